What follows belongs to an exercise in optimizing a design on an open flow for small area; a production flow would make more cautious choices.
Where RTL was checked, it was by simulation tests only, not by an equivalence proof against the original.
Runs are listed by start time; runs that overlapped did not see each other's results, and the first one shown may already differ from the original design.
Some runs may be left out. An edit can pass the tests and still lose a function that they never use.
No functional check of the RTL was part of runs 3 to 5.

**flow/design.v**
```verilog
module ota_core (
    input  wire        clk,
    input  wire        rst,
    input  wire        cmd_valid,
    output wire        cmd_ready,
    input  wire [2:0]  cmd_op,
    input  wire [31:0] cmd_arg,
    input  wire        in_valid,
    output wire        in_ready,
    input  wire [7:0]  in_data,
    output reg         rsp_valid,
    output reg  [31:0] rsp_data,
    output reg         out_valid,
    output reg  [7:0]  out_data,
    output reg         dict_we,
    output reg  [10:0] dict_waddr,
    output reg  [7:0]  dict_wdata,
    output reg  [10:0] dict_raddr,       
    input  wire [7:0]  dict_rdata
);
    localparam [31:0] MAGIC_DEFAULT = 32'h45535033;
    localparam [10:0] WCUR_INIT     = 11'd2031;
    localparam [7:0]  SPACE         = 8'h20;
    localparam [7:0]  TAIL_INIT     = 8'h00;
    localparam [2:0] OP_CFG_MAGIC = 3'd1;
    localparam [2:0] OP_START     = 3'd2;
    localparam [2:0] OP_POLL      = 3'd3;
    localparam [2:0] OP_PROGRESS  = 3'd4;
    localparam [2:0] OP_VERIFY    = 3'd5;
    localparam [2:0] OP_RELEASE   = 3'd6;
    localparam [31:0] RES_INPROGRESS = 32'd0;
    localparam [31:0] RES_DONE       = 32'd1;
    localparam [31:0] ERR_HDR_LENGTH = -32'sd8;
    localparam [31:0] ERR_HDR_MAGIC  = -32'sd9;
    localparam [31:0] ERR_CHECKSUM   = -32'sd10;
    localparam [31:0] ERR_DOWNLOAD   = -32'sd11;
    localparam [2:0] ST_IDLE      = 3'd0;
    localparam [2:0] ST_HEADER    = 3'd1;
    localparam [2:0] ST_FILE      = 3'd2;
    localparam [2:0] ST_COMPLETED = 3'd3;
    localparam [2:0] ST_MAGIC     = 3'd4;
    localparam [2:0] ST_ERROR     = 3'd5;
    localparam [2:0] PH_CMD    = 3'd0;   
    localparam [2:0] PH_INIT   = 3'd1;   
    localparam [2:0] PH_BYTE   = 3'd2;   
    localparam [2:0] PH_HDRCHK = 3'd3;   
    localparam [2:0] PH_DECODE = 3'd4;   
    localparam [2:0] PH_CPRD   = 3'd5;   
    localparam [2:0] PH_CPWR   = 3'd6;   
    localparam [2:0] PH_END    = 3'd7;   
    reg [2:0]  phase;
    reg [2:0]  st;
    reg        err_is_len;       
    reg [31:0] magic_cfg;
    reg [31:0] declared_len;
    reg [31:0] received;
    reg [31:0] written;
    reg [31:0] crc;
    reg [4:0]  hdr_fill;
    reg [31:0] hdr_length;
    reg [31:0] hdr_crc32;
    reg [31:0] hdr_magic;
    reg [10:0] wcur;
    reg [22:0] bitq;             
    reg [4:0]  bitcnt;           
    reg [31:0] chunk_left;       
    reg [10:0] init_addr;
    reg [4:0]  ref_cnt;          
    reg [31:0] crc_next;
    integer i;
    always @* begin
        crc_next = crc ^ {24'd0, in_data};
        for (i = 0; i < 8; i = i + 1)
            crc_next = crc_next[0] ? ((crc_next >> 1) ^ 32'hEDB88320) : (crc_next >> 1);
    end
    wire        tok_lit = (bitcnt >= 5'd9)  &&  bitq[22];
    wire        tok_ref = (bitcnt >= 5'd16) && !bitq[22];
    wire [7:0]  lit_byte = bitq[21:14];
    wire [10:0] ref_off  = bitq[21:11];
    wire [3:0]  ref_len  = bitq[10:7];
    wire active = (st == ST_HEADER) || (st == ST_FILE) || (st == ST_COMPLETED);
    wire [31:0] err_code = (st == ST_MAGIC) ? ERR_HDR_MAGIC :
                           (err_is_len      ? ERR_HDR_LENGTH : ERR_DOWNLOAD);
    assign cmd_ready = (phase == PH_CMD);
    assign in_ready  = (phase == PH_BYTE) && (chunk_left != 32'd0);
    wire cmd_fire = cmd_valid && cmd_ready;
    wire in_fire  = in_valid && in_ready;
    always @(posedge clk) begin
        if (rst) begin
            phase      <= PH_CMD;
            st         <= ST_IDLE;
            magic_cfg  <= MAGIC_DEFAULT;
            rsp_valid  <= 1'b0;
            out_valid  <= 1'b0;
            dict_we    <= 1'b0;
            dict_raddr <= 11'd0;
        end else begin
            rsp_valid <= 1'b0;
            out_valid <= 1'b0;
            dict_we   <= 1'b0;
            case (phase)
            PH_CMD: if (cmd_fire) begin
                case (cmd_op)
                OP_CFG_MAGIC: begin
                    rsp_valid <= 1'b1;
                    if (active) begin
                        rsp_data <= ERR_DOWNLOAD;
                    end else begin
                        magic_cfg <= cmd_arg;
                        rsp_data  <= RES_DONE;
                    end
                end
                OP_START: begin
                    if (active) begin
                        rsp_valid <= 1'b1;
                        rsp_data  <= ERR_DOWNLOAD;
                    end else begin
                        declared_len <= cmd_arg;
                        received     <= 32'd0;
                        written      <= 32'd0;
                        crc          <= 32'hFFFFFFFF;
                        hdr_fill     <= 5'd0;
                        wcur         <= WCUR_INIT;
                        bitq         <= 23'd0;
                        bitcnt       <= 5'd0;
                        init_addr    <= 11'd0;
                        st           <= ST_HEADER;
                        phase        <= PH_INIT;
                    end
                end
                OP_POLL: begin
                    chunk_left <= cmd_arg;
                    phase      <= PH_BYTE;
                end
                OP_PROGRESS: begin
                    rsp_valid <= 1'b1;
                    if (st == ST_IDLE)
                        rsp_data <= ERR_DOWNLOAD;
                    else if (active)
                        rsp_data <= written;
                    else
                        rsp_data <= err_code;
                end
                OP_VERIFY: begin
                    rsp_valid <= 1'b1;
                    if (st == ST_COMPLETED)
                        rsp_data <= (~crc == hdr_crc32) ? RES_DONE : ERR_CHECKSUM;
                    else if (st == ST_MAGIC || st == ST_ERROR)
                        rsp_data <= err_code;
                    else
                        rsp_data <= ERR_DOWNLOAD;
                end
                OP_RELEASE: begin
                    st        <= ST_IDLE;
                    rsp_valid <= 1'b1;
                    rsp_data  <= RES_DONE;
                end
                default: begin
                    rsp_valid <= 1'b1;
                    rsp_data  <= ERR_DOWNLOAD;
                end
                endcase
            end
            PH_INIT: begin
                dict_we    <= 1'b1;
                dict_waddr <= init_addr;
                dict_wdata <= (init_addr < WCUR_INIT) ? SPACE : TAIL_INIT;
                init_addr  <= init_addr + 11'd1;
                if (init_addr == 11'd2047) begin
                    rsp_valid <= 1'b1;
                    rsp_data  <= declared_len;
                    phase     <= PH_CMD;
                end
            end
            PH_BYTE: begin
                if (chunk_left == 32'd0) begin
                    phase <= PH_END;
                end else if (in_fire) begin
                    chunk_left <= chunk_left - 32'd1;
                    if (st == ST_HEADER) begin
                        case (hdr_fill[4:2])
                        3'd0: hdr_length[8*hdr_fill[1:0] +: 8] <= in_data;
                        3'd1: hdr_crc32 [8*hdr_fill[1:0] +: 8] <= in_data;
                        3'd2: hdr_magic [8*hdr_fill[1:0] +: 8] <= in_data;
                        default: ;
                        endcase
                        if (hdr_fill >= 5'd8)
                            crc <= crc_next;
                        hdr_fill <= hdr_fill + 5'd1;
                        received <= received + 32'd1;
                        if (hdr_fill == 5'd19)
                            phase <= PH_HDRCHK;
                    end else if (st == ST_FILE) begin
                        crc      <= crc_next;
                        received <= received + 32'd1;
                        bitq     <= bitq | ({in_data, 15'd0} >> bitcnt);
                        bitcnt   <= bitcnt + 5'd8;
                        phase    <= PH_DECODE;
                    end
                end
            end
            PH_HDRCHK: begin
                if ({1'b0, hdr_length} + 33'd8 != {1'b0, declared_len}) begin
                    st         <= ST_ERROR;
                    err_is_len <= 1'b1;
                end else if (hdr_magic != magic_cfg) begin
                    st <= ST_MAGIC;
                end else begin
                    st <= ST_FILE;
                end
                phase <= PH_BYTE;
            end
            PH_DECODE: begin
                if (tok_lit) begin
                    out_valid  <= 1'b1;
                    out_data   <= lit_byte;
                    dict_we    <= 1'b1;
                    dict_waddr <= wcur;
                    dict_wdata <= lit_byte;
                    wcur       <= wcur + 11'd1;
                    written    <= written + 32'd1;
                    bitq       <= bitq << 9;
                    bitcnt     <= bitcnt - 5'd9;
                    phase      <= PH_BYTE;
                end else if (tok_ref) begin
                    dict_raddr <= ref_off;
                    ref_cnt    <= {1'b0, ref_len} + 5'd2;
                    bitq       <= bitq << 16;
                    bitcnt     <= bitcnt - 5'd16;
                    phase      <= PH_CPRD;
                end else begin
                    phase      <= PH_BYTE;
                end
            end
            PH_CPRD: begin
                phase      <= PH_CPWR;
            end
            PH_CPWR: begin
                out_valid  <= 1'b1;
                out_data   <= dict_rdata;
                dict_we    <= 1'b1;
                dict_waddr <= wcur;
                dict_wdata <= dict_rdata;
                wcur       <= wcur + 11'd1;
                written    <= written + 32'd1;
                dict_raddr <= dict_raddr + 11'd1;
                ref_cnt    <= ref_cnt - 5'd1;
                phase      <= (ref_cnt == 5'd1) ? PH_BYTE : PH_CPRD;
            end
            PH_END: begin
                rsp_valid <= 1'b1;
                phase     <= PH_CMD;
                case (st)
                ST_IDLE:      rsp_data <= ERR_DOWNLOAD;
                ST_HEADER:    rsp_data <= RES_INPROGRESS;
                ST_COMPLETED: rsp_data <= RES_DONE;
                ST_FILE: begin
                    if (received == declared_len) begin
                        st       <= ST_COMPLETED;
                        rsp_data <= RES_DONE;
                    end else if (received > declared_len) begin
                        st         <= ST_ERROR;
                        err_is_len <= 1'b0;
                        rsp_data   <= ERR_DOWNLOAD;
                    end else begin
                        rsp_data <= RES_INPROGRESS;
                    end
                end
                default:      rsp_data <= err_code;
                endcase
            end
            default: phase <= PH_CMD;
            endcase
        end
    end
endmodule
```
**flow/run.sh**
```bash
#!/bin/bash
# synth_recipe.tcl (not shown) runs the flow's synth.tcl, then flattens the netlist and writes it again
# the make line also repeats each setting of config.mk as NAME=value (left out here)
make -C /OpenROAD-flow-scripts/flow DESIGN_CONFIG=/design/flow/config.mk WORK_HOME=/design/flow/orfs CLKGATE_MAP_FILE= SYNTH_SCRIPT=/design/flow/synth_recipe.tcl finish
```
**flow/config.mk**
```make
export PLATFORM = sky130hd
export DESIGN_NAME = ota_core
export DESIGN_NICKNAME = ota_core
export VERILOG_FILES = /design/flow/design.v
export SDC_FILE = /design/flow/constraint.sdc
export NUM_CORES = 4
export LEC_CHECK = 0
export CAP_MARGIN = 20
export CORE_MARGIN = 2
export CORE_UTILIZATION = 40
export SLEW_MARGIN = 20
```
**flow/constraint.sdc**
```tcl
create_clock -name core_clock -period 10.0 [get_ports {clk}]
set_input_delay 2.0000 -clock core_clock [delete_from_list [all_inputs] [get_ports {clk}]]
set_output_delay 2.0000 -clock core_clock [all_outputs]
set_load 0.01 [all_outputs]
```
==> impl_table.tex, run 1 <==
\begin{tabular}{lr}
\hline
Metric & Value \\
\hline
\multicolumn{2}{l}{\textbf{Synth}} \\
Async SR Flop Fraction & 0\% \\
Yosys warns & 1 \\
Main flop type after synthesis & edfxtp\_1 \\
Sequential fraction of the synthesis area & 53.2\% \\
Number of flip-flops and latches in the synthesized netlist & between 400 and 500 \\
Distinct cell type count of the synthesized netlist & between 60 and 70 \\
Post-Syn Instances & around 2300 \\
Number of flops mapped to enable cells by yosys & 376 \\
Net count after synthesis & 2414 \\
Synthesized area per cell & 10.0 sq um \\
Netlist area before placement & 23200 sq um \\
\multicolumn{2}{l}{\textbf{Critical path}} \\
R2R cell count & 8 \\
Cell with the largest stage delay on the worst path & or4\_4 \\
Kind of end point of the critical path & output pin \\
Bufs and invs on worst path & 1 \\
Maximum cell stage delay along the critical path & 580 ps \\
Worst reg-to-reg setup slack & 6050 ps \\
Worst reg2reg path endpoint & st[2]\$\_SDFFE\_PP0P\_ \\
Category of the critical setup timing path & reg -> out \\
Cell family with most CP delay & simple AND/OR/NAND/NOR gates \\
Reg2Reg Launch Point & hdr\_length[9]\$\_DFFE\_PP\_ \\
Worst Path Required & 8000 ps \\
Top cell by count, worst path & or4\_4 \\
Biggest fanout along the worst timing path & 5 \\
Cell chain of the critical path & or4\_4 -> or4\_4 -> or4\_4 -> or4\_4 -> and2\_4 -> clkdlybuf4s50\_1 \\
Data arrival time of the critical path & approximately 3800 ps \\
Launching element type of the critical path & flop \\
\multicolumn{2}{l}{\textbf{Floorplanning}} \\
Std-Cell Rows & 88 \\
Number of top-level design ports & 130 \\
Die width & 245 um \\
Full die area & 59900 sq um \\
Starting density of the core & 40.4\% \\
Area of the core & 57500 sq um \\
Y dimension of the die & 245 um \\
\multicolumn{2}{l}{\textbf{Routing}} \\
Total length of routed wires & between 60 and 70 mm \\
Post-DR vias/cell & roughly 5.5 \\
Antenna-violating nets left & 0 \\
Wire per inst & 20.7 um \\
First DRT Iteration DRCs & approximately 1700 \\
Total number of vias & around 18000 \\
1st-pass router iterations & 5 \\
Total DRC errors in the routed layout & 0 \\
\multicolumn{2}{l}{\textbf{Timing}} \\
Setup total negative slack & 0 ps \\
Final period util & 58.4\% \\
Unrepaired setup endpoints after global routing & false \\
Achievable Freq & roughly 170 MHz \\
Worst Max-Slew Pin Slew & 1150 ps \\
Relative slew slack & about 23\% \\
Final hold violation count & 0 \\
Setup skew after layout & 16.4 ps \\
Final number of max-transition violations & 0 \\
Final setup violation count & 0 \\
Post-layout min period & 5840 ps \\
\multicolumn{2}{l}{\textbf{Worst hold path}} \\
Path class of the lowest-slack min-delay path & reg -> reg \\
Hold Path Sink & magic\_cfg[3]\$\_SDFFE\_PP0P\_ \\
Hold Crit Start & magic\_cfg[3]\$\_SDFFE\_PP0P\_ \\
Hold Path Stages & 2 \\
\multicolumn{2}{l}{\textbf{Global routing}} \\
Overflow after GRT & 0 \\
Number of antenna violations at the first check in global routing & 3 \\
Via count of the first global-routing pass & 17039 \\
All-Layer GR Usage & a little over a fifth \\
First-pass GRT wire length & 101 mm \\
Maximum number of pins on one net before global-route repair & 100 \\
\multicolumn{2}{l}{\textbf{Final layout}} \\
Layout cell share with drive strength beyond 1 & 5.52\% \\
Fill count & 5351 \\
Count of nets after finishing & roughly 2500 \\
Final Instance Area & 27000 sq um \\
P\&R area growth vs syn & 16.3\% \\
Leading cell types in the layout, fill and taps excluded & edfxtp\_1, nand2\_1, o21ai\_0 \\
Post-route non-filler standard cell count & 3212 \\
Core occupancy in the finished layout & a little under half \\
Leading cell type in the layout, fill and taps excluded & edfxtp\_1 \\
\multicolumn{2}{l}{\textbf{Clock network}} \\
Buffer depth of the longest clock path & 3 \\
Gates resized, CTS repair & 0 \\
Clock tree root buffer cell & clkbuf\_16 \\
TritonCTS buffer count & 49 \\
TritonCTS clock tree & done \\
Post-CTS setup repair buffer count & 0 \\
H-Tree Depth & 2 \\
Clock-pin slew reported for the worst setup and hold paths after clock tree synthesis & 60 ps \\
\# clock sinks & 428 \\
Source-to-sink clock delay at the later pin of the worst-skew pair & around 600 ps \\
\# hold bufs at CTS & 0 \\
\multicolumn{2}{l}{\textbf{Run status}} \\
Run status & finished clean \\
\multicolumn{2}{l}{\textbf{Placed design}} \\
Dpl cells & about 3100 \\
HPWL after detailed placement & 47.2 mm \\
Final estimated routing congestion in global placement & 0.881 \\
Post-Place Cell Area & $\sim$25000 sq um \\
Port Buffers & 129 \\
\multicolumn{2}{l}{\textbf{Flow run}} \\
Count of maximum capacitance violations & 0 \\
\hline
\end{tabular}
through the flow:
step | setup WS [ps] | hold WS, ps
2_1_floorplan | 4420 | 448
3_3_place_gp | 4780 | 458
3_5_place_dp | 4740 | 467
4_1_cts | 4110 | 475
5_1_grt | 4060 | 497
6_report | 4160 | 474
cells in the mapped netlist (5+ instances only):
library cell,n,area [sq um]
edfxtp_1,376,11300
mux2_2,10,113
a22oi_1,8,60.1
a21oi_1,102,510
nor3_1,35,175
a211oi_1,11,82.6
nand4_1,39,244
o31ai_1,5,37.5
and2_1,15,93.8
nand3b_1,9,67.6
xnor2_1,144,1260
nor2_1,181,679
nand2_1,322,1210
xor2_1,136,1190
ha_1,49,613
nand3_1,73,365
a221oi_1,6,52.6
dfxtp_1,52,1040
and4_1,5,43.8
o21ai_0,208,1040
nor3b_1,6,45.0
o21a_1,6,45.0
mux2i_1,25,250
o22ai_1,16,100
and3_1,27,169
a2111oi_0,5,43.8
or2_2,5,31.3
buf_2,5,25.0
or3_1,15,93.8
nor2b_1,16,100
nor4_1,32,200
nand2b_1,14,87.6
clkbuf_1,98,368
inv_1,152,571
a31oi_1,13,81.3
a211o_1,30,263
how the worst max path moves through the flow:
stage,from,endpoint,slack [ps],depth (start not counted)
2_1_floorplan,cmd_op[1],wcur[0]$_SDFFCE_PP1P_,4420,8
3_3_place_gp,chunk_left[13]$_DFFE_PP_,in_ready,4780,6
6_report,chunk_left[13]$_DFFE_PP_,in_ready,4160,6
3_5_place_dp,cmd_op[0],bitq[1]$_DFFE_PP_,4740,8
5_1_grt,chunk_left[0]$_DFFE_PP_,in_ready,4060,8
4_1_cts,chunk_left[13]$_DFFE_PP_,in_ready,4110,6
routing by layer:
layer	global-route usage (%)	wire length, um
met3	4.06	4280
met5	0	0
met1	29.8	29000
met2	34.7	30800
met4	8.18	2330
cells by family after synthesis:
group,synth area share (%)
AND/OR/NAND/NOR,16.2
AO/OA/AOI/OAI,11.6
flip-flops,53.2
XOR/XNOR,10.7
buffers and inverters,4.19
adder cells (fa/ha/maj),2.64
multiplexers,1.56
worst reg2reg max path: stages (launching register included):
cell,delay (ps)
edfxtp_1,500
nand3_1,410
nor4_2,670
and3_1,260
a21oi_1,80
a2111oi_0,720
nand4_1,420
or3_1,550
a32o_1,240
state kept, by name, summed over array words and instances, names as in the netlist, 8 cells and up:
signal and flops:
bitq 23, chunk_left 32, crc 32, declared_len 32
dict_raddr 11, dict_waddr 11, dict_wdata 8, hdr_crc32 32
hdr_length 32, hdr_magic 32, init_addr 11, magic_cfg 32
out_data 8, received 32, rsp_data 32, wcur 11
written 32
cell type report:
| cell class | count | area [sq um] | share of cell area (%) |
|---|---|---|---|
| repair buffers | 147 | 1430 | 5.29 |
| clock inverters | 28 | 342 | 1.27 |
| inverters | 152 | 571 | 2.11 |
| multi-input cells | 1625 | 9980 | 37.0 |
| well taps | 765 | 957 | 3.55 |
| clock buffers | 64 | 1360 | 5.05 |
| diodes | 3 | 7.51 | 0.0278 |
| flip-flops and latches | 428 | 12300 | 45.7 |
Power of run 1 is not shown: the default activity estimate is doubtful for this run.
==> run 2: changes to the inputs <==
==> flow/design.v (replaced) <==
module ota_core (
    input  wire        clk,
    input  wire        rst,
    input  wire        cmd_valid,
    output wire        cmd_ready,
    input  wire [2:0]  cmd_op,
    input  wire [31:0] cmd_arg,
    input  wire        in_valid,
    output wire        in_ready,
    input  wire [7:0]  in_data,
    output reg         rsp_valid,
    output wire [31:0] rsp_data,
    output wire        out_valid,
    output wire [7:0]  out_data,
    output wire        dict_we,
    output wire [10:0] dict_waddr,
    output wire [7:0]  dict_wdata,
    output wire [10:0] dict_raddr,
    input  wire [7:0]  dict_rdata
);
    localparam [31:0] MAGIC_DEFAULT = 32'h45535033;
    localparam [2:0] OP_CFG_MAGIC = 3'd1;
    localparam [2:0] OP_START     = 3'd2;
    localparam [2:0] OP_POLL      = 3'd3;
    localparam [2:0] OP_PROGRESS  = 3'd4;
    localparam [2:0] OP_VERIFY    = 3'd5;
    localparam [2:0] OP_RELEASE   = 3'd6;
    localparam [2:0] ST_IDLE   = 3'd0;
    localparam [2:0] ST_HEADER = 3'd1;
    localparam [2:0] ST_FILE   = 3'd2;
    localparam [2:0] ST_DONE   = 3'd3;    
    localparam [2:0] ST_MAGIC  = 3'd4;
    localparam [2:0] ST_ELEN   = 3'd5;    
    localparam [2:0] ST_EDL    = 3'd6;    
    localparam [2:0] SQ_RINIT = 3'd0;     
    localparam [2:0] SQ_CMD   = 3'd1;     
    localparam [2:0] SQ_EXEC  = 3'd2;     
    localparam [2:0] SQ_VCMP  = 3'd3;     
    localparam [2:0] SQ_INIT  = 3'd4;     
    localparam [2:0] SQ_POLL  = 3'd5;     
    localparam [2:0] SQ_PEND1 = 3'd6;     
    localparam [2:0] SQ_PEND2 = 3'd7;     
    localparam [2:0] R_ZERO = 3'd0;
    localparam [2:0] R_ONE  = 3'd1;
    localparam [2:0] R_M8   = 3'd2;
    localparam [2:0] R_M9   = 3'd3;
    localparam [2:0] R_M10  = 3'd4;
    localparam [2:0] R_M11  = 3'd5;
    localparam [2:0] R_KEEP = 3'd6;
    localparam [2:0] R_WR   = 3'd7;
    localparam [1:0] T_FLAG = 2'd0;
    localparam [1:0] T_COL  = 2'd1;
    localparam [1:0] T_CPW  = 2'd2;
    localparam [1:0] T_CPY  = 2'd3;
    reg [4:0]  ph;
    reg [2:0]  sq;
    reg [2:0]  st;
    reg [2:0]  op;
    reg [31:0] L, D, M, H, C, W;
    reg        lb;           
    reg        db;           
    reg        wc;           
    reg        zacc;         
    reg        bq;           
    reg        neg;          
    reg [1:0]  c2;           
    reg        wrapf;        
    reg [4:0]  hf;           
    reg        len_bad;
    reg        mag_bad;
    reg [10:0] wcur;
    reg [14:0] tok;
    reg        tt;           
    reg [3:0]  tc;           
    reg [1:0]  ts;
    reg [3:0]  bcnt;         
    reg        lemit;        
    wire ph0  = (ph == 5'd0);
    wire ph31 = (ph == 5'd31);
    wire active = (st == ST_HEADER) || (st == ST_FILE) || (st == ST_DONE);
    assign cmd_ready = (sq == SQ_CMD) && ph31;
    wire   cmd_fire  = cmd_valid && cmd_ready;
    wire bact = (sq == SQ_POLL) && in_valid && (ph0 || bq);
    assign in_ready = bact && ph31;
    wire bit_l = in_data[ph[2:0]];               
    wire hd   = bact && (st == ST_HEADER);
    wire fd   = bact && (st == ST_FILE);
    wire win  = (ph[4:3] == hf[1:0]);
    wire init    = (sq == SQ_INIT);
    wire cpy     = (ts == T_CPY);
    wire emit    = lemit || cpy;
    wire init_hi = (wcur[10:4] == 7'h7F) || (wcur[10:4] == 7'h7E && wcur[3:0] == 4'hF);
    assign dict_we    = init || emit;
    assign dict_waddr = wcur;
    assign dict_raddr = tok[14:4];
    assign dict_wdata = cpy  ? dict_rdata :
                        init ? {2'b00, ~init_hi, 5'b00000} : tok[7:0];
    assign out_valid  = emit;
    assign out_data   = dict_wdata;
    wire wcur_2030 = (wcur == 11'd2030);
    reg [2:0] rk;
    always @* begin
        rk = R_M11;
        if (sq == SQ_INIT) begin
            rk = R_KEEP;
        end else if (sq == SQ_PEND2) begin
            case (st)
            ST_HEADER, ST_FILE: rk = R_ZERO;
            ST_DONE:  rk = R_ONE;
            ST_MAGIC: rk = R_M9;
            ST_ELEN:  rk = R_M8;
            default:  rk = R_M11;
            endcase
        end else begin
            case (op)
            OP_CFG_MAGIC: rk = active ? R_M11 : R_ONE;
            OP_PROGRESS, OP_VERIFY: begin
                case (st)
                ST_IDLE:  rk = R_M11;
                ST_MAGIC: rk = R_M9;
                ST_ELEN:  rk = R_M8;
                ST_EDL:   rk = R_M11;
                default:  rk = (op == OP_PROGRESS) ? R_WR :
                               (st != ST_DONE)     ? R_M11 :
                               bq                  ? R_M10 : R_ONE;
                endcase
            end
            OP_RELEASE: rk = R_ONE;
            default:    rk = R_M11;
            endcase
        end
    end
    wire ws   = wcur[ph[3:0]];
    wire wk   = (ph == 5'd0) || (ph == 5'd4);
    wire wci  = ph0 ? 1'b0 : wc;
    wire wsum = ws ^ wk ^ wci;
    wire wlo_c = (ws & wk) | (ws & wci) | (wk & wci);
    reg rbit;
    always @* begin
        case (rk)
        R_ZERO: rbit = 1'b0;
        R_ONE:  rbit = ph0;
        R_M8:   rbit = (ph >= 5'd3);
        R_M9:   rbit = (ph != 5'd3);
        R_M10:  rbit = (ph != 5'd0) && (ph != 5'd3);
        R_M11:  rbit = (ph != 5'd1) && (ph != 5'd3);
        R_KEEP: rbit = L[0];
        default: rbit = (ph < 5'd11) ? wsum : W[0];
        endcase
    end
    wire lbi   = ph0 ? 1'b1 : lb;
    wire l_dec = L[0] ^ lbi;
    wire lbo   = lbi & ~L[0];
    wire dk   = fd ? ph0 :
                (hf == 5'd19) ? ((ph == 5'd2) || (ph == 5'd4)) :
                (ph == 5'd3);
    wire dbi  = ph0 ? 1'b0 : db;
    wire d_sub = D[0] ^ dk ^ dbi;
    wire dbo  = (~D[0] & (dk | dbi)) | (dk & dbi);
    wire dwr  = fd || (hd && hf == 5'd19);
    wire wcarry = (ph == 5'd11) ? wrapf : wc;
    wire w_inc  = W[0] ^ wcarry;
    reg c_tap;
    always @* begin
        case (c2)
        2'd0: c_tap = C[0];
        2'd1: c_tap = C[8];
        2'd2: c_tap = C[16];
        default: c_tap = C[24];
        endcase
    end
    wire crc_rd = fd || (hd && (hf[4] || hf[3]));
    wire crc_en = crc_rd && (ph[4:3] == c2);
    wire crc_fb = C[0] ^ bit_l;
    wire crc_g  = crc_en & crc_fb;
    localparam [31:0] POLY = 32'hEDB88320;
    wire       pbit  = in_data[~bcnt[2:0]];     
    wire       parse = fd && !bcnt[3] && (ts == T_FLAG || ts == T_COL);
    wire [4:0] ccnt  = {tt, tok[3:0]};
    wire [4:0] ccnt_n = ccnt - 5'd1;
    always @(posedge clk) begin
        L <= {L[0], L[31:1]};
        D <= {D[0], D[31:1]};
        M <= {M[0], M[31:1]};
        H <= {H[0], H[31:1]};
        W <= {W[0], W[31:1]};
        C <= {C[0], C[31:1]} ^ ({32{crc_g}} & {1'b0, POLY[30:0]}) ^ {crc_en & bit_l, 31'd0};
        if (rst) begin
            ph        <= 5'd0;
            sq        <= SQ_RINIT;
            st        <= ST_IDLE;
            rsp_valid <= 1'b0;
            ts        <= T_FLAG;
            lemit     <= 1'b0;
            wrapf     <= 1'b0;
            L[31]     <= 1'b0;
        end else begin
            ph        <= ph + 5'd1;
            rsp_valid <= 1'b0;
            lemit     <= 1'b0;
            case (sq)
            SQ_RINIT, SQ_CMD: L[31] <= 1'b0;
            SQ_POLL:          L[31] <= bact ? l_dec : L[0];
            SQ_EXEC, SQ_PEND2, SQ_INIT: L[31] <= rbit;
            default: ;
            endcase
            if (cmd_fire)
                L <= {1'b0, L[31:1]} | cmd_arg;    
            if (sq == SQ_RINIT)
                M[31] <= MAGIC_DEFAULT[ph];
            else if (sq == SQ_EXEC && op == OP_CFG_MAGIC && !active)
                M[31] <= L[0];
            if (init)
                D[31] <= L[0];
            else if (dwr)
                D[31] <= d_sub;
            if (hd || fd)
                db <= dbo;
            if (init)
                W[31] <= 1'b0;
            else if (ph >= 5'd11)
                W[31] <= w_inc;
            if (ph < 5'd11)
                wc <= wlo_c;
            else
                wc <= wcarry & W[0];
            if (init)
                C[31] <= 1'b1;
            if (hd && hf[4:2] == 3'd1 && win)
                H[31] <= bit_l;
            case (sq)
            SQ_POLL:  zacc <= (ph0 ? 1'b0 : zacc) | (bact ? l_dec : L[0]);
            SQ_PEND1: zacc <= (ph0 ? 1'b0 : zacc) | D[0];
            default:  zacc <= (ph0 ? 1'b0 : zacc) | ~(c_tap ^ H[0]);
            endcase
            lb <= lbo;
            if (hd && hf[4:2] == 3'd0) begin
                if (win && (d_sub != bit_l))
                    len_bad <= 1'b1;
                if (ph31 && hf[1:0] == 2'd3 && dbo)
                    len_bad <= 1'b1;
            end
            if (hd && hf[4:2] == 3'd2 && win && (M[0] != bit_l))
                mag_bad <= 1'b1;
            if (crc_rd && ph31)
                c2 <= c2 + 2'd1;
            if (ph == 5'd11)
                wrapf <= emit && wcur_2030;
            else if (emit && wcur_2030)
                wrapf <= 1'b1;
            if (dict_we)
                wcur <= wcur + 11'd1;
            if (ph31)
                bcnt <= 4'd0;
            else if (parse)
                bcnt <= bcnt + 4'd1;
            case (ts)
            T_FLAG: if (parse) begin
                tt <= pbit;
                tc <= pbit ? 4'd7 : 4'd14;
                ts <= T_COL;
            end
            T_COL: if (parse) begin
                tok <= {tok[13:0], pbit};
                tc  <= tc - 4'd1;
                if (tc == 4'd0) begin
                    if (tt) begin
                        lemit <= 1'b1;
                        ts    <= T_FLAG;
                    end else begin
                        ts    <= T_CPW;
                    end
                end
            end
            T_CPW: begin
                tok[14:4] <= tok[14:4] + 11'd1;
                ts <= T_CPY;
            end
            default: begin
                tok[14:4] <= tok[14:4] + 11'd1;
                {tt, tok[3:0]} <= ccnt_n;
                if (ccnt == 5'b11111)
                    ts <= T_FLAG;
            end
            endcase
            if (sq == SQ_POLL && ph0)
                bq <= in_valid;
            case (sq)
            SQ_RINIT: if (ph31) sq <= SQ_CMD;
            SQ_CMD: if (cmd_fire) begin
                op <= cmd_op;
                if (cmd_op == OP_START && !active) begin
                    sq      <= SQ_INIT;
                    st      <= ST_HEADER;
                    wcur    <= 11'd2031;
                    ts      <= T_FLAG;
                    hf      <= 5'd0;
                    len_bad <= 1'b0;
                    mag_bad <= 1'b0;
                    neg     <= 1'b0;
                    c2      <= 2'd0;
                    wrapf   <= 1'b0;
                end else if (cmd_op == OP_POLL) begin
                    sq <= SQ_POLL;
                end else if (cmd_op == OP_VERIFY && st == ST_DONE) begin
                    sq <= SQ_VCMP;
                end else begin
                    sq <= SQ_EXEC;
                end
            end
            SQ_EXEC: if (ph31) begin
                sq        <= SQ_CMD;
                rsp_valid <= 1'b1;
                if (op == OP_RELEASE)
                    st <= ST_IDLE;
            end
            SQ_VCMP: if (ph31) begin
                sq <= SQ_EXEC;
                bq <= zacc | ~(c_tap ^ H[0]);
            end
            SQ_INIT: if (ph31 && wcur_2030) begin
                sq        <= SQ_CMD;
                rsp_valid <= 1'b1;
            end
            SQ_POLL: if (ph31) begin
                if (hd) begin
                    hf <= hf + 5'd1;
                    if (hf == 5'd19) begin
                        neg <= dbo;
                        st  <= len_bad ? ST_ELEN : mag_bad ? ST_MAGIC : ST_FILE;
                    end
                end
                if (fd && dbo)
                    neg <= 1'b1;
                if (!(zacc | (bact ? l_dec : L[0])))
                    sq <= SQ_PEND1;
            end
            SQ_PEND1: if (ph31) begin
                sq <= SQ_PEND2;
                if (st == ST_FILE) begin
                    if (neg)
                        st <= ST_EDL;
                    else if (!(zacc | D[0]))
                        st <= ST_DONE;
                end
            end
            default: if (ph31) begin   
                sq        <= SQ_CMD;
                rsp_valid <= 1'b1;
            end
            endcase
        end
    end
    assign rsp_data = L;
endmodule
==> impl_table.tex, run 2 <==
\begin{tabular}{lr}
\hline
Metric & Value \\
\hline
\multicolumn{2}{l}{\textbf{Run status}} \\
Run status & finished clean \\
\multicolumn{2}{l}{\textbf{Clock network}} \\
TritonCTS clock tree & done \\
Clock-pin slew reported for the worst setup and hold paths after clock tree synthesis & 60 ps (about the same) \\
Post-CTS setup repair buffer count & 0 (unchanged) \\
Clock tree root buffer cell & clkbuf\_16 \\
\# clock sinks & 261 (-39\%) \\
Buffer depth of the longest clock path & 3 (unchanged) \\
Gates resized, CTS repair & 0 (unchanged) \\
Source-to-sink clock delay at the later pin of the worst-skew pair & 530 ps (-80 ps) \\
TritonCTS buffer count & 26 (-47\%) \\
H-Tree Depth & 1 (-1) \\
\# hold bufs at CTS & 0 (unchanged) \\
\multicolumn{2}{l}{\textbf{Synth}} \\
Number of flip-flops and latches in the synthesized netlist & 261 (-39\%) \\
Sequential fraction of the synthesis area & 60.6\% (+7.4 points) \\
Net count after synthesis & 899 (-63\%) \\
Most area-consuming cells after synthesis & dfxtp\_1, edfxtp\_1, ha\_1, nand2\_1, a21o\_1 \\
Most common library cells after synthesis & dfxtp\_1, nand2\_1, edfxtp\_1 \\
Async SR Flop Fraction & 0\% (unchanged) \\
Area share of the largest cell type after synthesis & 43.8\% (-4.8 points) \\
Main flop type after synthesis & dfxtp\_1 \\
Distinct cell type count of the synthesized netlist & 75 (+10\%) \\
Cell type with the largest total area after synthesis & dfxtp\_1 \\
Netlist area before placement & 9500 sq um (-59\%) \\
Post-Syn Instances & 819 (-65\%) \\
Cell with the most instances after synthesis & dfxtp\_1 \\
Synthesized area per cell & 11.6 sq um (+16\%) \\
Yosys warns & 1 (unchanged) \\
Number of flops mapped to enable cells by yosys & 53 (-86\%) \\
\multicolumn{2}{l}{\textbf{Final layout}} \\
Leading cell types in the layout, fill and taps excluded & dfxtp\_1, clkdlybuf4s50\_1, nand2\_1 \\
Core occupancy in the finished layout & 50.7\% (+3.8 points) \\
Leading cell type in the layout, fill and taps excluded & dfxtp\_1 \\
Count of nets after finishing & 1016 (-59\%) \\
Layout cell share with drive strength beyond 1 & 8.38\% (+2.9 points) \\
Post-route non-filler standard cell count & 1274 (-60\%) \\
Number of antenna cells inserted & 0 (-3) \\
P\&R area growth vs syn & 24.9\% \\
\multicolumn{2}{l}{\textbf{Global routing}} \\
Overflow after GRT & 0 (unchanged) \\
Via count of the first global-routing pass & 6220 (-63\%) \\
All-Layer GR Usage & 15.7\% (-6.2 points) \\
Maximum number of pins on one net before global-route repair & 35 (-65\%) \\
First-pass GRT wire length & 31.7 mm (-69\%) \\
Number of antenna violations at the first check in global routing & 0 (-3) \\
\multicolumn{2}{l}{\textbf{Timing}} \\
Relative slew slack & 32.2\% (+9.1 points) \\
Final number of max-transition violations & 0 (unchanged) \\
Final setup violation count & 0 (unchanged) \\
Final hold violation count & 0 (unchanged) \\
Post-layout min period & 5540 ps (-294 ps) \\
Worst Max-Slew Pin Slew & 1020 ps (-132 ps) \\
Achievable Freq & 180 MHz (+5.3\%) \\
Unrepaired setup endpoints after global routing & false \\
Setup total negative slack & 0 ps (unchanged) \\
Setup skew after layout & 16.3 ps (-0.128 ps) \\
Final period util & 55.4\% (-2.9 points) \\
\multicolumn{2}{l}{\textbf{Routing}} \\
First DRT Iteration DRCs & 390 (-77\%) \\
Antenna-violating nets left & 0 (unchanged) \\
Total length of routed wires & 19.3 mm (-71\%) \\
Total DRC errors in the routed layout & 0 (unchanged) \\
Wire per inst & 15.1 um (-27\%) \\
Post-DR vias/cell & 4.98 (-9.4\%) \\
1st-pass router iterations & 5 (unchanged) \\
Total number of vias & 6349 (-64\%) \\
\multicolumn{2}{l}{\textbf{Critical path}} \\
Cell chain of the critical path & clkdlybuf4s50\_1 -> o21a\_4 -> nand2\_2 -> nor2\_1 -> clkdlybuf4s50\_1 \\
Kind of end point of the critical path & output pin \\
Worst Path Required & 8000 ps (about the same) \\
Category of the critical setup timing path & in -> out \\
Biggest fanout along the worst timing path & 5 (unchanged) \\
Cell with the largest stage delay on the worst path & clkdlybuf4s50\_1 \\
Worst reg-to-reg setup slack & 6310 ps (+260 ps) \\
Launching element type of the critical path & input port \\
Data arrival time of the critical path & 3540 ps (-300 ps) \\
Maximum cell stage delay along the critical path & 570 ps (about the same) \\
Top cell by count, worst path & clkdlybuf4s50\_1 \\
\multicolumn{2}{l}{\textbf{Flow run}} \\
Count of maximum capacitance violations & 0 (unchanged) \\
\multicolumn{2}{l}{\textbf{Floorplanning}} \\
Full die area & 25000 sq um (-58\%) \\
Die width & 158 um (-35\%) \\
Std-Cell Rows & 56 (-36\%) \\
Number of top-level design ports & 130 (unchanged) \\
Y dimension of the die & 158 um (-35\%) \\
Starting density of the core & 40.6\% (+0.23 points) \\
Area of the core & 23400 sq um (-59\%) \\
\multicolumn{2}{l}{\textbf{Placed design}} \\
HPWL after detailed placement & 13.1 mm (-72\%) \\
Final estimated routing congestion in global placement & 0.883 (+0.20\%) \\
Port Buffers & 129 (unchanged) \\
Dpl cells & 1227 (-61\%) \\
\multicolumn{2}{l}{\textbf{Worst hold path}} \\
Path class of the lowest-slack min-delay path & reg -> reg \\
\hline
\end{tabular}
[run 2: metrics by stage]
stage	setup WS [ps]	hold slack, ps	instance area (sq um)
2_1_floorplan	5600	310	9500
3_3_place_gp	4440	310	11000
3_5_place_dp	4410	312	11000
4_1_cts	4410	322	11900
5_1_grt	4310	329	11900
6_report	4460	321	11900
[run 2: critical path, delay by kind of cell]
family | cells | cell delay [ps]
buffers and inverters | 2 | 1130
AND/OR/NAND/NOR | 2 | 240
AO/OA/AOI/OAI | 1 | 170
[run 2: layout make-up]
| type | count | area (sq um) |
|---|---|---|
| Timing Repair Buffer | 134 | 1330 |
| Fill cell | 2109 | 11500 |
| Inverter | 26 | 97.6 |
| Clock inverter | 7 | 75.1 |
| Multi-Input combinational cell | 487 | 3400 |
| Clock buffer | 40 | 817 |
| Tap cell | 319 | 399 |
| Sequential cell | 261 | 5760 |
[run 2: worst paths after layout]
kind / end / from / cells after the start
worst max-delay path: in_ready / in_valid / 5
worst min-delay path: M[28]$_DFF_P_ / M[29]$_DFF_P_ / 0
worst max register to register: bcnt[1]$_SDFFCE_PP0P_ / ph[1]$_SDFF_PP0_ / 7
worst min register to register: M[28]$_DFF_P_ / M[29]$_DFF_P_ / 0
[run 2: cell families after synthesis]
logic type	synth area share, %
compound gates	11.9
xor+xnor	5.22
fa+ha+maj	3.45
mux	3.00
simple gates	12.2
flops	60.6
buf+inv	3.66
[run 2: routing by layer]
layer / vias up / part of all wire [%] / GRT usage [%]
li1: 3110 / - / -
met1: 3016 / 49 / 22.5
met2: 191 / 43 / 24.1
met3: 32 / 5.6 / 2.85
met4: 0 / 2.5 / 4.76
met5: - / 0 / 0
Power of run 2 is not shown: the default activity estimate is doubtful for this run.
==> run 3: changes to the inputs <==
--- a/flow/design.v
+++ b/flow/design.v
@@ -39,13 +39,12 @@
     localparam [2:0] SQ_INIT  = 3'd4;     
     localparam [2:0] SQ_POLL  = 3'd5;     
-    localparam [2:0] SQ_PEND1 = 3'd6;     
-    localparam [2:0] SQ_PEND2 = 3'd7;     
+    localparam [2:0] SQ_PEND  = 3'd6;     
     localparam [2:0] R_ZERO = 3'd0;
     localparam [2:0] R_ONE  = 3'd1;
-    localparam [2:0] R_M8   = 3'd2;
-    localparam [2:0] R_M9   = 3'd3;
-    localparam [2:0] R_M10  = 3'd4;
-    localparam [2:0] R_M11  = 3'd5;
-    localparam [2:0] R_KEEP = 3'd6;
+    localparam [2:0] R_CFG  = 3'd2;       
+    localparam [2:0] R_M8   = 3'd3;
+    localparam [2:0] R_M9   = 3'd4;
+    localparam [2:0] R_M10  = 3'd5;
+    localparam [2:0] R_M11  = 3'd6;
     localparam [2:0] R_WR   = 3'd7;
     localparam [1:0] T_FLAG = 2'd0;
@@ -56,7 +55,6 @@
     reg [2:0]  sq;
     reg [2:0]  st;
-    reg [2:0]  op;
+    reg [2:0]  rk;
     reg [31:0] L, D, M, H, C, W;
-    reg        lb;           
     reg        db;           
     reg        wc;           
@@ -66,5 +64,4 @@
     reg [1:0]  c2;           
     reg        wrapf;        
-    reg [4:0]  hf;           
     reg        len_bad;
     reg        mag_bad;
@@ -86,5 +83,12 @@
     wire hd   = bact && (st == ST_HEADER);
     wire fd   = bact && (st == ST_FILE);
-    wire win  = (ph[4:3] == hf[1:0]);
+    wire [4:0] hv  = {tt, tok[3:0]};             
+    wire [4:0] hv_n = hv - 5'd1;
+    wire win  = (ph[4:3] == ~hv[1:0]);
+    wire h_len = hv[4];                          
+    wire h_crc = (hv[4:2] == 3'b011);            
+    wire h_mag = (hv[4:2] == 3'b010);            
+    wire h_cov = !hv[4] && !(hv[3] && hv[2]);    
+    wire h_end = (hv == 5'd0);                   
     wire init    = (sq == SQ_INIT);
     wire cpy     = (ts == T_CPY);
@@ -99,36 +103,4 @@
     assign out_data   = dict_wdata;
     wire wcur_2030 = (wcur == 11'd2030);
-    reg [2:0] rk;
-    always @* begin
-        rk = R_M11;
-        if (sq == SQ_INIT) begin
-            rk = R_KEEP;
-        end else if (sq == SQ_PEND2) begin
-            case (st)
-            ST_HEADER, ST_FILE: rk = R_ZERO;
-            ST_DONE:  rk = R_ONE;
-            ST_MAGIC: rk = R_M9;
-            ST_ELEN:  rk = R_M8;
-            default:  rk = R_M11;
-            endcase
-        end else begin
-            case (op)
-            OP_CFG_MAGIC: rk = active ? R_M11 : R_ONE;
-            OP_PROGRESS, OP_VERIFY: begin
-                case (st)
-                ST_IDLE:  rk = R_M11;
-                ST_MAGIC: rk = R_M9;
-                ST_ELEN:  rk = R_M8;
-                ST_EDL:   rk = R_M11;
-                default:  rk = (op == OP_PROGRESS) ? R_WR :
-                               (st != ST_DONE)     ? R_M11 :
-                               bq                  ? R_M10 : R_ONE;
-                endcase
-            end
-            OP_RELEASE: rk = R_ONE;
-            default:    rk = R_M11;
-            endcase
-        end
-    end
     wire ws   = wcur[ph[3:0]];
     wire wk   = (ph == 5'd0) || (ph == 5'd4);
@@ -141,22 +113,30 @@
         R_ZERO: rbit = 1'b0;
         R_ONE:  rbit = ph0;
+        R_CFG:  rbit = ph0;
         R_M8:   rbit = (ph >= 5'd3);
         R_M9:   rbit = (ph != 5'd3);
         R_M10:  rbit = (ph != 5'd0) && (ph != 5'd3);
         R_M11:  rbit = (ph != 5'd1) && (ph != 5'd3);
-        R_KEEP: rbit = L[0];
         default: rbit = (ph < 5'd11) ? wsum : W[0];
         endcase
     end
-    wire lbi   = ph0 ? 1'b1 : lb;
-    wire l_dec = L[0] ^ lbi;
-    wire lbo   = lbi & ~L[0];
+    function [2:0] st_res(input [2:0] s);
+        case (s)
+        ST_HEADER, ST_FILE: st_res = R_ZERO;
+        ST_DONE:  st_res = R_ONE;
+        ST_MAGIC: st_res = R_M9;
+        ST_ELEN:  st_res = R_M8;
+        default:  st_res = R_M11;
+        endcase
+    endfunction
+    wire zin   = ph0 ? 1'b0 : zacc;
+    wire l_dec = L[0] ^ ~zin;
     wire dk   = fd ? ph0 :
-                (hf == 5'd19) ? ((ph == 5'd2) || (ph == 5'd4)) :
+                h_end ? ((ph == 5'd2) || (ph == 5'd4)) :
                 (ph == 5'd3);
     wire dbi  = ph0 ? 1'b0 : db;
     wire d_sub = D[0] ^ dk ^ dbi;
     wire dbo  = (~D[0] & (dk | dbi)) | (dk & dbi);
-    wire dwr  = fd || (hd && hf == 5'd19);
+    wire dwr  = fd || (hd && h_end);
     wire wcarry = (ph == 5'd11) ? wrapf : wc;
     wire w_inc  = W[0] ^ wcarry;
@@ -170,13 +150,15 @@
         endcase
     end
-    wire crc_rd = fd || (hd && (hf[4] || hf[3]));
+    wire crc_rd = fd || (hd && h_cov);
     wire crc_en = crc_rd && (ph[4:3] == c2);
     wire crc_fb = C[0] ^ bit_l;
     wire crc_g  = crc_en & crc_fb;
     localparam [31:0] POLY = 32'hEDB88320;
+    wire vmis = ~(c_tap ^ H[0]);                 
     wire       pbit  = in_data[~bcnt[2:0]];     
     wire       parse = fd && !bcnt[3] && (ts == T_FLAG || ts == T_COL);
-    wire [4:0] ccnt  = {tt, tok[3:0]};
-    wire [4:0] ccnt_n = ccnt - 5'd1;
+    wire [2:0] st_pend = (st != ST_FILE) ? st :
+                         neg             ? ST_EDL :
+                         !(zacc | D[0])  ? ST_DONE : ST_FILE;
     always @(posedge clk) begin
         L <= {L[0], L[31:1]};
@@ -202,5 +184,5 @@
             SQ_RINIT, SQ_CMD: L[31] <= 1'b0;
             SQ_POLL:          L[31] <= bact ? l_dec : L[0];
-            SQ_EXEC, SQ_PEND2, SQ_INIT: L[31] <= rbit;
+            SQ_EXEC:          L[31] <= rbit;
             default: ;
             endcase
@@ -209,5 +191,5 @@
             if (sq == SQ_RINIT)
                 M[31] <= MAGIC_DEFAULT[ph];
-            else if (sq == SQ_EXEC && op == OP_CFG_MAGIC && !active)
+            else if (sq == SQ_EXEC && rk == R_CFG)
                 M[31] <= L[0];
             if (init)
@@ -215,6 +197,5 @@
             else if (dwr)
                 D[31] <= d_sub;
-            if (hd || fd)
-                db <= dbo;
+            db <= dbo;
             if (init)
                 W[31] <= 1'b0;
@@ -227,19 +208,18 @@
             if (init)
                 C[31] <= 1'b1;
-            if (hd && hf[4:2] == 3'd1 && win)
+            if (hd && h_crc && win)
                 H[31] <= bit_l;
             case (sq)
-            SQ_POLL:  zacc <= (ph0 ? 1'b0 : zacc) | (bact ? l_dec : L[0]);
-            SQ_PEND1: zacc <= (ph0 ? 1'b0 : zacc) | D[0];
-            default:  zacc <= (ph0 ? 1'b0 : zacc) | ~(c_tap ^ H[0]);
+            SQ_POLL: zacc <= zin | L[0];
+            SQ_PEND: zacc <= zin | D[0];
+            default: zacc <= zin | vmis;
             endcase
-            lb <= lbo;
-            if (hd && hf[4:2] == 3'd0) begin
+            if (hd && h_len) begin
                 if (win && (d_sub != bit_l))
                     len_bad <= 1'b1;
-                if (ph31 && hf[1:0] == 2'd3 && dbo)
+                if (ph31 && hv[1:0] == 2'd0 && dbo)
                     len_bad <= 1'b1;
             end
-            if (hd && hf[4:2] == 3'd2 && win && (M[0] != bit_l))
+            if (hd && h_mag && win && (M[0] != bit_l))
                 mag_bad <= 1'b1;
             if (crc_rd && ph31)
@@ -279,9 +259,11 @@
             default: begin
                 tok[14:4] <= tok[14:4] + 11'd1;
-                {tt, tok[3:0]} <= ccnt_n;
-                if (ccnt == 5'b11111)
+                {tt, tok[3:0]} <= hv_n;
+                if (hv == 5'b11111)
                     ts <= T_FLAG;
             end
             endcase
+            if (hd && ph31)
+                {tt, tok[3:0]} <= hv_n;
             if (sq == SQ_POLL && ph0)
                 bq <= in_valid;
@@ -289,11 +271,14 @@
             SQ_RINIT: if (ph31) sq <= SQ_CMD;
             SQ_CMD: if (cmd_fire) begin
-                op <= cmd_op;
-                if (cmd_op == OP_START && !active) begin
+                sq <= SQ_EXEC;
+                rk <= R_M11;
+                case (cmd_op)
+                OP_CFG_MAGIC: if (!active) rk <= R_CFG;
+                OP_START: if (!active) begin
                     sq      <= SQ_INIT;
                     st      <= ST_HEADER;
                     wcur    <= 11'd2031;
                     ts      <= T_FLAG;
-                    hf      <= 5'd0;
+                    {tt, tok[3:0]} <= 5'd19;
                     len_bad <= 1'b0;
                     mag_bad <= 1'b0;
@@ -301,21 +286,27 @@
                     c2      <= 2'd0;
                     wrapf   <= 1'b0;
-                end else if (cmd_op == OP_POLL) begin
-                    sq <= SQ_POLL;
-                end else if (cmd_op == OP_VERIFY && st == ST_DONE) begin
-                    sq <= SQ_VCMP;
-                end else begin
-                    sq <= SQ_EXEC;
                 end
+                OP_POLL: sq <= SQ_POLL;
+                OP_PROGRESS: rk <= active ? R_WR : st_res(st);
+                OP_VERIFY: begin
+                    if (st == ST_DONE)
+                        sq <= SQ_VCMP;
+                    else if (!active)
+                        rk <= st_res(st);
+                end
+                OP_RELEASE: begin
+                    rk <= R_ONE;
+                    st <= ST_IDLE;
+                end
+                default: ;
+                endcase
             end
             SQ_EXEC: if (ph31) begin
                 sq        <= SQ_CMD;
                 rsp_valid <= 1'b1;
-                if (op == OP_RELEASE)
-                    st <= ST_IDLE;
             end
             SQ_VCMP: if (ph31) begin
                 sq <= SQ_EXEC;
-                bq <= zacc | ~(c_tap ^ H[0]);
+                rk <= (zacc | vmis) ? R_M10 : R_ONE;
             end
             SQ_INIT: if (ph31 && wcur_2030) begin
@@ -324,28 +315,17 @@
             end
             SQ_POLL: if (ph31) begin
-                if (hd) begin
-                    hf <= hf + 5'd1;
-                    if (hf == 5'd19) begin
-                        neg <= dbo;
-                        st  <= len_bad ? ST_ELEN : mag_bad ? ST_MAGIC : ST_FILE;
-                    end
+                if (hd && h_end) begin
+                    neg <= dbo;
+                    st  <= len_bad ? ST_ELEN : mag_bad ? ST_MAGIC : ST_FILE;
                 end
                 if (fd && dbo)
                     neg <= 1'b1;
-                if (!(zacc | (bact ? l_dec : L[0])))
-                    sq <= SQ_PEND1;
-            end
-            SQ_PEND1: if (ph31) begin
-                sq <= SQ_PEND2;
-                if (st == ST_FILE) begin
-                    if (neg)
-                        st <= ST_EDL;
-                    else if (!(zacc | D[0]))
-                        st <= ST_DONE;
-                end
+                if (!(zacc | L[0]))
+                    sq <= SQ_PEND;
             end
             default: if (ph31) begin   
-                sq        <= SQ_CMD;
-                rsp_valid <= 1'b1;
+                sq <= SQ_EXEC;
+                st <= st_pend;
+                rk <= st_res(st_pend);
             end
             endcase
--- a/flow/config.mk
+++ b/flow/config.mk
@@ -9,3 +9,4 @@
 export CORE_MARGIN = 2
 export CORE_UTILIZATION = 40
+export CTS_BUF_LIST = sky130_fd_sc_hd__clkbuf_4
 export SLEW_MARGIN = 20
==> impl_table.tex, run 3 <==
\begin{tabular}{lr}
\hline
Metric & Value \\
\hline
\multicolumn{2}{l}{\textbf{Timing}} \\
Post-layout min period & 5900 ps (+355 ps) \\
Final period util & 59.0\% (+3.5 points) \\
Final setup violation count & 0 (unchanged) \\
Relative slew slack & 36.3\% (+4.2 points) \\
Setup skew after layout & 26.2 ps (+9.91 ps) \\
Setup total negative slack & 0 ps (unchanged) \\
Worst Max-Slew Pin Slew & 951 ps (-65.9 ps) \\
Final hold violation count & 0 (unchanged) \\
Unrepaired setup endpoints after global routing & false \\
Final number of max-transition violations & 0 (unchanged) \\
Achievable Freq & 170 MHz (-6.0\%) \\
\multicolumn{2}{l}{\textbf{Final layout}} \\
Layout cell share with drive strength beyond 1 & 15.5\% (+7.1 points) \\
Leading cell types in the layout, fill and taps excluded & dfxtp\_1, clkdlybuf4s50\_1, clkbuf\_4 \\
P\&R area growth vs syn & 24.8\% \\
Count of nets after finishing & 1048 (+3.1\%) \\
Leading cell type in the layout, fill and taps excluded & dfxtp\_1 \\
Fill count & 2157 (+2.3\%) \\
\multicolumn{2}{l}{\textbf{Clock network}} \\
Buffer depth of the longest clock path & 3 (unchanged) \\
H-Tree Depth & 3 (+2) \\
\# hold bufs at CTS & 0 (unchanged) \\
Gates resized, CTS repair & 0 (unchanged) \\
TritonCTS buffer count & 66 (+150\%) \\
\# clock sinks & 255 (-2.3\%) \\
Source-to-sink clock delay at the later pin of the worst-skew pair & 660 ps (+130 ps) \\
Post-CTS setup repair buffer count & 0 (unchanged) \\
TritonCTS clock tree & done \\
Clock-pin slew reported for the worst setup and hold paths after clock tree synthesis & 60 ps (about the same) \\
Clock tree root buffer cell & clkbuf\_4 \\
\multicolumn{2}{l}{\textbf{Routing}} \\
Total length of routed wires & 20.3 mm (+5.4\%) \\
Antenna-violating nets left & 0 (unchanged) \\
1st-pass router iterations & 5 (unchanged) \\
Total DRC errors in the routed layout & 0 (unchanged) \\
First DRT Iteration DRCs & 359 (-7.9\%) \\
Total number of vias & 6692 (+5.4\%) \\
Post-DR vias/cell & 4.98 (-0.16\%) \\
Wire per inst & 15.1 um (-0.20\%) \\
\multicolumn{2}{l}{\textbf{Flow run}} \\
Count of maximum capacitance violations & 0 (unchanged) \\
\multicolumn{2}{l}{\textbf{Worst hold path}} \\
Path class of the lowest-slack min-delay path & reg -> reg \\
Hold Path Stages & 0 (unchanged) \\
\multicolumn{2}{l}{\textbf{Critical path}} \\
Kind of end point of the critical path & output pin \\
Launching element type of the critical path & input port \\
Maximum cell stage delay along the critical path & 580 ps (about the same) \\
R2R cell count & 7 (unchanged) \\
Data arrival time of the critical path & 3900 ps (+360 ps) \\
Category of the critical setup timing path & in -> out \\
Worst Path Required & 8000 ps (about the same) \\
Cell chain of the critical path & clkdlybuf4s50\_1 -> and4b\_2 -> o21ai\_1 -> nor2\_1 -> clkdlybuf4s50\_1 \\
Top cell by count, worst path & clkdlybuf4s50\_1 \\
Biggest fanout along the worst timing path & 5 (unchanged) \\
Cell with the largest stage delay on the worst path & clkdlybuf4s50\_1 \\
\multicolumn{2}{l}{\textbf{Synth}} \\
Most area-consuming cells after synthesis & dfxtp\_1, edfxtp\_1, ha\_1, a21o\_1, nand2\_1 \\
Yosys warns & 1 (unchanged) \\
Area share of the largest cell type after synthesis & 44.1\% (+0.28 points) \\
Async SR Flop Fraction & 0\% (unchanged) \\
Most common library cells after synthesis & dfxtp\_1, nand2\_1, edfxtp\_1 \\
Cell with the most instances after synthesis & dfxtp\_1 \\
Distinct cell type count of the synthesized netlist & 85 (+13\%) \\
Main flop type after synthesis & dfxtp\_1 \\
Number of flip-flops and latches in the synthesized netlist & 255 (-2.3\%) \\
Number of flops mapped to enable cells by yosys & 47 (-11\%) \\
Cell type with the largest total area after synthesis & dfxtp\_1 \\
Sequential fraction of the synthesis area & 59.1\% (-1.5 points) \\
Netlist area before placement & 9440 sq um (-0.63\%) \\
Synthesized area per cell & 11.6 sq um (-0.14\%) \\
Post-Syn Instances & 815 (-0.49\%) \\
Net count after synthesis & 894 (-0.56\%) \\
\multicolumn{2}{l}{\textbf{Floorplanning}} \\
Area of the core & 23300 sq um (-0.30\%) \\
Y dimension of the die & 158 um (-0.31\%) \\
Die width & 158 um (-0.31\%) \\
Std-Cell Rows & 56 (unchanged) \\
Starting density of the core & 40.5\% (-0.14 points) \\
Number of top-level design ports & 130 (unchanged) \\
Full die area & 24800 sq um (-0.62\%) \\
\multicolumn{2}{l}{\textbf{Global routing}} \\
Maximum number of pins on one net before global-route repair & 32 (-8.6\%) \\
Overflow after GRT & 0 (unchanged) \\
First-pass GRT wire length & 32.2 mm (+1.6\%) \\
Via count of the first global-routing pass & 6432 (+3.4\%) \\
All-Layer GR Usage & 16.5\% (+0.80 points) \\
Number of antenna violations at the first check in global routing & 1 (+1) \\
\multicolumn{2}{l}{\textbf{Placed design}} \\
HPWL after detailed placement & 13.4 mm (+2.1\%) \\
Port Buffers & 129 (unchanged) \\
Final estimated routing congestion in global placement & 0.802 (-9.2\%) \\
\multicolumn{2}{l}{\textbf{Run status}} \\
Run status & finished clean \\
\hline
\end{tabular}
run 3: layout make-up:
class / count / area [sq um] / area share (%)
antenna: 5 / 12.5 / 0.106
clock buffer: 98 / 736 / 6.25
clock inverter: 22 / 130 / 1.10
inverter: 31 / 116 / 0.988
multi-input combinational: 482 / 3490 / 29.6
sequential: 255 / 5580 / 47.3
tap: 319 / 399 / 3.39
timing repair buffer: 133 / 1320 / 11.2
run 3: metrics by stage:
| stage | worst slack (ps) | hold WS (ps) | cell area [sq um] | instances | utilization [%] |
|---|---|---|---|---|---|
| after floorplan | 5390 | 310 | 9440 | 815 | - |
| after global placement | 4130 | 310 | 10900 | 1220 | 46.7 |
| after detailed placement | 4090 | 312 | 10900 | 1220 | 46.7 |
| after CTS | 4090 | 315 | 11800 | 1340 | 50.4 |
| after global routing | 4030 | 315 | 11800 | 1345 | 50.5 |
| final | 4100 | 300 | 11800 | 1345 | 50.5 |
run 3: path summary, 6_finish.rpt:
check	startpoint	to	slack [ps]
hold / removal	C[15]$_DFF_P_	C[14]$_DFF_P_	300
setup / recovery	in_valid	in_ready	4100
hold reg to reg	C[15]$_DFF_P_	C[14]$_DFF_P_	300
setup reg to reg	ph[0]$_SDFF_PP0_	neg$_SDFFCE_PP0P_	6460
run 3: cell families (layout without fill, tap and decap cells):
family,count (synthesis),after routing,synth area share (%)
buffers and inverters,78,284,4.06
and+or+nand+nor,212,212,12.6
DFF,255,255,59.1
muxes,24,24,3.33
adders and majority gates,24,24,3.34
other,0,5,0
xor gates and xnor gates,40,40,4.11
AOI/OAI and AO/OA,182,182,13.5
run 3: worst max-delay path: cells and delay by family:
| family | cells | cell delay, ps |
|---|---|---|
| compound gates | 1 | 200 |
| buf+inv | 2 | 1140 |
| simple gates | 2 | 560 |
run 3: layer usage:
| metal | global-route usage, % | vias up | wire [um] |
|---|---|---|---|
| met4 | 9.39 | 0 | 688 |
| met1 | 20.5 | 3156 | 8880 |
| li1 | - | 3270 | - |
| met3 | 4.19 | 57 | 1320 |
| met5 | 0 | - | 0 |
| met2 | 26.0 | 209 | 9420 |
Power of run 3 is not shown: the default activity estimate is doubtful for this run.
==> run 4: changes to the inputs <==
--- a/flow/config.mk
+++ b/flow/config.mk
@@ -8,5 +8,5 @@
 export CAP_MARGIN = 20
 export CORE_MARGIN = 2
-export CORE_UTILIZATION = 40
-export CTS_BUF_LIST = sky130_fd_sc_hd__clkbuf_4
+export CORE_UTILIZATION = 65
+export CTS_BUF_LIST = sky130_fd_sc_hd__clkbuf_2 sky130_fd_sc_hd__clkbuf_4
 export SLEW_MARGIN = 20
==> impl_table.tex, run 4 <==
\begin{tabular}{lr}
\hline
Metric & Value \\
\hline
\multicolumn{2}{l}{\textbf{Run status}} \\
Run status & finished clean \\
\multicolumn{2}{l}{\textbf{Timing}} \\
Setup total negative slack & 0 ps (unchanged) \\
Unrepaired setup endpoints after global routing & false \\
Worst Max-Slew Pin Slew & 966 ps (+14.5 ps) \\
Final number of max-transition violations & 0 (unchanged) \\
Post-layout min period & 5870 ps (-29.1 ps) \\
Achievable Freq & 170 MHz (+0.49\%) \\
Final hold violation count & 0 (unchanged) \\
Final period util & 58.7\% (-0.29 points) \\
Relative slew slack & 35.3\% (-1.1 points) \\
Setup skew after layout & 23.6 ps (-2.52 ps) \\
Final setup violation count & 0 (unchanged) \\
\multicolumn{2}{l}{\textbf{Routing}} \\
Met2 WL post-DR & 10.2 mm (+8.5\%) \\
Top metal layer carrying routed signals & met4 \\
Wire length the detailed router placed on met1 & 8.61 mm (-3.0\%) \\
Sum of met3 wire segment lengths after detailed routing & 1.46 mm (+11\%) \\
Total length of routed wires & 20.8 mm (+2.2\%) \\
Post-DR vias/cell & 5.76 (+16\%) \\
Wire per inst & 17.4 um (+15\%) \\
Total DRC errors in the routed layout & 0 (unchanged) \\
First DRT Iteration DRCs & 545 (+52\%) \\
1st-pass router iterations & 5 (unchanged) \\
Antenna-violating nets left & 0 (unchanged) \\
Total number of vias & 6861 (+2.5\%) \\
\multicolumn{2}{l}{\textbf{Clock network}} \\
Clock-pin slew reported for the worst setup and hold paths after clock tree synthesis & 90 ps (+30 ps) \\
Post-CTS setup repair buffer count & 0 (unchanged) \\
TritonCTS buffer count & 58 (-12\%) \\
Source-to-sink clock delay at the later pin of the worst-skew pair & 670 ps (about the same) \\
TritonCTS clock tree & done \\
Gates resized, CTS repair & 0 (unchanged) \\
Clock tree root buffer cell & clkbuf\_4 \\
\# hold bufs at CTS & 0 (unchanged) \\
Buffer depth of the longest clock path & 3 (unchanged) \\
\# clock sinks & 255 (unchanged) \\
H-Tree Depth & 2 (-1) \\
\multicolumn{2}{l}{\textbf{Worst hold path}} \\
Hold Crit Start & M[26]\$\_DFF\_P\_ \\
Hold Path Stages & 0 (unchanged) \\
Hold Path Sink & M[25]\$\_DFF\_P\_ \\
Path class of the lowest-slack min-delay path & reg -> reg \\
\multicolumn{2}{l}{\textbf{Floorplanning}} \\
Full die area & 15500 sq um (-38\%) \\
Y dimension of the die & 125 um (-21\%) \\
Area of the core & 14400 sq um (-38\%) \\
Std-Cell Rows & 44 (-21\%) \\
Starting density of the core & 65.7\% (+25 points) \\
Number of top-level design ports & 130 (unchanged) \\
Die width & 125 um (-21\%) \\
\multicolumn{2}{l}{\textbf{Final layout}} \\
Layout cell share with drive strength beyond 1 & 13.4\% (-2.1 points) \\
Leading cell type in the layout, fill and taps excluded & dfxtp\_1 \\
Number of antenna cells inserted & 0 (-5) \\
Final Instance Area & 11500 sq um (-2.6\%) \\
Leading cell types in the layout, fill and taps excluded & dfxtp\_1, clkdlybuf4s50\_1, clkbuf\_4 \\
Count of nets after finishing & 1038 (-0.95\%) \\
P\&R area growth vs syn & 21.5\% \\
\multicolumn{2}{l}{\textbf{Critical path}} \\
Worst reg-to-reg setup slack & 6340 ps (-120 ps) \\
Category of the critical setup timing path & in -> out \\
Biggest fanout along the worst timing path & 5 (unchanged) \\
Worst reg2reg path endpoint & neg\$\_SDFFCE\_PP0P\_ \\
Reg2Reg Launch Point & ph[0]\$\_SDFF\_PP0\_ \\
Launching element type of the critical path & input port \\
Worst Path Required & 8000 ps (about the same) \\
Data arrival time of the critical path & 3870 ps (-30 ps) \\
R2R cell count & 7 (unchanged) \\
Kind of end point of the critical path & output pin \\
\multicolumn{2}{l}{\textbf{Synth}} \\
Area share of the largest cell type after synthesis & 44.1\% (unchanged) \\
Netlist area before placement & 9440 sq um (unchanged) \\
Most area-consuming cells after synthesis & dfxtp\_1, edfxtp\_1, ha\_1, a21o\_1, nand2\_1 \\
Synthesized area per cell & 11.6 sq um (unchanged) \\
Cell with the most instances after synthesis & dfxtp\_1 \\
Distinct cell type count of the synthesized netlist & 85 (unchanged) \\
Net count after synthesis & 894 (unchanged) \\
Async SR Flop Fraction & 0\% (unchanged) \\
Number of flip-flops and latches in the synthesized netlist & 255 (unchanged) \\
Post-Syn Instances & 815 (unchanged) \\
Main flop type after synthesis & dfxtp\_1 \\
Cell type with the largest total area after synthesis & dfxtp\_1 \\
Yosys warns & 1 (unchanged) \\
Sequential fraction of the synthesis area & 59.1\% (unchanged) \\
Number of flops mapped to enable cells by yosys & 47 (unchanged) \\
Most common library cells after synthesis & dfxtp\_1, nand2\_1, edfxtp\_1 \\
\multicolumn{2}{l}{\textbf{Placed design}} \\
Final estimated routing congestion in global placement & 0.899 (+12\%) \\
Port Buffers & 129 (unchanged) \\
Post-Place Cell Area & 10700 sq um (-1.7\%) \\
HPWL after detailed placement & 13.9 mm (+3.8\%) \\
\multicolumn{2}{l}{\textbf{Global routing}} \\
Number of antenna violations at the first check in global routing & 0 (-1) \\
All-Layer GR Usage & 26.7\% (+10 points) \\
Via count of the first global-routing pass & 6714 (+4.4\%) \\
First-pass GRT wire length & 33.8 mm (+4.9\%) \\
Maximum number of pins on one net before global-route repair & 32 (unchanged) \\
Overflow after GRT & 0 (unchanged) \\
\multicolumn{2}{l}{\textbf{Flow run}} \\
Count of maximum capacitance violations & 0 (unchanged) \\
\hline
\end{tabular}
-- run 4: area by class of cell --
type / count / area [sq um]
clock buffers: 78 / 586
clock inverters: 30 / 163
fillers: 870 / 2900
inverters: 31 / 116
multi-input cells: 482 / 3490
flip-flops and latches: 255 / 5580
well taps: 184 / 230
repair buffers: 131 / 1310
-- run 4: kinds of logic (layout without fill, tap and decap cells) --
logic type	after synthesis	count (layout)	share of synthesized area (%)
fa+ha+maj	24	24	3.34
flops	255	255	59.1
xor+xnor	40	40	4.11
compound gates	182	182	13.5
simple gates	212	212	12.6
mux	24	24	3.33
buf+inv	78	270	4.06
-- run 4: critical path: stages --
cell and delay [ps]:
clkdlybuf4s50_1 560, and4b_2 320, o21ai_1 180, nor2_1 240, clkdlybuf4s50_1 570
-- run 4: through the flow --
stage | utilization, % | cells | hold WS [ps] | worst slack (ps)
3_5_place_dp | 74.6 | 1083 | 312 | 4150
2_1_floorplan | - | 815 | 310 | 5390
3_3_place_gp | 74.6 | 1083 | 310 | 4180
6_report | 79.8 | 1191 | 315 | 4130
5_1_grt | 79.8 | 1191 | 286 | 4040
4_1_cts | 79.8 | 1191 | 301 | 4150
-- run 4: routing by layer --
layer / global-route usage (%) / vias up
li1: - / 3238
met1: 35.1 / 3284
met2: 43.8 / 297
met3: 5.71 / 42
met4: 9.72 / 0
met5: 0 / -
-- run 4: how the worst max path moves through the flow --
stage              from       end  depth (start not counted)
4_1_cts        in_valid  in_ready                          5
3_3_place_gp   in_valid  in_ready                          5
3_5_place_dp   in_valid  in_ready                          5
5_1_grt        in_valid  in_ready                          5
6_report       in_valid  in_ready                          5
2_1_floorplan  in_valid  in_ready                          3
Power of run 4 is not shown: the default activity estimate is doubtful for this run.
==> run 5: changes to the inputs <==
==> flow/flow/run.sh (new file) <==
#!/bin/bash
# Standard ORFS layout, with the port buffers made from the smallest buffer cell.
set -euo pipefail
export BUFFER_PORTS_ARGS="-buffer_cell sky130_fd_sc_hd__buf_1"
bash standard.sh > standard.log 2>&1
==> flow/standard.sh (new file) <==
#!/bin/bash
# synth_recipe.tcl (not shown) runs the flow's synth.tcl, then flattens the netlist and writes it again
# the make line also repeats each setting of config.mk as NAME=value (left out here)
make -C /OpenROAD-flow-scripts/flow DESIGN_CONFIG=/design/flow/config.mk WORK_HOME=/design/flow/orfs CLKGATE_MAP_FILE= SYNTH_SCRIPT=/design/flow/synth_recipe.tcl "${@:-finish}"
removed: flow/run.sh
==> impl_table.tex, run 5 <==
\begin{tabular}{lr}
\hline
Metric & Value \\
\hline
\multicolumn{2}{l}{\textbf{Synth}} \\
Cell with the most instances after synthesis & dfxtp\_1 \\
Most common library cells after synthesis & dfxtp\_1, nand2\_1, edfxtp\_1 \\
Area share of the largest cell type after synthesis & 44.1\% (unchanged) \\
Synthesized area per cell & 11.6 sq um (unchanged) \\
Async SR Flop Fraction & 0\% (unchanged) \\
Number of flops mapped to enable cells by yosys & 47 (unchanged) \\
Main flop type after synthesis & dfxtp\_1 \\
Number of flip-flops and latches in the synthesized netlist & 255 (unchanged) \\
Yosys warns & 1 (unchanged) \\
Cell type with the largest total area after synthesis & dfxtp\_1 \\
Distinct cell type count of the synthesized netlist & 85 (unchanged) \\
Sequential fraction of the synthesis area & 59.1\% (unchanged) \\
Post-Syn Instances & 815 (unchanged) \\
Netlist area before placement & 9440 sq um (unchanged) \\
Net count after synthesis & 894 (unchanged) \\
Most area-consuming cells after synthesis & dfxtp\_1, edfxtp\_1, ha\_1, a21o\_1, nand2\_1 \\
\multicolumn{2}{l}{\textbf{Routing}} \\
Antenna-violating nets left & 0 (unchanged) \\
Total length of routed wires & 20.3 mm (-2.3\%) \\
Post-DR vias/cell & 5.72 (-0.73\%) \\
First DRT Iteration DRCs & 448 (-18\%) \\
1st-pass router iterations & 5 (unchanged) \\
Wire per inst & 17.1 um (-1.9\%) \\
Total DRC errors in the routed layout & 0 (unchanged) \\
Total number of vias & 6782 (-1.2\%) \\
\multicolumn{2}{l}{\textbf{Global routing}} \\
First-pass GRT wire length & 33.5 mm (-0.85\%) \\
Number of antenna violations at the first check in global routing & 0 (unchanged) \\
All-Layer GR Usage & 26.4\% (-0.30 points) \\
Maximum number of pins on one net before global-route repair & 32 (unchanged) \\
Via count of the first global-routing pass & 6812 (+1.5\%) \\
Overflow after GRT & 0 (unchanged) \\
\multicolumn{2}{l}{\textbf{Critical path}} \\
Biggest fanout along the worst timing path & 13 (+8) \\
Kind of end point of the critical path & output pin \\
Launching element type of the critical path & flop \\
Data arrival time of the critical path & 3140 ps (-730 ps) \\
Worst Path Required & 8000 ps (about the same) \\
Category of the critical setup timing path & reg -> out \\
\multicolumn{2}{l}{\textbf{Timing}} \\
Final hold violation count & 0 (unchanged) \\
Achievable Freq & 194 MHz (+14\%) \\
Setup skew after layout & 35.4 ps (+11.8 ps) \\
Final number of max-transition violations & 0 (unchanged) \\
Post-layout min period & 5140 ps (-726 ps) \\
Setup total negative slack & 0 ps (unchanged) \\
Relative slew slack & 36.8\% (+1.5 points) \\
Final setup violation count & 0 (unchanged) \\
Worst Max-Slew Pin Slew & 943 ps (-22.3 ps) \\
Final period util & 51.4\% (-7.3 points) \\
Unrepaired setup endpoints after global routing & false \\
\multicolumn{2}{l}{\textbf{Placed design}} \\
Port Buffers & 129 (unchanged) \\
HPWL after detailed placement & 13.6 mm (-1.9\%) \\
Final estimated routing congestion in global placement & 0.847 (-5.8\%) \\
\multicolumn{2}{l}{\textbf{Floorplanning}} \\
Std-Cell Rows & 44 (unchanged) \\
Number of top-level design ports & 130 (unchanged) \\
Area of the core & 14400 sq um (unchanged) \\
Die width & 125 um (unchanged) \\
Full die area & 15500 sq um (unchanged) \\
Starting density of the core & 65.7\% (unchanged) \\
Y dimension of the die & 125 um (unchanged) \\
\multicolumn{2}{l}{\textbf{Clock network}} \\
\# clock sinks & 255 (unchanged) \\
Buffer depth of the longest clock path & 3 (unchanged) \\
Clock tree root buffer cell & clkbuf\_4 \\
TritonCTS buffer count & 58 (unchanged) \\
H-Tree Depth & 2 (unchanged) \\
TritonCTS clock tree & done \\
Clock-pin slew reported for the worst setup and hold paths after clock tree synthesis & 90 ps (about the same) \\
Post-CTS setup repair buffer count & 0 (unchanged) \\
Source-to-sink clock delay at the later pin of the worst-skew pair & 680 ps (about the same) \\
Gates resized, CTS repair & 0 (unchanged) \\
\# hold bufs at CTS & 0 (unchanged) \\
\multicolumn{2}{l}{\textbf{Final layout}} \\
P\&R area growth vs syn & 13.0\% \\
Number of antenna cells inserted & 0 (unchanged) \\
Count of nets after finishing & 1039 (+0.096\%) \\
Leading cell types in the layout, fill and taps excluded & dfxtp\_1, buf\_1, clkbuf\_4 \\
Fill count & 1003 (+15\%) \\
Layout cell share with drive strength beyond 1 & 14.5\% (+1.1 points) \\
Leading cell type in the layout, fill and taps excluded & dfxtp\_1 \\
\multicolumn{2}{l}{\textbf{Run status}} \\
Run status & finished clean \\
\multicolumn{2}{l}{\textbf{Worst hold path}} \\
Path class of the lowest-slack min-delay path & reg -> reg \\
\multicolumn{2}{l}{\textbf{Flow run}} \\
Count of maximum capacitance violations & 0 (unchanged) \\
\hline
\end{tabular}
run 5: cell count changes in the layout (fill, tap and decap cells not counted):
| cell | delta |
|---|---|
| clkinv_2 | -1 |
| inv_8 | -1 |
| bufinv_16 | -1 |
| clkinv_8 | +1 |
| clkbuf_4 | +11 |
| buf_4 | +1 |
| clkinv_1 | -15 |
| clkinv_4 | -1 |
| clkinvlp_4 | +1 |
| clkdlybuf4s50_1 | -129 |
| buf_1 | +129 |
run 5: final timing paths:
kind                          from                 to  slack [ps]  depth (start not counted)
setup / recovery  ph[0]$_SDFF_PP0_          cmd_ready        4860                          6
hold / removal        M[6]$_DFF_P_       M[5]$_DFF_P_         310                          0
setup reg to reg  ph[0]$_SDFF_PP0_  neg$_SDFFCE_PP0P_        6430                          7
hold reg to reg       M[6]$_DFF_P_       M[5]$_DFF_P_         310                          0
run 5: worst max-delay path: stages, from the launching register on:
cell	delay [ps]
dfxtp_1	630
ha_1	360
and3_1	190
ha_1	540
inv_1	240
nor3_1	290
buf_1	210
run 5: kinds of logic (layout without fill, tap and decap cells):
kind of cell	count (synthesis)	in the layout	share of synthesized area [%]
fa+ha+maj	24	24	3.34
xor+xnor	40	40	4.11
mux	24	24	3.33
buf+inv	78	265	4.06
flops	255	255	59.1
simple gates	212	212	12.6
compound gates	182	182	13.5
run 5: through the flow:
stage / cells / setup slack, ps / hold slack [ps] / cell area (sq um) / utilization (%)
after floorplan: 815 / 5390 / 310 / 9440 / -
after global placement: 1084 / 4930 / 310 / 9920 / 69.0
after detailed placement: 1084 / 4900 / 312 / 9920 / 69.0
after CTS: 1186 / 4860 / 321 / 10700 / 74.2
after global routing: 1186 / 4630 / 308 / 10700 / 74.2
final: 1186 / 4860 / 309 / 10700 / 74.2
run 5: cell type report:
| cell class | instances | area (sq um) | share of cell area (%) |
|---|---|---|---|
| Clock buffer | 89 | 668 | 6.26 |
| Tap cell | 184 | 230 | 2.16 |
| Sequential cell | 255 | 5580 | 52.3 |
| Clock inverter | 13 | 75.1 | 0.704 |
| Inverter | 31 | 116 | 1.09 |
| Timing Repair Buffer | 132 | 507 | 4.75 |
| Multi-Input combinational cell | 482 | 3490 | 32.8 |
run 5: layer usage:
metal | global-route usage, % | routed length, um
met4 | 8.99 | 331
met3 | 5.88 | 1140
met5 | 0 | 0
met1 | 34.6 | 8830
met2 | 43.5 | 9980
Power of run 5 is not shown: the default activity estimate is doubtful for this run.
==> run 6: changes to the inputs <==
--- a/flow/design.v
+++ b/flow/design.v
@@ -9,5 +9,5 @@
     output wire        in_ready,
     input  wire [7:0]  in_data,
-    output reg         rsp_valid,
+    output wire        rsp_valid,
     output wire [31:0] rsp_data,
     output wire        out_valid,
@@ -40,4 +40,5 @@
     localparam [2:0] SQ_POLL  = 3'd5;     
     localparam [2:0] SQ_PEND  = 3'd6;     
+    localparam [2:0] SQ_RSP   = 3'd7;     
     localparam [2:0] R_ZERO = 3'd0;
     localparam [2:0] R_ONE  = 3'd1;
@@ -69,5 +70,4 @@
     reg [14:0] tok;
     reg        tt;           
-    reg [3:0]  tc;           
     reg [1:0]  ts;
     reg [3:0]  bcnt;         
@@ -76,5 +76,6 @@
     wire ph31 = (ph == 5'd31);
     wire active = (st == ST_HEADER) || (st == ST_FILE) || (st == ST_DONE);
-    assign cmd_ready = (sq == SQ_CMD) && ph31;
+    assign cmd_ready = (sq == SQ_CMD || sq == SQ_RSP) && ph31;
+    assign rsp_valid = (sq == SQ_RSP) && ph0;
     wire   cmd_fire  = cmd_valid && cmd_ready;
     wire bact = (sq == SQ_POLL) && in_valid && (ph0 || bq);
@@ -172,5 +173,4 @@
             sq        <= SQ_RINIT;
             st        <= ST_IDLE;
-            rsp_valid <= 1'b0;
             ts        <= T_FLAG;
             lemit     <= 1'b0;
@@ -179,8 +179,7 @@
         end else begin
             ph        <= ph + 5'd1;
-            rsp_valid <= 1'b0;
             lemit     <= 1'b0;
             case (sq)
-            SQ_RINIT, SQ_CMD: L[31] <= 1'b0;
+            SQ_RINIT, SQ_CMD, SQ_RSP: L[31] <= 1'b0;
             SQ_POLL:          L[31] <= bact ? l_dec : L[0];
             SQ_EXEC:          L[31] <= rbit;
@@ -237,12 +236,11 @@
             case (ts)
             T_FLAG: if (parse) begin
-                tt <= pbit;
-                tc <= pbit ? 4'd7 : 4'd14;
-                ts <= T_COL;
+                tt  <= pbit;
+                tok <= 15'd1;
+                ts  <= T_COL;
             end
             T_COL: if (parse) begin
                 tok <= {tok[13:0], pbit};
-                tc  <= tc - 4'd1;
-                if (tc == 4'd0) begin
+                if (tt ? tok[7] : tok[14]) begin
                     if (tt) begin
                         lemit <= 1'b1;
@@ -270,5 +268,5 @@
             case (sq)
             SQ_RINIT: if (ph31) sq <= SQ_CMD;
-            SQ_CMD: if (cmd_fire) begin
+            SQ_CMD, SQ_RSP: if (cmd_fire) begin
                 sq <= SQ_EXEC;
                 rk <= R_M11;
@@ -302,16 +300,10 @@
                 endcase
             end
-            SQ_EXEC: if (ph31) begin
-                sq        <= SQ_CMD;
-                rsp_valid <= 1'b1;
-            end
+            SQ_EXEC: if (ph31) sq <= SQ_RSP;
             SQ_VCMP: if (ph31) begin
                 sq <= SQ_EXEC;
                 rk <= (zacc | vmis) ? R_M10 : R_ONE;
             end
-            SQ_INIT: if (ph31 && wcur_2030) begin
-                sq        <= SQ_CMD;
-                rsp_valid <= 1'b1;
-            end
+            SQ_INIT: if (ph31 && wcur_2030) sq <= SQ_RSP;
             SQ_POLL: if (ph31) begin
                 if (hd && h_end) begin
@@ -324,9 +316,10 @@
                     sq <= SQ_PEND;
             end
-            default: if (ph31) begin   
+            SQ_PEND: if (ph31) begin
                 sq <= SQ_EXEC;
                 st <= st_pend;
                 rk <= st_res(st_pend);
             end
+            default: if (ph31) sq <= SQ_CMD;    
             endcase
         end
--- a/flow/config.mk
+++ b/flow/config.mk
@@ -9,4 +9,6 @@
 export CORE_MARGIN = 2
 export CORE_UTILIZATION = 65
-export CTS_BUF_LIST = sky130_fd_sc_hd__clkbuf_2 sky130_fd_sc_hd__clkbuf_4
+export CTS_BUF_LIST = sky130_fd_sc_hd__clkbuf_16
+export CTS_CLUSTER_DIAMETER = 100
+export CTS_CLUSTER_SIZE = 24
 export SLEW_MARGIN = 20
==> impl_table.tex, run 6 <==
\begin{tabular}{lr}
\hline
Metric & Value \\
\hline
\multicolumn{2}{l}{\textbf{Routing}} \\
Total DRC errors in the routed layout & 0 (unchanged) \\
Post-DR vias/cell & 5.90 (+3.1\%) \\
Antenna-violating nets left & 0 (unchanged) \\
Total length of routed wires & 19.9 mm (-1.6\%) \\
Total number of vias & 6388 (-5.8\%) \\
First DRT Iteration DRCs & 523 (+17\%) \\
Wire per inst & 18.4 um (+7.7\%) \\
1st-pass router iterations & 5 (unchanged) \\
\multicolumn{2}{l}{\textbf{Synth}} \\
Async SR Flop Fraction & 0\% (unchanged) \\
XOR/XNOR Fraction of Synth Area & 3.83\% (-0.28 points) \\
Cell with the most instances after synthesis & dfxtp\_1 \\
Post-synthesis simple-gate area fraction & 11.9\% (-0.66 points) \\
Cell type with the largest total area after synthesis & dfxtp\_1 \\
Area share of the largest cell type after synthesis & 45.3\% (+1.1 points) \\
Main flop type after synthesis & dfxtp\_1 \\
Yosys warns & 1 (unchanged) \\
Post-Syn Instances & 796 (-2.3\%) \\
Share of synthesized cell area in full adder, half adder and majority cells & 3.31\% (-0.033 points) \\
Sequential fraction of the synthesis area & 59.4\% (+0.30 points) \\
Most common library cells after synthesis & dfxtp\_1, nand2\_1, edfxtp\_1 \\
Synthesized area per cell & 11.5 sq um (-0.69\%) \\
Number of flip-flops and latches in the synthesized netlist & 250 (-2.0\%) \\
Number of flops mapped to enable cells by yosys & 43 (-8.5\%) \\
Distinct cell type count of the synthesized netlist & 78 (-8.2\%) \\
Most area-consuming cells after synthesis & dfxtp\_1, edfxtp\_1, a21o\_1, ha\_1, xnor2\_1 \\
Main combinational cell family by area after synthesis & compound AO/OA/AOI/OAI gates \\
Multiplexer share of the synthesized area & 3.70\% (+0.38 points) \\
Netlist area before placement & 9160 sq um (-3.0\%) \\
Area fraction in compound gates after synthesis & 14.4\% (+0.92 points) \\
Net count after synthesis & 874 (-2.2\%) \\
\multicolumn{2}{l}{\textbf{Global routing}} \\
Overflow after GRT & 0 (unchanged) \\
Number of antenna violations at the first check in global routing & 0 (unchanged) \\
All-Layer GR Usage & 26.1\% (-0.31 points) \\
First-pass GRT wire length & 31.0 mm (-7.5\%) \\
Maximum number of pins on one net before global-route repair & 33 (+3.1\%) \\
Via count of the first global-routing pass & 6083 (-11\%) \\
\multicolumn{2}{l}{\textbf{Timing}} \\
Final hold violation count & 0 (unchanged) \\
Worst Max-Slew Pin Slew & 1110 ps (+163 ps) \\
Post-layout min period & 5140 ps (-5.54 ps) \\
Final setup violation count & 0 (unchanged) \\
Setup total negative slack & 0 ps (unchanged) \\
Final number of max-transition violations & 0 (unchanged) \\
Achievable Freq & 195 MHz (+0.11\%) \\
Final period util & 51.4\% (-0.055 points) \\
Relative slew slack & 26.3\% (-11 points) \\
Unrepaired setup endpoints after global routing & false \\
Setup skew after layout & 36.8 ps (+1.37 ps) \\
\multicolumn{2}{l}{\textbf{Clock network}} \\
H-Tree Depth & 1 (-1) \\
\# clock sinks & 250 (-2.0\%) \\
TritonCTS buffer count & 14 (-76\%) \\
Source-to-sink clock delay at the later pin of the worst-skew pair & 500 ps (-180 ps) \\
Post-CTS setup repair buffer count & 0 (unchanged) \\
TritonCTS clock tree & done \\
\# hold bufs at CTS & 0 (unchanged) \\
Clock tree root buffer cell & clkbuf\_16 \\
Gates resized, CTS repair & 0 (unchanged) \\
Clock-pin slew reported for the worst setup and hold paths after clock tree synthesis & 90 ps (about the same) \\
Buffer depth of the longest clock path & 3 (unchanged) \\
\multicolumn{2}{l}{\textbf{Final layout}} \\
Leading cell type in the layout, fill and taps excluded & dfxtp\_1 \\
Layout cell share with drive strength beyond 1 & 5.98\% (-8.5 points) \\
P\&R area growth vs syn & 10.3\% \\
Fill count & 978 (-2.5\%) \\
Leading cell types in the layout, fill and taps excluded & dfxtp\_1, buf\_1, nand2\_1 \\
Number of antenna cells inserted & 0 (unchanged) \\
Count of nets after finishing & 974 (-6.3\%) \\
\multicolumn{2}{l}{\textbf{Critical path}} \\
Reg2Reg Launch Point & ph[0]\$\_SDFF\_PP0\_ \\
Launching element type of the critical path & input port \\
Startpoint of the worst setup timing path & in\_valid \\
Worst Path Required & 8000 ps (about the same) \\
Biggest fanout along the worst timing path & 6 (-7) \\
Category of the critical setup timing path & in -> out \\
Kind of end point of the critical path & output pin \\
Data arrival time of the critical path & 3140 ps (about the same) \\
\multicolumn{2}{l}{\textbf{Floorplanning}} \\
Y dimension of the die & 123 um (-1.5\%) \\
Std-Cell Rows & 43 (-2.3\%) \\
Number of top-level design ports & 130 (unchanged) \\
Area of the core & 13800 sq um (-3.8\%) \\
Die width & 123 um (-1.5\%) \\
Starting density of the core & 66.2\% (+0.52 points) \\
Full die area & 15100 sq um (-2.9\%) \\
\multicolumn{2}{l}{\textbf{Worst hold path}} \\
Hold Crit Start & W[8]\$\_DFF\_P\_ \\
Path class of the lowest-slack min-delay path & reg -> reg \\
\multicolumn{2}{l}{\textbf{Placed design}} \\
HPWL after detailed placement & 12.7 mm (-6.8\%) \\
Final estimated routing congestion in global placement & 0.930 (+9.9\%) \\
Port Buffers & 129 (unchanged) \\
\multicolumn{2}{l}{\textbf{Run status}} \\
Run status & finished clean \\
\multicolumn{2}{l}{\textbf{Flow run}} \\
Count of maximum capacitance violations & 0 (unchanged) \\
\hline
\end{tabular}
[run 6: cell types whose count changed after synthesis, moves of 5 or more]
cell / change
a21o_1: +6
a31oi_1: -6
clkbuf_1: +12
inv_1: -12
nand3_1: +8
nor2_1: -12
nor3_1: -8
xnor2_1: +6
xnor2_2: -5
[run 6: worst paths after layout]
check	depth (start not counted)	slack (ps)	endpoint
setup / recovery	5	4860	in_ready
hold / removal	0	320	W[7]$_DFF_P_
setup reg to reg	8	6310	tok[3]$_DFFE_PN_
hold reg to reg	0	320	W[7]$_DFF_P_
[run 6: kinds of logic after synthesis]
logic type	after synthesis
flops	250
simple gates	204
compound gates	186
buf+inv	69
xor+xnor	40
mux	24
fa+ha+maj	23
[run 6: area by class of cell]
| type | instances | area [sq um] | area share, % |
|---|---|---|---|
| flip-flops and latches | 250 | 5440 | 53.8 |
| inverters | 19 | 71.3 | 0.706 |
| multi-input cells | 477 | 3410 | 33.8 |
| clock inverters | 7 | 33.8 | 0.334 |
| well taps | 180 | 225 | 2.23 |
| clock buffers | 16 | 400 | 3.96 |
| repair buffers | 134 | 522 | 5.16 |
[run 6: through the flow]
stage	cells	worst slack (ps)	hold slack (ps)	util [%]	instance area, sq um
final	1083	4860	315	73.1	10100
after global routing	1083	4800	328	73.1	10100
after CTS	1083	4890	321	73.0	10100
after detailed placement	1060	4910	312	69.9	9660
after global placement	1060	4960	310	69.9	9660
after floorplan	796	5260	310	-	9160
[run 6: worst max-delay path, cell delays in order]
cell and delay (ps):
buf_1 140, and4b_1 370, o21a_1 250, and2_1 220
buf_1 170
[run 6: routing by layer]
layer | global-route usage [%] | share of wire, % | vias up
met5 | 0 | 0 | -
met4 | 7.90 | 2.4 | 0
met1 | 35.5 | 44 | 3080
li1 | - | - | 3018
met2 | 43.3 | 48 | 249
met3 | 3.86 | 6.5 | 41
Power of run 6 is not shown: the default activity estimate is doubtful for this run.
==> run 7: changes to the inputs <==
--- a/flow/config.mk
+++ b/flow/config.mk
@@ -9,6 +9,6 @@
 export CORE_MARGIN = 2
 export CORE_UTILIZATION = 65
-export CTS_BUF_LIST = sky130_fd_sc_hd__clkbuf_16
-export CTS_CLUSTER_DIAMETER = 100
-export CTS_CLUSTER_SIZE = 24
+export CTS_BUF_LIST = sky130_fd_sc_hd__clkbuf_8
+export CTS_CLUSTER_DIAMETER = 60
+export CTS_CLUSTER_SIZE = 14
 export SLEW_MARGIN = 20
==> impl_table.tex, run 7 <==
\begin{tabular}{lr}
\hline
Metric & Value \\
\hline
\multicolumn{2}{l}{\textbf{Clock network}} \\
TritonCTS buffer count & 22 (+8) \\
\# hold bufs at CTS & 0 (unchanged) \\
Clock-pin slew reported for the worst setup and hold paths after clock tree synthesis & 110 ps (+20 ps) \\
TritonCTS clock tree & done \\
Buffer depth of the longest clock path & 3 (unchanged) \\
\# clock sinks & 250 (unchanged) \\
Gates resized, CTS repair & 0 (unchanged) \\
H-Tree Depth & 1 (unchanged) \\
Post-CTS setup repair buffer count & 0 (unchanged) \\
Clock tree root buffer cell & clkbuf\_8 \\
Source-to-sink clock delay at the later pin of the worst-skew pair & 550 ps (+50 ps) \\
\multicolumn{2}{l}{\textbf{Synth}} \\
Most area-consuming cells after synthesis & dfxtp\_1, edfxtp\_1, a21o\_1, ha\_1, xnor2\_1 \\
Distinct cell type count of the synthesized netlist & 78 (unchanged) \\
Yosys warns & 1 (unchanged) \\
Post-Syn Instances & 796 (unchanged) \\
Netlist area before placement & 9160 sq um (unchanged) \\
Synthesized area per cell & 11.5 sq um (unchanged) \\
Area share of the largest cell type after synthesis & 45.3\% (unchanged) \\
Net count after synthesis & 874 (unchanged) \\
Main flop type after synthesis & dfxtp\_1 \\
Most common library cells after synthesis & dfxtp\_1, nand2\_1, edfxtp\_1 \\
Sequential fraction of the synthesis area & 59.4\% (unchanged) \\
Number of flip-flops and latches in the synthesized netlist & 250 (unchanged) \\
Cell type with the largest total area after synthesis & dfxtp\_1 \\
Cell with the most instances after synthesis & dfxtp\_1 \\
Async SR Flop Fraction & 0\% (unchanged) \\
Number of flops mapped to enable cells by yosys & 43 (unchanged) \\
\multicolumn{2}{l}{\textbf{Critical path}} \\
Data arrival time of the critical path & 3150 ps (about the same) \\
Launching element type of the critical path & input port \\
Worst Path Required & 8000 ps (about the same) \\
Category of the critical setup timing path & in -> out \\
Biggest fanout along the worst timing path & 6 (unchanged) \\
Kind of end point of the critical path & output pin \\
\multicolumn{2}{l}{\textbf{Final layout}} \\
P\&R area growth vs syn & 9.61\% \\
Layout cell share with drive strength beyond 1 & 6.79\% (+0.81 points) \\
Leading cell types in the layout, fill and taps excluded & dfxtp\_1, buf\_1, nand2\_1 \\
Leading cell type in the layout, fill and taps excluded & dfxtp\_1 \\
Count of nets after finishing & 982 (+0.82\%) \\
Number of antenna cells inserted & 0 (unchanged) \\
\multicolumn{2}{l}{\textbf{Routing}} \\
Total number of vias & 6377 (-0.17\%) \\
Antenna-violating nets left & 0 (unchanged) \\
Post-DR vias/cell & 5.83 (-1.1\%) \\
1st-pass router iterations & 5 (unchanged) \\
Wire per inst & 17.5 um (-5.1\%) \\
Total DRC errors in the routed layout & 0 (unchanged) \\
Total length of routed wires & 19.1 mm (-4.2\%) \\
First DRT Iteration DRCs & 691 (+32\%) \\
\multicolumn{2}{l}{\textbf{Global routing}} \\
All-Layer GR Usage & 24.7\% (-1.4 points) \\
First-pass GRT wire length & 29.6 mm (-4.6\%) \\
Maximum number of pins on one net before global-route repair & 33 (unchanged) \\
Overflow after GRT & 0 (unchanged) \\
Via count of the first global-routing pass & 5972 (-1.8\%) \\
Number of antenna violations at the first check in global routing & 0 (unchanged) \\
\multicolumn{2}{l}{\textbf{Timing}} \\
Final setup violation count & 0 (unchanged) \\
Final hold violation count & 0 (unchanged) \\
Relative slew slack & 28.4\% (+2.2 points) \\
Worst Max-Slew Pin Slew & 1070 ps (-32.3 ps) \\
Setup total negative slack & 0 ps (unchanged) \\
Final number of max-transition violations & 0 (unchanged) \\
Final period util & 51.5\% (+0.066 points) \\
Setup skew after layout & 30.7 ps (-6.07 ps) \\
Achievable Freq & 194 MHz (-0.13\%) \\
Unrepaired setup endpoints after global routing & false \\
Post-layout min period & 5150 ps (+6.62 ps) \\
\multicolumn{2}{l}{\textbf{Floorplanning}} \\
Y dimension of the die & 123 um (unchanged) \\
Std-Cell Rows & 43 (unchanged) \\
Area of the core & 13800 sq um (unchanged) \\
Full die area & 15100 sq um (unchanged) \\
Number of top-level design ports & 130 (unchanged) \\
Die width & 123 um (unchanged) \\
Starting density of the core & 66.2\% (unchanged) \\
\multicolumn{2}{l}{\textbf{Flow run}} \\
Count of maximum capacitance violations & 0 (unchanged) \\
\multicolumn{2}{l}{\textbf{Placed design}} \\
Port Buffers & 129 (unchanged) \\
Final estimated routing congestion in global placement & 0.930 (unchanged) \\
HPWL after detailed placement & 12.7 mm (unchanged) \\
\multicolumn{2}{l}{\textbf{Run status}} \\
Run status & finished clean \\
\multicolumn{2}{l}{\textbf{Worst hold path}} \\
Path class of the lowest-slack min-delay path & reg -> reg \\
\hline
\end{tabular}
==> run 7: cell count changes in the layout (fill, tap and decap cells not counted), sizes merged <==
cell	change
clkbuf	+6
inv	+2
clkinv	+1
clkinvlp	+1
==> run 7: cell families (layout without fill, tap and decap cells) <==
family                   after synthesis  after routing  share of synthesized area (%)
flip-flops                           250            250                           59.4
AND/OR/NAND/NOR                      204            204                           11.9
AO/OA/AOI/OAI                        186            186                           14.4
buffers and inverters                 69            186                           3.43
XOR/XNOR                              40             40                           3.83
multiplexers                          24             24                           3.70
adder cells (fa/ha/maj)               23             23                           3.31
==> run 7: layout make-up <==
class / count / area, sq um
tap: 180 / 225
multi-input combinational: 477 / 3410
sequential: 250 / 5440
inverter: 19 / 71.3
clock buffer: 22 / 303
fill: 992 / 3790
clock inverter: 11 / 65.1
timing repair buffer: 134 / 522
==> run 7: final timing paths <==
kind / cells past startpoint / slack, ps / to / startpoint
min reg2reg: 0 / 310 / M[4]$_DFF_P_ / M[5]$_DFF_P_
min: 0 / 310 / M[4]$_DFF_P_ / M[5]$_DFF_P_
max reg2reg: 8 / 6310 / tok[3]$_DFFE_PN_ / ph[0]$_SDFF_PP0_
max: 5 / 4850 / in_ready / in_valid
==> run 7: stage by stage <==
step	cell area (sq um)	std cells	utilization, %	setup slack (ps)	hold slack (ps)
2_1_floorplan	9160	796	-	5260	310
6_report	10000	1093	72.6	4850	308
3_3_place_gp	9660	1060	69.9	4960	310
5_1_grt	10000	1093	72.6	4810	326
3_5_place_dp	9660	1060	69.9	4910	312
4_1_cts	10000	1093	72.5	4900	327
==> run 7: critical path, stage by stage <==
cell     delay [ps]
buf_1           140
and4b_1         370
o21a_1          250
and2_1          220
buf_1           170
==> run 7: per-layer routing <==
metal / GRT usage [%] / vias to the layer above / wire [um]
met5: 0 / - / 0
met4: 7.47 / 0 / 472
met1: 34.7 / 3059 / 8600
met2: 39.2 / 238 / 8750
met3: 4.51 / 38 / 1280
li1: - / 3042 / -
Power of run 7 is not shown: the default activity estimate is doubtful for this run.
==> run 8: changes to the inputs <==
==> flow/flow/run.sh (replaced) <==
#!/bin/bash
# Standard ORFS layout, with the port buffers made from the smallest buffer
# cell and a clock tree without dummy loads.
set -euo pipefail
export BUFFER_PORTS_ARGS="-buffer_cell sky130_fd_sc_hd__buf_1"
export CTS_ARGS="-sink_clustering_enable -repair_clock_nets -dont_use_dummy_load -sink_clustering_size 14 -sink_clustering_max_diameter 60 -buf_list sky130_fd_sc_hd__clkbuf_8"
bash standard.sh > standard.log 2>&1
==> impl_table.tex, run 8 <==
\begin{tabular}{lr}
\hline
Metric & Value \\
\hline
\multicolumn{2}{l}{\textbf{Timing}} \\
Unrepaired setup endpoints after global routing & false \\
Post-layout min period & 5110 ps (-33.3 ps) \\
Hold Slack & 314 ps (+5.60 ps) \\
Final period util & 51.1\% (-0.33 points) \\
Setup skew after layout & 74.1 ps (+43.4 ps) \\
Final number of max-transition violations & 0 (unchanged) \\
Setup total negative slack & 0 ps (unchanged) \\
Achievable Freq & 196 MHz (+0.65\%) \\
Relative slew slack & 28.7\% (+0.28 points) \\
Final hold violation count & 0 (unchanged) \\
Worst Max-Slew Pin Slew & 1070 ps (-4.24 ps) \\
Final setup violation count & 0 (unchanged) \\
\multicolumn{2}{l}{\textbf{Flow run}} \\
Count of maximum capacitance violations & 0 (unchanged) \\
\multicolumn{2}{l}{\textbf{Routing}} \\
1st-pass router iterations & 5 (unchanged) \\
Post-DR vias/cell & 5.82 (-0.30\%) \\
Total length of routed wires & 19.0 mm (-0.59\%) \\
First DRT Iteration DRCs & 510 (-26\%) \\
Wire per inst & 17.6 um (+0.42\%) \\
Antenna-violating nets left & 0 (unchanged) \\
Total DRC errors in the routed layout & 0 (unchanged) \\
Total number of vias & 6294 (-1.3\%) \\
\multicolumn{2}{l}{\textbf{Synth}} \\
Main combinational cell family by area after synthesis & compound AO/OA/AOI/OAI gates \\
Net count after synthesis & 874 (unchanged) \\
Number of flops mapped to enable cells by yosys & 43 (unchanged) \\
XOR/XNOR Fraction of Synth Area & 3.83\% (unchanged) \\
Number of flip-flops and latches in the synthesized netlist & 250 (unchanged) \\
Synthesized area per cell & 11.5 sq um (unchanged) \\
Main flop type after synthesis & dfxtp\_1 \\
Share of synthesized cell area in full adder, half adder and majority cells & 3.31\% (unchanged) \\
Yosys warns & 1 (unchanged) \\
Area fraction in compound gates after synthesis & 14.4\% (unchanged) \\
Cell type with the largest total area after synthesis & dfxtp\_1 \\
Post-synthesis simple-gate area fraction & 11.9\% (unchanged) \\
Post-Syn Instances & 796 (unchanged) \\
Area share of the largest cell type after synthesis & 45.3\% (unchanged) \\
Sequential fraction of the synthesis area & 59.4\% (unchanged) \\
Most area-consuming cells after synthesis & dfxtp\_1, edfxtp\_1, a21o\_1, ha\_1, xnor2\_1 \\
Async SR Flop Fraction & 0\% (unchanged) \\
Most common library cells after synthesis & dfxtp\_1, nand2\_1, edfxtp\_1 \\
Distinct cell type count of the synthesized netlist & 78 (unchanged) \\
Multiplexer share of the synthesized area & 3.70\% (unchanged) \\
Cell with the most instances after synthesis & dfxtp\_1 \\
Netlist area before placement & 9160 sq um (unchanged) \\
\multicolumn{2}{l}{\textbf{Critical path}} \\
Category of the critical setup timing path & in -> out \\
Biggest fanout along the worst timing path & 6 (unchanged) \\
Kind of end point of the critical path & output pin \\
Worst Path Required & 8000 ps (about the same) \\
Top cell by count, worst path & buf\_1 \\
Cell with the largest stage delay on the worst path & and4b\_1 \\
Maximum cell stage delay along the critical path & 370 ps (about the same) \\
Launching element type of the critical path & input port \\
Cell chain of the critical path & buf\_1 -> and4b\_1 -> o21a\_1 -> and2\_1 -> buf\_1 \\
Data arrival time of the critical path & 3110 ps (-40 ps) \\
\multicolumn{2}{l}{\textbf{Final layout}} \\
Fill count & 1005 (+1.3\%) \\
Layout cell share with drive strength beyond 1 & 6.54\% (-0.25 points) \\
Number of antenna cells inserted & 0 (unchanged) \\
Count of nets after finishing & 982 (unchanged) \\
Leading cell type in the layout, fill and taps excluded & dfxtp\_1 \\
P\&R area growth vs syn & 8.90\% \\
Leading cell types in the layout, fill and taps excluded & dfxtp\_1, buf\_1, nand2\_1 \\
Final Instance Area & 9970 sq um (-0.65\%) \\
Core occupancy in the finished layout & 72.1\% (-0.47 points) \\
\multicolumn{2}{l}{\textbf{Clock network}} \\
Buffer depth of the longest clock path & 3 (unchanged) \\
TritonCTS clock tree & done \\
TritonCTS buffer count & 22 (unchanged) \\
Clock-pin slew reported for the worst setup and hold paths after clock tree synthesis & 80 ps (-30 ps) \\
\# hold bufs at CTS & 0 (unchanged) \\
Post-CTS setup repair buffer count & 0 (unchanged) \\
Clock tree root buffer cell & clkbuf\_8 \\
Source-to-sink clock delay at the later pin of the worst-skew pair & 540 ps (about the same) \\
\# clock sinks & 250 (unchanged) \\
Gates resized, CTS repair & 0 (unchanged) \\
H-Tree Depth & 1 (unchanged) \\
\multicolumn{2}{l}{\textbf{Floorplanning}} \\
Full die area & 15100 sq um (unchanged) \\
Std-Cell Rows & 43 (unchanged) \\
Y dimension of the die & 123 um (unchanged) \\
Starting density of the core & 66.2\% (unchanged) \\
Die width & 123 um (unchanged) \\
Number of top-level design ports & 130 (unchanged) \\
Area of the core & 13800 sq um (unchanged) \\
\multicolumn{2}{l}{\textbf{Global routing}} \\
Number of antenna violations at the first check in global routing & 0 (unchanged) \\
Via count of the first global-routing pass & 5952 (-0.33\%) \\
First-pass GRT wire length & 29.6 mm (about the same) \\
All-Layer GR Usage & 24.7\% (about the same) \\
Overflow after GRT & 0 (unchanged) \\
Maximum number of pins on one net before global-route repair & 33 (unchanged) \\
\multicolumn{2}{l}{\textbf{Run status}} \\
Run status & finished clean \\
\multicolumn{2}{l}{\textbf{Worst hold path}} \\
Path class of the lowest-slack min-delay path & reg -> reg \\
\multicolumn{2}{l}{\textbf{Placed design}} \\
Port Buffers & 129 (unchanged) \\
Post-Place Cell Area & 9660 sq um (unchanged) \\
Final estimated routing congestion in global placement & 0.930 (unchanged) \\
HPWL after detailed placement & 12.7 mm (unchanged) \\
\hline
\end{tabular}
## run 8: cell counts after synthesis
No cell type changed its count.
## run 8: path summary, 6_finish.rpt
path / to / cells past startpoint / slack (ps) / startpoint
worst min-delay path: W[21]$_DFF_P_ / 0 / 310 / W[22]$_DFF_P_
worst max-delay path: in_ready / 5 / 4890 / in_valid
worst min register to register: W[21]$_DFF_P_ / 0 / 310 / W[22]$_DFF_P_
worst max register to register: tok[3]$_DFFE_PN_ / 8 / 6340 / ph[0]$_SDFF_PP0_
## run 8: cell type report
type                       count  area, sq um  share of cell area [%]
clock buffer                  22          303                    3.04
inverter                      19         71.3                   0.715
multi-input combinational    477         3410                    34.2
sequential                   250         5440                    54.5
tap                          180          225                    2.26
timing repair buffer         134          522                    5.23
## run 8: kinds of logic (layout without fill, tap and decap cells)
logic type                 after synthesis  count (layout)
DFF                                    250             250
and+or+nand+nor                        204             204
AOI/OAI and AO/OA                      186             186
buffers and inverters                   69             175
xor gates and xnor gates                40              40
muxes                                   24              24
adders and majority gates               23              23
## run 8: layer usage
| metal | part of all wire (%) | GRT usage [%] |
|---|---|---|
| met2 | 45 | 39.1 |
| met4 | 2.8 | 8.05 |
| met1 | 45 | 34.7 |
| met5 | 0 | 0 |
| met3 | 6.9 | 4.37 |
## run 8: worst max-delay path, delay by kind of cell
family / cells / cell delay, ps
compound gates: 1 / 240
buf+inv: 2 / 300
simple gates: 2 / 570
## run 8: metrics by stage
step | worst slack (ps) | std cells
finish | 4890 | 1082
global route | 4810 | 1082
CTS | 4900 | 1082
detailed placement | 4910 | 1060
global placement | 4960 | 1060
floorplan | 5260 | 796
Power of run 8 is not shown: the default activity estimate is doubtful for this run.
==> run 9: changes to the inputs <==
--- a/flow/design.v
+++ b/flow/design.v
@@ -43,10 +43,10 @@
     localparam [2:0] R_ZERO = 3'd0;
     localparam [2:0] R_ONE  = 3'd1;
-    localparam [2:0] R_CFG  = 3'd2;       
-    localparam [2:0] R_M8   = 3'd3;
-    localparam [2:0] R_M9   = 3'd4;
-    localparam [2:0] R_M10  = 3'd5;
-    localparam [2:0] R_M11  = 3'd6;
-    localparam [2:0] R_WR   = 3'd7;
+    localparam [2:0] R_WR   = 3'd2;
+    localparam [2:0] R_CFG  = 3'd3;       
+    localparam [2:0] R_M8   = 3'd4;
+    localparam [2:0] R_M9   = 3'd5;
+    localparam [2:0] R_M10  = 3'd6;
+    localparam [2:0] R_M11  = 3'd7;
     localparam [1:0] T_FLAG = 2'd0;
     localparam [1:0] T_COL  = 2'd1;
@@ -109,17 +109,8 @@
     wire wsum = ws ^ wk ^ wci;
     wire wlo_c = (ws & wk) | (ws & wci) | (wk & wci);
-    reg rbit;
-    always @* begin
-        case (rk)
-        R_ZERO: rbit = 1'b0;
-        R_ONE:  rbit = ph0;
-        R_CFG:  rbit = ph0;
-        R_M8:   rbit = (ph >= 5'd3);
-        R_M9:   rbit = (ph != 5'd3);
-        R_M10:  rbit = (ph != 5'd0) && (ph != 5'd3);
-        R_M11:  rbit = (ph != 5'd1) && (ph != 5'd3);
-        default: rbit = (ph < 5'd11) ? wsum : W[0];
-        endcase
-    end
+    wire [3:0] nib = rk[2] ? {~(rk[1] | rk[0]), rk[1] | rk[0], rk[1] ^ rk[0], rk[0]}
+                           : {3'b000, rk[0]};
+    wire rbit = (rk == R_WR)    ? ((ph < 5'd11) ? wsum : W[0]) :
+                (ph[4:2] != 3'd0) ? rk[2] : nib[ph[1:0]];
     function [2:0] st_res(input [2:0] s);
         case (s)
@@ -133,11 +124,10 @@
     wire zin   = ph0 ? 1'b0 : zacc;
     wire l_dec = L[0] ^ ~zin;
-    wire dk   = fd ? ph0 :
-                h_end ? ((ph == 5'd2) || (ph == 5'd4)) :
-                (ph == 5'd3);
+    wire dsrc = init ? L[0] : D[0];
+    wire dk   = init ? (ph == 5'd3) : ph0;
     wire dbi  = ph0 ? 1'b0 : db;
-    wire d_sub = D[0] ^ dk ^ dbi;
-    wire dbo  = (~D[0] & (dk | dbi)) | (dk & dbi);
-    wire dwr  = fd || (hd && h_end);
+    wire d_sub = dsrc ^ dk ^ dbi;
+    wire dbo  = (~dsrc & (dk | dbi)) | (dk & dbi);
+    wire dwr  = fd || (hd && h_cov);
     wire wcarry = (ph == 5'd11) ? wrapf : wc;
     wire w_inc  = W[0] ^ wcarry;
@@ -192,7 +182,5 @@
             else if (sq == SQ_EXEC && rk == R_CFG)
                 M[31] <= L[0];
-            if (init)
-                D[31] <= L[0];
-            else if (dwr)
+            if (init || dwr)
                 D[31] <= d_sub;
             db <= dbo;
@@ -214,10 +202,8 @@
             default: zacc <= zin | vmis;
             endcase
-            if (hd && h_len) begin
-                if (win && (d_sub != bit_l))
-                    len_bad <= 1'b1;
-                if (ph31 && hv[1:0] == 2'd0 && dbo)
-                    len_bad <= 1'b1;
-            end
+            if (hd && h_len && win && (D[0] != bit_l))
+                len_bad <= 1'b1;
+            if (init && ph31 && dbo)             
+                len_bad <= 1'b1;
             if (hd && h_mag && win && (M[0] != bit_l))
                 mag_bad <= 1'b1;
@@ -307,9 +293,7 @@
             SQ_INIT: if (ph31 && wcur_2030) sq <= SQ_RSP;
             SQ_POLL: if (ph31) begin
-                if (hd && h_end) begin
-                    neg <= dbo;
+                if (hd && h_end)
                     st  <= len_bad ? ST_ELEN : mag_bad ? ST_MAGIC : ST_FILE;
-                end
-                if (fd && dbo)
+                if (dwr && dbo)
                     neg <= 1'b1;
                 if (!(zacc | L[0]))
==> flow/flow/run.sh (replaced) <==
#!/bin/bash
# Standard ORFS layout, with the port buffers made from the smallest buffer
# cell and a clock tree without dummy loads.
set -euo pipefail
export BUFFER_PORTS_ARGS="-buffer_cell sky130_fd_sc_hd__buf_1"
export CTS_ARGS="-sink_clustering_enable -repair_clock_nets -dont_use_dummy_load -sink_clustering_size 8 -sink_clustering_max_diameter 40 -buf_list sky130_fd_sc_hd__clkbuf_4"
bash standard.sh > standard.log 2>&1
--- a/flow/config.mk
+++ b/flow/config.mk
@@ -9,6 +9,3 @@
 export CORE_MARGIN = 2
 export CORE_UTILIZATION = 65
-export CTS_BUF_LIST = sky130_fd_sc_hd__clkbuf_8
-export CTS_CLUSTER_DIAMETER = 60
-export CTS_CLUSTER_SIZE = 14
 export SLEW_MARGIN = 20
==> impl_table.tex, run 9 <==
\begin{tabular}{lr}
\hline
Metric & Value \\
\hline
\multicolumn{2}{l}{\textbf{Global routing}} \\
Overflow after GRT & 0 (unchanged) \\
Maximum number of pins on one net before global-route repair & 32 (-3.0\%) \\
All-Layer GR Usage & 25.5\% (+0.83 points) \\
First-pass GRT wire length & 30.7 mm (+3.7\%) \\
Via count of the first global-routing pass & 6254 (+5.1\%) \\
Number of antenna violations at the first check in global routing & 0 (unchanged) \\
\multicolumn{2}{l}{\textbf{Critical path}} \\
Cell with the largest stage delay on the worst path & dfxtp\_1 \\
Termination of the worst setup path & in\_ready \\
Maximum cell stage delay along the critical path & 650 ps (+280 ps) \\
R2R cell count & 8 (unchanged) \\
Data arrival time of the critical path & 3000 ps (-110 ps) \\
Cell chain of the critical path & ha\_1 -> nand2\_1 -> nor2\_1 -> ha\_1 -> inv\_1 -> nor2\_1 -> buf\_1 \\
Startpoint of the worst setup timing path & ph[1]\$\_SDFF\_PP0\_ \\
Category of the critical setup timing path & reg -> out \\
Kind of end point of the critical path & output pin \\
Number of cells on the critical path & 7 (+2) \\
Worst Path Required & 8000 ps (about the same) \\
Worst reg-to-reg setup slack & 6450 ps (+110 ps) \\
Worst reg2reg path endpoint & tok[1]\$\_DFFE\_PN\_ \\
Reg2Reg Launch Point & ph[1]\$\_SDFF\_PP0\_ \\
Launching element type of the critical path & flop \\
Cell family with most CP delay & adder cells \\
Bufs and invs on worst path & 2 (unchanged) \\
Biggest fanout along the worst timing path & 19 (+13) \\
\multicolumn{2}{l}{\textbf{Synth}} \\
Cell with the most instances after synthesis & dfxtp\_1 \\
Net count after synthesis & 908 (+3.9\%) \\
Yosys warns & 1 (unchanged) \\
Post-Syn Instances & 828 (+4.0\%) \\
Distinct cell type count of the synthesized netlist & 77 (-1.3\%) \\
Netlist area before placement & 9250 sq um (+1.0\%) \\
Number of flops mapped to enable cells by yosys & 43 (unchanged) \\
Cell type with the largest total area after synthesis & dfxtp\_1 \\
Async SR Flop Fraction & 0\% (unchanged) \\
Area share of the largest cell type after synthesis & 44.8\% (-0.45 points) \\
Synthesized area per cell & 11.2 sq um (-2.9\%) \\
Main flop type after synthesis & dfxtp\_1 \\
Most area-consuming cells after synthesis & dfxtp\_1, edfxtp\_1, xnor2\_1, ha\_1, a21o\_1 \\
Sequential fraction of the synthesis area & 58.8\% (-0.59 points) \\
Most common library cells after synthesis & dfxtp\_1, nand2\_1, edfxtp\_1 \\
Number of flip-flops and latches in the synthesized netlist & 250 (unchanged) \\
\multicolumn{2}{l}{\textbf{Final layout}} \\
Leading cell types in the layout, fill and taps excluded & dfxtp\_1, buf\_1, nand2\_1 \\
Number of antenna cells inserted & 0 (unchanged) \\
Leading cell type in the layout, fill and taps excluded & dfxtp\_1 \\
Layout cell share with drive strength beyond 1 & 7.15\% (+0.61 points) \\
Count of nets after finishing & 1033 (+5.2\%) \\
P\&R area growth vs syn & 8.66\% \\
Final Instance Area & 10000 sq um (+0.79\%) \\
\multicolumn{2}{l}{\textbf{Clock network}} \\
Clock-pin slew reported for the worst setup and hold paths after clock tree synthesis & 80 ps (about the same) \\
TritonCTS buffer count & 39 (+77\%) \\
Gates resized, CTS repair & 0 (unchanged) \\
Post-CTS setup repair buffer count & 0 (unchanged) \\
TritonCTS clock tree & done \\
\# hold bufs at CTS & 0 (unchanged) \\
Buffer depth of the longest clock path & 3 (unchanged) \\
\# clock sinks & 250 (unchanged) \\
Source-to-sink clock delay at the later pin of the worst-skew pair & 620 ps (+80 ps) \\
Clock tree root buffer cell & clkbuf\_4 \\
H-Tree Depth & 2 (+1) \\
\multicolumn{2}{l}{\textbf{Routing}} \\
1st-pass router iterations & 5 (unchanged) \\
Total number of vias & 6526 (+3.7\%) \\
Total DRC errors in the routed layout & 0 (unchanged) \\
Post-DR vias/cell & 5.77 (-0.81\%) \\
Wire per inst & 16.9 um (-3.5\%) \\
Total length of routed wires & 19.2 mm (+0.84\%) \\
Antenna-violating nets left & 0 (unchanged) \\
First DRT Iteration DRCs & 616 (+21\%) \\
\multicolumn{2}{l}{\textbf{Floorplanning}} \\
Std-Cell Rows & 43 (unchanged) \\
Starting density of the core & 66.6\% (+0.41 points) \\
Full die area & 15200 sq um (+0.98\%) \\
Y dimension of the die & 123 um (+0.49\%) \\
Number of top-level design ports & 130 (unchanged) \\
Die width & 123 um (+0.49\%) \\
Area of the core & 13900 sq um (+0.39\%) \\
\multicolumn{2}{l}{\textbf{Timing}} \\
Worst Max-Slew Pin Slew & 902 ps (-168 ps) \\
Final period util & 50.0\% (-1.2 points) \\
Unrepaired setup endpoints after global routing & false \\
Final number of max-transition violations & 0 (unchanged) \\
Relative slew slack & 39.9\% (+11 points) \\
Post-layout min period & 5000 ps (-116 ps) \\
Setup skew after layout & 56.0 ps (-18.1 ps) \\
Setup total negative slack & 0 ps (unchanged) \\
Final setup violation count & 0 (unchanged) \\
Achievable Freq & 200 MHz (+2.3\%) \\
Final hold violation count & 0 (unchanged) \\
\multicolumn{2}{l}{\textbf{Placed design}} \\
Final estimated routing congestion in global placement & 0.899 (-3.4\%) \\
HPWL after detailed placement & 12.9 mm (+1.8\%) \\
Port Buffers & 129 (unchanged) \\
Post-Place Cell Area & 9750 sq um (+0.88\%) \\
\multicolumn{2}{l}{\textbf{Worst hold path}} \\
Path class of the lowest-slack min-delay path & reg -> reg \\
\multicolumn{2}{l}{\textbf{Run status}} \\
Run status & finished clean \\
\multicolumn{2}{l}{\textbf{Flow run}} \\
Count of maximum capacitance violations & 0 (unchanged) \\
\hline
\end{tabular}
## run 9: worst min-delay path by stage
stage                        startpoint       endpoint  depth (start not counted)
after global routing      W[27]$_DFF_P_  W[26]$_DFF_P_                          0
final                     C[23]$_DFF_P_  C[22]$_DFF_P_                          0
after detailed placement  W[13]$_DFF_P_  W[12]$_DFF_P_                          0
after CTS                 W[27]$_DFF_P_  W[26]$_DFF_P_                          0
after global placement     M[1]$_DFF_P_   M[0]$_DFF_P_                          0
after floorplan            C[1]$_DFF_P_   C[0]$_DFF_P_                          0
## run 9: kinds of logic (layout without fill, tap and decap cells)
kind of cell	Yosys count	in the layout	share of synthesized area, %
xor+xnor	45	45	4.26
fa+ha+maj	25	25	3.54
flops	250	250	58.8
buf+inv	79	202	3.80
simple gates	226	226	12.6
mux	17	17	3.12
compound gates	186	186	13.9
## run 9: cell type report
type | instances | area (sq um)
clock buffers | 39 | 293
fillers | 1043 | 3830
inverters | 31 | 116
multi-input cells | 499 | 3470
flip-flops and latches | 250 | 5440
well taps | 180 | 225
repair buffers | 132 | 507
## run 9: through the flow
step	util (%)	hold WS, ps	worst slack (ps)	instances
after global placement	70.2	312	5290	1092
after floorplan	-	310	5600	828
after global routing	72.4	310	4770	1131
after CTS	72.3	308	5000	1131
final	72.4	299	5000	1131
after detailed placement	70.2	312	5170	1092
## run 9: metal layers
metal | wire length [um] | vias up | GRT usage [%] | part of all wire (%)
met4 | 416 | 0 | 9.52 | 2.2
li1 | - | 3186 | - | -
met5 | 0 | - | 0 | 0
met1 | 8670 | 3078 | 34.9 | 45
met3 | 1070 | 42 | 4.70 | 5.6
met2 | 8990 | 220 | 40.8 | 47
Power of run 9 is not shown: the default activity estimate is doubtful for this run.
==> run 10: changes to the inputs <==
==> flow/flow/run.sh (replaced) <==
#!/bin/bash
# Standard ORFS layout, with the port buffers made from the smallest buffer
# cell and a clock tree without dummy loads.
set -euo pipefail
export BUFFER_PORTS_ARGS="-buffer_cell sky130_fd_sc_hd__buf_1"
export CTS_ARGS="-sink_clustering_enable -repair_clock_nets -dont_use_dummy_load -sink_clustering_size 10 -sink_clustering_max_diameter 45 -buf_list sky130_fd_sc_hd__clkbuf_4"
bash standard.sh > standard.log 2>&1
--- a/flow/config.mk
+++ b/flow/config.mk
@@ -8,4 +8,4 @@
 export CAP_MARGIN = 20
 export CORE_MARGIN = 2
-export CORE_UTILIZATION = 65
+export CORE_UTILIZATION = 72
 export SLEW_MARGIN = 20
==> impl_table.tex, run 10 <==
\begin{tabular}{lr}
\hline
Metric & Value \\
\hline
\multicolumn{2}{l}{\textbf{Routing}} \\
Post-DR vias/cell & 5.97 (+3.4\%) \\
First DRT Iteration DRCs & 674 (+9.4\%) \\
Antenna-violating nets left & 0 (unchanged) \\
1st-pass router iterations & 5 (unchanged) \\
Total number of vias & 6648 (+1.9\%) \\
Total DRC errors in the routed layout & 0 (unchanged) \\
Wire per inst & 17.4 um (+2.9\%) \\
Total length of routed wires & 19.4 mm (+1.4\%) \\
\multicolumn{2}{l}{\textbf{Floorplanning}} \\
Full die area & 13800 sq um (-9.4\%) \\
Number of top-level design ports & 130 (unchanged) \\
Area of the core & 12600 sq um (-9.5\%) \\
Std-Cell Rows & 41 (-4.7\%) \\
Die width & 117 um (-4.8\%) \\
Starting density of the core & 73.6\% (+7.0 points) \\
Y dimension of the die & 117 um (-4.8\%) \\
\multicolumn{2}{l}{\textbf{Synth}} \\
Async SR Flop Fraction & 0\% (unchanged) \\
Number of flops mapped to enable cells by yosys & 43 (unchanged) \\
Most common library cells after synthesis & dfxtp\_1, nand2\_1, edfxtp\_1 \\
Synthesized area per cell & 11.2 sq um (unchanged) \\
Net count after synthesis & 908 (unchanged) \\
Post-Syn Instances & 828 (unchanged) \\
Number of flip-flops and latches in the synthesized netlist & 250 (unchanged) \\
Netlist area before placement & 9250 sq um (unchanged) \\
Yosys warns & 1 (unchanged) \\
Sequential fraction of the synthesis area & 58.8\% (unchanged) \\
Area share of the largest cell type after synthesis & 44.8\% (unchanged) \\
Most area-consuming cells after synthesis & dfxtp\_1, edfxtp\_1, xnor2\_1, ha\_1, a21o\_1 \\
Main flop type after synthesis & dfxtp\_1 \\
Distinct cell type count of the synthesized netlist & 77 (unchanged) \\
Cell type with the largest total area after synthesis & dfxtp\_1 \\
Cell with the most instances after synthesis & dfxtp\_1 \\
\multicolumn{2}{l}{\textbf{Critical path}} \\
Kind of end point of the critical path & output pin \\
Worst Path Required & 8000 ps (about the same) \\
Category of the critical setup timing path & reg -> out \\
R2R cell count & 8 (unchanged) \\
Data arrival time of the critical path & 3150 ps (+150 ps) \\
Biggest fanout along the worst timing path & 19 (unchanged) \\
Launching element type of the critical path & flop \\
\multicolumn{2}{l}{\textbf{Global routing}} \\
Via count of the first global-routing pass & 6611 (+5.7\%) \\
All-Layer GR Usage & 28.4\% (+2.9 points) \\
First-pass GRT wire length & 32.3 mm (+5.0\%) \\
Overflow after GRT & 0 (unchanged) \\
Number of antenna violations at the first check in global routing & 0 (unchanged) \\
Maximum number of pins on one net before global-route repair & 32 (unchanged) \\
\multicolumn{2}{l}{\textbf{Final layout}} \\
Count of nets after finishing & 1024 (-0.87\%) \\
P\&R area growth vs syn & 7.82\% \\
Layout cell share with drive strength beyond 1 & 6.26\% (-0.89 points) \\
Number of antenna cells inserted & 0 (unchanged) \\
Leading cell types in the layout, fill and taps excluded & dfxtp\_1, buf\_1, nand2\_1 \\
Leading cell type in the layout, fill and taps excluded & dfxtp\_1 \\
\multicolumn{2}{l}{\textbf{Clock network}} \\
H-Tree Depth & 1 (-1) \\
\# clock sinks & 250 (unchanged) \\
Gates resized, CTS repair & 0 (unchanged) \\
\# hold bufs at CTS & 0 (unchanged) \\
Clock tree root buffer cell & clkbuf\_4 \\
TritonCTS buffer count & 30 (-23\%) \\
TritonCTS clock tree & done \\
Clock-pin slew reported for the worst setup and hold paths after clock tree synthesis & 110 ps (+30 ps) \\
Source-to-sink clock delay at the later pin of the worst-skew pair & 650 ps (+30 ps) \\
Buffer depth of the longest clock path & 3 (unchanged) \\
Post-CTS setup repair buffer count & 0 (unchanged) \\
\multicolumn{2}{l}{\textbf{Placed design}} \\
Port Buffers & 129 (unchanged) \\
DP Worst Slack & 5230 ps (+58.0 ps) \\
HPWL after detailed placement & 13.5 mm (+4.1\%) \\
Final estimated routing congestion in global placement & 0.967 (+7.6\%) \\
\multicolumn{2}{l}{\textbf{Timing}} \\
Worst Max-Slew Pin Slew & 872 ps (-29.6 ps) \\
Unrepaired setup endpoints after global routing & false \\
Achievable Freq & 194 MHz (-2.9\%) \\
Relative slew slack & 41.8\% (+1.9 points) \\
Post-layout min period & 5150 ps (+148 ps) \\
Final number of max-transition violations & 0 (unchanged) \\
Setup total negative slack & 0 ps (unchanged) \\
Setup skew after layout & 59.4 ps (+3.44 ps) \\
Final setup violation count & 0 (unchanged) \\
Final hold violation count & 0 (unchanged) \\
Final period util & 51.5\% (+1.5 points) \\
Setup slack after layout & 4850 ps (-148 ps) \\
\multicolumn{2}{l}{\textbf{Worst hold path}} \\
Path class of the lowest-slack min-delay path & reg -> reg \\
Hold Path Stages & 0 (unchanged) \\
\multicolumn{2}{l}{\textbf{Run status}} \\
Run status & finished clean \\
\multicolumn{2}{l}{\textbf{Flow run}} \\
Count of maximum capacitance violations & 0 (unchanged) \\
\hline
\end{tabular}
==> run 10: changes by cell type in the layout (fill, tap and decap cells not counted), sizes merged <==
cell,delta
clkbuf,-9
==> run 10: metal layers <==
metal  vias up  global-route usage, %  routed length, um  share of wire, %
met2       282                   49.3               9720                50
met1      3154                   37.0               8030                41
met5         -                      0                  0                 0
met3        54                   4.62               1180               6.1
met4         0                   8.36                485               2.5
li1       3158                      -                  -                 -
==> run 10: cells by family (layout without fill, tap and decap cells) <==
kind of cell	after synthesis	in the layout	synth area share, %
flops	250	250	58.8
simple gates	226	226	12.6
compound gates	186	186	13.9
buf+inv	79	193	3.80
xor+xnor	45	45	4.26
fa+ha+maj	25	25	3.54
mux	17	17	3.12
==> run 10: worst max-delay path, stage by stage (launching register included) <==
cell     delay, ps
dfxtp_1        650
ha_1           300
nand2_1        100
nor2_1         200
ha_1           660
inv_1          170
nor2_1         230
buf_1          180
==> run 10: per-stage QoR <==
step                hold WS, ps  instance area, sq um  util [%]  cells
floorplan                   310                  9250         -    828
finish                      322                  9970      79.3   1114
global placement            312                  9740      77.5   1084
global route                320                  9970      79.3   1114
CTS                         321                  9960      79.3   1114
detailed placement          312                  9740      77.5   1084
==> run 10: final timing paths <==
path / endpoint / from / slack (ps)
max reg2reg: tok[3]$_DFFE_PN_ / ph[1]$_SDFF_PP0_ / 6300
min: M[0]$_DFF_P_ / M[1]$_DFF_P_ / 320
max: in_ready / ph[1]$_SDFF_PP0_ / 4850
min reg2reg: M[0]$_DFF_P_ / M[1]$_DFF_P_ / 320
==> run 10: area by class of cell <==
| cell class | instances | area [sq um] |
|---|---|---|
| Clock buffer | 30 | 225 |
| Sequential cell | 250 | 5440 |
| Multi-Input combinational cell | 499 | 3470 |
| Timing Repair Buffer | 132 | 507 |
| Tap cell | 172 | 215 |
| Fill cell | 826 | 2600 |
| Inverter | 31 | 116 |
Power of run 10 is not shown: the default activity estimate is doubtful for this run.
==> run 11: changes to the inputs <==
==> flow/design.v: back to that of run 6 <==
==> flow/flow/run.sh (replaced) <==
#!/bin/bash
# Standard ORFS layout, with the port buffers made from the smallest buffer
# cell and a clock tree without dummy loads.
set -euo pipefail
export BUFFER_PORTS_ARGS="-buffer_cell sky130_fd_sc_hd__buf_1"
export CTS_ARGS="-sink_clustering_enable -repair_clock_nets -dont_use_dummy_load -sink_clustering_size 8 -sink_clustering_max_diameter 40 -buf_list sky130_fd_sc_hd__clkbuf_4"
bash standard.sh > standard.log 2>&1
--- a/flow/config.mk
+++ b/flow/config.mk
@@ -8,4 +8,4 @@
 export CAP_MARGIN = 20
 export CORE_MARGIN = 2
-export CORE_UTILIZATION = 72
+export CORE_UTILIZATION = 65
 export SLEW_MARGIN = 20
==> impl_table.tex, run 11 <==
\begin{tabular}{lr}
\hline
Metric & Value \\
\hline
\multicolumn{2}{l}{\textbf{Final layout}} \\
P\&R area growth vs syn & 8.70\% \\
Leading cell type in the layout, fill and taps excluded & dfxtp\_1 \\
Core occupancy in the finished layout & 72.0\% (-7.4 points) \\
Leading cell types in the layout, fill and taps excluded & dfxtp\_1, buf\_1, nand2\_1 \\
Number of antenna cells inserted & 0 (unchanged) \\
Layout cell share with drive strength beyond 1 & 8.17\% (+1.9 points) \\
Count of nets after finishing & 998 (-2.5\%) \\
\multicolumn{2}{l}{\textbf{Synth}} \\
Most area-consuming cells after synthesis & dfxtp\_1, edfxtp\_1, a21o\_1, ha\_1, xnor2\_1 \\
Net count after synthesis & 874 (-3.7\%) \\
Number of flip-flops and latches in the synthesized netlist & 250 (unchanged) \\
Cell with the most instances after synthesis & dfxtp\_1 \\
Post-Syn Instances & 796 (-3.9\%) \\
Yosys warns & 1 (unchanged) \\
Distinct cell type count of the synthesized netlist & 78 (+1.3\%) \\
Most common library cells after synthesis & dfxtp\_1, nand2\_1, edfxtp\_1 \\
Area share of the largest cell type after synthesis & 45.3\% (+0.45 points) \\
Sequential fraction of the synthesis area & 59.4\% (+0.59 points) \\
Main flop type after synthesis & dfxtp\_1 \\
Cell type with the largest total area after synthesis & dfxtp\_1 \\
Netlist area before placement & 9160 sq um (-1.0\%) \\
Async SR Flop Fraction & 0\% (unchanged) \\
Number of flops mapped to enable cells by yosys & 43 (unchanged) \\
Synthesized area per cell & 11.5 sq um (+3.0\%) \\
\multicolumn{2}{l}{\textbf{Routing}} \\
Total length of routed wires & 18.8 mm (-3.2\%) \\
Total DRC errors in the routed layout & 0 (unchanged) \\
Antenna-violating nets left & 0 (unchanged) \\
Post-DR vias/cell & 5.84 (-2.1\%) \\
First DRT Iteration DRCs & 532 (-21\%) \\
1st-pass router iterations & 5 (unchanged) \\
Wire per inst & 17.1 um (-1.8\%) \\
Total number of vias & 6412 (-3.5\%) \\
\multicolumn{2}{l}{\textbf{Critical path}} \\
Cell with the largest stage delay on the worst path & and4b\_1 \\
Kind of end point of the critical path & output pin \\
Launching element type of the critical path & input port \\
Maximum cell stage delay along the critical path & 370 ps (-290 ps) \\
Worst Path Required & 8000 ps (about the same) \\
Category of the critical setup timing path & in -> out \\
Cell chain of the critical path & buf\_1 -> and4b\_1 -> o21a\_1 -> and2\_1 -> buf\_1 \\
Data arrival time of the critical path & 3150 ps (about the same) \\
Top cell by count, worst path & buf\_1 \\
Biggest fanout along the worst timing path & 6 (-13) \\
\multicolumn{2}{l}{\textbf{Global routing}} \\
Via count of the first global-routing pass & 6055 (-8.4\%) \\
Overflow after GRT & 0 (unchanged) \\
First-pass GRT wire length & 29.5 mm (-8.5\%) \\
All-Layer GR Usage & 24.8\% (-3.6 points) \\
Maximum number of pins on one net before global-route repair & 33 (+3.1\%) \\
Number of antenna violations at the first check in global routing & 0 (unchanged) \\
\multicolumn{2}{l}{\textbf{Clock network}} \\
Clock tree root buffer cell & clkbuf\_4 \\
TritonCTS clock tree & done \\
Post-CTS setup repair buffer count & 0 (unchanged) \\
Source-to-sink clock delay at the later pin of the worst-skew pair & 590 ps (-60 ps) \\
TritonCTS buffer count & 38 (+27\%) \\
\# clock sinks & 250 (unchanged) \\
Clock-pin slew reported for the worst setup and hold paths after clock tree synthesis & 80 ps (-30 ps) \\
Buffer depth of the longest clock path & 3 (unchanged) \\
\# hold bufs at CTS & 0 (unchanged) \\
H-Tree Depth & 2 (+1) \\
Gates resized, CTS repair & 0 (unchanged) \\
\multicolumn{2}{l}{\textbf{Timing}} \\
Setup skew after layout & 67.1 ps (+7.71 ps) \\
Achievable Freq & 194 MHz (about the same) \\
Hold Slack & 296 ps (-25.7 ps) \\
Post-layout min period & 5150 ps (+0.220 ps) \\
Final setup violation count & 0 (unchanged) \\
Setup total negative slack & 0 ps (unchanged) \\
Worst Max-Slew Pin Slew & 1130 ps (+260 ps) \\
Final hold violation count & 0 (unchanged) \\
Relative slew slack & 24.5\% (-17 points) \\
Final period util & 51.5\% (about the same) \\
Unrepaired setup endpoints after global routing & false \\
Final number of max-transition violations & 0 (unchanged) \\
\multicolumn{2}{l}{\textbf{Placed design}} \\
Final estimated routing congestion in global placement & 0.930 (-3.8\%) \\
Port Buffers & 129 (unchanged) \\
HPWL after detailed placement & 12.7 mm (-5.6\%) \\
\multicolumn{2}{l}{\textbf{Flow run}} \\
Count of maximum capacitance violations & 0 (unchanged) \\
\multicolumn{2}{l}{\textbf{Run status}} \\
Run status & finished clean \\
\multicolumn{2}{l}{\textbf{Floorplanning}} \\
Die width & 123 um (+4.6\%) \\
Y dimension of the die & 123 um (+4.6\%) \\
Full die area & 15100 sq um (+9.3\%) \\
Starting density of the core & 66.2\% (-7.4 points) \\
Area of the core & 13800 sq um (+10\%) \\
Std-Cell Rows & 43 (+4.9\%) \\
Number of top-level design ports & 130 (unchanged) \\
\multicolumn{2}{l}{\textbf{Worst hold path}} \\
Path class of the lowest-slack min-delay path & reg -> reg \\
\hline
\end{tabular}
==> run 11: worst max-delay path: cells and delay by family <==
kind            cells  cell delay [ps]
compound gates      1              250
simple gates        2              580
buf+inv             2              310
==> run 11: worst paths after layout <==
kind	cells after the start	slack, ps	start	end
max reg2reg	8	6350	ph[0]$_SDFF_PP0_	tok[3]$_DFFE_PN_
min reg2reg	0	300	C[12]$_DFF_P_	C[11]$_DFF_P_
max	5	4850	in_valid	in_ready
min	0	300	C[12]$_DFF_P_	C[11]$_DFF_P_
==> run 11: stage by stage <==
| stage | setup slack (ps) | area, sq um | cells |
|---|---|---|---|
| after floorplan | 5260 | 9160 | 796 |
| after global placement | 4960 | 9660 | 1060 |
| after detailed placement | 4910 | 9660 | 1060 |
| after CTS | 4900 | 9950 | 1098 |
| after global routing | 4810 | 9950 | 1098 |
| final | 4850 | 9950 | 1098 |
==> run 11: kinds of logic after synthesis <==
| logic type | share of synthesized area [%] |
|---|---|
| AOI/OAI and AO/OA | 14.4 |
| xor gates and xnor gates | 3.83 |
| adders and majority gates | 3.31 |
| buffers and inverters | 3.43 |
| DFF | 59.4 |
| muxes | 3.70 |
| and+or+nand+nor | 11.9 |
==> run 11: cell type report <==
type / instances / area (sq um)
well taps: 180 / 225
repair buffers: 134 / 522
clock buffers: 38 / 285
multi-input cells: 477 / 3410
inverters: 19 / 71.3
fillers: 1001 / 3870
flip-flops and latches: 250 / 5440
==> run 11: routing by layer <==
layer	vias to the layer above	global-route usage, %	part of all wire [%]
li1	3071	-	-
met1	3056	34.4	44
met2	249	38.8	47
met3	36	4.93	7.0
met4	0	8.84	2.0
met5	-	0	0
Power of run 11 is not shown: the default activity estimate is doubtful for this run.
==> run 12: changes to the inputs <==
--- a/flow/config.mk
+++ b/flow/config.mk
@@ -6,4 +6,5 @@
 export NUM_CORES = 4
 export LEC_CHECK = 0
+export ABC_AREA = 1
 export CAP_MARGIN = 20
 export CORE_MARGIN = 2
==> impl_table.tex, run 12 <==
\begin{tabular}{lr}
\hline
Metric & Value \\
\hline
\multicolumn{2}{l}{\textbf{Worst hold path}} \\
Hold Path Stages & 0 (unchanged) \\
Path class of the lowest-slack min-delay path & reg -> reg \\
\multicolumn{2}{l}{\textbf{Final layout}} \\
P\&R area growth vs syn & 9.52\% \\
Leading cell type in the layout, fill and taps excluded & dfxtp\_1 \\
Leading cell types in the layout, fill and taps excluded & dfxtp\_1, nand2\_1, buf\_1 \\
Layout cell share with drive strength beyond 1 & 9.17\% (+1.0 points) \\
Area used by sequential logic in the layout & 5440 sq um (unchanged) \\
Core occupancy in the finished layout & 72.6\% (+0.57 points) \\
Number of antenna cells inserted & 0 (unchanged) \\
Fill count & 1075 (+7.4\%) \\
Count of nets after finishing & 1170 (+17\%) \\
Area of the multi-input gates & 3110 sq um (-8.8\%) \\
\multicolumn{2}{l}{\textbf{Critical path}} \\
Maximum cell stage delay along the critical path & 750 ps (+380 ps) \\
Cell with the largest stage delay on the worst path & dfxtp\_1 \\
Launching element type of the critical path & flop \\
R2R cell count & 12 (+4) \\
Number of cells on the critical path & 7 (+2) \\
Bufs and invs on worst path & 3 (+1) \\
Category of the critical setup timing path & reg -> out \\
Biggest fanout along the worst timing path & 21 (+15) \\
Cell family with most CP delay & flip-flops \\
Data arrival time of the critical path & 2960 ps (-190 ps) \\
Cell chain of the critical path & ha\_1 -> inv\_1 -> nor2\_1 -> ha\_1 -> inv\_1 -> nor2\_1 -> buf\_1 \\
Kind of end point of the critical path & output pin \\
Worst Path Required & 8000 ps (about the same) \\
\multicolumn{2}{l}{\textbf{Global routing}} \\
Maximum number of pins on one net before global-route repair & 63 (+91\%) \\
Overflow after GRT & 0 (unchanged) \\
Via count of the first global-routing pass & 6309 (+4.2\%) \\
First-pass GRT wire length & 30.2 mm (+2.4\%) \\
Number of antenna violations at the first check in global routing & 0 (unchanged) \\
All-Layer GR Usage & 25.5\% (+0.71 points) \\
\multicolumn{2}{l}{\textbf{Flow run}} \\
Count of maximum capacitance violations & 0 (unchanged) \\
\multicolumn{2}{l}{\textbf{Timing}} \\
Final period util & 49.6\% (-1.9 points) \\
Final hold violation count & 0 (unchanged) \\
Final setup violation count & 0 (unchanged) \\
Worst Max-Slew Pin Slew & 1130 ps (-4.19 ps) \\
Achievable Freq & 202 MHz (+3.8\%) \\
Setup skew after layout & 63.0 ps (-4.09 ps) \\
Setup total negative slack & 0 ps (unchanged) \\
Post-layout min period & 4960 ps (-190 ps) \\
Relative slew slack & 24.8\% (+0.28 points) \\
Final number of max-transition violations & 0 (unchanged) \\
Hold Slack & 291 ps (-4.51 ps) \\
Setup slack after layout & 5040 ps (+190 ps) \\
Unrepaired setup endpoints after global routing & false \\
\multicolumn{2}{l}{\textbf{Synth}} \\
Net count after synthesis & 1027 (+18\%) \\
Main flop type after synthesis & dfxtp\_1 \\
Yosys warns & 1 (unchanged) \\
Area share of the largest cell type after synthesis & 45.4\% (+0.16 points) \\
Number of flops mapped to enable cells by yosys & 43 (unchanged) \\
Most common library cells after synthesis & dfxtp\_1, nand2\_1, inv\_1 \\
Async SR Flop Fraction & 0\% (unchanged) \\
Distinct cell type count of the synthesized netlist & 43 (-45\%) \\
Synthesized area per cell & 9.62 sq um (-16\%) \\
Post-Syn Instances & 949 (+19\%) \\
Number of flip-flops and latches in the synthesized netlist & 250 (unchanged) \\
Cell type with the largest total area after synthesis & dfxtp\_1 \\
Cell with the most instances after synthesis & dfxtp\_1 \\
Most area-consuming cells after synthesis & dfxtp\_1, edfxtp\_1, nand2\_1, inv\_1, o21ai\_0 \\
Sequential fraction of the synthesis area & 59.6\% (+0.20 points) \\
Netlist area before placement & 9130 sq um (-0.34\%) \\
\multicolumn{2}{l}{\textbf{Floorplanning}} \\
Full die area & 15000 sq um (-0.33\%) \\
Starting density of the core & 66.3\% (about the same) \\
Std-Cell Rows & 43 (unchanged) \\
Y dimension of the die & 122 um (-0.16\%) \\
Number of top-level design ports & 130 (unchanged) \\
Die width & 122 um (-0.16\%) \\
Area of the core & 13800 sq um (-0.39\%) \\
\multicolumn{2}{l}{\textbf{Clock network}} \\
Source-to-sink clock delay at the later pin of the worst-skew pair & 610 ps (+20 ps) \\
H-Tree Depth & 2 (unchanged) \\
\# hold bufs at CTS & 0 (unchanged) \\
Clock tree root buffer cell & clkbuf\_4 \\
TritonCTS clock tree & done \\
\# clock sinks & 250 (unchanged) \\
Gates resized, CTS repair & 0 (unchanged) \\
Buffer depth of the longest clock path & 3 (unchanged) \\
Clock-pin slew reported for the worst setup and hold paths after clock tree synthesis & 90 ps (about the same) \\
TritonCTS buffer count & 40 (+5.3\%) \\
Post-CTS setup repair buffer count & 0 (unchanged) \\
\multicolumn{2}{l}{\textbf{Routing}} \\
1st-pass router iterations & 5 (unchanged) \\
First DRT Iteration DRCs & 541 (+1.7\%) \\
Antenna-violating nets left & 0 (unchanged) \\
Total number of vias & 6934 (+8.1\%) \\
Total DRC errors in the routed layout & 0 (unchanged) \\
Wire per inst & 15.0 um (-13\%) \\
Post-DR vias/cell & 5.46 (-6.5\%) \\
Total length of routed wires & 19.0 mm (+1.1\%) \\
\multicolumn{2}{l}{\textbf{Run status}} \\
Run status & finished clean \\
\multicolumn{2}{l}{\textbf{Placed design}} \\
Final estimated routing congestion in global placement & 0.943 (+1.4\%) \\
DP Worst Slack & 5220 ps (+312 ps) \\
HPWL after detailed placement & 13.4 mm (+5.2\%) \\
Port Buffers & 129 (unchanged) \\
\hline
\end{tabular}
-- run 12: worst paths after layout --
check	from	end	slack, ps
min reg2reg	H[2]$_DFF_P_	H[1]$_DFF_P_	290
max	ph[0]$_SDFF_PP0_	in_ready	5040
max reg2reg	ph[0]$_SDFF_PP0_	tok[3]$_DFFE_PN_	6350
min	H[2]$_DFF_P_	H[1]$_DFF_P_	290
-- run 12: cell type report --
cell class                 count  area share [%]
multi-input combinational    557            31.2
timing repair buffer         131            5.00
clock buffer                  40            3.00
sequential                   250            54.4
inverter                     112            4.21
tap                          180            2.25
-- run 12: logic make-up after synthesis --
| kind of cell | synth area share (%) |
|---|---|
| xor+xnor | 2.87 |
| buf+inv | 6.43 |
| fa+ha+maj | 3.32 |
| flops | 59.6 |
| simple gates | 15.7 |
| compound gates | 12.1 |
-- run 12: through the flow --
step	std cells	instance area (sq um)
floorplan	949	9130
global placement	1230	9690
detailed placement	1230	9690
CTS	1270	9990
global route	1270	9990
finish	1270	9990
-- run 12: per-layer routing --
| layer | up-vias | GRT usage [%] | part of all wire [%] |
|---|---|---|---|
| met5 | - | 0 | 0 |
| met4 | 0 | 8.62 | 2.4 |
| met3 | 46 | 4.41 | 6.9 |
| met2 | 251 | 38.6 | 45 |
| li1 | 3434 | - | - |
| met1 | 3203 | 37.2 | 46 |
Power of run 12 is not shown: the default activity estimate is doubtful for this run.
==> run 13: changes to the inputs <==
==> flow/flow/run.sh (replaced) <==
#!/bin/bash
# Standard ORFS layout, with the port buffers made from the smallest buffer
# cell and a clock tree without dummy loads.
set -euo pipefail
export BUFFER_PORTS_ARGS="-buffer_cell sky130_fd_sc_hd__buf_1"
export CTS_ARGS="-sink_clustering_enable -repair_clock_nets -dont_use_dummy_load -sink_clustering_size 10 -sink_clustering_max_diameter 45 -buf_list sky130_fd_sc_hd__clkbuf_4"
bash standard.sh > standard.log 2>&1
--- a/flow/config.mk
+++ b/flow/config.mk
@@ -6,5 +6,4 @@
 export NUM_CORES = 4
 export LEC_CHECK = 0
-export ABC_AREA = 1
 export CAP_MARGIN = 20
 export CORE_MARGIN = 2
==> impl_table.tex, run 13 <==
\begin{tabular}{lr}
\hline
Metric & Value \\
\hline
\multicolumn{2}{l}{\textbf{Clock network}} \\
H-Tree Depth & 1 (-1) \\
\# clock sinks & 250 (unchanged) \\
TritonCTS clock tree & done \\
Post-CTS setup repair buffer count & 0 (unchanged) \\
Clock-pin slew reported for the worst setup and hold paths after clock tree synthesis & 100 ps (about the same) \\
Clock tree root buffer cell & clkbuf\_4 \\
Source-to-sink clock delay at the later pin of the worst-skew pair & 640 ps (+30 ps) \\
Buffer depth of the longest clock path & 3 (unchanged) \\
Gates resized, CTS repair & 0 (unchanged) \\
\# hold bufs at CTS & 0 (unchanged) \\
TritonCTS buffer count & 31 (-23\%) \\
\multicolumn{2}{l}{\textbf{Floorplanning}} \\
Starting density of the core & 66.2\% (about the same) \\
Y dimension of the die & 123 um (+0.16\%) \\
Std-Cell Rows & 43 (unchanged) \\
Number of top-level design ports & 130 (unchanged) \\
Area of the core & 13800 sq um (+0.39\%) \\
Die width & 123 um (+0.16\%) \\
Full die area & 15100 sq um (+0.33\%) \\
\multicolumn{2}{l}{\textbf{Synth}} \\
Main flop type after synthesis & dfxtp\_1 \\
Net count after synthesis & 874 (-15\%) \\
Number of flip-flops and latches in the synthesized netlist & 250 (unchanged) \\
Distinct cell type count of the synthesized netlist & 78 (+81\%) \\
Most common library cells after synthesis & dfxtp\_1, nand2\_1, edfxtp\_1 \\
Synthesized area per cell & 11.5 sq um (+20\%) \\
Area share of the largest cell type after synthesis & 45.3\% (-0.16 points) \\
Cell with the most instances after synthesis & dfxtp\_1 \\
Netlist area before placement & 9160 sq um (+0.34\%) \\
Yosys warns & 1 (unchanged) \\
Post-Syn Instances & 796 (-16\%) \\
Most area-consuming cells after synthesis & dfxtp\_1, edfxtp\_1, a21o\_1, ha\_1, xnor2\_1 \\
Cell type with the largest total area after synthesis & dfxtp\_1 \\
Number of flops mapped to enable cells by yosys & 43 (unchanged) \\
Async SR Flop Fraction & 0\% (unchanged) \\
Sequential fraction of the synthesis area & 59.4\% (-0.20 points) \\
\multicolumn{2}{l}{\textbf{Worst hold path}} \\
Path class of the lowest-slack min-delay path & reg -> reg \\
\multicolumn{2}{l}{\textbf{Final layout}} \\
Layout cell share with drive strength beyond 1 & 7.46\% (-1.7 points) \\
Leading cell types in the layout, fill and taps excluded & dfxtp\_1, buf\_1, nand2\_1 \\
Fill count & 1023 (-4.8\%) \\
Leading cell type in the layout, fill and taps excluded & dfxtp\_1 \\
Number of antenna cells inserted & 0 (unchanged) \\
P\&R area growth vs syn & 8.13\% \\
Count of nets after finishing & 991 (-15\%) \\
\multicolumn{2}{l}{\textbf{Placed design}} \\
Port Buffers & 129 (unchanged) \\
HPWL after detailed placement & 12.7 mm (-5.0\%) \\
Final estimated routing congestion in global placement & 0.930 (-1.3\%) \\
\multicolumn{2}{l}{\textbf{Global routing}} \\
Via count of the first global-routing pass & 5970 (-5.4\%) \\
Overflow after GRT & 0 (unchanged) \\
First-pass GRT wire length & 29.4 mm (-2.8\%) \\
Number of antenna violations at the first check in global routing & 0 (unchanged) \\
All-Layer GR Usage & 24.4\% (-1.0 points) \\
Maximum number of pins on one net before global-route repair & 33 (-48\%) \\
\multicolumn{2}{l}{\textbf{Timing}} \\
Setup total negative slack & 0 ps (unchanged) \\
Final setup violation count & 0 (unchanged) \\
Setup skew after layout & 49.8 ps (-13.2 ps) \\
Final period util & 51.1\% (+1.6 points) \\
Relative slew slack & 28.5\% (+3.7 points) \\
Achievable Freq & 196 MHz (-3.0\%) \\
Final hold violation count & 0 (unchanged) \\
Final number of max-transition violations & 0 (unchanged) \\
Worst Max-Slew Pin Slew & 1070 ps (-56.0 ps) \\
Post-layout min period & 5110 ps (+156 ps) \\
Unrepaired setup endpoints after global routing & false \\
\multicolumn{2}{l}{\textbf{Critical path}} \\
Category of the critical setup timing path & in -> out \\
Cell with the largest stage delay on the worst path & and4b\_1 \\
Biggest fanout along the worst timing path & 6 (-71\%) \\
Launching element type of the critical path & input port \\
Top cell by count, worst path & buf\_1 \\
Kind of end point of the critical path & output pin \\
Worst Path Required & 8000 ps (about the same) \\
Data arrival time of the critical path & 3110 ps (+150 ps) \\
Maximum cell stage delay along the critical path & 370 ps (-380 ps) \\
Cell chain of the critical path & buf\_1 -> and4b\_1 -> o21a\_1 -> and2\_1 -> buf\_1 \\
\multicolumn{2}{l}{\textbf{Routing}} \\
Antenna-violating nets left & 0 (unchanged) \\
Post-DR vias/cell & 5.84 (+7.0\%) \\
Total number of vias & 6371 (-8.1\%) \\
Wire per inst & 17.2 um (+15\%) \\
1st-pass router iterations & 5 (unchanged) \\
Total DRC errors in the routed layout & 0 (unchanged) \\
Total length of routed wires & 18.8 mm (-1.2\%) \\
First DRT Iteration DRCs & 613 (+13\%) \\
\multicolumn{2}{l}{\textbf{Run status}} \\
Run status & finished clean \\
\multicolumn{2}{l}{\textbf{Flow run}} \\
Count of maximum capacitance violations & 0 (unchanged) \\
\hline
\end{tabular}
-- run 13: critical path, delay by kind of cell --
| family | cells | cell delay [ps] |
|---|---|---|
| AND/OR/NAND/NOR | 2 | 570 |
| buffers and inverters | 2 | 300 |
| AO/OA/AOI/OAI | 1 | 240 |
-- run 13: routing by layer --
metal / routed length (um) / track usage, %
met5: 0 / 0
met3: 1280 / 4.37
met1: 8430 / 34.3
met4: 356 / 7.40
met2: 8720 / 38.9
-- run 13: through the flow --
step	utilization, %	area [sq um]	hold WS (ps)	setup slack [ps]	instances
final	71.6	9900	305	4890	1091
after CTS	71.6	9900	312	4900	1091
after global placement	69.9	9660	310	4960	1060
after detailed placement	69.9	9660	312	4910	1060
after global routing	71.6	9900	316	4810	1091
after floorplan	-	9160	310	5260	796
-- run 13: worst paths after layout --
check	from	end	slack [ps]	cells past startpoint
max	in_valid	in_ready	4890	5
min	W[17]$_DFF_P_	W[16]$_DFF_P_	300	0
max reg2reg	ph[0]$_SDFF_PP0_	tok[3]$_DFFE_PN_	6340	8
min reg2reg	W[17]$_DFF_P_	W[16]$_DFF_P_	300	0
-- run 13: logic make-up after synthesis --
kind of cell	count (synthesis)	share of synthesized area [%]
fa+ha+maj	23	3.31
compound gates	186	14.4
mux	24	3.70
flops	250	59.4
xor+xnor	40	3.83
buf+inv	69	3.43
simple gates	204	11.9
-- run 13: final cells by class --
type                            instances  area [sq um]  area share (%)
Clock buffer                           31           233            2.35
Inverter                               19          71.3           0.720
Multi-Input combinational cell        477          3410            34.5
Sequential cell                       250          5440            54.9
Tap cell                              180           225            2.27
Timing Repair Buffer                  134           522            5.27
Power of run 13 is not shown: the default activity estimate is doubtful for this run.
==> run 14: changes to the inputs <==
--- a/flow/config.mk
+++ b/flow/config.mk
@@ -8,4 +8,4 @@
 export CAP_MARGIN = 20
 export CORE_MARGIN = 2
-export CORE_UTILIZATION = 65
+export CORE_UTILIZATION = 70
 export SLEW_MARGIN = 20
==> impl_table.tex, run 14 <==
\begin{tabular}{lr}
\hline
Metric & Value \\
\hline
\multicolumn{2}{l}{\textbf{Run status}} \\
Run status & finished clean \\
\multicolumn{2}{l}{\textbf{Routing}} \\
Wire per inst & 19.0 um (+11\%) \\
Post-DR vias/cell & 6.11 (+4.7\%) \\
Total DRC errors in the routed layout & 0 (unchanged) \\
Total number of vias & 6607 (+3.7\%) \\
Total length of routed wires & 20.6 mm (+9.7\%) \\
First DRT Iteration DRCs & 816 (+33\%) \\
1st-pass router iterations & 5 (unchanged) \\
Antenna-violating nets left & 0 (unchanged) \\
\multicolumn{2}{l}{\textbf{Placed design}} \\
Port Buffers & 129 (unchanged) \\
DP Worst Slack & 4890 ps (-14.2 ps) \\
HPWL after detailed placement & 13.7 mm (+8.0\%) \\
Dpl cells & 1052 (-0.75\%) \\
Final estimated routing congestion in global placement & 0.978 (+5.2\%) \\
Post-Place Cell Area & 9650 sq um (-0.10\%) \\
\multicolumn{2}{l}{\textbf{Floorplanning}} \\
Y dimension of the die & 118 um (-3.5\%) \\
Die width & 118 um (-3.5\%) \\
Std-Cell Rows & 41 (-4.7\%) \\
Number of top-level design ports & 130 (unchanged) \\
Full die area & 14000 sq um (-6.9\%) \\
Area of the core & 12700 sq um (-8.4\%) \\
Starting density of the core & 72.3\% (+6.0 points) \\
\multicolumn{2}{l}{\textbf{Timing}} \\
Final setup violation count & 0 (unchanged) \\
Unrepaired setup endpoints after global routing & false \\
Post-layout min period & 5160 ps (+48.3 ps) \\
Final period util & 51.6\% (+0.48 points) \\
Achievable Freq & 194 MHz (-0.94\%) \\
Worst Max-Slew Pin Slew & 803 ps (-269 ps) \\
Setup skew after layout & 32.3 ps (-17.5 ps) \\
Final number of max-transition violations & 0 (unchanged) \\
Setup total negative slack & 0 ps (unchanged) \\
Setup slack after layout & 4840 ps (-48.3 ps) \\
Final hold violation count & 0 (unchanged) \\
Relative slew slack & 46.3\% (+18 points) \\
\multicolumn{2}{l}{\textbf{Flow run}} \\
Count of maximum capacitance violations & 0 (unchanged) \\
\multicolumn{2}{l}{\textbf{Global routing}} \\
Via count of the first global-routing pass & 6450 (+8.0\%) \\
Overflow after GRT & 0 (unchanged) \\
All-Layer GR Usage & 29.3\% (+4.9 points) \\
First-pass GRT wire length & 33.1 mm (+13\%) \\
Number of antenna violations at the first check in global routing & 0 (unchanged) \\
Maximum number of pins on one net before global-route repair & 32 (-3.0\%) \\
\multicolumn{2}{l}{\textbf{Critical path}} \\
Top cell by count, worst path & buf\_1 \\
Launching element type of the critical path & input port \\
Worst Path Required & 8000 ps (about the same) \\
Cell with the largest stage delay on the worst path & and4b\_1 \\
Category of the critical setup timing path & in -> out \\
Biggest fanout along the worst timing path & 6 (unchanged) \\
Worst reg-to-reg setup slack & 6300 ps (-40 ps) \\
Kind of end point of the critical path & output pin \\
Maximum cell stage delay along the critical path & 370 ps (about the same) \\
Data arrival time of the critical path & 3160 ps (+50 ps) \\
Cell chain of the critical path & buf\_1 -> and4b\_1 -> o21a\_1 -> and2\_1 -> buf\_1 \\
\multicolumn{2}{l}{\textbf{Synth}} \\
Post-Syn Instances & 796 (unchanged) \\
Sequential fraction of the synthesis area & 59.4\% (unchanged) \\
Main flop type after synthesis & dfxtp\_1 \\
Cell type with the largest total area after synthesis & dfxtp\_1 \\
Most common library cells after synthesis & dfxtp\_1, nand2\_1, edfxtp\_1 \\
Number of flops mapped to enable cells by yosys & 43 (unchanged) \\
Synthesized area per cell & 11.5 sq um (unchanged) \\
Net count after synthesis & 874 (unchanged) \\
Cell with the most instances after synthesis & dfxtp\_1 \\
Number of flip-flops and latches in the synthesized netlist & 250 (unchanged) \\
Netlist area before placement & 9160 sq um (unchanged) \\
Yosys warns & 1 (unchanged) \\
Async SR Flop Fraction & 0\% (unchanged) \\
Area share of the largest cell type after synthesis & 45.3\% (unchanged) \\
Distinct cell type count of the synthesized netlist & 78 (unchanged) \\
Most area-consuming cells after synthesis & dfxtp\_1, edfxtp\_1, a21o\_1, ha\_1, xnor2\_1 \\
\multicolumn{2}{l}{\textbf{Final layout}} \\
Final Instance Area & 9880 sq um (-0.21\%) \\
P\&R area growth vs syn & 7.90\% \\
Fill count & 798 (-22\%) \\
Post-route non-filler standard cell count & 1081 (-0.92\%) \\
Layout cell share with drive strength beyond 1 & 7.37\% (-0.094 points) \\
Leading cell types in the layout, fill and taps excluded & dfxtp\_1, buf\_1, nand2\_1 \\
Leading cell type in the layout, fill and taps excluded & dfxtp\_1 \\
Count of nets after finishing & 989 (-0.20\%) \\
Number of antenna cells inserted & 0 (unchanged) \\
\multicolumn{2}{l}{\textbf{Clock network}} \\
Source-to-sink clock delay at the later pin of the worst-skew pair & 660 ps (+20 ps) \\
\# clock sinks & 250 (unchanged) \\
Post-CTS setup repair buffer count & 0 (unchanged) \\
Clock-pin slew reported for the worst setup and hold paths after clock tree synthesis & 100 ps (about the same) \\
\# hold bufs at CTS & 0 (unchanged) \\
Gates resized, CTS repair & 0 (unchanged) \\
Buffer depth of the longest clock path & 3 (unchanged) \\
TritonCTS clock tree & done \\
H-Tree Depth & 1 (unchanged) \\
TritonCTS buffer count & 29 (-6.5\%) \\
Clock tree root buffer cell & clkbuf\_4 \\
\multicolumn{2}{l}{\textbf{Worst hold path}} \\
Path class of the lowest-slack min-delay path & reg -> reg \\
\hline
\end{tabular}
## run 14: cell counts after synthesis
Identical to the previous run, type by type.
## run 14: path summary, 6_finish.rpt
kind / cells past startpoint / endpoint / from
max: 5 / in_ready / in_valid
min: 0 / W[8]$_DFF_P_ / W[9]$_DFF_P_
max reg2reg: 8 / tok[3]$_DFFE_PN_ / ph[0]$_SDFF_PP0_
min reg2reg: 0 / W[8]$_DFF_P_ / W[9]$_DFF_P_
## run 14: kinds of logic (layout without fill, tap and decap cells)
logic type               Yosys count  count (layout)  synth area share (%)
AO/OA/AOI/OAI                    186             186                  14.4
XOR/XNOR                          40              40                  3.83
adder cells (fa/ha/maj)           23              23                  3.31
buffers and inverters             69             182                  3.43
flip-flops                       250             250                  59.4
multiplexers                      24              24                  3.70
AND/OR/NAND/NOR                  204             204                  11.9
## run 14: layout make-up
type,count,area [sq um],share of cell area (%)
timing repair buffer,134,522,5.28
inverter,19,71.3,0.722
multi-input combinational,477,3420,34.6
tap,172,215,2.18
sequential,250,5440,55.0
clock buffer,29,218,2.20
## run 14: per-stage QoR
stage | hold slack (ps) | utilization, %
floorplan | 310 | -
global placement | 310 | 76.2
detailed placement | 312 | 76.2
CTS | 302 | 77.9
global route | 304 | 78.0
finish | 297 | 78.0
## run 14: critical path: cells and delay by family
kind	cells	cell delay (ps)
compound gates	1	270
simple gates	2	570
buf+inv	2	320
## run 14: routing by layer
| metal | track usage (%) | share of wire (%) | routed length, um |
|---|---|---|---|
| met5 | 0 | 0 | 0 |
| met4 | 9.82 | 2.6 | 542 |
| met3 | 5.16 | 8.0 | 1640 |
| met2 | 48.2 | 48 | 9960 |
| met1 | 39.5 | 41 | 8450 |
Power of run 14 is not shown: the default activity estimate is doubtful for this run.
==> run 15: changes to the inputs <==
==> flow/flow/run.sh (replaced) <==
#!/bin/bash
# Standard ORFS layout, with the port buffers made from the smallest buffer
# cell and a clock tree without dummy loads.
set -euo pipefail
export BUFFER_PORTS_ARGS="-buffer_cell sky130_fd_sc_hd__buf_1"
export CTS_ARGS="-sink_clustering_enable -repair_clock_nets -dont_use_dummy_load -sink_clustering_size 9 -sink_clustering_max_diameter 45 -buf_list sky130_fd_sc_hd__clkbuf_4"
bash standard.sh > standard.log 2>&1
--- a/flow/config.mk
+++ b/flow/config.mk
@@ -8,4 +8,4 @@
 export CAP_MARGIN = 20
 export CORE_MARGIN = 2
-export CORE_UTILIZATION = 70
+export CORE_UTILIZATION = 65
 export SLEW_MARGIN = 20
==> impl_table.tex, run 15 <==
\begin{tabular}{lr}
\hline
Metric & Value \\
\hline
\multicolumn{2}{l}{\textbf{Global routing}} \\
Via count of the first global-routing pass & 6063 (-6.0\%) \\
Number of antenna violations at the first check in global routing & 0 (unchanged) \\
Maximum number of pins on one net before global-route repair & 33 (+3.1\%) \\
All-Layer GR Usage & 24.8\% (-4.5 points) \\
First-pass GRT wire length & 29.6 mm (-11\%) \\
Overflow after GRT & 0 (unchanged) \\
\multicolumn{2}{l}{\textbf{Routing}} \\
1st-pass router iterations & 7 (+2) \\
Total DRC errors in the routed layout & 0 (unchanged) \\
Antenna-violating nets left & 0 (unchanged) \\
Wire per inst & 17.2 um (-9.8\%) \\
Total length of routed wires & 18.8 mm (-8.5\%) \\
Post-DR vias/cell & 5.80 (-5.1\%) \\
First DRT Iteration DRCs & 581 (-29\%) \\
Total number of vias & 6356 (-3.8\%) \\
\multicolumn{2}{l}{\textbf{Placed design}} \\
Port Buffers & 129 (unchanged) \\
HPWL after detailed placement & 12.7 mm (-7.4\%) \\
Final estimated routing congestion in global placement & 0.930 (-4.9\%) \\
DP Worst Slack & 4910 ps (+14.2 ps) \\
Post-Place Cell Area & 9660 sq um (+0.10\%) \\
\multicolumn{2}{l}{\textbf{Clock network}} \\
\# hold bufs at CTS & 0 (unchanged) \\
\# clock sinks & 250 (unchanged) \\
Post-CTS setup repair buffer count & 0 (unchanged) \\
Clock tree root buffer cell & clkbuf\_4 \\
Gates resized, CTS repair & 0 (unchanged) \\
TritonCTS clock tree & done \\
Source-to-sink clock delay at the later pin of the worst-skew pair & 610 ps (-50 ps) \\
TritonCTS buffer count & 36 (+24\%) \\
H-Tree Depth & 2 (+1) \\
Clock-pin slew reported for the worst setup and hold paths after clock tree synthesis & 80 ps (-20 ps) \\
Buffer depth of the longest clock path & 3 (unchanged) \\
\multicolumn{2}{l}{\textbf{Timing}} \\
Post-layout min period & 5120 ps (-40.9 ps) \\
Achievable Freq & 195 MHz (+0.80\%) \\
Final period util & 51.2\% (-0.41 points) \\
Final setup violation count & 0 (unchanged) \\
Final number of max-transition violations & 0 (unchanged) \\
Final hold violation count & 0 (unchanged) \\
Relative slew slack & 29.3\% (-17 points) \\
Setup total negative slack & 0 ps (unchanged) \\
Setup slack after layout & 4880 ps (+40.9 ps) \\
Setup skew after layout & 84.0 ps (+51.8 ps) \\
Unrepaired setup endpoints after global routing & false \\
Worst Max-Slew Pin Slew & 1060 ps (+258 ps) \\
\multicolumn{2}{l}{\textbf{Synth}} \\
Cell with the most instances after synthesis & dfxtp\_1 \\
Async SR Flop Fraction & 0\% (unchanged) \\
Number of flip-flops and latches in the synthesized netlist & 250 (unchanged) \\
Most common library cells after synthesis & dfxtp\_1, nand2\_1, edfxtp\_1 \\
Number of flops mapped to enable cells by yosys & 43 (unchanged) \\
Main flop type after synthesis & dfxtp\_1 \\
Sequential fraction of the synthesis area & 59.4\% (unchanged) \\
Distinct cell type count of the synthesized netlist & 78 (unchanged) \\
Synthesized area per cell & 11.5 sq um (unchanged) \\
Yosys warns & 1 (unchanged) \\
Post-Syn Instances & 796 (unchanged) \\
Cell type with the largest total area after synthesis & dfxtp\_1 \\
Most area-consuming cells after synthesis & dfxtp\_1, edfxtp\_1, a21o\_1, ha\_1, xnor2\_1 \\
Net count after synthesis & 874 (unchanged) \\
Netlist area before placement & 9160 sq um (unchanged) \\
Area share of the largest cell type after synthesis & 45.3\% (unchanged) \\
\multicolumn{2}{l}{\textbf{Critical path}} \\
Launching element type of the critical path & input port \\
Data arrival time of the critical path & 3120 ps (-40 ps) \\
Reg2Reg Launch Point & ph[0]\$\_SDFF\_PP0\_ \\
Biggest fanout along the worst timing path & 6 (unchanged) \\
Cell chain of the critical path & buf\_1 -> and4b\_1 -> o21a\_1 -> and2\_1 -> buf\_1 \\
Category of the critical setup timing path & in -> out \\
Top cell by count, worst path & buf\_1 \\
Worst reg-to-reg setup slack & 6340 ps (+40 ps) \\
Bufs and invs on worst path & 2 (unchanged) \\
Kind of end point of the critical path & output pin \\
Startpoint of the worst setup timing path & in\_valid \\
Cell with the largest stage delay on the worst path & and4b\_1 \\
Maximum cell stage delay along the critical path & 370 ps (about the same) \\
Cell family with most CP delay & simple AND/OR/NAND/NOR gates \\
Worst Path Required & 8000 ps (about the same) \\
\multicolumn{2}{l}{\textbf{Floorplanning}} \\
Area of the core & 13800 sq um (+9.1\%) \\
Y dimension of the die & 123 um (+3.6\%) \\
Number of top-level design ports & 130 (unchanged) \\
Die width & 123 um (+3.6\%) \\
Full die area & 15100 sq um (+7.4\%) \\
Starting density of the core & 66.2\% (-6.0 points) \\
Std-Cell Rows & 43 (+4.9\%) \\
\multicolumn{2}{l}{\textbf{Final layout}} \\
Area used by sequential logic in the layout & 5440 sq um (unchanged) \\
Leading cell types in the layout, fill and taps excluded & dfxtp\_1, buf\_1, nand2\_1 \\
Layout cell share with drive strength beyond 1 & 7.97\% (+0.60 points) \\
P\&R area growth vs syn & 8.54\% \\
Leading cell type in the layout, fill and taps excluded & dfxtp\_1 \\
Number of antenna cells inserted & 0 (unchanged) \\
Area of the multi-input gates & 3410 sq um (-0.11\%) \\
Final Instance Area & 9940 sq um (+0.60\%) \\
Count of nets after finishing & 996 (+0.71\%) \\
Fill count & 1019 (+28\%) \\
\multicolumn{2}{l}{\textbf{Worst hold path}} \\
Path class of the lowest-slack min-delay path & reg -> reg \\
Hold Crit Start & D[23]\$\_DFF\_P\_ \\
\multicolumn{2}{l}{\textbf{Run status}} \\
Run status & finished clean \\
\multicolumn{2}{l}{\textbf{Flow run}} \\
Count of maximum capacitance violations & 0 (unchanged) \\
\hline
\end{tabular}
## run 15: cell counts after synthesis
No cell type changed its count.
## run 15: final cells by class
type,instances,share of cell area (%)
sequential,250,54.7
multi-input combinational,477,34.4
timing repair buffer,134,5.25
clock buffer,36,2.72
tap,180,2.27
inverter,19,0.718
## run 15: final timing paths
kind,cells after the start,to
setup reg to reg,8,tok[3]$_DFFE_PN_
hold reg to reg,0,D[22]$_DFF_P_
setup / recovery,5,in_ready
hold / removal,0,D[22]$_DFF_P_
## run 15: cell families (layout without fill, tap and decap cells)
kind of cell / Yosys count / in the layout / synth area share (%)
buf+inv: 69 / 189 / 3.43
mux: 24 / 24 / 3.70
simple gates: 204 / 204 / 11.9
xor+xnor: 40 / 40 / 3.83
compound gates: 186 / 186 / 14.4
flops: 250 / 250 / 59.4
fa+ha+maj: 23 / 23 / 3.31
## run 15: per-layer routing
| layer | part of all wire, % | GRT usage, % | vias to the layer above |
|---|---|---|---|
| met5 | 0 | 0 | - |
| li1 | - | - | 3058 |
| met4 | 2.1 | 8.69 | 0 |
| met2 | 47 | 39.0 | 232 |
| met3 | 6.9 | 5.34 | 30 |
| met1 | 44 | 34.2 | 3036 |
## run 15: metrics by stage
| step | cells | utilization, % | hold slack, ps |
|---|---|---|---|
| floorplan | 796 | - | 310 |
| global placement | 1060 | 69.9 | 310 |
| detailed placement | 1060 | 69.9 | 312 |
| CTS | 1096 | 71.8 | 300 |
| global route | 1096 | 71.9 | 301 |
| finish | 1096 | 71.9 | 298 |
Power of run 15 is not shown: the default activity estimate is doubtful for this run.
==> run 16: changes to the inputs <==
==> flow/flow/run.sh (replaced) <==
#!/bin/bash
# Standard ORFS layout, with the port buffers made from the smallest buffer
# cell and a clock tree without dummy loads.
set -euo pipefail
export BUFFER_PORTS_ARGS="-buffer_cell sky130_fd_sc_hd__buf_1"
export CTS_ARGS="-sink_clustering_enable -repair_clock_nets -dont_use_dummy_load -sink_clustering_size 16 -sink_clustering_max_diameter 60 -buf_list sky130_fd_sc_hd__clkbuf_8"
bash standard.sh > standard.log 2>&1
==> impl_table.tex, run 16 <==
\begin{tabular}{lr}
\hline
Metric & Value \\
\hline
\multicolumn{2}{l}{\textbf{Run status}} \\
Run status & finished clean \\
\multicolumn{2}{l}{\textbf{Final layout}} \\
Layout cell share with drive strength beyond 1 & 6.23\% (-1.7 points) \\
Count of nets after finishing & 979 (-1.7\%) \\
Leading cell types in the layout, fill and taps excluded & dfxtp\_1, buf\_1, nand2\_1 \\
Leading cell type in the layout, fill and taps excluded & dfxtp\_1 \\
Post-route non-filler standard cell count & 1079 (-1.6\%) \\
P\&R area growth vs syn & 8.44\% (about the same) \\
Final Instance Area & 9930 sq um (about the same) \\
Number of antenna cells inserted & 0 (unchanged) \\
\multicolumn{2}{l}{\textbf{Synth}} \\
Async SR Flop Fraction & 0\% (unchanged) \\
Number of flip-flops and latches in the synthesized netlist & 250 (unchanged) \\
Distinct cell type count of the synthesized netlist & 78 (unchanged) \\
Main flop type after synthesis & dfxtp\_1 \\
Cell with the most instances after synthesis & dfxtp\_1 \\
Number of flops mapped to enable cells by yosys & 43 (unchanged) \\
Cell type with the largest total area after synthesis & dfxtp\_1 \\
Netlist area before placement & 9160 sq um (unchanged) \\
Post-Syn Instances & 796 (unchanged) \\
Area share of the largest cell type after synthesis & 45.3\% (unchanged) \\
Yosys warns & 1 (unchanged) \\
Synthesized area per cell & 11.5 sq um (unchanged) \\
Most area-consuming cells after synthesis & dfxtp\_1, edfxtp\_1, a21o\_1, ha\_1, xnor2\_1 \\
Net count after synthesis & 874 (unchanged) \\
Sequential fraction of the synthesis area & 59.4\% (unchanged) \\
Most common library cells after synthesis & dfxtp\_1, nand2\_1, edfxtp\_1 \\
\multicolumn{2}{l}{\textbf{Global routing}} \\
Number of antenna violations at the first check in global routing & 0 (unchanged) \\
Maximum number of pins on one net before global-route repair & 33 (unchanged) \\
First-pass GRT wire length & 29.0 mm (-1.9\%) \\
Via count of the first global-routing pass & 5854 (-3.4\%) \\
Overflow after GRT & 0 (unchanged) \\
All-Layer GR Usage & 24.2\% (-0.62 points) \\
\multicolumn{2}{l}{\textbf{Clock network}} \\
TritonCTS clock tree & done \\
Buffer depth of the longest clock path & 3 (unchanged) \\
TritonCTS buffer count & 19 (-47\%) \\
Clock tree root buffer cell & clkbuf\_8 \\
Gates resized, CTS repair & 0 (unchanged) \\
Post-CTS setup repair buffer count & 0 (unchanged) \\
Clock-pin slew reported for the worst setup and hold paths after clock tree synthesis & 90 ps (about the same) \\
H-Tree Depth & 1 (-1) \\
\# clock sinks & 250 (unchanged) \\
\# hold bufs at CTS & 0 (unchanged) \\
Source-to-sink clock delay at the later pin of the worst-skew pair & 510 ps (-100 ps) \\
\multicolumn{2}{l}{\textbf{Floorplanning}} \\
Y dimension of the die & 123 um (unchanged) \\
Full die area & 15100 sq um (unchanged) \\
Number of top-level design ports & 130 (unchanged) \\
Die width & 123 um (unchanged) \\
Starting density of the core & 66.2\% (unchanged) \\
Std-Cell Rows & 43 (unchanged) \\
Area of the core & 13800 sq um (unchanged) \\
\multicolumn{2}{l}{\textbf{Placed design}} \\
Port Buffers & 129 (unchanged) \\
Dpl cells & 1060 (unchanged) \\
HPWL after detailed placement & 12.7 mm (unchanged) \\
Post-Place Cell Area & 9660 sq um (unchanged) \\
Final estimated routing congestion in global placement & 0.930 (unchanged) \\
\multicolumn{2}{l}{\textbf{Timing}} \\
Post-layout min period & 5120 ps (+6.61 ps) \\
Setup total negative slack & 0 ps (unchanged) \\
Achievable Freq & 195 MHz (-0.13\%) \\
Final hold violation count & 0 (unchanged) \\
Final period util & 51.2\% (+0.066 points) \\
Setup skew after layout & 37.7 ps (-46.4 ps) \\
Relative slew slack & 28.8\% (-0.49 points) \\
Final setup violation count & 0 (unchanged) \\
Worst Max-Slew Pin Slew & 1070 ps (+7.33 ps) \\
Final number of max-transition violations & 0 (unchanged) \\
Unrepaired setup endpoints after global routing & false \\
\multicolumn{2}{l}{\textbf{Routing}} \\
First DRT Iteration DRCs & 545 (-6.2\%) \\
Total number of vias & 6281 (-1.2\%) \\
Total DRC errors in the routed layout & 0 (unchanged) \\
Post-DR vias/cell & 5.82 (+0.38\%) \\
Wire per inst & 17.3 um (+0.85\%) \\
1st-pass router iterations & 5 (-2) \\
Antenna-violating nets left & 0 (unchanged) \\
Total length of routed wires & 18.7 mm (-0.71\%) \\
\multicolumn{2}{l}{\textbf{Critical path}} \\
Bufs and invs on worst path & 2 (unchanged) \\
Cell family with most CP delay & simple AND/OR/NAND/NOR gates \\
Top cell by count, worst path & buf\_1 \\
Cell chain of the critical path & buf\_1 -> and4b\_1 -> o21a\_1 -> and2\_1 -> buf\_1 \\
Cell with the largest stage delay on the worst path & and4b\_1 \\
Worst Path Required & 8000 ps (about the same) \\
Data arrival time of the critical path & 3120 ps (about the same) \\
Launching element type of the critical path & input port \\
Kind of end point of the critical path & output pin \\
Biggest fanout along the worst timing path & 6 (unchanged) \\
Maximum cell stage delay along the critical path & 370 ps (about the same) \\
Category of the critical setup timing path & in -> out \\
Worst reg-to-reg setup slack & 6320 ps (-20 ps) \\
\multicolumn{2}{l}{\textbf{Worst hold path}} \\
Path class of the lowest-slack min-delay path & reg -> reg \\
\multicolumn{2}{l}{\textbf{Flow run}} \\
Count of maximum capacitance violations & 0 (unchanged) \\
\hline
\end{tabular}
run 16: routing by layer:
metal	share of wire, %	global-route usage (%)
met5	0	0
met3	6.3	4.32
met2	46	38.7
met4	1.6	6.61
met1	46	34.1
run 16: layout make-up:
class | instances | area [sq um]
multi-input cells | 477 | 3410
clock buffers | 19 | 262
repair buffers | 134 | 522
well taps | 180 | 225
inverters | 19 | 71.3
fillers | 1016 | 3900
flip-flops and latches | 250 | 5440
run 16: cell families (layout without fill, tap and decap cells):
| family | after synthesis | in the layout | share of synthesized area (%) |
|---|---|---|---|
| flops | 250 | 250 | 59.4 |
| simple gates | 204 | 204 | 11.9 |
| compound gates | 186 | 186 | 14.4 |
| buf+inv | 69 | 172 | 3.43 |
| xor+xnor | 40 | 40 | 3.83 |
| mux | 24 | 24 | 3.70 |
| fa+ha+maj | 23 | 23 | 3.31 |
run 16: worst paths after layout:
path	to	start	cells after the start
worst max-delay path	in_ready	in_valid	5
worst min-delay path	C[3]$_DFF_P_	C[4]$_DFF_P_	0
worst max register to register	tok[3]$_DFFE_PN_	ph[0]$_SDFF_PP0_	8
worst min register to register	C[3]$_DFF_P_	C[4]$_DFF_P_	0
run 16: metrics by stage:
stage / utilization (%) / hold WS, ps / setup WS (ps)
floorplan: - / 310 / 5260
global placement: 69.9 / 310 / 4960
detailed placement: 69.9 / 312 / 4910
CTS: 71.8 / 326 / 4900
global route: 71.8 / 328 / 4810
finish: 71.8 / 322 / 4880
Power of run 16 is not shown: the default activity estimate is doubtful for this run.
==> run 17: changes to the inputs <==
--- a/flow/design.v
+++ b/flow/design.v
@@ -71,5 +71,6 @@
     reg        tt;           
     reg [1:0]  ts;
-    reg [3:0]  bcnt;         
+    reg        stp;          
+    reg [2:0]  pj;
     reg        lemit;        
     wire ph0  = (ph == 5'd0);
@@ -157,6 +158,8 @@
     localparam [31:0] POLY = 32'hEDB88320;
     wire vmis = ~(c_tap ^ H[0]);                 
-    wire       pbit  = in_data[~bcnt[2:0]];     
-    wire       parse = fd && !bcnt[3] && (ts == T_FLAG || ts == T_COL);
+    wire       pbit  = in_data[~ph[2:0]];
+    wire       parse = fd && (ts == T_FLAG || ts == T_COL) &&
+                       ((ph[4:3] == 2'd0 && !stp) ||
+                        (ph[4:3] == 2'd3 && stp && ph[2:0] > pj));
     wire [2:0] st_pend = (st != ST_FILE) ? st :
                          neg             ? ST_EDL :
@@ -231,7 +234,5 @@
                 wcur <= wcur + 11'd1;
             if (ph31)
-                bcnt <= 4'd0;
-            else if (parse)
-                bcnt <= bcnt + 4'd1;
+                stp <= 1'b0;
             case (ts)
             T_FLAG: if (parse) begin
@@ -248,4 +249,6 @@
                     end else begin
                         ts    <= T_CPW;
+                        stp   <= 1'b1;
+                        pj    <= ph[2:0];
                     end
                 end
==> flow/flow/run.sh (replaced) <==
#!/bin/bash
# Standard ORFS layout, with the port buffers made from the smallest buffer
# cell and a clock tree without dummy loads.
set -euo pipefail
export BUFFER_PORTS_ARGS="-buffer_cell sky130_fd_sc_hd__buf_1"
export CTS_ARGS="-sink_clustering_enable -repair_clock_nets -dont_use_dummy_load -sink_clustering_size 10 -sink_clustering_max_diameter 45 -buf_list sky130_fd_sc_hd__clkbuf_4"
bash standard.sh > standard.log 2>&1
==> impl_table.tex, run 17 <==
\begin{tabular}{lr}
\hline
Metric & Value \\
\hline
\multicolumn{2}{l}{\textbf{Critical path}} \\
Reg2Reg Launch Point & ph[0]\$\_SDFF\_PP0\_ \\
Termination of the worst setup path & in\_ready \\
Worst reg2reg path endpoint & tok[1]\$\_DFFE\_PN\_ \\
Worst Path Required & 8000 ps (about the same) \\
Data arrival time of the critical path & 2880 ps (-240 ps) \\
Kind of end point of the critical path & output pin \\
Biggest fanout along the worst timing path & 9 (+3) \\
Category of the critical setup timing path & in -> out \\
Startpoint of the worst setup timing path & in\_valid \\
R2R cell count & 6 (-2) \\
Worst reg-to-reg setup slack & 6350 ps (+30 ps) \\
Launching element type of the critical path & input port \\
\multicolumn{2}{l}{\textbf{Synth}} \\
Number of flops mapped to enable cells by yosys & 43 (unchanged) \\
Share of synthesized cell area in full adder, half adder and majority cells & 3.59\% (+0.28 points) \\
Number of flip-flops and latches in the synthesized netlist & 250 (unchanged) \\
Synthesized area per cell & 11.0 sq um (-4.1\%) \\
Distinct cell type count of the synthesized netlist & 73 (-6.4\%) \\
Most area-consuming cells after synthesis & dfxtp\_1, edfxtp\_1, ha\_1, xnor2\_1, nand2\_1 \\
Area fraction in compound gates after synthesis & 13.0\% (-1.4 points) \\
Cell with the most instances after synthesis & dfxtp\_1 \\
Async SR Flop Fraction & 0\% (unchanged) \\
Most common library cells after synthesis & dfxtp\_1, nand2\_1, o21ai\_0 \\
Cell type with the largest total area after synthesis & dfxtp\_1 \\
Area share of the largest cell type after synthesis & 45.4\% (+0.12 points) \\
Post-synthesis simple-gate area fraction & 13.0\% (+1.1 points) \\
Net count after synthesis & 908 (+3.9\%) \\
Sequential fraction of the synthesis area & 59.5\% (+0.15 points) \\
Main combinational cell family by area after synthesis & simple AND/OR/NAND/NOR gates \\
Netlist area before placement & 9130 sq um (-0.26\%) \\
Yosys warns & 1 (unchanged) \\
XOR/XNOR Fraction of Synth Area & 4.22\% (+0.39 points) \\
Main flop type after synthesis & dfxtp\_1 \\
Multiplexer share of the synthesized area & 2.71\% (-0.99 points) \\
Post-Syn Instances & 828 (+4.0\%) \\
\multicolumn{2}{l}{\textbf{Routing}} \\
Antenna-violating nets left & 0 (unchanged) \\
Total DRC errors in the routed layout & 0 (unchanged) \\
1st-pass router iterations & 5 (unchanged) \\
Wire per inst & 16.7 um (-3.8\%) \\
Total length of routed wires & 18.7 mm (+0.13\%) \\
Total number of vias & 6475 (+3.1\%) \\
Post-DR vias/cell & 5.77 (-0.95\%) \\
First DRT Iteration DRCs & 552 (+1.3\%) \\
\multicolumn{2}{l}{\textbf{Global routing}} \\
All-Layer GR Usage & 25.2\% (+1.0 points) \\
Met1 usage & 34.0\% (-0.091 points) \\
Most utilized layer in the global route result & met2 \\
First-pass GRT wire length & 29.9 mm (+3.0\%) \\
Number of antenna violations at the first check in global routing & 0 (unchanged) \\
Overflow after GRT & 0 (unchanged) \\
M2 GR Usage & 41.2\% (+2.4 points) \\
Via count of the first global-routing pass & 6124 (+4.6\%) \\
Met3 global-route usage & 4.79\% (+0.46 points) \\
Maximum number of pins on one net before global-route repair & 32 (-3.0\%) \\
\multicolumn{2}{l}{\textbf{Final layout}} \\
Area of the multi-input gates & 3360 sq um (-1.7\%) \\
Fill count & 1038 (+2.2\%) \\
Leading cell types in the layout, fill and taps excluded & dfxtp\_1, buf\_1, nand2\_1 \\
Area used by sequential logic in the layout & 5440 sq um (unchanged) \\
Leading cell type in the layout, fill and taps excluded & dfxtp\_1 \\
Post-route non-filler standard cell count & 1123 (+4.1\%) \\
Layout cell share with drive strength beyond 1 & 6.36\% (+0.13 points) \\
Number of antenna cells inserted & 0 (unchanged) \\
Count of nets after finishing & 1025 (+4.7\%) \\
P\&R area growth vs syn & 8.32\% \\
\multicolumn{2}{l}{\textbf{Timing}} \\
Unrepaired setup endpoints after global routing & false \\
Hold Slack & 317 ps (-4.78 ps) \\
Achievable Freq & 205 MHz (+5.0\%) \\
Setup total negative slack & 0 ps (unchanged) \\
Setup skew after layout & 71.0 ps (+33.3 ps) \\
Post-layout min period & 4880 ps (-244 ps) \\
Final hold violation count & 0 (unchanged) \\
Worst Max-Slew Pin Slew & 898 ps (-170 ps) \\
Final period util & 48.8\% (-2.4 points) \\
Final setup violation count & 0 (unchanged) \\
Final number of max-transition violations & 0 (unchanged) \\
Relative slew slack & 40.1\% (+11 points) \\
Setup slack after layout & 5120 ps (+244 ps) \\
\multicolumn{2}{l}{\textbf{Placed design}} \\
Port Buffers & 129 (unchanged) \\
DP Worst Slack & 5150 ps (+245 ps) \\
Final estimated routing congestion in global placement & 0.872 (-6.3\%) \\
Dpl cells & 1088 (+2.6\%) \\
HPWL after detailed placement & 12.7 mm (-0.31\%) \\
\multicolumn{2}{l}{\textbf{Floorplanning}} \\
Area of the core & 13800 sq um (unchanged) \\
Die width & 123 um (-0.13\%) \\
Starting density of the core & 66.0\% (-0.17 points) \\
Y dimension of the die & 123 um (-0.13\%) \\
Number of top-level design ports & 130 (unchanged) \\
Full die area & 15000 sq um (-0.25\%) \\
Std-Cell Rows & 43 (unchanged) \\
\multicolumn{2}{l}{\textbf{Clock network}} \\
Gates resized, CTS repair & 0 (unchanged) \\
Clock tree root buffer cell & clkbuf\_4 \\
\# hold bufs at CTS & 0 (unchanged) \\
Buffer depth of the longest clock path & 3 (unchanged) \\
TritonCTS clock tree & done \\
Clock-pin slew reported for the worst setup and hold paths after clock tree synthesis & 100 ps (about the same) \\
\# clock sinks & 250 (unchanged) \\
Post-CTS setup repair buffer count & 0 (unchanged) \\
Source-to-sink clock delay at the later pin of the worst-skew pair & 600 ps (+90 ps) \\
H-Tree Depth & 2 (+1) \\
TritonCTS buffer count & 35 (+16) \\
\multicolumn{2}{l}{\textbf{Flow run}} \\
Count of maximum capacitance violations & 0 (unchanged) \\
\multicolumn{2}{l}{\textbf{Worst hold path}} \\
Path class of the lowest-slack min-delay path & reg -> reg \\
\multicolumn{2}{l}{\textbf{Run status}} \\
Run status & finished clean \\
\hline
\end{tabular}
-- run 17: cell types whose count changed in the layout (fill, tap and decap cells not counted), sizes merged, moves of 6 or more --
cell    previous run  this run
clkbuf            19        35
nor2              28        42
nand2             62        74
a21oi             26        36
inv               18        28
a21o              41        32
o21ai             42        50
o211ai            11         4
mux2               9         3
nor3b              3         9
-- run 17: layer usage --
| layer | part of all wire (%) | wire length, um |
|---|---|---|
| met1 | 45 | 8420 |
| met5 | 0 | 0 |
| met3 | 6.5 | 1210 |
| met4 | 2.2 | 421 |
| met2 | 46 | 8680 |
-- run 17: cells by family (layout without fill, tap and decap cells) --
family	count (synthesis)	after routing
buffers and inverters	80	195
AO/OA/AOI/OAI	180	180
adder cells (fa/ha/maj)	25	25
AND/OR/NAND/NOR	230	230
multiplexers	19	19
XOR/XNOR	44	44
flip-flops	250	250
-- run 17: final cells by class --
class / count / share of cell area [%]
Clock buffer: 35 / 2.66
Multi-Input combinational cell: 498 / 33.9
Timing Repair Buffer: 132 / 5.12
Inverter: 28 / 1.06
Sequential cell: 250 / 54.9
Tap cell: 180 / 2.28
-- run 17: stage by stage --
| step | cell area, sq um | util (%) |
|---|---|---|
| CTS | 9880 | 71.5 |
| global placement | 9620 | 69.6 |
| detailed placement | 9620 | 69.6 |
| finish | 9890 | 71.5 |
| global route | 9890 | 71.5 |
| floorplan | 9130 | - |
-- run 17: how the worst min path moves through the flow --
stage | start | endpoint | slack [ps] | depth (start not counted)
global placement | M[15]$_DFF_P_ | M[14]$_DFF_P_ | 310 | 0
global route | C[13]$_DFF_P_ | C[12]$_DFF_P_ | 300 | 0
CTS | C[13]$_DFF_P_ | C[12]$_DFF_P_ | 300 | 0
detailed placement | W[20]$_DFF_P_ | W[19]$_DFF_P_ | 310 | 0
floorplan | C[1]$_DFF_P_ | C[0]$_DFF_P_ | 310 | 0
finish | M[12]$_DFF_P_ | M[11]$_DFF_P_ | 320 | 0
-- run 17: critical path, cell delays in order --
cell	delay (ps)
buf_1	180
o211a_1	320
and2_1	180
buf_1	200
Power of run 17 is not shown: the default activity estimate is doubtful for this run.
==> run 18: changes to the inputs <==
--- a/flow/config.mk
+++ b/flow/config.mk
@@ -8,4 +8,4 @@
 export CAP_MARGIN = 20
 export CORE_MARGIN = 2
-export CORE_UTILIZATION = 65
+export CORE_UTILIZATION = 60
 export SLEW_MARGIN = 20
==> impl_table.tex, run 18 <==
\begin{tabular}{lr}
\hline
Metric & Value \\
\hline
\multicolumn{2}{l}{\textbf{Placed design}} \\
Final estimated routing congestion in global placement & 0.877 (+0.57\%) \\
DP Worst Slack & 5170 ps (+12.0 ps) \\
Dpl cells & 1096 (+0.74\%) \\
Port Buffers & 129 (unchanged) \\
HPWL after detailed placement & 12.2 mm (-3.7\%) \\
\multicolumn{2}{l}{\textbf{Clock network}} \\
H-Tree Depth & 2 (unchanged) \\
Buffer depth of the longest clock path & 3 (unchanged) \\
\# clock sinks & 250 (unchanged) \\
TritonCTS clock tree & done \\
\# hold bufs at CTS & 0 (unchanged) \\
TritonCTS buffer count & 37 (+5.7\%) \\
Post-CTS setup repair buffer count & 0 (unchanged) \\
Source-to-sink clock delay at the later pin of the worst-skew pair & 640 ps (+40 ps) \\
Clock tree root buffer cell & clkbuf\_4 \\
Clock-pin slew reported for the worst setup and hold paths after clock tree synthesis & 110 ps (about the same) \\
Gates resized, CTS repair & 0 (unchanged) \\
\multicolumn{2}{l}{\textbf{Timing}} \\
Post-layout min period & 4900 ps (+14.8 ps) \\
Worst Max-Slew Pin Slew & 949 ps (+50.3 ps) \\
Setup slack after layout & 5100 ps (-14.8 ps) \\
Unrepaired setup endpoints after global routing & false \\
Final hold violation count & 0 (unchanged) \\
Relative slew slack & 36.8\% (-3.4 points) \\
Hold Slack & 305 ps (-11.6 ps) \\
Final number of max-transition violations & 0 (unchanged) \\
Setup total negative slack & 0 ps (unchanged) \\
Final setup violation count & 0 (unchanged) \\
Final period util & 49.0\% (+0.15 points) \\
Setup skew after layout & 79.5 ps (+8.49 ps) \\
Achievable Freq & 204 MHz (-0.30\%) \\
\multicolumn{2}{l}{\textbf{Global routing}} \\
Maximum number of pins on one net before global-route repair & 32 (unchanged) \\
All-Layer GR Usage & 22.6\% (-2.6 points) \\
Met1 usage & 30.6\% (-3.4 points) \\
Most utilized layer in the global route result & met2 \\
M2 GR Usage & 35.6\% (-5.5 points) \\
Via count of the first global-routing pass & 5943 (-3.0\%) \\
Number of antenna violations at the first check in global routing & 3 (+3) \\
Overflow after GRT & 0 (unchanged) \\
Met3 global-route usage & 5.70\% (+0.91 points) \\
First-pass GRT wire length & 29.6 mm (-0.95\%) \\
\multicolumn{2}{l}{\textbf{Worst hold path}} \\
Hold Path Stages & 0 (unchanged) \\
Hold Crit Start & M[1]\$\_DFF\_P\_ \\
Hold Path Sink & M[0]\$\_DFF\_P\_ \\
Path class of the lowest-slack min-delay path & reg -> reg \\
\multicolumn{2}{l}{\textbf{Synth}} \\
Sequential fraction of the synthesis area & 59.5\% (unchanged) \\
Cell type with the largest total area after synthesis & dfxtp\_1 \\
Distinct cell type count of the synthesized netlist & 73 (unchanged) \\
Main flop type after synthesis & dfxtp\_1 \\
Number of flops mapped to enable cells by yosys & 43 (unchanged) \\
Net count after synthesis & 908 (unchanged) \\
Netlist area before placement & 9130 sq um (unchanged) \\
Area share of the largest cell type after synthesis & 45.4\% (unchanged) \\
Async SR Flop Fraction & 0\% (unchanged) \\
Yosys warns & 1 (unchanged) \\
Number of flip-flops and latches in the synthesized netlist & 250 (unchanged) \\
Synthesized area per cell & 11.0 sq um (unchanged) \\
Most common library cells after synthesis & dfxtp\_1, nand2\_1, o21ai\_0 \\
Post-Syn Instances & 828 (unchanged) \\
Most area-consuming cells after synthesis & dfxtp\_1, edfxtp\_1, ha\_1, xnor2\_1, nand2\_1 \\
Cell with the most instances after synthesis & dfxtp\_1 \\
\multicolumn{2}{l}{\textbf{Critical path}} \\
Bufs and invs on worst path & 1 (-1) \\
Cell with the largest stage delay on the worst path & dfxtp\_1 \\
R2R cell count & 12 (+6) \\
Data arrival time of the critical path & 2900 ps (+20 ps) \\
Cell family with most CP delay & simple AND/OR/NAND/NOR gates \\
Cell chain of the critical path & or3b\_1 -> nor2\_1 -> a21oi\_1 -> o21ai\_0 -> buf\_1 \\
Worst reg-to-reg setup slack & 6440 ps (+90 ps) \\
Launching element type of the critical path & flop \\
Maximum cell stage delay along the critical path & 690 ps (+370 ps) \\
Reg2Reg Launch Point & ph[0]\$\_SDFF\_PP0\_ \\
Worst reg2reg path endpoint & len\_bad\$\_DFFE\_PN\_ \\
Category of the critical setup timing path & reg -> out \\
Biggest fanout along the worst timing path & 18 (+9) \\
Worst Path Required & 8000 ps (about the same) \\
Kind of end point of the critical path & output pin \\
\multicolumn{2}{l}{\textbf{Routing}} \\
Total DRC errors in the routed layout & 0 (unchanged) \\
1st-pass router iterations & 5 (unchanged) \\
Total length of routed wires & 18.2 mm (-2.8\%) \\
Antenna-violating nets left & 0 (unchanged) \\
Total number of vias & 6408 (-1.0\%) \\
First DRT Iteration DRCs & 452 (-18\%) \\
Post-DR vias/cell & 5.65 (-2.0\%) \\
Wire per inst & 16.1 um (-3.7\%) \\
\multicolumn{2}{l}{\textbf{Floorplanning}} \\
Y dimension of the die & 127 um (+4.0\%) \\
Starting density of the core & 60.7\% (-5.3 points) \\
Full die area & 16200 sq um (+8.1\%) \\
Number of top-level design ports & 130 (unchanged) \\
Std-Cell Rows & 45 (+4.7\%) \\
Die width & 127 um (+4.0\%) \\
Area of the core & 15000 sq um (+8.7\%) \\
\multicolumn{2}{l}{\textbf{Flow run}} \\
Count of maximum capacitance violations & 0 (unchanged) \\
\multicolumn{2}{l}{\textbf{Final layout}} \\
Fill count & 1222 (+18\%) \\
Post-route non-filler standard cell count & 1134 (+0.98\%) \\
Layout cell share with drive strength beyond 1 & 6.56\% (+0.20 points) \\
Leading cell types in the layout, fill and taps excluded & dfxtp\_1, buf\_1, nand2\_1 \\
Leading cell type in the layout, fill and taps excluded & dfxtp\_1 \\
Count of nets after finishing & 1027 (+0.20\%) \\
P\&R area growth vs syn & 8.62\% \\
\multicolumn{2}{l}{\textbf{Run status}} \\
Run status & finished clean \\
\hline
\end{tabular}
[run 18: cell count changes in the layout (fill, tap and decap cells not counted), sizes merged]
cell	change
clkbuf	+2
diode	+1
[run 18: worst max path at each step]
stage                             from     endpoint  slack (ps)  cells past startpoint
CTS                 sq[2]$_SDFFE_PP0P_  out_data[5]        5070                      5
finish              sq[2]$_SDFFE_PP0P_  out_data[5]        5100                      5
floorplan                     in_valid     in_ready        5580                      3
global placement              in_valid     in_ready        5180                      4
global route        sq[2]$_SDFFE_PP0P_  out_data[5]        4900                      5
detailed placement            in_valid     in_ready        5170                      4
[run 18: metrics by stage]
| stage | area (sq um) | util, % |
|---|---|---|
| 2_1_floorplan | 9130 | - |
| 3_3_place_gp | 9630 | 64.1 |
| 3_5_place_dp | 9630 | 64.1 |
| 4_1_cts | 9910 | 65.9 |
| 5_1_grt | 9920 | 66.0 |
| 6_report | 9920 | 66.0 |
[run 18: layout make-up]
class	count	area [sq um]	share of cell area (%)
flip-flops and latches	250	5440	54.8
inverters	28	105	1.06
multi-input cells	498	3360	33.8
diodes	1	2.50	0.0252
clock buffers	37	278	2.80
well taps	188	235	2.37
repair buffers	132	507	5.11
[run 18: layer usage]
layer	part of all wire, %	wire length, um
met2	46	8420
met5	0.066	12
met1	46	8320
met4	2.1	383
met3	5.8	1060
[run 18: cells by family after synthesis]
logic type,after synthesis,share of synthesized area (%)
xor+xnor,44,4.22
flops,250,59.5
fa+ha+maj,25,3.59
simple gates,230,13.0
compound gates,180,13.0
buf+inv,80,3.92
mux,19,2.71
Power of run 18 is not shown: the default activity estimate is doubtful for this run.
==> run 19: changes to the inputs <==
--- a/flow/config.mk
+++ b/flow/config.mk
@@ -8,4 +8,5 @@
 export CAP_MARGIN = 20
 export CORE_MARGIN = 2
-export CORE_UTILIZATION = 60
+export CORE_UTILIZATION = 65
+export GPL_TIMING_DRIVEN = 0
 export SLEW_MARGIN = 20
==> impl_table.tex, run 19 <==
\begin{tabular}{lr}
\hline
Metric & Value \\
\hline
\multicolumn{2}{l}{\textbf{Critical path}} \\
Data arrival time of the critical path & 3160 ps (+260 ps) \\
Launching element type of the critical path & flop \\
Category of the critical setup timing path & reg -> out \\
Kind of end point of the critical path & output pin \\
Biggest fanout along the worst timing path & 10 (-8) \\
Worst Path Required & 8000 ps (about the same) \\
\multicolumn{2}{l}{\textbf{Synth}} \\
Post-Syn Instances & 828 (unchanged) \\
Most common library cells after synthesis & dfxtp\_1, nand2\_1, o21ai\_0 \\
Area fraction in compound gates after synthesis & 13.0\% (unchanged) \\
XOR/XNOR Fraction of Synth Area & 4.22\% (unchanged) \\
Async SR Flop Fraction & 0\% (unchanged) \\
Most area-consuming cells after synthesis & dfxtp\_1, edfxtp\_1, ha\_1, xnor2\_1, nand2\_1 \\
Number of flip-flops and latches in the synthesized netlist & 250 (unchanged) \\
Net count after synthesis & 908 (unchanged) \\
Sequential fraction of the synthesis area & 59.5\% (unchanged) \\
Distinct cell type count of the synthesized netlist & 73 (unchanged) \\
Netlist area before placement & 9130 sq um (unchanged) \\
Cell with the most instances after synthesis & dfxtp\_1 \\
Area share of the largest cell type after synthesis & 45.4\% (unchanged) \\
Main combinational cell family by area after synthesis & simple AND/OR/NAND/NOR gates \\
Number of flops mapped to enable cells by yosys & 43 (unchanged) \\
Main flop type after synthesis & dfxtp\_1 \\
Yosys warns & 1 (unchanged) \\
Synthesized area per cell & 11.0 sq um (unchanged) \\
Multiplexer share of the synthesized area & 2.71\% (unchanged) \\
Cell type with the largest total area after synthesis & dfxtp\_1 \\
Share of synthesized cell area in full adder, half adder and majority cells & 3.59\% (unchanged) \\
Post-synthesis simple-gate area fraction & 13.0\% (unchanged) \\
\multicolumn{2}{l}{\textbf{Global routing}} \\
Number of antenna violations at the first check in global routing & 1 (-2) \\
Maximum number of pins on one net before global-route repair & 30 (-6.3\%) \\
First-pass GRT wire length & 31.4 mm (+6.0\%) \\
Via count of the first global-routing pass & 6336 (+6.6\%) \\
All-Layer GR Usage & 26.5\% (+3.9 points) \\
Overflow after GRT & 0 (unchanged) \\
\multicolumn{2}{l}{\textbf{Timing}} \\
Final hold violation count & 0 (unchanged) \\
Final period util & 51.6\% (+2.7 points) \\
Achievable Freq & 194 MHz (-5.2\%) \\
Unrepaired setup endpoints after global routing & false \\
Final number of max-transition violations & 0 (unchanged) \\
Setup total negative slack & 0 ps (unchanged) \\
Worst Max-Slew Pin Slew & 926 ps (-23.1 ps) \\
Setup skew after layout & 90.4 ps (+10.9 ps) \\
Relative slew slack & 37.7\% (+0.97 points) \\
Post-layout min period & 5160 ps (+268 ps) \\
Final setup violation count & 0 (unchanged) \\
\multicolumn{2}{l}{\textbf{Floorplanning}} \\
Starting density of the core & 66.0\% (+5.3 points) \\
Number of top-level design ports & 130 (unchanged) \\
Std-Cell Rows & 43 (-4.4\%) \\
Y dimension of the die & 123 um (-3.8\%) \\
Area of the core & 13800 sq um (-8.0\%) \\
Full die area & 15000 sq um (-7.5\%) \\
Die width & 123 um (-3.8\%) \\
\multicolumn{2}{l}{\textbf{Run status}} \\
Run status & finished clean \\
\multicolumn{2}{l}{\textbf{Final layout}} \\
Leading cell type in the layout, fill and taps excluded & dfxtp\_1 \\
Layout cell share with drive strength beyond 1 & 6.89\% (+0.33 points) \\
Area of the multi-input gates & 3340 sq um (-0.41\%) \\
Leading cell types in the layout, fill and taps excluded & dfxtp\_1, buf\_1, nand2\_1 \\
Fill count & 998 (-18\%) \\
P\&R area growth vs syn & 10.3\% \\
Count of nets after finishing & 1069 (+4.1\%) \\
Area used by sequential logic in the layout & 5440 sq um (unchanged) \\
\multicolumn{2}{l}{\textbf{Clock network}} \\
H-Tree Depth & 1 (-1) \\
TritonCTS clock tree & done \\
\# clock sinks & 250 (unchanged) \\
Source-to-sink clock delay at the later pin of the worst-skew pair & 690 ps (+50 ps) \\
Post-CTS setup repair buffer count & 0 (unchanged) \\
Clock-pin slew reported for the worst setup and hold paths after clock tree synthesis & 100 ps (about the same) \\
Buffer depth of the longest clock path & 3 (unchanged) \\
\# hold bufs at CTS & 0 (unchanged) \\
Gates resized, CTS repair & 0 (unchanged) \\
Clock tree root buffer cell & clkbuf\_4 \\
TritonCTS buffer count & 31 (-16\%) \\
\multicolumn{2}{l}{\textbf{Routing}} \\
Post-DR vias/cell & 5.69 (+0.73\%) \\
Wire per inst & 17.0 um (+5.8\%) \\
Antenna-violating nets left & 0 (unchanged) \\
1st-pass router iterations & 5 (unchanged) \\
Total length of routed wires & 19.8 mm (+9.0\%) \\
First DRT Iteration DRCs & 541 (+20\%) \\
Total DRC errors in the routed layout & 0 (unchanged) \\
Total number of vias & 6648 (+3.7\%) \\
\multicolumn{2}{l}{\textbf{Placed design}} \\
Final estimated routing congestion in global placement & 0.888 (+1.3\%) \\
HPWL after detailed placement & 14.0 mm (+15\%) \\
Port Buffers & 128 (-0.78\%) \\
\multicolumn{2}{l}{\textbf{Worst hold path}} \\
Path class of the lowest-slack min-delay path & reg -> reg \\
\multicolumn{2}{l}{\textbf{Flow run}} \\
Count of maximum capacitance violations & 0 (unchanged) \\
\hline
\end{tabular}
-- run 19: layout make-up --
type                       count  share of cell area [%]
antenna                        1                  0.0248
timing repair buffer         128                    4.77
sequential                   250                    53.9
multi-input combinational    498                    33.2
buffer                        52                    2.51
tap                          180                    2.23
inverter                      28                    1.04
clock buffer                  31                    2.31
-- run 19: kinds of logic after synthesis --
family | count (synthesis)
buffers and inverters | 80
adder cells (fa/ha/maj) | 25
multiplexers | 19
AND/OR/NAND/NOR | 230
flip-flops | 250
AO/OA/AOI/OAI | 180
XOR/XNOR | 44
-- run 19: critical path: stages, from the launching register on --
cell	delay, ps
dfxtp_1	370
clkbuf_1	200
buf_2	240
inv_1	180
ha_1	290
nor4b_4	460
o211a_1	200
buf_4	160
and2_1	180
buf_1	190
-- run 19: worst paths after layout --
kind | start | to | slack, ps | cells after the start
setup / recovery | ph[0]$_SDFF_PP0_ | in_ready | 4840 | 9
hold reg to reg | M[22]$_DFF_P_ | M[21]$_DFF_P_ | 310 | 0
setup reg to reg | ph[3]$_SDFF_PP0_ | tt$_DFFE_PN_ | 6070 | 9
hold / removal | M[22]$_DFF_P_ | M[21]$_DFF_P_ | 310 | 0
-- run 19: stage by stage --
stage | utilization, % | hold WS [ps] | cell area, sq um | worst slack (ps) | cells
detailed placement | 71.2 | 312 | 9840 | 5170 | 1136
finish | 72.9 | 309 | 10100 | 4840 | 1168
CTS | 72.8 | 311 | 10100 | 4810 | 1167
global route | 72.9 | 301 | 10100 | 4590 | 1168
global placement | 71.2 | 311 | 9840 | 5190 | 1136
floorplan | - | 310 | 9130 | 5580 | 828
-- run 19: per-layer routing --
metal,GRT usage [%],wire [um]
met1,35.6,8670
met2,43.1,9300
met3,4.41,1320
met4,10.2,541
met5,0,0
Power of run 19 is not shown: the default activity estimate is doubtful for this run.

## separate check: timing with driven ports
The flow's constraints put no driver on any port. The routed layouts listed below were extracted and timed again, unchanged, in two steps. Step 1 assumes that a clkbuf_16 drives the clock port and a buf_2 every other input. Step 2 adds t to the input delays and takes it off the output delays; t is the mean of the earliest and latest rising clock arrival at the registers after step 1. Input paths then give back, and output paths get back, about the clock's delay inside the block. Three values: no drivers, after step 1, after step 2; two values: the first two.
run | t, ns | slack for setup (ns) | latest minus earliest clock arrival (ns)
run 1 | 0.659 | 4.161 / 4.105 / 4.635 | 0.018 / 0.018
run 2 | 0.564 | 4.455 / 4.412 / 4.412 | 0.017 / 0.017
run 3 | 0.692 | 4.101 / 4.049 / 4.049 | 0.029 / 0.029
run 4 | 0.697 | 4.130 / 4.078 / 4.078 | 0.027 / 0.027
run 5 | 0.699 | 4.855 / 4.819 / 4.837 | 0.042 / 0.043
run 6 | 0.521 | 4.861 / 4.813 / 4.813 | 0.046 / 0.046
run 7 | 0.573 | 4.854 / 4.807 / 4.807 | 0.031 / 0.031
run 8 | 0.536 | 4.888 / 4.837 / 4.837 | 0.074 / 0.074
run 9 | 0.626 | 5.003 / 4.969 / 5.069 | 0.064 / 0.064
run 10 | 0.656 | 4.855 / 4.820 / 5.144 | 0.059 / 0.060
run 11 | 0.594 | 4.855 / 4.804 / 4.804 | 0.071 / 0.071
run 12 | 0.618 | 5.045 / 5.011 / 5.184 | 0.064 / 0.064
run 13 | 0.652 | 4.889 / 4.842 / 4.842 | 0.054 / 0.054
run 14 | 0.671 | 4.841 / 4.787 / 4.787 | 0.045 / 0.046
run 15 | 0.601 | 4.882 / 4.830 / 4.830 | 0.084 / 0.084
run 16 | 0.527 | 4.875 / 4.826 / 4.826 | 0.038 / 0.038
run 17 | 0.603 | 5.119 / 5.063 / 5.063 | 0.076 / 0.076
run 18 | 0.634 | 5.104 / 5.066 / 5.086 | 0.079 / 0.080
run 19 | 0.679 | 4.836 / 4.799 / 5.092 | 0.090 / 0.091
After both steps every run listed still meets setup and hold. The setup slack of run 17, which loses most, moves by -0.056 ns with the drivers and by -0.056 ns with both steps.
